From an optimization exercise on the open Yosys and OpenROAD flow, aimed at small area, a short achievable clock period and few clock cycles per item; shortcuts taken in it are not production practice.
At most, simulation tests tie the RTL to the original design; equivalence was not proved.
Runs are listed by start time; runs that overlapped did not see each other's results, and the first one shown may already differ from the original design.
Not every run is shown, and edits may drop behaviour that the tests do not exercise.
No functional check of the RTL was part of runs 2 to 13.

===== flow/config.mk =====
export PLATFORM = sky130hd
export DESIGN_NAME = bigreg_bcd
export DESIGN_NICKNAME = bigreg_bcd
export VERILOG_FILES = /design/flow/design.v
export SDC_FILE = /design/flow/constraint.sdc
export NUM_CORES = 4
export LEC_CHECK = 0
export CAP_MARGIN = 20
export CORE_MARGIN = 2
export CORE_UTILIZATION = 40
export SLEW_MARGIN = 20

===== flow/constraint.sdc =====
create_clock -name core_clock -period 10.0 [get_ports {clk}]
set_input_delay 2.0000 -clock core_clock [delete_from_list [all_inputs] [get_ports {clk}]]
set_output_delay 2.0000 -clock core_clock [all_outputs]
set_load 0.01 [all_outputs]

===== flow/design.v =====
module bigreg_bcd (
    input  wire         clk,
    input  wire         rst,       
    input  wire         start,     
    input  wire         op,        
    input  wire [127:0] src,
    output wire         ready,
    output reg          done,
    output wire [255:0] result
);
    localparam OP_I2BCD = 1'b0;
    localparam OP_F2BCD = 1'b1;
    localparam NDIG_I   = 39;      
    localparam NDIG_F   = 38;      
    reg         busy;
    reg         op_r;
    reg [7:0]   count;             
    reg [127:0] work;              
    reg [155:0] digits;            
    assign ready  = !busy;
    assign result = (op_r == OP_F2BCD) ? {digits[151:0], 104'd0} : {100'd0, digits};
    reg [155:0] adjusted;
    integer i;
    always @(*) begin
        for (i = 0; i < NDIG_I; i = i + 1) begin
            if (digits[4*i +: 4] >= 4'd5)
                adjusted[4*i +: 4] = digits[4*i +: 4] + 4'd3;
            else
                adjusted[4*i +: 4] = digits[4*i +: 4];
        end
    end
    wire [131:0] times10 = {1'b0, work, 3'b000} + {3'b000, work, 1'b0};
    always @(posedge clk) begin
        if (rst) begin
            busy  <= 1'b0;
            done  <= 1'b0;
            count <= 8'd0;
        end else begin
            done <= 1'b0;
            if (!busy) begin
                if (start) begin
                    busy   <= 1'b1;
                    op_r   <= op;
                    work   <= src;
                    digits <= 156'd0;
                    if (op == OP_I2BCD)
                        count <= 8'd128;
                    else
                        count <= NDIG_F;
                end
            end else begin
                if (op_r == OP_I2BCD) begin
                    digits <= {adjusted[154:0], work[127]};
                    work   <= {work[126:0], 1'b0};
                end else begin
                    digits <= {digits[151:0], times10[131:128]};
                    work   <= times10[127:0];
                end
                count <= count - 8'd1;
                if (count == 8'd1) begin
                    busy <= 1'b0;
                    done <= 1'b1;
                end
            end
        end
    end
endmodule

===== flow/run.sh =====
#!/bin/bash
# synth_recipe.tcl (not shown) runs the flow's synth.tcl, then flattens the netlist and writes it again
# the make line also repeats each setting of config.mk as NAME=value (left out here)
make -C /OpenROAD-flow-scripts/flow DESIGN_CONFIG=/design/flow/config.mk WORK_HOME=/design/flow/orfs CLKGATE_MAP_FILE= SYNTH_SCRIPT=/design/flow/synth_recipe.tcl finish

==> results.txt, run 1 <==
- DIE AREA: 0.0702 mm^2
- Vias after detailed routing: 25600
- Gate Count Post-Synth: 3403
- Cell-by-cell trace of the critical path: buf_4 -> buf_4 -> buf_4 -> nand2_1 -> o21ai_0 -> clkdlybuf4s50_1
- Leftover overflow at the end of global routing: 0
- Height of the die: 265 um
- Post-detailed-route count of antenna-violating nets: 0
- Post-Synthesis Mean Instance Area: 8.00 um^2
- Top-count cell post-synth: sky130_fd_sc_hd__nor2_1
- Fraction of synthesized area in multiplexers: 3.45%
- Highest cell delay on the worst timing path: 920 ps
- All-Layer GR Usage: 24.6%
- Post-CTS repair timing setup buffer count: 0
- Adder-cell area share of the yosys netlist: 9.54%
- Count of TritonRoute iterations in the first routing pass: 5
- Setup TNS: 0 ps
- Cts hold-fix bufs: 0
- Leading cell types by total area after synthesis: sky130_fd_sc_hd__edfxtp_1 31%, sky130_fd_sc_hd__ha_1 9.5%, sky130_fd_sc_hd__a21oi_1 8.0%
- DIE WIDTH: 265 um
- Xor/xnor share of the synthesized area: 5.05%
- Final Net Count: 3998
- Number of distinct library cells after synthesis: 81
- TritonCTS clock tree: done
- Startpoint type of the worst setup path: flip-flop
- Most frequent cell on the critical path: sky130_fd_sc_hd__buf_4
- Number of antenna violations at the first check in global routing: 0
- Relative max-transition margin: 27.3%
- Final critical-path required period: 6290 ps
- Fraction of the cycle the final worst path needs: 62.9%
- # IOs: 390
- Maximum clock frequency: 159 MHz
- Post-route core utilization: 48.9%
- FP Rows: 95
- Number of buffers on the longest clock path: 3
- Total of endpoints with negative setup slack in the final report: 0
- Share of final-layout standard cells stronger than drive strength 1: 3.14%
- CTS Buf Count: 40
- Most frequent cells after synthesis: 490 x sky130_fd_sc_hd__nor2_1, 433 x sky130_fd_sc_hd__a21oi_1, 296 x sky130_fd_sc_hd__nand2_1, 285 x sky130_fd_sc_hd__edfxtp_1, 247 x sky130_fd_sc_hd__o21ai_0
- Overall routed net length: 89100 um
- Final worst clock skew: 25.0 ps
- Number of global-route vias before repair: 24400
- Worst hold-check path type: reg2reg
- Routed len/inst: 19.5 um
- CP Max Fanout: 115
- Half-perimeter wire length after placement: 65900 um
- Setup repair after global routing missed its margin: false
- Share of the synthesized area in the top cell type: 31.4%
- Hold Vio Cnt, Final: 0
- Pin count of the biggest net entering global routing: 184
- Post-synth top flop: sky130_fd_sc_hd__edfxtp_1
- Number of fillers in the final layout: 6647
- Dominant combinational cell family by area after synthesis: compound AO/OA/AOI/OAI gates
- Post-place instance area: 0.0316 mm^2
- Quantity of gates resized following cts: 0
- Syn. warnings: 1
- Number of nets produced by synthesis: 3742
- Max-Cap Viols: 0
- Number of enable flip-flop cells after synthesis: 285
- CTS Sinks: 295
- Clock transition at the registers of the reported paths: 60 ps
- Clock tree root driver cell: sky130_fd_sc_hd__clkbuf_16
- Area growth from synthesis to final layout: 20.9%
- Crit. End Element: output port
- Drc violations: 0
- Run status: no timing/DRC/antenna violations
- Number of levels in the clock H-tree: 2
- Proportion of synthesized flip-flops having asynchronous set or reset: 0%
- Worst skew pair latency: 570 ps
- Compound-gate portion of the synthesized area: 24.1%
- Library cell occupying the most area in the post-synthesis netlist: sky130_fd_sc_hd__edfxtp_1
- Initial core utilization: 40.5%
- Iteration-0 DRC Markers: 1941
- Netlist area before placement: 0.0272 mm^2
- Final cell area excluding filler cells: 0.0329 mm^2
- Critical path type: reg2out
- Input/output buffers: 389
- First-pass GRT wire length: 138000 um
- Routability-driven placement congestion ratio: 0.923
- Proportion of synthesized chip area in sequential cells: 32.2%
- Data required time of the critical path: 8000 ps
- Simple-gate area share of the yosys netlist: 20.9%
- Slew Viols, Final: 0
- Flip-flop and latch count after synthesis: 295
- Arrival time of the worst setup path: 4290 ps
- Slew at the pin with the worst max-slew slack: 1090 ps
- Via-to-Cell Ratio: 5.61
- Area of the core region: 0.0673 mm^2
- Slowest library cell on the worst path: sky130_fd_sc_hd__buf_4
## layout make-up
| class | instances | area (um^2) | area share, % |
|---|---|---|---|
| Multi-Input combinational cell | 2770 | 17200 | 52.2 |
| Sequential cell | 295 | 8760 | 26.6 |
| Timing Repair Buffer | 404 | 4050 | 12.3 |
| Clock buffer | 52 | 1120 | 3.40 |
| Tap cell | 873 | 1090 | 3.32 |
| Inverter | 148 | 566 | 1.72 |
| Clock inverter | 21 | 138 | 0.418 |
| Antenna cell | 1 | 2.50 | 0.00760 |
## metrics by stage
step	instances	setup WS, ps	hold slack [ps]
6_report	4564	3710	482
5_1_grt	4563	3430	508
4_1_cts	4562	3720	484
3_5_place_dp	4489	4360	473
3_3_place_gp	4489	4410	462
2_1_floorplan	3403	33.4	450
## cells by family (layout without fill, tap and decap cells)
group	after synthesis	after routing
AND/OR/NAND/NOR	1235	1235
multiplexers	93	93
adder cells (fa/ha/maj)	207	207
other	0	1
XOR/XNOR	157	157
AO/OA/AOI/OAI	1078	1078
flip-flops	295	295
buffers and inverters	338	625
## cells in the final DEF (no fill, tap or decap), drive strengths merged, types with 7 or more instances in the layout
cell type and count:
o31ai 8, clkbuf 52, or3 36, nand3 43, nand4 66, a221o 14
a21o 71, edfxtp 285, xor2 47, a21boi 8, inv 149, a21oi 436
a31oi 21, nand2 296, mux2i 87, a211o 14, o2111ai 7, o21ai 268
o211ai 8, nor2 490, a211oi 43, a311oi 13, ha 206, nand2b 48
nor4 9, xnor2 110, nor3 52, clkdlybuf4s50 389, clkinv 19, nor2b 116
dfxtp 10, and3 9, a22oi 38, buf 15, o21bai 31, o21a 67
and2 46
## layer usage
layer / share of wire, % / vias to the layer above / track usage [%]
met5: 0 / - / 0
met1: 46 / 12000 / 33.0
met3: 4.7 / 121 / 3.13
met4: 2.4 / 0 / 6.02
li1: - / 12700 / -
met2: 47 / 688 / 41.7
## flip-flops by register name, indices dropped and copies added, names as in the netlist
| register | count |
|---|---|
| op_r | 1 |
| busy | 1 |
| work | 128 |
| count | 8 |
| done | 1 |
| digits | 156 |
## worst max-delay path, delay by kind of cell, from the launching register on
| family | cells | cell delay (ps) |
|---|---|---|
| AND/OR/NAND/NOR | 1 | 160 |
| buffers and inverters | 4 | 3050 |
| flip-flops | 1 | 320 |
| AO/OA/AOI/OAI | 1 | 120 |
## final timing paths
check	startpoint	endpoint	slack (ps)	cells past startpoint
min reg2reg	count[6]	count[6]	480	2
min	count[6]	count[6]	480	2
max	op_r	result[117]	3710	6
max reg2reg	work[2]	work[79]	5360	16
Testbench counts, summed over its fixed seeds: cycles 31,004, items 384.
Power of run 1 is not shown: the default activity estimate is doubtful for this run.
==> run 2, diff against run 1 <==
==> flow/design.v (replaced) <==
module bigreg_bcd (
    input  wire         clk,
    input  wire         rst,       
    input  wire         start,     
    input  wire         op,        
    input  wire [127:0] src,
    output wire         ready,
    output reg          done,
    output wire [255:0] result
);
    localparam K  = 8;             
    localparam NC = 128 / K;       
    localparam PW = $clog2(NC);
    localparam ND = 39;            
    reg          busy;
    reg          op_r;
    reg [PW-1:0] ptr;              
    reg [127:0]  work;
    reg [155:0]  bcd;
    assign ready  = !busy;
    assign result = op_r ? {bcd[155:4], 104'd0} : {100'd0, bcd};
    wire [PW-1:0] csel  = ptr ^ {PW{op_r}};
    wire [K-1:0]  chunk = work[csel*K +: K];
    reg [PW-1:0] top;
    integer c;
    always @(*) begin
        top = {PW{1'b0}};
        for (c = 1; c < NC; c = c + 1)
            if (|src[c*K +: K])
                top = c;
    end
    wire [155:0] lv [0:K];
    assign lv[0] = bcd;
    genvar l, i;
    generate
        for (l = 0; l < K; l = l + 1) begin : g_lvl
            wire bit_in = op_r ? chunk[l] : chunk[K-1-l];
            wire [155:0] d = lv[l];
            wire [155:0] n;
            for (i = 0; i < ND; i = i + 1) begin : g_dig
                wire [3:0] x = d[4*i +: 4];
                wire ci = (i == 0) ? bit_in
                        : (d[4*i-1] | (d[4*i-2] & (d[4*i-3] | d[4*i-4])));
                wire m2 = (x[2] & ~x[1] & ~x[0]) | (x[3] & x[0]);
                wire m1 = (~x[2] & x[1]) | (x[2] & x[1] & x[0]) | (x[3] & ~x[0]);
                wire m0 = (~x[3] & ~x[2] & x[0]) | (x[2] & x[1] & ~x[0]) | (x[3] & ~x[0]);
                wire b  = (i == ND-1) ? bit_in : d[4*i+4];
                wire h2 = x[3], h1 = x[2], h0 = x[1];
                wire f3 = b & (h2 | (h1 & h0));
                wire f2 = b ? (~h2 & ~(h1 & h0)) : h2;
                wire f1 = b ? (h1 ^ h0) : h1;
                wire f0 = b ^ h0;
                assign n[4*i +: 4] = op_r ? {f3, f2, f1, f0} : {m2, m1, m0, ci};
            end
            assign lv[l+1] = n;
        end
    endgenerate
    always @(posedge clk) begin
        if (rst) begin
            busy <= 1'b0;
            done <= 1'b0;
        end else begin
            done <= 1'b0;
            if (!busy) begin
                if (start) begin
                    busy <= 1'b1;
                    op_r <= op;
                    work <= src;
                    ptr  <= op ? NC - 1 : top;
                end
            end else begin
                ptr <= ptr - 1'b1;
                if (ptr == {PW{1'b0}}) begin
                    busy <= 1'b0;
                    done <= 1'b1;
                end
            end
        end
        bcd <= busy ? lv[K] : 156'd0;
    end
endmodule
==> run 2 against run 1 <==
Against the previous run:
- synthesized area increased to 2.8 times the previous value
- clock skew increased by 37 ps
- setup slack got worse by 3000 ps
- synthesized cell count increased to 3.0 times the previous value
- core utilization decreased by 5.0 points
- final cell count increased to 2.8 times the previous value
- count of clock-buffer cells in the layout increased by 7
- critical endpoint is now bcd[150]
==> results.txt, run 2 <==
- Quantity of gates resized following cts: 0 (unchanged)
- Clock tree root driver cell: sky130_fd_sc_hd__clkbuf_16 (unchanged)
- Run status: no timing/DRC/antenna violations (unchanged)
- Iteration-0 DRC Markers: 7101 (was 1941)
- Arrival time of the worst setup path: 9860 ps (was 4290 ps)
- Crit. End Element: flip-flop (was output port)
- DIE AREA: 0.197 mm^2 (was 0.0702 mm^2)
- Routability-driven placement congestion ratio: 0.972 (was 0.923)
- Slew at the pin with the worst max-slew slack: 1090 ps (about the same)
- Most frequent cells in the layout: 926 x sky130_fd_sc_hd__ha_1, 893 x sky130_fd_sc_hd__nor2_1, 805 x sky130_fd_sc_hd__inv_1 (was 488 x sky130_fd_sc_hd__nor2_1, 433 x sky130_fd_sc_hd__a21oi_1, 389 x sky130_fd_sc_hd__clkdlybuf4s50_1)
- Detailed-routing wirelength on met1: 126000 um (was 41000 um)
- Number of nets produced by synthesis: 11300 (was 3742)
- Number of enable flip-flop cells after synthesis: 133 (was 285)
- Height of the die: 444 um (was 265 um)
- Netlist area before placement: 0.0774 mm^2 (was 0.0272 mm^2)
- Post-synth top flop: sky130_fd_sc_hd__dfxtp_1 (was sky130_fd_sc_hd__edfxtp_1)
- FP Rows: 161 (was 95)
- Half-perimeter wire length after placement: 224000 um (was 65900 um)
- Maximum clock frequency: 108 MHz (was 159 MHz)
- Met2 wire length: 127000 um (was 41700 um)
- Number of distinct library cells after synthesis: 159 (was 81)
- Area growth from synthesis to final layout: 9.16% (was 20.9%)
- Most frequent cell on the critical path: sky130_fd_sc_hd__ha_1 (was sky130_fd_sc_hd__buf_4)
- TritonCTS clock tree: done (unchanged)
- Share of the synthesized area in the top cell type: 15.2% (was 31.4%)
- Fraction of the cycle the final worst path needs: 92.5% (was 62.9%)
- Worst skew pair latency: 700 ps (was 570 ps)
- Number of levels in the clock H-tree: 2 (unchanged)
- Highest cell delay on the worst timing path: 610 ps (was 920 ps)
- Number of global-route vias before repair: 74700 (was 24400)
- Gate Count Post-Synth: 10300 (was 3403)
- Setup repair after global routing missed its margin: false (unchanged)
- Slew Viols, Final: 0 (unchanged)
- Flip-flop and latch count after synthesis: 291 (was 295)
- Routed len/inst: 22.0 um (was 19.5 um)
- Number of antenna violations at the first check in global routing: 8 (was 0)
- CTS Buf Count: 46 (was 40)
- Clock transition at the registers of the reported paths: 70 ps (was 60 ps)
- Post-CTS repair timing setup buffer count: 0 (unchanged)
- Relative max-transition margin: 26.9% (was 27.3%)
- Final critical-path required period: 9250 ps (was 6290 ps)
- CTS Sinks: 291 (was 295)
- Largest registers: bcd (156), work (128), ptr (4) (was digits (156), work (128), count (8))
- Worst setup timing slack at the placement stage: 771 ps (was 4360 ps)
- Share of final-layout standard cells stronger than drive strength 1: 10.3% (was 3.14%)
- Hold Vio Cnt, Final: 0 (unchanged)
- Count of TritonRoute iterations in the first routing pass: 9 (was 5)
- Final Net Count: 11400 (was 3998)
- Cts hold-fix bufs: 0 (unchanged)
- Max-Cap Viols: 0 (unchanged)
- Critical path type: reg2reg (was reg2out)
- Pin count of the biggest net entering global routing: 136 (was 184)
- Data required time of the critical path: 10610 ps (was 8000 ps)
- Via-to-Cell Ratio: 6.21 (was 5.61)
- First-pass GRT wire length: 435000 um (was 138000 um)
- Post-Synthesis Mean Instance Area: 7.54 um^2 (was 8.00 um^2)
- Overall routed net length: 283000 um (was 89100 um)
- Total of endpoints with negative setup slack in the final report: 0 (unchanged)
- Post-detailed-route count of antenna-violating nets: 0 (unchanged)
- Final worst-path setup slack: 750 ps (was 3710 ps)
- Initial core utilization: 40.2% (was 40.5%)
- DIE WIDTH: 444 um (was 265 um)
- Area of the core region: 0.192 mm^2 (was 0.0673 mm^2)
- Syn. warnings: 1 (unchanged)
- Slowest library cell on the worst path: sky130_fd_sc_hd__edfxtp_1 (was sky130_fd_sc_hd__buf_4)
- Startpoint type of the worst setup path: flip-flop (unchanged)
- Count of non-filler cells in the finished layout: 12900 (was 4564)
- Total length of routed met3 wires: 18400 um (was 4190 um)
- Worst hold-check path type: reg2reg (unchanged)
- Commonest non-fill, non-tap cell in the layout: sky130_fd_sc_hd__ha_1 (was sky130_fd_sc_hd__nor2_1)
- Input/output buffers: 389 (unchanged)
- Post-Place Cells: 12800 (was 4489)
- Top register by number of flip-flops: bcd (was digits)
- Proportion of synthesized flip-flops having asynchronous set or reset: 0% (unchanged)
- # IOs: 390 (unchanged)
- Highest metal layer with signal wires: met4 (unchanged)
- Vias after detailed routing: 79900 (was 25600)
- Leading cell types by total area after synthesis: sky130_fd_sc_hd__ha_1 15%, sky130_fd_sc_hd__mux2i_1 6.7%, sky130_fd_sc_hd__edfxtp_1 5.2% (was sky130_fd_sc_hd__edfxtp_1 31%, sky130_fd_sc_hd__ha_1 9.5%, sky130_fd_sc_hd__a21oi_1 8.0%)
- Number of buffers on the longest clock path: 3 (unchanged)
- Final worst clock skew: 62.2 ps (was 25.0 ps)
- Library cell occupying the most area in the post-synthesis netlist: sky130_fd_sc_hd__ha_1 (was sky130_fd_sc_hd__edfxtp_1)
- CP Max Fanout: 35 (was 115)
- Leftover overflow at the end of global routing: 0 (unchanged)
- All-Layer GR Usage: 27.1% (was 24.6%)
- Most frequent cells after synthesis: 937 x sky130_fd_sc_hd__ha_1, 897 x sky130_fd_sc_hd__nor2_1, 809 x sky130_fd_sc_hd__inv_1, 703 x sky130_fd_sc_hd__nand2_1, 601 x sky130_fd_sc_hd__o21ai_0 (was 490 x sky130_fd_sc_hd__nor2_1, 433 x sky130_fd_sc_hd__a21oi_1, 296 x sky130_fd_sc_hd__nand2_1, 285 x sky130_fd_sc_hd__edfxtp_1, 247 x sky130_fd_sc_hd__o21ai_0)
- Proportion of synthesized chip area in sequential cells: 9.25% (was 32.2%)
- Top-count cell post-synth: sky130_fd_sc_hd__ha_1 (was sky130_fd_sc_hd__nor2_1)
- Largest register FFs: 156 (unchanged)
- Drc violations: 0 (unchanged)
## run 2: cells by family after synthesis
kind of cell,count (synthesis),share of synthesized area [%]
AOI/OAI and AO/OA,3350,31.8
xor gates and xnor gates,298,3.65
adders and majority gates,937,15.2
buffers and inverters,1359,7.90
DFF,291,9.25
muxes,835,11.7
and+or+nand+nor,3189,20.5
## run 2: cell type report
cell class	instances	area (um^2)
Antenna cell	2	5.00
Clock buffer	59	1270
Clock inverter	24	236
Fill cell	19500	108000
Inverter	837	3150
Multi-Input combinational cell	8609	64400
Sequential cell	291	7160
Tap cell	2526	3160
Timing Repair Buffer	521	5040
## run 2: metal layers
metal | global-route usage (%) | vias to the layer above
met5 | 0 | -
met4 | 10.2 | 0
met3 | 3.03 | 418
met2 | 43.8 | 2857
met1 | 36.9 | 38500
li1 | - | 38100
## run 2: final timing paths
path                            slack [ps]       end  cells after the start   start
worst max register to register         750  bcd[150]                     38  ptr[0]
worst min register to register         650      busy                      2    busy
worst max-delay path                   750  bcd[150]                     38  ptr[0]
worst min-delay path                   650      busy                      2    busy
## run 2: worst max-delay path: cells and delay by family, from the launching register on
| kind | cells | cell delay, ps |
|---|---|---|
| muxes | 5 | 1390 |
| and+or+nand+nor | 13 | 2650 |
| DFF | 1 | 610 |
| AOI/OAI and AO/OA | 10 | 2030 |
| adders and majority gates | 6 | 1540 |
| buffers and inverters | 4 | 880 |
## run 2: stage by stage
stage	utilization, %	hold WS, ps	cell area [um^2]	TNS [ps]
floorplan	-	666	77800	-463
global placement	43.1	635	82900	0
detailed placement	43.1	636	82900	0
CTS	43.9	650	84400	0
global route	43.9	679	84500	0
finish	43.9	652	84500	0
Power of run 2 is not shown: default switching activity piles up to over one toggle a cycle in this logic, so the estimate is an artifact.
==> run 3, diff against run 2 <==
==> flow/design.v (replaced) <==
module bigreg_bcd (
    input  wire         clk,
    input  wire         rst,       
    input  wire         start,     
    input  wire         op,        
    input  wire [127:0] src,
    output wire         ready,
    output reg          done,
    output wire [255:0] result
);
    localparam K  = 4;             
    localparam NC = 128 / K;       
    localparam PW = $clog2(NC);
    localparam ND = 39;            
    reg          busy;
    reg          first;            
    reg          last;             
    reg          op_r;
    reg [PW-1:0] ptr;              
    reg [K-1:0]  chunk_r;          
    reg [127:0]  work;
    reg [155:0]  bcd;
    assign ready  = !busy;
    assign result = op_r ? {bcd[155:4], 104'd0} : {100'd0, bcd};
    reg [PW-1:0] top;
    integer c;
    always @(*) begin
        top = {PW{1'b0}};
        for (c = 1; c < NC; c = c + 1)
            if (|work[c*K +: K])
                top = c;
    end
    wire [PW-1:0] q     = first ? (op_r ? {PW{1'b1}} : top) : ptr;
    wire [PW-1:0] csel  = q ^ {PW{op_r}};
    wire [K-1:0]  chunk = work[csel*K +: K];
    reg  [K-1:0]  chunk_ord;
    integer j;
    always @(*)
        for (j = 0; j < K; j = j + 1)
            chunk_ord[j] = op_r ? chunk[j] : chunk[K-1-j];
    wire [155:0] lv [0:K];
    assign lv[0] = bcd;
    genvar l, i;
    generate
        for (l = 0; l < K; l = l + 1) begin : g_lvl
            wire bit_in = chunk_r[l];
            wire [155:0] d = lv[l];
            wire [155:0] n;
            for (i = 0; i < ND; i = i + 1) begin : g_dig
                wire [3:0] x = d[4*i +: 4];
                wire ci = (i == 0) ? bit_in
                        : (d[4*i-1] | (d[4*i-2] & (d[4*i-3] | d[4*i-4])));
                wire m2 = (x[2] & ~x[1] & ~x[0]) | (x[3] & x[0]);
                wire m1 = (~x[2] & x[1]) | (x[2] & x[1] & x[0]) | (x[3] & ~x[0]);
                wire m0 = (~x[3] & ~x[2] & x[0]) | (x[2] & x[1] & ~x[0]) | (x[3] & ~x[0]);
                wire b  = (i == ND-1) ? bit_in : d[4*i+4];
                wire t  = x[3] | (x[2] & x[1]);
                wire f3 = b & t;
                wire f2 = (b & ~t) | (~b & x[3]);
                wire f1 = (b & x[2] & ~x[1]) | (b & ~x[2] & x[1]) | (~b & x[2]);
                wire f0 = (b & ~x[1]) | (~b & x[1]);
                assign n[4*i +: 4] = op_r ? {f3, f2, f1, f0} : {m2, m1, m0, ci};
            end
            assign lv[l+1] = n;
        end
    endgenerate
    always @(posedge clk) begin
        if (rst) begin
            busy <= 1'b0;
            done <= 1'b0;
        end else begin
            done <= 1'b0;
            if (!busy) begin
                if (start) begin
                    busy  <= 1'b1;
                    first <= 1'b1;
                    op_r  <= op;
                    work  <= src;
                end
            end else begin
                first   <= 1'b0;
                chunk_r <= chunk_ord;
                ptr     <= q - 1'b1;
                last    <= (q == {PW{1'b0}});
                if (!first && last) begin
                    busy <= 1'b0;
                    done <= 1'b1;
                end
            end
        end
        bcd <= (busy && !first) ? lv[K] : 156'd0;
    end
endmodule
--- a/flow/config.mk
+++ b/flow/config.mk
@@ -5,6 +5,7 @@
 export SDC_FILE = /design/flow/constraint.sdc
 export NUM_CORES = 4
 export LEC_CHECK = 0
+export ABC_AREA = 1
 export CAP_MARGIN = 20
 export CORE_MARGIN = 2
 export CORE_UTILIZATION = 40
==> run 3 against run 2 <==
Against the previous run:
- still clean
- final cell count fell by 46%
- first-iteration DRC count down 53%
- critical path depth down 32
- highest routed layer unchanged
==> results.txt, run 3 <==
- Number of enable flip-flop cells after synthesis: 140 (was 133)
- Flip-flop and latch count after synthesis: 298 (was 291)
- Arrival time of the worst setup path: 3730 ps (was 9860 ps)
- All-Layer GR Usage: 26.3% (was 27.1%)
- TritonCTS clock tree: done (unchanged)
- Post-detailed-route count of antenna-violating nets: 0 (unchanged)
- Commonest non-fill, non-tap cell in the layout: sky130_fd_sc_hd__nand2_1 (was sky130_fd_sc_hd__ha_1)
- Startpoint type of the worst setup path: flip-flop (unchanged)
- Largest register FFs: 156 (unchanged)
- Maximum clock frequency: 174 MHz (was 108 MHz)
- Hold Vio Cnt, Final: 0 (unchanged)
- Worst skew pair latency: 600 ps (was 700 ps)
- Number of nets produced by synthesis: 5721 (was 11300)
- Cells on worst reg2reg path: 22 (was 38)
- Max-Cap Viols: 0 (unchanged)
- Number of global-route vias before repair: 34400 (was 74700)
- Setup repair after global routing missed its margin: false (unchanged)
- Crit. End Element: output port (was flip-flop)
- Number of distinct library cells after synthesis: 56 (was 159)
- CTS Sinks: 298 (was 291)
- Min-Delay Path Depth: 1 (was 2)
- Leading cell types by total area after synthesis: sky130_fd_sc_hd__nand2_1 14%, sky130_fd_sc_hd__edfxtp_1 13%, sky130_fd_sc_hd__inv_1 11% (was sky130_fd_sc_hd__ha_1 15%, sky130_fd_sc_hd__mux2i_1 6.7%, sky130_fd_sc_hd__edfxtp_1 5.2%)
- Input/output buffers: 389 (unchanged)
- CTS Buf Count: 38 (was 46)
- Count of TritonRoute iterations in the first routing pass: 6 (was 9)
- Met2 wire length: 50900 um (was 127000 um)
- Number of fillers in the final layout: 8434 (was 19500)
- Final Net Count: 5968 (was 11400)
- Clock transition at the registers of the reported paths: 60 ps (was 70 ps)
- Leftover overflow at the end of global routing: 0 (unchanged)
- Most frequent cell on the critical path: sky130_fd_sc_hd__buf_12 (was sky130_fd_sc_hd__ha_1)
- Number of antenna violations at the first check in global routing: 1 (was 8)
- Buf/Inv on CP: 5 (was 4)
- Total length of routed met3 wires: 8710 um (was 18400 um)
- Share of final-layout standard cells stronger than drive strength 1: 3.07% (was 10.3%)
- Crit. path cell count: 6 (was 38)
- Cell family contributing the most delay on the critical path: buffers and inverters (was simple AND/OR/NAND/NOR gates)
- DIE WIDTH: 287 um (was 444 um)
- Pin count of the biggest net entering global routing: 192 (was 136)
- Final worst clock skew: 37.6 ps (was 62.2 ps)
- Most frequent cells in the layout: 1223 x sky130_fd_sc_hd__nand2_1, 977 x sky130_fd_sc_hd__inv_1, 681 x sky130_fd_sc_hd__o21ai_0 (was 926 x sky130_fd_sc_hd__ha_1, 893 x sky130_fd_sc_hd__nor2_1, 805 x sky130_fd_sc_hd__inv_1)
- DIE AREA: 0.0826 mm^2 (was 0.197 mm^2)
- Highest cell delay on the worst timing path: 630 ps (was 610 ps)
- Height of the die: 287 um (was 444 um)
- Vias after detailed routing: 37800 (was 79900)
- Slew Viols, Final: 0 (unchanged)
- Slowest library cell on the worst path: sky130_fd_sc_hd__buf_4 (was sky130_fd_sc_hd__edfxtp_1)
- Routability-driven placement congestion ratio: 0.972 (about the same)
- Routed len/inst: 16.5 um (was 22.0 um)
- Library cell occupying the most area in the post-synthesis netlist: sky130_fd_sc_hd__nand2_1 (was sky130_fd_sc_hd__ha_1)
- Data required time of the critical path: 8000 ps (was 10610 ps)
- Post-CTS repair timing setup buffer count: 0 (unchanged)
- Via-to-Cell Ratio: 5.47 (was 6.21)
- Share of the synthesized area in the top cell type: 14.3% (was 15.2%)
- Post-synth top flop: sky130_fd_sc_hd__dfxtp_1 (unchanged)
- Proportion of synthesized chip area in sequential cells: 22.9% (was 9.25%)
- Syn. warnings: 1 (unchanged)
- Clock tree root driver cell: sky130_fd_sc_hd__clkbuf_16 (unchanged)
- Largest registers: bcd (156), work (128), ptr (5) (was bcd (156), work (128), ptr (4))
- Detailed-routing wirelength on met1: 51100 um (was 126000 um)
- Cts hold-fix bufs: 0 (unchanged)
- Highest metal layer with signal wires: met4 (unchanged)
- Worst hold-check path type: reg2reg (unchanged)
- Number of buffers on the longest clock path: 3 (unchanged)
- Final critical-path required period: 5730 ps (was 9250 ps)
- Gate Count Post-Synth: 5587 (was 10300)
- Number of levels in the clock H-tree: 2 (unchanged)
- Proportion of synthesized flip-flops having asynchronous set or reset: 0% (unchanged)
- Slew at the pin with the worst max-slew slack: 1030 ps (was 1090 ps)
- Critical path type: reg2out (was reg2reg)
- Overall routed net length: 114000 um (was 283000 um)
- Quantity of gates resized following cts: 0 (unchanged)
- Post-Synthesis Mean Instance Area: 5.75 um^2 (was 7.54 um^2)
- Drc violations: 0 (unchanged)
- Cell-by-cell trace of the critical path: buf_12 -> buf_12 -> buf_4 -> nand2_1 -> inv_1 -> clkdlybuf4s50_1
- First-pass GRT wire length: 179000 um (was 435000 um)
- Top-count cell post-synth: sky130_fd_sc_hd__nand2_1 (was sky130_fd_sc_hd__ha_1)
- Setup TNS: 0 ps (unchanged)
- Run status: no timing/DRC/antenna violations (unchanged)
- Fraction of the cycle the final worst path needs: 57.3% (was 92.5%)
- Relative max-transition margin: 30.6% (was 26.9%)
- Initial core utilization: 40.6% (was 40.2%)
- Iteration-0 DRC Markers: 3337 (was 7101)
- Most frequent cells after synthesis: 1223 x sky130_fd_sc_hd__nand2_1, 978 x sky130_fd_sc_hd__inv_1, 681 x sky130_fd_sc_hd__o21ai_0, 614 x sky130_fd_sc_hd__nor2_1, 381 x sky130_fd_sc_hd__a21oi_1 (was 937 x sky130_fd_sc_hd__ha_1, 897 x sky130_fd_sc_hd__nor2_1, 809 x sky130_fd_sc_hd__inv_1, 703 x sky130_fd_sc_hd__nand2_1, 601 x sky130_fd_sc_hd__o21ai_0)
- # IOs: 390 (unchanged)
- Top register by number of flip-flops: bcd (unchanged)
- Half-perimeter wire length after placement: 87000 um (was 224000 um)
- Netlist area before placement: 0.0321 mm^2 (was 0.0774 mm^2)
- FP Rows: 103 (was 161)
- Area of the core region: 0.0793 mm^2 (was 0.192 mm^2)
- Total of endpoints with negative setup slack in the final report: 0 (unchanged)
- Area growth from synthesis to final layout: 17.7% (was 9.16%)
- CP Max Fanout: 175 (was 35)
[run 3: changes by cell type after synthesis, sizes merged, moves of 155 or more]
cell | before | now
mux2i | 523 | 0
nor2 | 909 | 623
mux2 | 289 | 0
buf | 334 | 114
ha | 937 | 2
nand2 | 706 | 1225
or2 | 167 | 12
inv | 836 | 1006
[run 3: logic make-up after synthesis]
family	synth area share, %
simple gates	30.6
compound gates	30.2
buf+inv	14.8
flops	22.9
xor+xnor	1.34
fa+ha+maj	0.0778
[run 3: worst reg2reg max path, delay by kind of cell, from the launching register on]
kind | cells | cell delay (ps)
AO/OA/AOI/OAI | 10 | 1830
buffers and inverters | 8 | 2460
flip-flops | 1 | 370
AND/OR/NAND/NOR | 4 | 480
[run 3: final timing paths]
kind,start,to,slack [ps]
hold / removal,busy,busy,550
setup / recovery,op_r,result[206],4270
hold reg to reg,busy,busy,550
setup reg to reg,op_r,bcd[83],4800
[run 3: layout make-up]
class,instances,area (um^2),area share [%]
Multi-Input combinational cell,4083,20000,52.9
Tap cell,1050,1310,3.47
Clock buffer,47,1010,2.68
Timing Repair Buffer,407,4090,10.8
Inverter,1006,3790,10.0
Antenna cell,1,2.50,0.00661
Clock inverter,18,240,0.635
Sequential cell,298,7370,19.5
[run 3: routing by layer]
layer,up-vias,global-route usage [%]
li1,19100,-
met4,0,7.19
met2,1277,42.4
met5,-,0
met3,155,4.41
met1,17300,36.0
[run 3: per-stage QoR]
| step | worst slack (ps) | utilization [%] | instances | hold WS (ps) | cell area (um^2) |
|---|---|---|---|---|---|
| final | 4270 | 47.7 | 6910 | 547 | 37800 |
| after global routing | 3980 | 47.7 | 6909 | 581 | 37800 |
| after CTS | 4230 | 47.7 | 6909 | 552 | 37800 |
| after detailed placement | 4870 | 46.2 | 6844 | 533 | 36600 |
| after global placement | 4880 | 46.2 | 6844 | 507 | 36600 |
| after floorplan | 1910 | - | 5587 | 446 | 32100 |
Power of run 3 is not shown: the default activity estimate is doubtful for this run.
==> run 4, diff against run 3 <==
==> flow/design.v (replaced) <==
module bigreg_bcd (
    input  wire         clk,
    input  wire         rst,       
    input  wire         start,     
    input  wire         op,        
    input  wire [127:0] src,
    output wire         ready,
    output reg          done,
    output wire [255:0] result
);
    localparam K  = 4;             
    localparam NC = 128 / K;       
    localparam PW = $clog2(NC);
    localparam NI = 39;            
    localparam F0 = 26;            
    reg          busy;
    reg          first;            
    reg          last;             
    reg          op_r;
    reg [PW-1:0] ptr;              
    reg [K-1:0]  chunk_r;          
    reg [127:0]  work;
    reg [255:0]  res;
    assign ready  = !busy;
    assign result = res;
    reg [PW-1:0] top;
    integer c;
    always @(*) begin
        top = {PW{1'b0}};
        for (c = 1; c < NC - 1; c = c + 1)
            if (|work[c*K +: K])
                top = c;
    end
    wire top_nz = |work[127 -: K];
    wire [PW-1:0] q     = first ? ((op_r | top_nz) ? NC - 2 : top) : ptr;
    wire [PW-1:0] csel  = q ^ {PW{op_r}};
    wire [K-1:0]  chunk = work[csel*K +: K];
    reg  [K-1:0]  chunk_ord;
    integer j;
    always @(*)
        for (j = 0; j < K; j = j + 1)
            chunk_ord[j] = op_r ? chunk[j] : chunk[K-1-j];
    reg  [K-1:0]  chunk_in;
    always @(*)
        for (j = 0; j < K; j = j + 1)
            chunk_in[j] = op ? src[j] : src[127-j];
    wire [255:0] lv [0:K];
    assign lv[0] = res;
    genvar l, i;
    generate
        for (l = 0; l < K; l = l + 1) begin : g_lvl
            wire bit_in = chunk_r[l];
            wire [255:0] d = lv[l];
            wire [255:0] n;
            for (i = 0; i < 64; i = i + 1) begin : g_dig
                wire [3:0] x = d[4*i +: 4];
                wire [3:0] ni, nf;
                if (i < NI) begin : g_i
                    wire ci = (i == 0) ? bit_in
                            : (d[4*i-1] | (d[4*i-2] & (d[4*i-3] | d[4*i-4])));
                    wire m2 = (x[2] & ~x[1] & ~x[0]) | (x[3] & x[0]);
                    wire m1 = (~x[2] & x[1]) | (x[2] & x[1] & x[0]) | (x[3] & ~x[0]);
                    wire m0 = (~x[3] & ~x[2] & x[0]) | (x[2] & x[1] & ~x[0]) | (x[3] & ~x[0]);
                    assign ni = {m2, m1, m0, ci};
                end else begin : g_ni
                    assign ni = 4'd0;
                end
                if (i >= F0) begin : g_f
                    wire b  = (i == 63) ? bit_in : d[4*i+4];
                    wire t  = x[3] | (x[2] & x[1]);
                    wire f3 = b & t;
                    wire f2 = (b & ~t) | (~b & x[3]);
                    wire f1 = (b & x[2] & ~x[1]) | (b & ~x[2] & x[1]) | (~b & x[2]);
                    wire f0 = (b & ~x[1]) | (~b & x[1]);
                    assign nf = {f3, f2, f1, f0};
                end else begin : g_nf
                    assign nf = 4'd0;
                end
                if (i < F0) begin : g_oi
                    assign n[4*i +: 4] = ni;
                end else if (i >= NI) begin : g_of
                    assign n[4*i +: 4] = nf;
                end else begin : g_ob
                    assign n[4*i +: 4] = op_r ? nf : ni;
                end
            end
            assign lv[l+1] = n;
        end
    endgenerate
    wire run_i = busy & !op_r;
    wire run_f = busy &  op_r;
    wire [255:0] keep = {{(256-4*F0){run_f}}, {(4*F0){run_i}}} |
                        {{(256-4*NI){1'b0}}, {(4*(NI-F0)){busy}}, {(4*F0){1'b0}}};
    always @(posedge clk) begin
        if (rst) begin
            busy <= 1'b0;
            done <= 1'b0;
        end else begin
            done <= 1'b0;
            if (!busy) begin
                op_r    <= op;
                work    <= src;
                chunk_r <= chunk_in;
                first   <= 1'b1;
                last    <= 1'b0;
                if (start)
                    busy <= 1'b1;
            end else begin
                first   <= 1'b0;
                chunk_r <= chunk_ord;
                ptr     <= q - 1'b1;
                last    <= (q == {PW{1'b0}});
                if (last) begin
                    busy <= 1'b0;
                    done <= 1'b1;
                end
            end
        end
        res <= lv[K] & keep;
    end
endmodule
--- a/flow/config.mk
+++ b/flow/config.mk
@@ -9,4 +9,5 @@
 export CAP_MARGIN = 20
 export CORE_MARGIN = 2
 export CORE_UTILIZATION = 40
+export SETUP_SLACK_MARGIN = 5
 export SLEW_MARGIN = 20
==> run 4 against run 3 <==
Against the previous run:
- register-to-register slack better by 670 ps
- sequential cell count increased by 100
- non-clock buffer count shrank 4
- count of clock-buffer cells in the layout grew 25
- sequential share of layout area is 6.4 points higher
- via count is 16% lower
- critical path type is now reg2reg
- design area fell by 4.3%
- wire length shrank 20%
- clock skew shrank 22 ps
- first-iteration DRC count decreased by 33%
- maximum frequency increased by 27%
==> results.txt, run 4 <==
- Cts hold-fix bufs: 0 (unchanged)
- Initial core utilization: 40.3% (was 40.6%)
- Commonest non-fill, non-tap cell in the layout: sky130_fd_sc_hd__nand2_1 (unchanged)
- Proportion of synthesized flip-flops having asynchronous set or reset: 0% (unchanged)
- Critical R2R Launch: work[28] (was op_r)
- Most frequent cell on the critical path: sky130_fd_sc_hd__nand3_1 (was sky130_fd_sc_hd__buf_12)
- Routability-driven placement congestion ratio: 0.906 (was 0.972)
- Slew Viols, Final: 0 (unchanged)
- Slew at the pin with the worst max-slew slack: 908 ps (was 1030 ps)
- Fraction of synthesized area in multiplexers: 0% (unchanged)
- Number of fillers in the final layout: 7586 (was 8434)
- Post-Synthesis Mean Instance Area: 6.10 um^2 (was 5.75 um^2)
- Iteration-0 DRC Markers: 2235 (was 3337)
- Share of the synthesized area in the top cell type: 17.3% (was 14.3%)
- Gate Count Post-Synth: 4901 (was 5587)
- Height of the die: 277 um (was 287 um)
- Adder-cell area share of the yosys netlist: 0.0419% (was 0.0779%)
- Setup TNS: 0 ps (unchanged)
- Netlist area before placement: 0.0299 mm^2 (was 0.0321 mm^2)
- Min-Delay Path Depth: 1 (unchanged)
- Most frequent cells in the layout: 987 x sky130_fd_sc_hd__nand2_1, 902 x sky130_fd_sc_hd__inv_1, 599 x sky130_fd_sc_hd__nor2_1 (was 1223 x sky130_fd_sc_hd__nand2_1, 977 x sky130_fd_sc_hd__inv_1, 681 x sky130_fd_sc_hd__o21ai_0)
- Arrival time of the worst setup path: 4890 ps (was 3730 ps)
- Proportion of synthesized chip area in sequential cells: 31.3% (was 22.9%)
- Routed len/inst: 14.5 um (was 16.5 um)
- Leftover overflow at the end of global routing: 0 (unchanged)
- Clock transition at the registers of the reported paths: 60 ps (about the same)
- Number of global-route vias before repair: 29000 (was 34400)
- Maximum clock frequency: 221 MHz (was 174 MHz)
- Top register by number of flip-flops: res (was bcd)
- Worst hold margin: 509 ps (was 547 ps)
- Run status: no timing/DRC/antenna violations (unchanged)
- Input/output buffers: 389 (unchanged)
- Hold worst-path end: busy (unchanged)
- Total of endpoints with negative setup slack in the final report: 0 (unchanged)
- Crit. End Element: flip-flop (was output port)
- Area growth from synthesis to final layout: 21.2% (was 17.7%)
- Drc violations: 0 (unchanged)
- Number of buffers on the longest clock path: 3 (unchanged)
- Worst skew pair latency: 610 ps (was 600 ps)
- Half-perimeter wire length after placement: 67900 um (was 87000 um)
- Max-Cap Viols: 0 (unchanged)
- TritonCTS clock tree: done (unchanged)
- Post-detailed-route count of antenna-violating nets: 0 (unchanged)
- CTS Sinks: 398 (was 298)
- Flip-flop and latch count after synthesis: 398 (was 298)
- Cells on worst reg2reg path: 20 (was 22)
- Critical path type: reg2reg (was reg2out)
- Final critical-path required period: 4530 ps (was 5730 ps)
- Hold Vio Cnt, Final: 0 (unchanged)
- Number of levels in the clock H-tree: 2 (unchanged)
- Flop2flop setup slack: 5470 ps (was 4800 ps)
- Cell-by-cell trace of the critical path: nor4_1 -> nand2_1 -> nor2_1 -> o21bai_1 -> a31oi_1 -> nor2_1 -> nor2_1 -> o211ai_1 -> a31oi_1 -> o21ai_1 -> o21ai_1 -> xor2_2 -> buf_4 -> clkinvlp_4 -> nand3_1 -> nand3_1 -> nand3_1 -> nand3_1 -> nand3_1 -> nand3_1 (was buf_12 -> buf_12 -> buf_4 -> nand2_1 -> inv_1 -> clkdlybuf4s50_1)
- Number of distinct library cells after synthesis: 48 (was 56)
- Overall routed net length: 90600 um (was 114000 um)
- Vias after detailed routing: 31900 (was 37800)
- Antenna diode count: 0 (was 1)
- Highest cell delay on the worst timing path: 620 ps (was 630 ps)
- Number of antenna violations at the first check in global routing: 2 (was 1)
- Final worst clock skew: 15.4 ps (was 37.6 ps)
- Critical register-to-register path endpoint: chunk_r[1] (was bcd[83])
- Data required time of the critical path: 10360 ps (was 8000 ps)
- Simple-gate area share of the yosys netlist: 29.0% (was 30.6%)
- Clock tree root driver cell: sky130_fd_sc_hd__clkbuf_16 (unchanged)
- CTS Buf Count: 51 (was 38)
- Slowest library cell on the worst path: sky130_fd_sc_hd__clkinvlp_4 (was sky130_fd_sc_hd__buf_4)
- DIE WIDTH: 277 um (was 287 um)
- Number of enable flip-flop cells after synthesis: 140 (unchanged)
- Share of final-layout standard cells stronger than drive strength 1: 2.89% (was 3.07%)
- Count of TritonRoute iterations in the first routing pass: 6 (unchanged)
- Largest register FFs: 256 (was 156)
- Dominant combinational cell family by area after synthesis: simple AND/OR/NAND/NOR gates (unchanged)
- Post-CTS repair timing setup buffer count: 0 (unchanged)
- Final Net Count: 5356 (was 5968)
- Top-count cell post-synth: sky130_fd_sc_hd__nand2_1 (unchanged)
- First-pass GRT wire length: 144000 um (was 179000 um)
- Xor/xnor share of the synthesized area: 2.75% (was 1.34%)
- Library cell occupying the most area in the post-synthesis netlist: sky130_fd_sc_hd__dfxtp_1 (was sky130_fd_sc_hd__nand2_1)
- Relative max-transition margin: 39.4% (was 30.6%)
- Area of the core region: 0.0742 mm^2 (was 0.0793 mm^2)
- Number of nets produced by synthesis: 5034 (was 5721)
- HP Start: last (was busy)
- Post-synth top flop: sky130_fd_sc_hd__dfxtp_1 (unchanged)
- Leading cell types by total area after synthesis: sky130_fd_sc_hd__dfxtp_1 17%, sky130_fd_sc_hd__edfxtp_1 14%, sky130_fd_sc_hd__nand2_1 12% (was sky130_fd_sc_hd__nand2_1 14%, sky130_fd_sc_hd__edfxtp_1 13%, sky130_fd_sc_hd__inv_1 11%)
- CP Max Fanout: 33 (was 175)
- Worst hold-check path type: reg2reg (unchanged)
- All-Layer GR Usage: 22.6% (was 26.3%)
- Compound-gate portion of the synthesized area: 23.0% (was 30.2%)
- DIE AREA: 0.0769 mm^2 (was 0.0826 mm^2)
- Startpoint type of the worst setup path: flip-flop (unchanged)
- Reg area: 0.00937 mm^2 (was 0.00737 mm^2)
- Syn. warnings: 1 (unchanged)
- Pin count of the biggest net entering global routing: 151 (was 192)
- Setup repair after global routing missed its margin: false (unchanged)
- Final worst-path setup slack: 5470 ps (was 4270 ps)
- Worst setup timing slack at the placement stage: 4850 ps (was 4870 ps)
- # IOs: 390 (unchanged)
- Most frequent cells after synthesis: 988 x sky130_fd_sc_hd__nand2_1, 904 x sky130_fd_sc_hd__inv_1, 601 x sky130_fd_sc_hd__nor2_1, 596 x sky130_fd_sc_hd__o21ai_0, 385 x sky130_fd_sc_hd__a21oi_1 (was 1223 x sky130_fd_sc_hd__nand2_1, 978 x sky130_fd_sc_hd__inv_1, 681 x sky130_fd_sc_hd__o21ai_0, 614 x sky130_fd_sc_hd__nor2_1, 381 x sky130_fd_sc_hd__a21oi_1)
- Fraction of the cycle the final worst path needs: 45.3% (was 57.3%)
- Via-to-Cell Ratio: 5.12 (was 5.47)
- FP Rows: 100 (was 103)
- Footprint of the multi-input gates: 0.0165 mm^2 (was 0.0200 mm^2)
- Largest registers: res (256), work (128), ptr (5) (was bcd (156), work (128), ptr (5))
[run 4: cell types whose count changed after synthesis, moves of 51 or more]
| cell | delta |
|---|---|
| sky130_fd_sc_hd__o21a_1 | -51 |
| sky130_fd_sc_hd__o21ai_0 | -85 |
| sky130_fd_sc_hd__inv_1 | -74 |
| sky130_fd_sc_hd__nand2_1 | -235 |
| sky130_fd_sc_hd__o21ai_1 | -79 |
| sky130_fd_sc_hd__dfxtp_1 | +100 |
| sky130_fd_sc_hd__a211oi_1 | -58 |
[run 4: cell type report]
cell class / count / share of cell area, %
clock buffers: 72 / 4.10
repair buffers: 403 / 11.1
multi-input cells: 3455 / 45.4
flip-flops and latches: 398 / 25.9
inverters: 914 / 9.50
well taps: 969 / 3.35
clock inverters: 20 / 0.677
[run 4: cells by family after synthesis]
| family | after synthesis |
|---|---|
| and+or+nand+nor | 2101 |
| AOI/OAI and AO/OA | 1257 |
| buffers and inverters | 1050 |
| DFF | 398 |
| xor gates and xnor gates | 94 |
| adders and majority gates | 1 |
[run 4: routing by layer]
metal  track usage (%)  wire length, um  vias to the layer above
li1                  -                -                    16700
met1              28.6            40900                    14300
met2              38.9            41900                      789
met3              3.74             5050                      155
met4              7.68             2780                        4
met5                 0               26                        -
[run 4: worst max-delay path by stage]
stage	cells after the start	startpoint	endpoint
6_report	20	work[28]	chunk_r[1]
5_1_grt	17	op_r	res[130]
4_1_cts	34	work[28]	chunk_r[1]
3_5_place_dp	34	work[28]	chunk_r[1]
3_3_place_gp	34	work[28]	chunk_r[1]
2_1_floorplan	1	rst	op_r
[run 4: worst max-delay path: cells and delay by family, from the launching register on]
kind | cells | cell delay (ps)
XOR/XNOR | 1 | 160
AO/OA/AOI/OAI | 6 | 910
AND/OR/NAND/NOR | 11 | 1810
flip-flops | 1 | 390
buffers and inverters | 2 | 990
[run 4: metrics by stage]
step,instances,cell area [um^2],util (%)
2_1_floorplan,4901,29900,-
3_3_place_gp,6137,34400,46.4
3_5_place_dp,6137,34400,46.4
4_1_cts,6229,36200,48.8
5_1_grt,6231,36200,48.8
6_report,6231,36200,48.8
[run 4: repair_timing]
item / in CTS / in global routing
pin swaps: 0 / 1
resized for setup: 1 / 5
endpoints found under the setup margin: 4 / 17
gates cloned: 0 / 2
Power of run 4 is not shown: the default activity estimate is doubtful for this run.
==> run 5, diff against run 4 <==
--- a/flow/config.mk
+++ b/flow/config.mk
@@ -9,5 +9,4 @@
 export CAP_MARGIN = 20
 export CORE_MARGIN = 2
 export CORE_UTILIZATION = 40
-export SETUP_SLACK_MARGIN = 5
 export SLEW_MARGIN = 20
==> run 5 against run 4 <==
Against the previous run:
- clock skew is 16 ps higher
- critical path depth is 20 higher
- synthesized area stayed put
- sequential cell count stayed put
- count of clock-buffer cells in the layout is 2 lower
- design area is 0.25% lower
- sequential share of layout area is 0.064 points higher
- critical path type unchanged
- largest cell class unchanged
==> results.txt, run 5 <==
- Slew Viols, Final: 0 (unchanged)
- Data required time of the critical path: 10350 ps (was 10360 ps)
- Largest registers: res (256), work (128), ptr (5) (unchanged)
- Syn. warnings: 1 (unchanged)
- Netlist area before placement: 0.0299 mm^2 (unchanged)
- Number of buffers on the longest clock path: 3 (unchanged)
- Number of enable flip-flop cells after synthesis: 140 (unchanged)
- Share of final-layout standard cells stronger than drive strength 1: 2.76% (was 2.89%)
- Post-Synthesis Mean Instance Area: 6.10 um^2 (unchanged)
- Highest cell delay on the worst timing path: 780 ps (was 620 ps)
- TritonCTS clock tree: done (unchanged)
- Leading cell types by total area after synthesis: sky130_fd_sc_hd__dfxtp_1 17%, sky130_fd_sc_hd__edfxtp_1 14%, sky130_fd_sc_hd__nand2_1 12% (unchanged)
- Most frequent cell on the critical path: sky130_fd_sc_hd__nand2_1 (was sky130_fd_sc_hd__nand3_1)
- Proportion of synthesized chip area in sequential cells: 31.3% (unchanged)
- Routed len/inst: 14.4 um (was 14.5 um)
- DIE WIDTH: 277 um (unchanged)
- Most frequent cells after synthesis: 988 x sky130_fd_sc_hd__nand2_1, 904 x sky130_fd_sc_hd__inv_1, 601 x sky130_fd_sc_hd__nor2_1, 596 x sky130_fd_sc_hd__o21ai_0, 385 x sky130_fd_sc_hd__a21oi_1 (unchanged)
- Final critical-path required period: 4820 ps (was 4530 ps)
- Library cell occupying the most area in the post-synthesis netlist: sky130_fd_sc_hd__dfxtp_1 (unchanged)
- Vias after detailed routing: 31800 (was 31900)
- Initial core utilization: 40.3% (unchanged)
- Compound-gate portion of the synthesized area: 23.0% (unchanged)
- Pin count of the biggest net entering global routing: 151 (unchanged)
- Xor/xnor share of the synthesized area: 2.75% (unchanged)
- Iteration-0 DRC Markers: 2297 (was 2235)
- Drc violations: 0 (unchanged)
- Area growth from synthesis to final layout: 20.9% (was 21.2%)
- Setup repair after global routing missed its margin: false (unchanged)
- Arrival time of the worst setup path: 5170 ps (was 4890 ps)
- Fraction of synthesized area in multiplexers: 0% (unchanged)
- Slew at the pin with the worst max-slew slack: 1120 ps (was 908 ps)
- Critical path type: reg2reg (unchanged)
- Clock tree root driver cell: sky130_fd_sc_hd__clkbuf_16 (unchanged)
- Dominant combinational cell family by area after synthesis: simple AND/OR/NAND/NOR gates (unchanged)
- CTS Buf Count: 49 (was 51)
- Leftover overflow at the end of global routing: 0 (unchanged)
- FP Rows: 100 (unchanged)
- Crit. End Element: flip-flop (unchanged)
- Clock transition at the registers of the reported paths: 60 ps (about the same)
- Fraction of the cycle the final worst path needs: 48.2% (was 45.3%)
- Top-count cell post-synth: sky130_fd_sc_hd__nand2_1 (unchanged)
- Setup TNS: 0 ps (unchanged)
- Gate Count Post-Synth: 4901 (unchanged)
- Largest register FFs: 256 (unchanged)
- Startpoint type of the worst setup path: flip-flop (unchanged)
- Simple-gate area share of the yosys netlist: 29.0% (unchanged)
- CP Max Fanout: 65 (was 33)
- Adder-cell area share of the yosys netlist: 0.0419% (unchanged)
- Input/output buffers: 389 (unchanged)
- Slowest library cell on the worst path: sky130_fd_sc_hd__nand2_4 (was sky130_fd_sc_hd__clkinvlp_4)
- Cts hold-fix bufs: 0 (unchanged)
- Flip-flop and latch count after synthesis: 398 (unchanged)
- # IOs: 390 (unchanged)
- Total of endpoints with negative setup slack in the final report: 0 (unchanged)
- Area of the core region: 0.0742 mm^2 (unchanged)
- Number of nets produced by synthesis: 5034 (unchanged)
- All-Layer GR Usage: 22.5% (was 22.6%)
- CTS Sinks: 398 (unchanged)
- Routability-driven placement congestion ratio: 0.897 (was 0.906)
- Max-Cap Viols: 0 (unchanged)
- Most frequent cells in the layout: 987 x sky130_fd_sc_hd__nand2_1, 903 x sky130_fd_sc_hd__inv_1, 599 x sky130_fd_sc_hd__nor2_1 (was 987 x sky130_fd_sc_hd__nand2_1, 902 x sky130_fd_sc_hd__inv_1, 599 x sky130_fd_sc_hd__nor2_1)
- Number of global-route vias before repair: 28500 (was 29000)
- Count of TritonRoute iterations in the first routing pass: 6 (unchanged)
- Post-synth top flop: sky130_fd_sc_hd__dfxtp_1 (unchanged)
- Hold Vio Cnt, Final: 0 (unchanged)
- Number of fillers in the final layout: 7516 (was 7586)
- Run status: no timing/DRC/antenna violations (unchanged)
- Via-to-Cell Ratio: 5.11 (was 5.12)
- Height of the die: 277 um (unchanged)
- Overall routed net length: 89900 um (was 90600 um)
- Half-perimeter wire length after placement: 67500 um (was 67900 um)
- Number of distinct library cells after synthesis: 48 (unchanged)
- Number of levels in the clock H-tree: 2 (unchanged)
- DIE AREA: 0.0769 mm^2 (unchanged)
- First-pass GRT wire length: 144000 um (about the same)
- Post-detailed-route count of antenna-violating nets: 0 (unchanged)
- Quantity of gates resized following cts: 0 (was 1)
- Post-CTS repair timing setup buffer count: 0 (unchanged)
- Maximum clock frequency: 207 MHz (was 221 MHz)
- Worst hold-check path type: reg2reg (unchanged)
- Proportion of synthesized flip-flops having asynchronous set or reset: 0% (unchanged)
- Final worst clock skew: 31.4 ps (was 15.4 ps)
- Relative max-transition margin: 25.3% (was 39.4%)
- Final Net Count: 5351 (was 5356)
- Top register by number of flip-flops: res (unchanged)
- Number of antenna violations at the first check in global routing: 2 (unchanged)
- Share of the synthesized area in the top cell type: 17.3% (unchanged)
- Worst skew pair latency: 620 ps (was 610 ps)
- Commonest non-fill, non-tap cell in the layout: sky130_fd_sc_hd__nand2_1 (unchanged)
==> run 5: cell counts after synthesis <==
No cell type changed its count.
==> run 5: path summary, 6_finish.rpt <==
check	from	endpoint	slack (ps)	cells after the start
max reg2reg	work[12]	chunk_r[1]	5180	40
min reg2reg	last	busy	500	1
min	last	busy	500	1
max	work[12]	chunk_r[1]	5180	40
==> run 5: area by class of cell <==
type                       count  area [um^2]  area share, %
antenna                        1         2.50        0.00693
clock buffer                  70         1420           3.92
inverter                     914         3430           9.50
clock inverter                21          279          0.772
tap                          969         1210           3.36
timing repair buffer         402         4000           11.1
multi-input combinational   3453        16400           45.4
sequential                   398         9370           25.9
==> run 5: cell families after synthesis <==
logic type	Yosys count
compound gates	1257
xor+xnor	94
fa+ha+maj	1
buf+inv	1050
flops	398
simple gates	2101
==> run 5: layer usage <==
| layer | GRT usage [%] | routed length, um |
|---|---|---|
| met3 | 3.55 | 4710 |
| met4 | 7.86 | 3120 |
| met2 | 37.5 | 41100 |
| met1 | 29.6 | 40900 |
| met5 | 0 | 13 |
==> run 5: metrics by stage <==
stage / hold WS, ps / setup slack [ps] / util, % / cell area [um^2] / cells
floorplan: 440 / 1980 / - / 29900 / 4901
global placement: 481 / 4930 / 46.4 / 34400 / 6136
detailed placement: 493 / 4920 / 46.4 / 34400 / 6136
CTS: 495 / 4890 / 48.7 / 36100 / 6227
global route: 525 / 4470 / 48.7 / 36100 / 6228
finish: 497 / 5180 / 48.7 / 36100 / 6228
==> run 5: worst max-delay path, delay by kind of cell (launching register included) <==
family,cells,cell delay (ps)
simple gates,39,4070
flops,1,390
buf+inv,1,70
Power of run 5 is not shown: the default activity estimate is doubtful for this run.
==> run 6, diff against run 5 <==
--- a/flow/design.v
+++ b/flow/design.v
@@ -14,9 +14,9 @@
     localparam NI = 39;            
     localparam F0 = 26;            
     reg          busy;
-    reg          first;            
     reg          last;             
     reg          op_r;
+    reg          run_i, run_f;     
     reg [PW-1:0] ptr;              
     reg [K-1:0]  chunk_r;          
     reg [127:0]  work;
@@ -28,12 +28,12 @@
     always @(*) begin
         top = {PW{1'b0}};
         for (c = 1; c < NC - 1; c = c + 1)
-            if (|work[c*K +: K])
+            if (|src[c*K +: K])
                 top = c;
     end
-    wire top_nz = |work[127 -: K];
-    wire [PW-1:0] q     = first ? ((op_r | top_nz) ? NC - 2 : top) : ptr;
-    wire [PW-1:0] csel  = q ^ {PW{op_r}};
+    wire top_nz = |src[127 -: K];
+    wire [PW-1:0] q1    = (op | top_nz) ? NC - 2 : top;
+    wire [PW-1:0] csel  = ptr ^ {PW{op_r}};
     wire [K-1:0]  chunk = work[csel*K +: K];
     reg  [K-1:0]  chunk_ord;
     integer j;
@@ -55,7 +55,10 @@
             for (i = 0; i < 64; i = i + 1) begin : g_dig
                 wire [3:0] x = d[4*i +: 4];
                 wire [3:0] ni, nf;
-                if (i < NI) begin : g_i
+                if (i == NI - 1) begin : g_it
+                    wire ci = d[4*i-1] | (d[4*i-2] & (d[4*i-3] | d[4*i-4]));
+                    assign ni = {x[2:0], ci};
+                end else if (i < NI) begin : g_i
                     wire ci = (i == 0) ? bit_in
                             : (d[4*i-1] | (d[4*i-2] & (d[4*i-3] | d[4*i-4])));
                     wire m2 = (x[2] & ~x[1] & ~x[0]) | (x[3] & x[0]);
@@ -87,32 +90,36 @@
             assign lv[l+1] = n;
         end
     endgenerate
-    wire run_i = busy & !op_r;
-    wire run_f = busy &  op_r;
     wire [255:0] keep = {{(256-4*F0){run_f}}, {(4*F0){run_i}}} |
                         {{(256-4*NI){1'b0}}, {(4*(NI-F0)){busy}}, {(4*F0){1'b0}}};
     always @(posedge clk) begin
         if (rst) begin
-            busy <= 1'b0;
-            done <= 1'b0;
+            busy  <= 1'b0;
+            run_i <= 1'b0;
+            run_f <= 1'b0;
+            done  <= 1'b0;
         end else begin
             done <= 1'b0;
             if (!busy) begin
                 op_r    <= op;
                 work    <= src;
                 chunk_r <= chunk_in;
-                first   <= 1'b1;
+                ptr     <= q1;
                 last    <= 1'b0;
-                if (start)
-                    busy <= 1'b1;
+                if (start) begin
+                    busy  <= 1'b1;
+                    run_i <= !op;
+                    run_f <= op;
+                end
             end else begin
-                first   <= 1'b0;
                 chunk_r <= chunk_ord;
-                ptr     <= q - 1'b1;
-                last    <= (q == {PW{1'b0}});
+                ptr     <= ptr - 1'b1;
+                last    <= (ptr == {PW{1'b0}});
                 if (last) begin
-                    busy <= 1'b0;
-                    done <= 1'b1;
+                    busy  <= 1'b0;
+                    run_i <= 1'b0;
+                    run_f <= 1'b0;
+                    done  <= 1'b1;
                 end
             end
         end
--- a/flow/config.mk
+++ b/flow/config.mk
@@ -9,4 +9,5 @@
 export CAP_MARGIN = 20
 export CORE_MARGIN = 2
 export CORE_UTILIZATION = 40
+export SETUP_SLACK_MARGIN = 5
 export SLEW_MARGIN = 20
==> run 6 against run 5 <==
Against the previous run:
- still clean
- wire length grew 0.25%
- count of clock-buffer cells in the layout down 7
- first-iteration DRC count down 5.1%
- non-clock buffer count up 1
- clock skew grew 17 ps
- worst hold slack better by 43 ps
- maximum frequency is 5.3% higher
- sequential cell count increased by 1
- die area rose by 1.0%
- via count decreased by 1.7%
- setup slack gained 240 ps
- synthesized area grew 1.0%
- critical path type is now in2reg
==> results.txt, run 6 <==
- Run status: no timing/DRC/antenna violations (unchanged)
- Initial core utilization: 40.5% (was 40.3%)
- Vias after detailed routing: 31200 (was 31800)
- Number of fillers in the final layout: 7583 (was 7516)
- Largest register FFs: 256 (unchanged)
- Count of non-filler cells in the finished layout: 6155 (was 6228)
- Netlist area before placement: 0.0302 mm^2 (was 0.0299 mm^2)
- Post-detailed-route count of antenna-violating nets: 0 (unchanged)
- Post-Synthesis Mean Instance Area: 6.27 um^2 (was 6.10 um^2)
- Relative max-transition margin: 29.8% (was 25.3%)
- Number of global-route vias before repair: 28200 (was 28500)
- Half-perimeter wire length after placement: 68200 um (was 67500 um)
- Crit. End Element: flip-flop (unchanged)
- Area of the core region: 0.0746 mm^2 (was 0.0742 mm^2)
- Library cell occupying the most area in the post-synthesis netlist: sky130_fd_sc_hd__dfxtp_1 (unchanged)
- Clock transition at the registers of the reported paths: 60 ps (about the same)
- Worst hold-check path type: reg2reg (unchanged)
- TritonCTS clock tree: done (unchanged)
- Number of buffers on the longest clock path: 3 (unchanged)
- Proportion of synthesized chip area in sequential cells: 31.1% (was 31.3%)
- Leading cell types by total area after synthesis: sky130_fd_sc_hd__dfxtp_1 17%, sky130_fd_sc_hd__edfxtp_1 14%, sky130_fd_sc_hd__nand2_1 12% (unchanged)
- Via-to-Cell Ratio: 5.08 (was 5.11)
- Number of distinct library cells after synthesis: 62 (was 48)
- Overall routed net length: 90100 um (was 89900 um)
- Proportion of synthesized flip-flops having asynchronous set or reset: 0% (unchanged)
- Height of the die: 279 um (was 277 um)
- Number of enable flip-flop cells after synthesis: 139 (was 140)
- First-pass GRT wire length: 143000 um (was 144000 um)
- Share of the synthesized area in the top cell type: 17.2% (was 17.3%)
- Worst hold margin: 541 ps (was 497 ps)
- Hold Vio Cnt, Final: 0 (unchanged)
- Number of antenna violations at the first check in global routing: 15 (was 2)
- Largest registers: res (256), work (128), ptr (5) (unchanged)
- Flip-flop and latch count after synthesis: 399 (was 398)
- Final Net Count: 5269 (was 5351)
- Post-synth top flop: sky130_fd_sc_hd__dfxtp_1 (unchanged)
- FP Rows: 100 (unchanged)
- # IOs: 390 (unchanged)
- Startpoint type of the worst setup path: input pin (was flip-flop)
- DIE WIDTH: 279 um (was 277 um)
- Top-count cell post-synth: sky130_fd_sc_hd__nand2_1 (unchanged)
- Routability-driven placement congestion ratio: 0.869 (was 0.897)
- Most frequent cells after synthesis: 951 x sky130_fd_sc_hd__nand2_1, 737 x sky130_fd_sc_hd__inv_1, 658 x sky130_fd_sc_hd__nor2_1, 487 x sky130_fd_sc_hd__o21ai_0, 385 x sky130_fd_sc_hd__a21oi_1 (was 988 x sky130_fd_sc_hd__nand2_1, 904 x sky130_fd_sc_hd__inv_1, 601 x sky130_fd_sc_hd__nor2_1, 596 x sky130_fd_sc_hd__o21ai_0, 385 x sky130_fd_sc_hd__a21oi_1)
- Maximum clock frequency: 218 MHz (was 207 MHz)
- Final critical-path required period: 4580 ps (was 4820 ps)
- Syn. warnings: 1 (unchanged)
- Share of final-layout standard cells stronger than drive strength 1: 7.23% (was 2.76%)
- Critical path type: in2reg (was reg2reg)
- CP Max Fanout: 2 (was 65)
- Pin count of the biggest net entering global routing: 139 (was 151)
- CTS Buf Count: 47 (was 49)
- Post-Place Cells: 6055 (was 6136)
- Input/output buffers: 389 (unchanged)
- Leftover overflow at the end of global routing: 0 (unchanged)
- Quantity of gates resized following cts: 0 (unchanged)
- Drc violations: 0 (unchanged)
- Worst skew pair latency: 620 ps (about the same)
- Final worst clock skew: 48.3 ps (was 31.4 ps)
- Slew at the pin with the worst max-slew slack: 1050 ps (was 1120 ps)
- Slew Viols, Final: 0 (unchanged)
- Number of nets produced by synthesis: 4951 (was 5034)
- CTS Sinks: 399 (was 398)
- Setup repair after global routing missed its margin: false (unchanged)
- Top register by number of flip-flops: res (unchanged)
- DIE AREA: 0.0777 mm^2 (was 0.0769 mm^2)
- Arrival time of the worst setup path: 4950 ps (was 5170 ps)
- Fraction of the cycle the final worst path needs: 45.8% (was 48.2%)
- Commonest non-fill, non-tap cell in the layout: sky130_fd_sc_hd__nand2_1 (unchanged)
- Total of endpoints with negative setup slack in the final report: 0 (unchanged)
- Post-CTS repair timing setup buffer count: 0 (unchanged)
- Post-route core utilization: 48.8% (was 48.7%)
- Data required time of the critical path: 10370 ps (was 10350 ps)
- Count of TritonRoute iterations in the first routing pass: 5 (was 6)
- Routed len/inst: 14.6 um (was 14.4 um)
- Area growth from synthesis to final layout: 20.5% (was 20.9%)
- Number of levels in the clock H-tree: 2 (unchanged)
- All-Layer GR Usage: 22.4% (was 22.5%)
- Max-Cap Viols: 0 (unchanged)
- Most frequent cells in the layout: 950 x sky130_fd_sc_hd__nand2_1, 735 x sky130_fd_sc_hd__inv_1, 656 x sky130_fd_sc_hd__nor2_1 (was 987 x sky130_fd_sc_hd__nand2_1, 903 x sky130_fd_sc_hd__inv_1, 599 x sky130_fd_sc_hd__nor2_1)
- Setup TNS: 0 ps (unchanged)
- Cts hold-fix bufs: 0 (unchanged)
- Gate Count Post-Synth: 4817 (was 4901)
- Iteration-0 DRC Markers: 2181 (was 2297)
- Clock tree root driver cell: sky130_fd_sc_hd__clkbuf_16 (unchanged)
[run 6: changes by cell type after synthesis, moves of 21 or more]
| cell | previous run | this run |
|---|---|---|
| sky130_fd_sc_hd__a21oi_2 | 0 | 21 |
| sky130_fd_sc_hd__clkbuf_1 | 69 | 44 |
| sky130_fd_sc_hd__inv_1 | 904 | 737 |
| sky130_fd_sc_hd__inv_2 | 9 | 112 |
| sky130_fd_sc_hd__nand2_1 | 988 | 951 |
| sky130_fd_sc_hd__nand2_2 | 2 | 28 |
| sky130_fd_sc_hd__nand3_1 | 312 | 168 |
| sky130_fd_sc_hd__nor2_1 | 601 | 658 |
| sky130_fd_sc_hd__o21ai_0 | 596 | 487 |
| sky130_fd_sc_hd__o21ai_1 | 11 | 125 |
[run 6: per-stage QoR]
stage	setup slack (ps)	area (um^2)
6_report	5420	36400
5_1_grt	5110	36400
4_1_cts	5510	36300
3_5_place_dp	4860	34700
3_3_place_gp	4810	34700
2_1_floorplan	5700	30200
[run 6: final cells by class]
type	count	area, um^2	area share [%]
sequential	399	9380	25.8
clock buffer	63	1330	3.65
antenna	13	32.5	0.0894
timing repair buffer	403	4010	11.0
tap	969	1210	3.33
inverter	854	3210	8.82
clock inverter	24	355	0.977
multi-input combinational	3430	16900	46.3
[run 6: cell families after synthesis]
| family | Yosys count | share of synthesized area [%] |
|---|---|---|
| compound gates | 1331 | 25.8 |
| xor+xnor | 82 | 2.43 |
| fa+ha+maj | 2 | 0.0828 |
| buf+inv | 988 | 13.2 |
| flops | 399 | 31.1 |
| simple gates | 2015 | 27.4 |
[run 6: worst max-delay path, cell delays in order]
cell	delay [ps]
sky130_fd_sc_hd__clkdlybuf4s50_1	410
sky130_fd_sc_hd__nor4_1	770
sky130_fd_sc_hd__nand2_1	230
sky130_fd_sc_hd__nand2_1	110
sky130_fd_sc_hd__nand2_1	50
sky130_fd_sc_hd__nand2_1	70
sky130_fd_sc_hd__nand2_1	40
sky130_fd_sc_hd__nand2_1	70
sky130_fd_sc_hd__nand2_1	50
sky130_fd_sc_hd__nand2_1	80
sky130_fd_sc_hd__nand2_1	50
sky130_fd_sc_hd__nand2_1	80
sky130_fd_sc_hd__nand2_1	80
sky130_fd_sc_hd__nand2_1	80
sky130_fd_sc_hd__nand2_1	50
sky130_fd_sc_hd__nand2_1	70
sky130_fd_sc_hd__nand2_1	50
sky130_fd_sc_hd__nand2_1	70
sky130_fd_sc_hd__nand2_1	50
sky130_fd_sc_hd__nand2_1	70
sky130_fd_sc_hd__nand2_1	50
sky130_fd_sc_hd__nand2_1	70
sky130_fd_sc_hd__nand2_1	50
sky130_fd_sc_hd__nand2_1	70
sky130_fd_sc_hd__nand2_1	50
sky130_fd_sc_hd__nand2_1	90
sky130_fd_sc_hd__nand2_1	50
[run 6: final timing paths]
path                               from       end  slack (ps)  cells past startpoint
worst max-delay path            src[29]    ptr[0]        5420                     27
worst min-delay path               last      done         540                      2
worst max register to register     op_r  res[142]        5890                     20
worst min register to register     last      done         540                      2
[run 6: per-layer routing]
| layer | up-vias | part of all wire, % | global-route usage, % |
|---|---|---|---|
| met5 | - | 0.012 | 0 |
| met2 | 708 | 45 | 36.9 |
| met3 | 131 | 6.8 | 5.16 |
| li1 | 16500 | - | - |
| met4 | 2 | 2.7 | 6.98 |
| met1 | 13900 | 45 | 29.1 |
Power of run 6 is not shown: the default activity estimate is doubtful for this run.
==> run 7, diff against run 6 <==
==> flow/flow/run.sh (new file) <==
#!/bin/bash
set -euo pipefail
bash standard.sh SETUP_SLACK_MARGIN=6.5 finish > standard.log 2>&1
==> flow/standard.sh (new file) <==
#!/bin/bash
# synth_recipe.tcl (not shown) runs the flow's synth.tcl, then flattens the netlist and writes it again
# the make line also repeats each setting of config.mk as NAME=value (left out here)
make -C /OpenROAD-flow-scripts/flow DESIGN_CONFIG=/design/flow/config.mk WORK_HOME=/design/flow/orfs CLKGATE_MAP_FILE= SYNTH_SCRIPT=/design/flow/synth_recipe.tcl "${@:-finish}"
removed: flow/run.sh
==> run 7 against run 6 <==
Against the previous run:
- maximum frequency increased by 25%
- first-iteration DRC count fell by 18%
- setup slack improved by 920 ps
- synthesized cell count unchanged
- final cell count up 0.47%
- critical path depth increased by 5
- via count grew 0.55%
- clock skew shrank 10 ps
- sequential share of layout area hardly changed
- largest cell class unchanged
- highest routed layer unchanged
==> results.txt, run 7 <==
- Run status: no timing/DRC/antenna violations (unchanged)
- All-Layer GR Usage: 22.4% (about the same)
- Highest cell delay on the worst timing path: 140 ps (was 770 ps)
- Critical path type: in2reg (unchanged)
- Count of TritonRoute iterations in the first routing pass: 7 (was 5)
- Number of global-route vias before repair: 28700 (was 28200)
- Number of distinct library cells after synthesis: 62 (unchanged)
- Number of fillers in the final layout: 7712 (was 7583)
- DIE AREA: 0.0777 mm^2 (unchanged)
- Routed len/inst: 14.7 um (was 14.6 um)
- Largest register FFs: 256 (unchanged)
- First-pass GRT wire length: 144000 um (was 143000 um)
- # IOs: 390 (unchanged)
- CTS Buf Count: 49 (was 47)
- Hold Vio Cnt, Final: 0 (unchanged)
- Max-Cap Viols: 0 (unchanged)
- CP Max Fanout: 2 (unchanged)
- Proportion of synthesized chip area in sequential cells: 31.1% (unchanged)
- Most frequent cell on the critical path: sky130_fd_sc_hd__nand2_1 (unchanged)
- Maximum clock frequency: 273 MHz (was 218 MHz)
- Setup TNS: 0 ps (unchanged)
- Vias after detailed routing: 31400 (was 31200)
- Overall routed net length: 91000 um (was 90100 um)
- Routing usage on met3: 4.64% (was 5.16%)
- Share of the synthesized area in the top cell type: 17.2% (unchanged)
- Via-to-Cell Ratio: 5.08 (about the same)
- Cts hold-fix bufs: 0 (unchanged)
- Footprint of the multi-input gates: 0.0171 mm^2 (was 0.0169 mm^2)
- Final Net Count: 5297 (was 5269)
- DIE WIDTH: 279 um (unchanged)
- Slowest library cell on the worst path: sky130_fd_sc_hd__and2_4 (was sky130_fd_sc_hd__nor4_1)
- Global routing's busiest layer: met2 (unchanged)
- Most frequent cells after synthesis: 951 x sky130_fd_sc_hd__nand2_1, 737 x sky130_fd_sc_hd__inv_1, 658 x sky130_fd_sc_hd__nor2_1, 487 x sky130_fd_sc_hd__o21ai_0, 385 x sky130_fd_sc_hd__a21oi_1 (unchanged)
- Reg area: 0.00951 mm^2 (was 0.00938 mm^2)
- Slew Viols, Final: 0 (unchanged)
- Number of levels in the clock H-tree: 2 (unchanged)
- Slew at the pin with the worst max-slew slack: 814 ps (was 1050 ps)
- Iteration-0 DRC Markers: 1795 (was 2181)
- Gate Count Post-Synth: 4817 (unchanged)
- Top-count cell post-synth: sky130_fd_sc_hd__nand2_1 (unchanged)
- Startpoint type of the worst setup path: input pin (unchanged)
- Total of endpoints with negative setup slack in the final report: 0 (unchanged)
- Largest registers: res (256), work (128), ptr (5) (unchanged)
- Drc violations: 0 (unchanged)
- CTS Sinks: 399 (unchanged)
- Half-perimeter wire length after placement: 67900 um (was 68200 um)
- Top register by number of flip-flops: res (unchanged)
- Arrival time of the worst setup path: 4040 ps (was 4950 ps)
- Pin count of the biggest net entering global routing: 70 (was 139)
- Post-Synthesis Mean Instance Area: 6.27 um^2 (unchanged)
- Number of buffers on the longest clock path: 3 (unchanged)
- Fraction of the cycle the final worst path needs: 36.6% (was 45.8%)
- Final worst clock skew: 38.2 ps (was 48.3 ps)
- Number of antenna violations at the first check in global routing: 15 (unchanged)
- Worst skew pair latency: 620 ps (about the same)
- Area growth from synthesis to final layout: 22.2% (was 20.5%)
- Clock tree root driver cell: sky130_fd_sc_hd__clkbuf_16 (unchanged)
- Syn. warnings: 1 (unchanged)
- Met2 Use GR: 37.9% (was 36.9%)
- Post-detailed-route count of antenna-violating nets: 0 (unchanged)
- Relative max-transition margin: 45.7% (was 29.8%)
- Proportion of synthesized flip-flops having asynchronous set or reset: 0% (unchanged)
- Clock transition at the registers of the reported paths: 60 ps (about the same)
- Crit. End Element: flip-flop (unchanged)
- Number of enable flip-flop cells after synthesis: 139 (unchanged)
- Leftover overflow at the end of global routing: 0 (unchanged)
- Worst hold-check path type: reg2reg (unchanged)
- Post-synth top flop: sky130_fd_sc_hd__dfxtp_1 (unchanged)
- Initial core utilization: 40.5% (unchanged)
- TritonCTS clock tree: done (unchanged)
- Share of final-layout standard cells stronger than drive strength 1: 10.4% (was 7.23%)
- Most frequent cells in the layout: 944 x sky130_fd_sc_hd__nand2_1, 731 x sky130_fd_sc_hd__inv_1, 650 x sky130_fd_sc_hd__nor2_1 (was 950 x sky130_fd_sc_hd__nand2_1, 735 x sky130_fd_sc_hd__inv_1, 656 x sky130_fd_sc_hd__nor2_1)
- Routability-driven placement congestion ratio: 0.881 (was 0.869)
- Number of nets produced by synthesis: 4951 (unchanged)
- Commonest non-fill, non-tap cell in the layout: sky130_fd_sc_hd__nand2_1 (unchanged)
- Area of the core region: 0.0746 mm^2 (unchanged)
- Met1 usage: 28.3% (was 29.1%)
- Height of the die: 279 um (unchanged)
- Final critical-path required period: 3660 ps (was 4580 ps)
- Data required time of the critical path: 10390 ps (was 10370 ps)
- FP Rows: 100 (unchanged)
- Library cell occupying the most area in the post-synthesis netlist: sky130_fd_sc_hd__dfxtp_1 (unchanged)
- Netlist area before placement: 0.0302 mm^2 (unchanged)
- Flip-flop and latch count after synthesis: 399 (unchanged)
- Input/output buffers: 389 (unchanged)
- Leading cell types by total area after synthesis: sky130_fd_sc_hd__dfxtp_1 17%, sky130_fd_sc_hd__edfxtp_1 14%, sky130_fd_sc_hd__nand2_1 12% (unchanged)
- Setup repair after global routing missed its margin: true (was false)
run 7: worst max-delay path, delay by kind of cell:
kind | cells | cell delay (ps)
and+or+nand+nor | 31 | 1970
buffers and inverters | 1 | 90
run 7: logic make-up after synthesis:
kind of cell,synth area share (%)
and+or+nand+nor,27.4
AOI/OAI and AO/OA,25.8
buffers and inverters,13.2
DFF,31.1
xor gates and xnor gates,2.43
adders and majority gates,0.0828
run 7: repair_timing:
item                       in CTS  in global routing
setup endpoints to repair     414                 90
gates cloned                    1                  7
pin swaps                      25                 35
setup buffers                  10                  7
resized for setup             475                 77
run 7: per-layer routing:
layer  part of all wire [%]  routed length [um]  vias up
met3                    5.9                5410      160
met4                    3.0                2690        4
met1                     44               40400    14100
met5                  0.033                  30        -
met2                     47               42400      659
li1                       -                   -    16500
run 7: cell type report:
class	count	area share, %
Clock buffer	62	3.62
Timing Repair inverter	1	0.0203
Tap cell	969	3.28
Multi-Input combinational cell	3431	46.5
Clock inverter	29	0.990
Timing Repair Buffer	427	11.0
Sequential cell	399	25.7
Inverter	854	8.78
Antenna cell	12	0.0813
run 7: path summary, 6_finish.rpt:
check	start	to	slack (ps)	cells after the start
hold / removal	last	busy	590	3
setup / recovery	src[12]	ptr[0]	6340	32
setup reg to reg	op_r	chunk_r[0]	6740	14
hold reg to reg	last	busy	590	3
run 7: per-stage QoR:
stage | worst slack (ps) | instance area, um^2 | util, % | hold WS [ps] | cells
2_1_floorplan | 5700 | 30200 | - | 457 | 4817
3_3_place_gp | 5040 | 34700 | 46.5 | 572 | 6056
3_5_place_dp | 5000 | 34700 | 46.5 | 563 | 6056
4_1_cts | 6330 | 36400 | 48.8 | 584 | 6158
5_1_grt | 6070 | 36900 | 49.5 | 633 | 6184
6_report | 6340 | 36900 | 49.5 | 594 | 6184
Power of run 7 is not shown: the default activity estimate is doubtful for this run.
==> run 8, diff against run 7 <==
--- a/flow/design.v
+++ b/flow/design.v
@@ -23,14 +23,27 @@
     reg [255:0]  res;
     assign ready  = !busy;
     assign result = res;
-    reg [PW-1:0] top;
+    reg [NC-1:0] nz;
     integer c;
     always @(*) begin
-        top = {PW{1'b0}};
+        nz = {NC{1'b0}};
         for (c = 1; c < NC - 1; c = c + 1)
-            if (|src[c*K +: K])
-                top = c;
+            nz[c] = |src[c*K +: K];
     end
+    wire [PW-1:0] top;
+    genvar h;
+    generate
+        for (h = PW - 1; h >= 0; h = h - 1) begin : g_top
+            wire [(2 << h)-1:0] v;
+            if (h == PW - 1) begin : g_a
+                assign v = nz;
+            end else begin : g_b
+                assign v = top[h+1] ? g_top[h+1].v[(4 << h)-1 -: (2 << h)]
+                                    : g_top[h+1].v[(2 << h)-1:0];
+            end
+            assign top[h] = |v[(2 << h)-1 -: (1 << h)];
+        end
+    endgenerate
     wire top_nz = |src[127 -: K];
     wire [PW-1:0] q1    = (op | top_nz) ? NC - 2 : top;
     wire [PW-1:0] csel  = ptr ^ {PW{op_r}};
@@ -93,6 +106,17 @@
     wire [255:0] keep = {{(256-4*F0){run_f}}, {(4*F0){run_i}}} |
                         {{(256-4*NI){1'b0}}, {(4*(NI-F0)){busy}}, {(4*F0){1'b0}}};
     always @(posedge clk) begin
+        if (!busy) begin
+            op_r    <= op;
+            work    <= src;
+            chunk_r <= chunk_in;
+            ptr     <= q1;
+            last    <= 1'b0;
+        end else begin
+            chunk_r <= chunk_ord;
+            ptr     <= ptr - 1'b1;
+            last    <= (ptr == {PW{1'b0}});
+        end
         if (rst) begin
             busy  <= 1'b0;
             run_i <= 1'b0;
@@ -101,20 +125,12 @@
         end else begin
             done <= 1'b0;
             if (!busy) begin
-                op_r    <= op;
-                work    <= src;
-                chunk_r <= chunk_in;
-                ptr     <= q1;
-                last    <= 1'b0;
                 if (start) begin
                     busy  <= 1'b1;
                     run_i <= !op;
                     run_f <= op;
                 end
             end else begin
-                chunk_r <= chunk_ord;
-                ptr     <= ptr - 1'b1;
-                last    <= (ptr == {PW{1'b0}});
                 if (last) begin
                     busy  <= 1'b0;
                     run_i <= 1'b0;
==> flow/flow/run.sh (replaced) <==
#!/bin/bash
set -euo pipefail
cp -r "$FLOW_HOME/scripts" scripts_mod
cp flow/abc_area.script scripts_mod/abc_area.script
bash standard.sh SCRIPTS_DIR="$PWD/scripts_mod" SETUP_SLACK_MARGIN=7 finish > standard.log 2>&1
==> flow/flow/abc_area.script (new file) <==
strash
dc2
dch -f
amap
==> run 8 against run 7 <==
Against the previous run:
- still clean
- sequential cell count unchanged
- sequential share of layout area down 3.7 points
- synthesized area down 11%
- final cell count down 4.0%
- setup slack worse by 1400 ps
- count of clock-buffer cells in the layout up 6
- design area up 22%
- first-iteration DRC count up 97%
- core utilization up 18 points
- die area down 11%
- critical path depth down 13
- worst hold slack worse by 170 ps
- critical endpoint is now ptr[0]
- largest cell class unchanged
==> results.txt, run 8 <==
- Syn. warnings: 1 (unchanged)
- Start point of the critical path: src[91] (was src[12])
- Top register by number of flip-flops: res (unchanged)
- Worst skew pair latency: 620 ps (about the same)
- Vias after detailed routing: 35200 (was 31400)
- Number of levels in the clock H-tree: 2 (unchanged)
- Clock tree root driver cell: sky130_fd_sc_hd__clkbuf_16 (unchanged)
- Proportion of synthesized chip area in sequential cells: 34.4% (was 31.1%)
- Arrival time of the worst setup path: 5570 ps (was 4040 ps)
- Most frequent cells after synthesis: 891 x sky130_fd_sc_hd__nor2_1, 559 x sky130_fd_sc_hd__clkinv_1, 417 x sky130_fd_sc_hd__o21ai_0, 302 x sky130_fd_sc_hd__a21oi_1, 294 x sky130_fd_sc_hd__nand2_1 (was 951 x sky130_fd_sc_hd__nand2_1, 737 x sky130_fd_sc_hd__inv_1, 658 x sky130_fd_sc_hd__nor2_1, 487 x sky130_fd_sc_hd__o21ai_0, 385 x sky130_fd_sc_hd__a21oi_1)
- Critical R2R Launch: op_r (unchanged)
- Final worst clock skew: 38.7 ps (was 38.2 ps)
- Height of the die: 264 um (was 279 um)
- Clock transition at the registers of the reported paths: 60 ps (about the same)
- Input/output buffers: 389 (unchanged)
- Count of TritonRoute iterations in the first routing pass: 6 (was 7)
- Post-synth top flop: sky130_fd_sc_hd__dfxtp_1 (unchanged)
- Maximum clock frequency: 199 MHz (was 273 MHz)
- Number of buffers on the longest clock path: 3 (unchanged)
- Routability-driven placement congestion ratio: 0.892 (was 0.881)
- Post-detailed-route count of antenna-violating nets: 0 (unchanged)
- Crit. End Element: flip-flop (unchanged)
- Count of non-filler cells in the finished layout: 5936 (was 6184)
- Compound-gate portion of the synthesized area: 34.0% (was 25.8%)
- Critical register-to-register path endpoint: res[118] (was chunk_r[0])
- Fraction of the cycle the final worst path needs: 50.2% (was 36.6%)
- Area of the core region: 0.0669 mm^2 (was 0.0746 mm^2)
- Relative max-transition margin: 17.6% (was 45.7%)
- Largest registers: res (256), work (128), ptr (5) (unchanged)
- Flop2flop setup slack: 5540 ps (was 6740 ps)
- Fraction of synthesized area in multiplexers: 0% (unchanged)
- Largest register FFs: 256 (unchanged)
- Via-to-Cell Ratio: 5.92 (was 5.08)
- Number of distinct library cells after synthesis: 43 (was 62)
- Setup repair after global routing missed its margin: true (unchanged)
- Total of endpoints with negative setup slack in the final report: 0 (unchanged)
- Post-Synthesis Mean Instance Area: 6.91 um^2 (was 6.27 um^2)
- DIE WIDTH: 264 um (was 279 um)
- Startpoint type of the worst setup path: input pin (unchanged)
- Initial core utilization: 40.3% (was 40.5%)
- TritonCTS clock tree: done (unchanged)
- Max-Cap Viols: 0 (unchanged)
- Number of antenna violations at the first check in global routing: 3 (was 15)
- First-pass GRT wire length: 160000 um (was 144000 um)
- Hold Vio Cnt, Final: 0 (unchanged)
- Worst hold-check path type: reg2reg (unchanged)
- Data required time of the critical path: 10550 ps (was 10390 ps)
- Cells on worst reg2reg path: 29 (was 14)
- Most frequent cells in the layout: 778 x sky130_fd_sc_hd__nor2_1, 577 x sky130_fd_sc_hd__buf_4, 462 x sky130_fd_sc_hd__clkinv_1 (was 944 x sky130_fd_sc_hd__nand2_1, 731 x sky130_fd_sc_hd__inv_1, 650 x sky130_fd_sc_hd__nor2_1)
- Dominant combinational cell family by area after synthesis: compound AO/OA/AOI/OAI gates (was simple AND/OR/NAND/NOR gates)
- All-Layer GR Usage: 27.9% (was 22.4%)
- Flip-flop and latch count after synthesis: 399 (unchanged)
- # IOs: 390 (unchanged)
- Pin count of the biggest net entering global routing: 94 (was 70)
- DIE AREA: 0.0695 mm^2 (was 0.0777 mm^2)
- Routed len/inst: 19.9 um (was 14.7 um)
- Iteration-0 DRC Markers: 3530 (was 1795)
- Post-Place Cells: 5141 (was 6056)
- Number of nets produced by synthesis: 4036 (was 4951)
- Slew at the pin with the worst max-slew slack: 1220 ps (was 814 ps)
- Half-perimeter wire length after placement: 63100 um (was 67900 um)
- Leading cell types by total area after synthesis: sky130_fd_sc_hd__dfxtp_1 20%, sky130_fd_sc_hd__edfxtp_1 14%, sky130_fd_sc_hd__nor2_1 12% (was sky130_fd_sc_hd__dfxtp_1 17%, sky130_fd_sc_hd__edfxtp_1 14%, sky130_fd_sc_hd__nand2_1 12%)
- Critical path type: in2reg (unchanged)
- Simple-gate area share of the yosys netlist: 22.7% (was 27.4%)
- Area growth from synthesis to final layout: 67.5% (was 22.2%)
- Final Net Count: 5155 (was 5297)
- Cts hold-fix bufs: 0 (unchanged)
- Final critical-path required period: 5020 ps (was 3660 ps)
- Share of final-layout standard cells stronger than drive strength 1: 39.7% (was 10.4%)
- CTS Sinks: 399 (unchanged)
- CTS Buf Count: 49 (unchanged)
- Drc violations: 0 (unchanged)
- Overall routed net length: 118000 um (was 91000 um)
- Number of enable flip-flop cells after synthesis: 129 (was 139)
- Adder-cell area share of the yosys netlist: 0.0928% (was 0.0829%)
- CP Max Fanout: 4 (was 2)
- Library cell occupying the most area in the post-synthesis netlist: sky130_fd_sc_hd__dfxtp_1 (unchanged)
- Gate Count Post-Synth: 3902 (was 4817)
- Top-count cell post-synth: sky130_fd_sc_hd__nor2_1 (was sky130_fd_sc_hd__nand2_1)
- Share of the synthesized area in the top cell type: 20.0% (was 17.2%)
- Slew Viols, Final: 0 (unchanged)
- Commonest non-fill, non-tap cell in the layout: sky130_fd_sc_hd__nor2_1 (was sky130_fd_sc_hd__nand2_1)
- Netlist area before placement: 0.0270 mm^2 (was 0.0302 mm^2)
- Leftover overflow at the end of global routing: 0 (unchanged)
- Run status: no timing/DRC/antenna violations (unchanged)
- FP Rows: 95 (was 100)
- Proportion of synthesized flip-flops having asynchronous set or reset: 0% (unchanged)
- Number of global-route vias before repair: 30900 (was 28700)
- Xor/xnor share of the synthesized area: 0% (was 2.43%)
- Last element of the critical path: ptr[0] (unchanged)
[run 8: worst min path at each step]
| stage | to | slack, ps | startpoint | cells after the start |
|---|---|---|---|---|
| 6_report | busy | 430 | last | 1 |
| 5_1_grt | busy | 440 | last | 1 |
| 4_1_cts | busy | 430 | last | 1 |
| 3_5_place_dp | busy | 430 | last | 1 |
| 3_3_place_gp | busy | 420 | last | 1 |
| 2_1_floorplan | busy | 410 | last | 1 |
[run 8: logic make-up after synthesis]
group	Yosys count
buffers and inverters	596
AO/OA/AOI/OAI	1423
adder cells (fa/ha/maj)	2
flip-flops	399
AND/OR/NAND/NOR	1482
[run 8: critical path, stage by stage]
cell                       delay (ps)
sky130_fd_sc_hd__clkbuf_2         110
sky130_fd_sc_hd__nor4_4           260
sky130_fd_sc_hd__buf_4            170
sky130_fd_sc_hd__nand4_1          330
sky130_fd_sc_hd__nor4b_4          460
sky130_fd_sc_hd__nand2_2          190
sky130_fd_sc_hd__buf_6            180
sky130_fd_sc_hd__o21ai_4          170
sky130_fd_sc_hd__nor4_2            70
sky130_fd_sc_hd__nand2_1          160
sky130_fd_sc_hd__buf_4            150
sky130_fd_sc_hd__buf_4            120
sky130_fd_sc_hd__nor2_1            60
sky130_fd_sc_hd__o21ai_2          180
sky130_fd_sc_hd__or3b_4           430
sky130_fd_sc_hd__o21a_1           210
sky130_fd_sc_hd__nor2_1           150
sky130_fd_sc_hd__o21ai_1           90
sky130_fd_sc_hd__o21ai_1           80
[run 8: layer usage]
layer	up-vias	global-route usage [%]	routed length [um]
met5	-	0	13
met2	1933	48.2	54600
met3	652	5.58	11600
li1	16400	-	-
met1	16200	34.7	44700
met4	2	9.67	7370
[run 8: layout make-up]
type / count / area [um^2]
fillers: 5035 / 21700
multi-input cells: 2908 / 19500
repair buffers: 1097 / 10600
flip-flops and latches: 399 / 9950
inverters: 559 / 2290
clock buffers: 68 / 1430
well taps: 873 / 1090
clock inverters: 23 / 283
repair inverters: 7 / 100
diodes: 2 / 5.00
[run 8: repair_timing]
item                                    4_1_cts  5_1_grt
gates cloned                                 22        5
resized for setup                          2550      521
pin swaps                                   176      220
setup buffers                               495      180
endpoints found under the setup margin      319      372
[run 8: per-stage QoR]
step                TNS [ps]  setup WS [ps]  utilization [%]  hold WS [ps]  area, um^2
detailed placement         0           3960             47.8           430       32000
global placement           0           4010             47.8           425       32000
CTS                        0           5460             62.5           429       41800
finish                     0           4980             67.5           426       45200
global route               0           4940             67.5           436       45200
floorplan             -10020          -2520                -           414       27200
Power of run 8 is not shown: the default activity estimate is doubtful for this run.
==> run 9, diff against run 8 <==
==> flow/flow/run.sh (replaced) <==
#!/bin/bash
set -euo pipefail
bash standard.sh SETUP_SLACK_MARGIN=7 finish > standard.log 2>&1
removed: flow/flow/abc_area.script
==> run 9 against run 8 <==
Against the previous run:
- via count grew 2.7%
- critical path depth decreased by 3
- non-clock buffer count fell by 256
==> results.txt, run 9 <==
- Run status: no timing/DRC/antenna violations (unchanged)
- Clock tree root driver cell: sky130_fd_sc_hd__clkbuf_16 (unchanged)
- Commonest non-fill, non-tap cell in the layout: sky130_fd_sc_hd__nand2_1 (was sky130_fd_sc_hd__nor2_1)
- Total of endpoints with negative setup slack in the final report: 0 (unchanged)
- Number of buffers on the longest clock path: 3 (unchanged)
- CTS Sinks: 399 (unchanged)
- Clock transition at the registers of the reported paths: 70 ps (was 60 ps)
- Slew at the pin with the worst max-slew slack: 987 ps (was 1220 ps)
- Hold Vio Cnt, Final: 0 (unchanged)
- Fraction of the cycle the final worst path needs: 35.0% (was 50.2%)
- Routed len/inst: 15.6 um (was 19.9 um)
- Maximum clock frequency: 285 MHz (was 199 MHz)
- Most frequent cells after synthesis: 1426 x sky130_fd_sc_hd__nand2_1, 751 x sky130_fd_sc_hd__inv_1, 649 x sky130_fd_sc_hd__nor2_1, 455 x sky130_fd_sc_hd__o21ai_0, 359 x sky130_fd_sc_hd__nand3_1 (was 891 x sky130_fd_sc_hd__nor2_1, 559 x sky130_fd_sc_hd__clkinv_1, 417 x sky130_fd_sc_hd__o21ai_0, 302 x sky130_fd_sc_hd__a21oi_1, 294 x sky130_fd_sc_hd__nand2_1)
- Number of distinct library cells after synthesis: 59 (was 43)
- Top register by number of flip-flops: res (unchanged)
- Post-Synthesis Mean Instance Area: 6.01 um^2 (was 6.91 um^2)
- FP Rows: 102 (was 95)
- Flip-flop and latch count after synthesis: 399 (unchanged)
- Initial core utilization: 40.4% (was 40.3%)
- Height of the die: 283 um (was 264 um)
- Drc violations: 0 (unchanged)
- Input/output buffers: 389 (unchanged)
- Top-count cell post-synth: sky130_fd_sc_hd__nand2_1 (was sky130_fd_sc_hd__nor2_1)
- CTS Buf Count: 50 (was 49)
- Worst skew pair latency: 610 ps (was 620 ps)
- Pin count of the biggest net entering global routing: 85 (was 94)
- DIE AREA: 0.0804 mm^2 (was 0.0695 mm^2)
- Post-detailed-route count of antenna-violating nets: 0 (unchanged)
- Relative max-transition margin: 34.1% (was 17.6%)
- Number of nets produced by synthesis: 5330 (was 4036)
- Number of global-route vias before repair: 32300 (was 30900)
- Slew Viols, Final: 0 (unchanged)
- # IOs: 390 (unchanged)
- Number of levels in the clock H-tree: 2 (unchanged)
- Data required time of the critical path: 10520 ps (was 10550 ps)
- Library cell occupying the most area in the post-synthesis netlist: sky130_fd_sc_hd__dfxtp_1 (unchanged)
- Netlist area before placement: 0.0312 mm^2 (was 0.0270 mm^2)
- Max-Cap Viols: 0 (unchanged)
- Iteration-0 DRC Markers: 2610 (was 3530)
- TritonCTS clock tree: done (unchanged)
- Half-perimeter wire length after placement: 72500 um (was 63100 um)
- Most frequent cells in the layout: 1205 x sky130_fd_sc_hd__nand2_1, 723 x sky130_fd_sc_hd__inv_1, 590 x sky130_fd_sc_hd__nor2_1 (was 778 x sky130_fd_sc_hd__nor2_1, 577 x sky130_fd_sc_hd__buf_4, 462 x sky130_fd_sc_hd__clkinv_1)
- Proportion of synthesized chip area in sequential cells: 29.7% (was 34.4%)
- Number of antenna violations at the first check in global routing: 8 (was 3)
- Setup repair after global routing missed its margin: true (unchanged)
- Proportion of synthesized flip-flops having asynchronous set or reset: 0% (unchanged)
- Area of the core region: 0.0773 mm^2 (was 0.0669 mm^2)
- Crit. End Element: flip-flop (unchanged)
- Arrival time of the worst setup path: 4020 ps (was 5570 ps)
- Largest registers: res (256), work (128), ptr (5) (unchanged)
- Final Net Count: 6095 (was 5155)
- Final critical-path required period: 3500 ps (was 5020 ps)
- Leading cell types by total area after synthesis: sky130_fd_sc_hd__dfxtp_1 17%, sky130_fd_sc_hd__nand2_1 17%, sky130_fd_sc_hd__edfxtp_1 12% (was sky130_fd_sc_hd__dfxtp_1 20%, sky130_fd_sc_hd__edfxtp_1 14%, sky130_fd_sc_hd__nor2_1 12%)
- Critical path type: in2reg (unchanged)
- Count of TritonRoute iterations in the first routing pass: 6 (unchanged)
- Largest register FFs: 256 (unchanged)
- CP Max Fanout: 6 (was 4)
- Overall routed net length: 110000 um (was 118000 um)
- Setup TNS: 0 ps (unchanged)
- Final worst clock skew: 29.8 ps (was 38.7 ps)
- Vias after detailed routing: 36100 (was 35200)
- DIE WIDTH: 283 um (was 264 um)
- All-Layer GR Usage: 24.8% (was 27.9%)
- Share of final-layout standard cells stronger than drive strength 1: 30.5% (was 39.7%)
- Share of the synthesized area in the top cell type: 17.3% (was 20.0%)
- Gate Count Post-Synth: 5196 (was 3902)
- Worst hold-check path type: reg2reg (unchanged)
- Routability-driven placement congestion ratio: 0.891 (was 0.892)
- Number of enable flip-flop cells after synthesis: 129 (unchanged)
- First-pass GRT wire length: 165000 um (was 160000 um)
- Post-synth top flop: sky130_fd_sc_hd__dfxtp_1 (unchanged)
- Startpoint type of the worst setup path: input pin (unchanged)
- Syn. warnings: 1 (unchanged)
- Leftover overflow at the end of global routing: 0 (unchanged)
- Via-to-Cell Ratio: 5.12 (was 5.92)
- Cts hold-fix bufs: 0 (unchanged)
- Area growth from synthesis to final layout: 42.4% (was 67.5%)
==> run 9: cell count changes after synthesis, moves of 52 or more <==
cell                       change
sky130_fd_sc_hd__o221ai_1     -62
sky130_fd_sc_hd__inv_2        +52
sky130_fd_sc_hd__o21a_1       -96
sky130_fd_sc_hd__xor2_1       +57
sky130_fd_sc_hd__nor2_1      -242
sky130_fd_sc_hd__a21oi_1      +55
sky130_fd_sc_hd__or2_2        +63
sky130_fd_sc_hd__clkinv_1    -557
sky130_fd_sc_hd__a311oi_1     -64
sky130_fd_sc_hd__inv_1       +751
sky130_fd_sc_hd__nand3_1     +320
sky130_fd_sc_hd__nand2_2      +68
sky130_fd_sc_hd__nor3_1       -88
sky130_fd_sc_hd__nand2_1    +1132
==> run 9: routing by layer <==
layer	vias up	share of wire, %	track usage [%]
li1	18300	-	-
met1	16500	42	30.6
met2	1069	47	42.0
met3	259	7.3	5.84
met4	2	3.8	8.78
met5	-	0.014	0
==> run 9: final cells by class <==
class | count | area, um^2
clock buffers | 61 | 1370
diodes | 7 | 17.5
repair inverters | 3 | 30.0
fillers | 7312 | 32900
well taps | 1040 | 1300
repair buffers | 841 | 8040
multi-input cells | 3861 | 20400
inverters | 805 | 3130
clock inverters | 32 | 305
flip-flops and latches | 399 | 9920
==> run 9: what timing repair did <==
action,4_1_cts,5_1_grt
gates cloned,11,10
gates resized for setup,2146,580
setup endpoints to repair,319,321
pin swaps,83,250
setup buffers,289,134
==> run 9: path summary, 6_finish.rpt <==
check	from	end	slack, ps	cells past startpoint
max	src[74]	ptr[1]	6500	16
min	chunk_r[3]	res[0]	510	2
max reg2reg	op_r	res[126]	6890	22
min reg2reg	chunk_r[3]	res[0]	510	2
==> run 9: cells by family (layout without fill, tap and decap cells) <==
kind of cell / count (synthesis) / after routing / synth area share (%)
AOI/OAI and AO/OA: 1086 / 1086 / 19.3
xor gates and xnor gates: 86 / 86 / 2.50
adders and majority gates: 2 / 2 / 0.0801
buffers and inverters: 939 / 1742 / 12.4
DFF: 399 / 399 / 29.7
other: 0 / 7 / 0
and+or+nand+nor: 2684 / 2687 / 36.1
==> run 9: stage by stage <==
stage                     util (%)  std cells  setup slack, ps  hold slack [ps]  cell area [um^2]
after floorplan                  -       5196             6360              424             31300
after global placement        46.3       6505             5530              500             35800
after detailed placement      46.3       6505             5530              504             35800
after CTS                     53.2       6898             6670              511             41200
after global routing          57.5       7049             6350              544             44500
final                         57.5       7049             6500              512             44500
==> run 9: worst max-delay path: stages <==
cell and delay (ps):
sky130_fd_sc_hd__buf_2 110, sky130_fd_sc_hd__nor2_1 130, sky130_fd_sc_hd__nand2_2 80, sky130_fd_sc_hd__nor2_2 110
sky130_fd_sc_hd__nand2_2 110, sky130_fd_sc_hd__nor2_4 240, sky130_fd_sc_hd__nand3_2 120, sky130_fd_sc_hd__nand2_2 90
sky130_fd_sc_hd__nand2_2 70, sky130_fd_sc_hd__nor2_4 220, sky130_fd_sc_hd__nand3_2 110, sky130_fd_sc_hd__nand2_2 100
sky130_fd_sc_hd__inv_2 60, sky130_fd_sc_hd__a31oi_4 180, sky130_fd_sc_hd__nand2_1 70, sky130_fd_sc_hd__o21a_1 210
Power of run 9 is not shown: the default activity estimate is doubtful for this run.
==> run 10, diff against run 9 <==
--- a/flow/design.v
+++ b/flow/design.v
@@ -23,29 +23,32 @@
     reg [255:0]  res;
     assign ready  = !busy;
     assign result = res;
-    reg [NC-1:0] nz;
-    integer c;
+    reg [NC-1:0] nz, a, hi;
+    reg [PW-1:0] top;
+    integer c, k, b0;
     always @(*) begin
         nz = {NC{1'b0}};
-        for (c = 1; c < NC - 1; c = c + 1)
+        for (c = 1; c < NC - 2; c = c + 1)
             nz[c] = |src[c*K +: K];
+        a = nz;
+        for (k = 0; k < PW; k = k + 1)
+            for (c = 0; c < NC; c = c + 1) begin
+                b0 = (c >> (k + 1)) << (k + 1);
+                if (c < b0 + (1 << k))
+                    a[c] = a[c] | a[b0 + (1 << k)];
+            end
+        for (c = 0; c < NC - 1; c = c + 1)
+            hi[c] = nz[c] & ~a[c+1];
+        hi[NC-1] = nz[NC-1];
+        for (k = 0; k < PW; k = k + 1) begin
+            top[k] = 1'b0;
+            for (c = 0; c < NC; c = c + 1)
+                if ((c >> k) & 1)
+                    top[k] = top[k] | hi[c];
+        end
     end
-    wire [PW-1:0] top;
-    genvar h;
-    generate
-        for (h = PW - 1; h >= 0; h = h - 1) begin : g_top
-            wire [(2 << h)-1:0] v;
-            if (h == PW - 1) begin : g_a
-                assign v = nz;
-            end else begin : g_b
-                assign v = top[h+1] ? g_top[h+1].v[(4 << h)-1 -: (2 << h)]
-                                    : g_top[h+1].v[(2 << h)-1:0];
-            end
-            assign top[h] = |v[(2 << h)-1 -: (1 << h)];
-        end
-    endgenerate
-    wire top_nz = |src[127 -: K];
-    wire [PW-1:0] q1    = (op | top_nz) ? NC - 2 : top;
+    wire top_nz = |src[127 -: 2*K];
+    wire [PW-1:0] q1    = (op | top_nz) ? NC - 3 : top;
     wire [PW-1:0] csel  = ptr ^ {PW{op_r}};
     wire [K-1:0]  chunk = work[csel*K +: K];
     reg  [K-1:0]  chunk_ord;
@@ -56,7 +59,22 @@
     reg  [K-1:0]  chunk_in;
     always @(*)
         for (j = 0; j < K; j = j + 1)
-            chunk_in[j] = op ? src[j] : src[127-j];
+            chunk_in[j] = op ? src[K+j] : src[127-K-j];
+    wire [3:0]  ci4 = src[127:124];
+    wire [7:0]  init_i = (ci4 >= 4'd10) ? {4'd1, ci4 - 4'd10} : {4'd0, ci4};
+    reg  [15:0] init_f;
+    always @(*)
+        case (src[3:0])
+        4'd0:  init_f = 16'h0000;  4'd1:  init_f = 16'h0625;
+        4'd2:  init_f = 16'h1250;  4'd3:  init_f = 16'h1875;
+        4'd4:  init_f = 16'h2500;  4'd5:  init_f = 16'h3125;
+        4'd6:  init_f = 16'h3750;  4'd7:  init_f = 16'h4375;
+        4'd8:  init_f = 16'h5000;  4'd9:  init_f = 16'h5625;
+        4'd10: init_f = 16'h6250;  4'd11: init_f = 16'h6875;
+        4'd12: init_f = 16'h7500;  4'd13: init_f = 16'h8125;
+        4'd14: init_f = 16'h8750;  default: init_f = 16'h9375;
+        endcase
+    wire [255:0] init = op ? {init_f, 240'd0} : {248'd0, init_i};
     wire [255:0] lv [0:K];
     assign lv[0] = res;
     genvar l, i;
@@ -97,7 +115,8 @@
                 end else if (i >= NI) begin : g_of
                     assign n[4*i +: 4] = nf;
                 end else begin : g_ob
-                    assign n[4*i +: 4] = op_r ? nf : ni;
+                    wire sel = (l % 3 == 0) ? op_r : (l % 3 == 1) ? run_f : !run_i;
+                    assign n[4*i +: 4] = sel ? nf : ni;
                 end
             end
             assign lv[l+1] = n;
@@ -139,6 +158,6 @@
                 end
             end
         end
-        res <= lv[K] & keep;
+        res <= busy ? (lv[K] & keep) : init;
     end
 endmodule
==> flow/flow/run.sh (replaced) <==
#!/bin/bash
set -euo pipefail
bash standard.sh SETUP_SLACK_MARGIN=6.0 finish > standard.log 2>&1
==> run 10 against run 9 <==
Against the previous run:
- count of clock-buffer cells in the layout rose by 7
- highest routed layer is now met4
- wire length decreased by 12%
- critical endpoint is now ready
- critical path depth shrank 13
==> results.txt, run 10 <==
- Run status: no timing/DRC/antenna violations (unchanged)
- Final Net Count: 5695 (was 6095)
- Hold Vio Cnt, Final: 0 (unchanged)
- Fraction of the cycle the final worst path needs: 39.3% (was 35.0%)
- # IOs: 390 (unchanged)
- Netlist area before placement: 0.0314 mm^2 (was 0.0312 mm^2)
- Routability-driven placement congestion ratio: 0.889 (was 0.891)
- Crit. End Element: output port (was flip-flop)
- Routed len/inst: 14.6 um (was 15.6 um)
- Largest register FFs: 256 (unchanged)
- Syn. warnings: 1 (unchanged)
- Count of non-filler cells in the finished layout: 6641 (was 7049)
- Number of distinct library cells after synthesis: 59 (unchanged)
- Number of levels in the clock H-tree: 2 (unchanged)
- Via-to-Cell Ratio: 5.06 (was 5.12)
- Post-detailed-route count of antenna-violating nets: 0 (unchanged)
- Simple-gate area share of the yosys netlist: 35.2% (was 36.1%)
- Commonest non-fill, non-tap cell in the layout: sky130_fd_sc_hd__nand2_1 (unchanged)
- Initial core utilization: 40.4% (about the same)
- Slew at the pin with the worst max-slew slack: 1010 ps (was 987 ps)
- Drc violations: 0 (unchanged)
- Top register by number of flip-flops: res (unchanged)
- Flop2flop setup slack: 6410 ps (was 6890 ps)
- Overall routed net length: 96900 um (was 110000 um)
- Number of fillers in the final layout: 8163 (was 7312)
- Max-Cap Viols: 0 (unchanged)
- Most frequent cells after synthesis: 1268 x sky130_fd_sc_hd__nand2_1, 808 x sky130_fd_sc_hd__inv_1, 725 x sky130_fd_sc_hd__nor2_1, 448 x sky130_fd_sc_hd__o21ai_0, 389 x sky130_fd_sc_hd__nand3_1 (was 1426 x sky130_fd_sc_hd__nand2_1, 751 x sky130_fd_sc_hd__inv_1, 649 x sky130_fd_sc_hd__nor2_1, 455 x sky130_fd_sc_hd__o21ai_0, 359 x sky130_fd_sc_hd__nand3_1)
- Height of the die: 284 um (was 283 um)
- Cts hold-fix bufs: 0 (unchanged)
- Post-Synthesis Mean Instance Area: 5.99 um^2 (was 6.01 um^2)
- Proportion of synthesized flip-flops having asynchronous set or reset: 0% (unchanged)
- Share of final-layout standard cells stronger than drive strength 1: 5.83% (was 30.5%)
- Proportion of synthesized chip area in sequential cells: 29.6% (was 29.7%)
- Gate Count Post-Synth: 5239 (was 5196)
- TritonCTS clock tree: done (unchanged)
- Number of antenna violations at the first check in global routing: 9 (was 8)
- Adder-cell area share of the yosys netlist: 0.279% (was 0.0801%)
- DIE WIDTH: 284 um (was 283 um)
- Startpoint type of the worst setup path: flip-flop (was input pin)
- Pin count of the biggest net entering global routing: 84 (was 85)
- Clock transition at the registers of the reported paths: 60 ps (was 70 ps)
- Final worst clock skew: 25.5 ps (was 29.8 ps)
- Relative max-transition margin: 32.5% (was 34.1%)
- Half-perimeter wire length after placement: 73700 um (was 72500 um)
- Area of the core region: 0.0776 mm^2 (was 0.0773 mm^2)
- Reg area: 0.00928 mm^2 (was 0.00992 mm^2)
- First-pass GRT wire length: 154000 um (was 165000 um)
- CTS Buf Count: 50 (unchanged)
- Library cell occupying the most area in the post-synthesis netlist: sky130_fd_sc_hd__dfxtp_1 (unchanged)
- Setup TNS: 0 ps (unchanged)
- Post-CTS repair timing setup buffer count: 0 (was 289)
- Leftover overflow at the end of global routing: 0 (unchanged)
- Vias after detailed routing: 33600 (was 36100)
- Compound-gate portion of the synthesized area: 19.3% (about the same)
- Xor/xnor share of the synthesized area: 2.62% (was 2.50%)
- Number of nets produced by synthesis: 5378 (was 5330)
- Maximum clock frequency: 254 MHz (was 285 MHz)
- Total of endpoints with negative setup slack in the final report: 0 (unchanged)
- Arrival time of the worst setup path: 1930 ps (was 4020 ps)
- Slew Viols, Final: 0 (unchanged)
- Post-place instance area: 0.0359 mm^2 (was 0.0358 mm^2)
- Most frequent cells in the layout: 1265 x sky130_fd_sc_hd__nand2_1, 806 x sky130_fd_sc_hd__inv_1, 723 x sky130_fd_sc_hd__nor2_1 (was 1205 x sky130_fd_sc_hd__nand2_1, 723 x sky130_fd_sc_hd__inv_1, 590 x sky130_fd_sc_hd__nor2_1)
- Top-count cell post-synth: sky130_fd_sc_hd__nand2_1 (unchanged)
- Footprint of the multi-input gates: 0.0181 mm^2 (was 0.0204 mm^2)
- Critical path type: reg2out (was in2reg)
- Final cell area excluding filler cells: 0.0376 mm^2 (was 0.0445 mm^2)
- CP Max Fanout: 42 (was 6)
- Worst hold-check path type: reg2reg (unchanged)
- Final critical-path required period: 3930 ps (was 3500 ps)
- Clock tree root driver cell: sky130_fd_sc_hd__clkbuf_16 (unchanged)
- Input/output buffers: 389 (unchanged)
- Worst skew pair latency: 620 ps (was 610 ps)
- Flip-flop and latch count after synthesis: 399 (unchanged)
- Largest registers: res (256), work (128), ptr (5) (unchanged)
- Iteration-0 DRC Markers: 2079 (was 2610)
- All-Layer GR Usage: 23.1% (was 24.8%)
- Leading cell types by total area after synthesis: sky130_fd_sc_hd__dfxtp_1 17%, sky130_fd_sc_hd__nand2_1 15%, sky130_fd_sc_hd__edfxtp_1 12% (was sky130_fd_sc_hd__dfxtp_1 17%, sky130_fd_sc_hd__nand2_1 17%, sky130_fd_sc_hd__edfxtp_1 12%)
- Post-synth top flop: sky130_fd_sc_hd__dfxtp_1 (unchanged)
- Fraction of synthesized area in multiplexers: 0.0638% (was 0%)
- Number of global-route vias before repair: 30400 (was 32300)
- FP Rows: 102 (unchanged)
- Data required time of the critical path: 8000 ps (was 10520 ps)
- Count of TritonRoute iterations in the first routing pass: 6 (unchanged)
- Number of buffers on the longest clock path: 3 (unchanged)
- DIE AREA: 0.0807 mm^2 (was 0.0804 mm^2)
- Post-route core utilization: 48.5% (was 57.5%)
- Post-Place Cells: 6543 (was 6505)
- Share of the synthesized area in the top cell type: 17.2% (was 17.3%)
- Setup repair after global routing missed its margin: true (unchanged)
- Number of enable flip-flop cells after synthesis: 129 (unchanged)
- Dominant combinational cell family by area after synthesis: simple AND/OR/NAND/NOR gates (unchanged)
- CTS Sinks: 399 (unchanged)
- Quantity of gates resized following cts: 6 (was 2146)
- Area growth from synthesis to final layout: 19.8% (was 42.4%)
## run 10: final timing paths
path         from    endpoint  cells after the start
max reg2reg  op_r  chunk_r[0]                     13
min reg2reg  last        done                      2
min          last        done                      2
max          busy       ready                      3
## run 10: metrics by stage
step	hold slack (ps)	setup WS [ps]
finish	492	6070
detailed placement	491	5580
CTS	491	6010
floorplan	425	6210
global placement	494	5600
global route	532	5990
## run 10: per-layer routing
metal | GRT usage (%) | part of all wire, % | vias to the layer above
met3 | 4.41 | 6.5 | 138
met5 | 0 | 0 | -
li1 | - | - | 17600
met4 | 7.37 | 2.8 | 0
met1 | 28.9 | 44 | 15100
met2 | 39.8 | 47 | 819
## run 10: logic make-up after synthesis
logic type / Yosys count
compound gates: 1103
flops: 399
xor+xnor: 92
simple gates: 2633
buf+inv: 1003
fa+ha+maj: 7
mux: 2
## run 10: critical path: stages, from the launching register on
cell                              delay [ps]
sky130_fd_sc_hd__dfxtp_2                 320
sky130_fd_sc_hd__buf_12                  190
sky130_fd_sc_hd__inv_12                  180
sky130_fd_sc_hd__clkdlybuf4s50_1         580
## run 10: final cells by class
type | count | share of cell area (%)
clock buffer | 68 | 3.69
inverter | 859 | 8.64
antenna | 9 | 0.0599
sequential | 399 | 24.7
multi-input combinational | 3837 | 48.1
clock inverter | 20 | 0.529
timing repair buffer | 409 | 10.9
tap | 1040 | 3.46
Power of run 10 is not shown: the default activity estimate is doubtful for this run.
==> run 11, diff against run 10 <==
==> flow/flow/run.sh (replaced) <==
#!/bin/bash
set -euo pipefail
bash standard.sh SETUP_SLACK_MARGIN=6.5 finish > standard.log 2>&1
==> run 11 against run 10 <==
Against the previous run:
- critical endpoint is now result[3]
- critical path depth is 2 lower
- register-to-register slack improved by 390 ps
- largest cell class unchanged
- global-route usage barely moved
==> results.txt, run 11 <==
- Run status: no timing/DRC/antenna violations (unchanged)
- Flip-flop and latch count after synthesis: 399 (unchanged)
- Largest register FFs: 256 (unchanged)
- Height of the die: 284 um (unchanged)
- FP Rows: 102 (unchanged)
- Worst setup timing slack at the placement stage: 5660 ps (was 5580 ps)
- Clock transition at the registers of the reported paths: 60 ps (about the same)
- Post-synth top flop: sky130_fd_sc_hd__dfxtp_1 (unchanged)
- Syn. warnings: 1 (unchanged)
- Share of final-layout standard cells stronger than drive strength 1: 7.87% (was 5.83%)
- Number of antenna violations at the first check in global routing: 10 (was 9)
- Startpoint type of the worst setup path: flip-flop (unchanged)
- Routed len/inst: 14.7 um (was 14.6 um)
- Largest registers: res (256), work (128), ptr (5) (unchanged)
- Crit. End Element: output port (unchanged)
- Arrival time of the worst setup path: 1450 ps (was 1930 ps)
- Final critical-path required period: 3450 ps (was 3930 ps)
- CP Max Fanout: 5 (was 42)
- Setup TNS: 0 ps (unchanged)
- Slew at the pin with the worst max-slew slack: 1060 ps (was 1010 ps)
- Slowest library cell on the worst path: sky130_fd_sc_hd__dfxtp_1 (was sky130_fd_sc_hd__clkdlybuf4s50_1)
- Relative max-transition margin: 29.5% (was 32.5%)
- Share of the synthesized area in the top cell type: 17.2% (unchanged)
- Cts hold-fix bufs: 0 (unchanged)
- DIE WIDTH: 284 um (unchanged)
- Max-Cap Viols: 0 (unchanged)
- Worst skew pair latency: 620 ps (about the same)
- HP Start: last (unchanged)
- Overall routed net length: 98000 um (was 96900 um)
- Cell family contributing the most delay on the critical path: flip-flops (was buffers and inverters)
- Area growth from synthesis to final layout: 20.3% (was 19.8%)
- Routability-driven placement congestion ratio: 0.894 (was 0.889)
- Cell-by-cell trace of the critical path: dlygate4sd2_1 (was buf_12 -> inv_12 -> clkdlybuf4s50_1)
- Slew Viols, Final: 0 (unchanged)
- Buf/Inv on CP: 1 (was 3)
- Critical register-to-register path endpoint: res[119] (was chunk_r[0])
- Clock tree root driver cell: sky130_fd_sc_hd__clkbuf_16 (unchanged)
- Leftover overflow at the end of global routing: 0 (unchanged)
- Drc violations: 0 (unchanged)
- Post-place instance area: 0.0359 mm^2 (about the same)
- Commonest non-fill, non-tap cell in the layout: sky130_fd_sc_hd__nand2_1 (unchanged)
- Final worst-path setup slack: 6550 ps (was 6070 ps)
- Data required time of the critical path: 8000 ps (about the same)
- DIE AREA: 0.0807 mm^2 (unchanged)
- Leading cell types by total area after synthesis: sky130_fd_sc_hd__dfxtp_1 17%, sky130_fd_sc_hd__nand2_1 15%, sky130_fd_sc_hd__edfxtp_1 12% (unchanged)
- Number of enable flip-flop cells after synthesis: 129 (unchanged)
- Most frequent cells in the layout: 1259 x sky130_fd_sc_hd__nand2_1, 804 x sky130_fd_sc_hd__inv_1, 711 x sky130_fd_sc_hd__nor2_1 (was 1265 x sky130_fd_sc_hd__nand2_1, 806 x sky130_fd_sc_hd__inv_1, 723 x sky130_fd_sc_hd__nor2_1)
- Vias after detailed routing: 33700 (was 33600)
- Final cell area excluding filler cells: 0.0378 mm^2 (was 0.0376 mm^2)
- Fraction of the cycle the final worst path needs: 34.5% (was 39.3%)
- Proportion of synthesized flip-flops having asynchronous set or reset: 0% (unchanged)
- Number of buffers on the longest clock path: 3 (unchanged)
- Post-Synthesis Mean Instance Area: 5.99 um^2 (unchanged)
- Iteration-0 DRC Markers: 2190 (was 2079)
- Number of distinct library cells after synthesis: 59 (unchanged)
- CTS Buf Count: 49 (was 50)
- Critical path type: reg2out (unchanged)
- # IOs: 390 (unchanged)
- Setup repair after global routing missed its margin: true (unchanged)
- Final Net Count: 5705 (was 5695)
- Initial core utilization: 40.4% (unchanged)
- TritonCTS clock tree: done (unchanged)
- Library cell occupying the most area in the post-synthesis netlist: sky130_fd_sc_hd__dfxtp_1 (unchanged)
- Netlist area before placement: 0.0314 mm^2 (unchanged)
- Via-to-Cell Ratio: 5.06 (about the same)
- All-Layer GR Usage: 23.1% (about the same)
- Pin count of the biggest net entering global routing: 83 (was 84)
- Flop2flop setup slack: 6800 ps (was 6410 ps)
- First-pass GRT wire length: 154000 um (about the same)
- Hold worst-path end: done (unchanged)
- Proportion of synthesized chip area in sequential cells: 29.6% (unchanged)
- Half-perimeter wire length after placement: 73600 um (was 73700 um)
- Post-detailed-route count of antenna-violating nets: 0 (unchanged)
- Hold Vio Cnt, Final: 0 (unchanged)
- Worst hold-check path type: reg2reg (unchanged)
- Maximum clock frequency: 290 MHz (was 254 MHz)
- Number of nets produced by synthesis: 5378 (unchanged)
- CTS Sinks: 399 (unchanged)
- Highest cell delay on the worst timing path: 420 ps (was 580 ps)
- Input/output buffers: 389 (unchanged)
- Min-Delay Path Depth: 2 (unchanged)
- Area of the core region: 0.0776 mm^2 (unchanged)
- Number of levels in the clock H-tree: 2 (unchanged)
- Total of endpoints with negative setup slack in the final report: 0 (unchanged)
- Worst hold margin: 486 ps (was 492 ps)
- Number of global-route vias before repair: 29800 (was 30400)
- Final worst clock skew: 28.4 ps (was 25.5 ps)
- Most frequent cells after synthesis: 1268 x sky130_fd_sc_hd__nand2_1, 808 x sky130_fd_sc_hd__inv_1, 725 x sky130_fd_sc_hd__nor2_1, 448 x sky130_fd_sc_hd__o21ai_0, 389 x sky130_fd_sc_hd__nand3_1 (unchanged)
- Critical R2R Launch: op_r (unchanged)
- Count of TritonRoute iterations in the first routing pass: 6 (unchanged)
- Cells on worst reg2reg path: 20 (was 13)
- Gate Count Post-Synth: 5239 (unchanged)
- Top register by number of flip-flops: res (unchanged)
- Top-count cell post-synth: sky130_fd_sc_hd__nand2_1 (unchanged)
[run 11: final cells by class]
class                      count  area, um^2
multi-input combinational   3837       18300
tap                         1040        1300
inverter                     859        3270
clock buffer                  74        1490
clock inverter                14         151
fill                        8182       39800
timing repair inverter         3        25.0
timing repair buffer         417        3870
sequential                   399        9380
antenna                        8        20.0
[run 11: metrics by stage]
stage,cells,util [%]
global route,6651,48.7
floorplan,5239,-
CTS,6631,48.3
detailed placement,6540,46.3
global placement,6540,46.3
finish,6651,48.7
[run 11: worst max path at each step]
stage                     startpoint  cells after the start         to  slack [ps]
after floorplan             src[115]                     11     ptr[0]        6530
after global placement       src[57]                      9     ptr[1]        5690
after detailed placement    src[111]                     12     ptr[0]        5660
after CTS                       busy                      2      ready        6440
after global routing         src[57]                      9     ptr[1]        6460
final                         res[3]                      1  result[3]        6550
[run 11: kinds of logic (layout without fill, tap and decap cells)]
| logic type | Yosys count | count (layout) | synth area share, % |
|---|---|---|---|
| flops | 399 | 399 | 29.6 |
| fa+ha+maj | 7 | 7 | 0.279 |
| mux | 2 | 2 | 0.0638 |
| compound gates | 1103 | 1103 | 19.3 |
| simple gates | 2633 | 2633 | 35.2 |
| other cells | 0 | 8 | 0 |
| buf+inv | 1003 | 1367 | 12.9 |
| xor+xnor | 92 | 92 | 2.62 |
[run 11: routing by layer]
layer | track usage (%) | routed length [um] | vias up
met2 | 39.2 | 45600 | 839
li1 | - | - | 17600
met5 | 0 | 0 | -
met1 | 29.4 | 43100 | 15100
met3 | 4.41 | 6230 | 146
met4 | 7.68 | 3090 | 0
[run 11: repair_timing]
action                     CTS  global route
setup endpoints to repair  310            58
pin swaps                    3            22
resized for setup          354            68
setup buffers                1            11
gates cloned                 2             1
Power of run 11 is not shown: the default activity estimate is doubtful for this run.
==> run 12, diff against run 11 <==
==> flow/flow/run.sh (replaced) <==
#!/bin/bash
set -euo pipefail
bash standard.sh SETUP_SLACK_MARGIN=6.5 "BUFFER_PORTS_ARGS=-buffer_cell sky130_fd_sc_hd__buf_1" finish > standard.log 2>&1
--- a/flow/config.mk
+++ b/flow/config.mk
@@ -8,6 +8,6 @@
 export ABC_AREA = 1
 export CAP_MARGIN = 20
 export CORE_MARGIN = 2
-export CORE_UTILIZATION = 40
+export CORE_UTILIZATION = 60
 export SETUP_SLACK_MARGIN = 5
 export SLEW_MARGIN = 20
==> run 12 against run 11 <==
Against the previous run:
- count of clock-buffer cells in the layout is 14 lower
- clock skew rose by 0.62 ps
- setup slack better by 8.0 ps
- final cell count shrank 5.7%
- first-iteration DRC count grew 6.3%
- maximum frequency increased by 0.23%
==> results.txt, run 12 <==
- Number of fillers in the final layout: 4911 (was 8182)
- Cell-by-cell trace of the critical path: buf_16 -> clkinv_16 -> buf_1 (was dlygate4sd2_1)
- Gate Count Post-Synth: 5239 (unchanged)
- Post-detailed-route count of antenna-violating nets: 0 (unchanged)
- Start point of the critical path: busy (was res[3])
- Highest cell delay on the worst timing path: 420 ps (about the same)
- Proportion of synthesized flip-flops having asynchronous set or reset: 0% (unchanged)
- Most frequent cells in the layout: 1265 x sky130_fd_sc_hd__nand2_1, 805 x sky130_fd_sc_hd__inv_1, 719 x sky130_fd_sc_hd__nor2_1 (was 1259 x sky130_fd_sc_hd__nand2_1, 804 x sky130_fd_sc_hd__inv_1, 711 x sky130_fd_sc_hd__nor2_1)
- Critical R2R Launch: op_r (unchanged)
- Post-place instance area: 0.0330 mm^2 (was 0.0359 mm^2)
- Slew at the pin with the worst max-slew slack: 932 ps (was 1060 ps)
- Startpoint type of the worst setup path: flip-flop (unchanged)
- CTS Buf Count: 46 (was 49)
- Syn. warnings: 1 (unchanged)
- Drc violations: 0 (unchanged)
- Cell family contributing the most delay on the critical path: flip-flops (unchanged)
- Final worst-path setup slack: 6560 ps (was 6550 ps)
- # IOs: 390 (unchanged)
- Fraction of synthesized area in multiplexers: 0.0638% (unchanged)
- First-pass GRT wire length: 143000 um (was 154000 um)
- Arrival time of the worst setup path: 1440 ps (was 1450 ps)
- Share of final-layout standard cells stronger than drive strength 1: 5.93% (was 7.87%)
- Hold Vio Cnt, Final: 0 (unchanged)
- Number of buffers on the longest clock path: 3 (unchanged)
- Vias after detailed routing: 34200 (was 33700)
- Setup repair after global routing missed its margin: false (was true)
- Largest registers: res (256), work (128), ptr (5) (unchanged)
- Simple-gate area share of the yosys netlist: 35.2% (unchanged)
- Leading cell types by total area after synthesis: sky130_fd_sc_hd__dfxtp_1 17%, sky130_fd_sc_hd__nand2_1 15%, sky130_fd_sc_hd__edfxtp_1 12% (unchanged)
- Critical path type: reg2out (unchanged)
- Worst setup timing slack at the placement stage: 6010 ps (was 5660 ps)
- Routability-driven placement congestion ratio: 0.939 (was 0.894)
- Top register by number of flip-flops: res (unchanged)
- Number of levels in the clock H-tree: 2 (unchanged)
- Setup TNS: 0 ps (unchanged)
- Iteration-0 DRC Markers: 2328 (was 2190)
- TritonCTS clock tree: done (unchanged)
- Proportion of synthesized chip area in sequential cells: 29.6% (unchanged)
- Via-to-Cell Ratio: 5.45 (was 5.06)
- Number of antenna violations at the first check in global routing: 7 (was 10)
- Final cell area excluding filler cells: 0.0348 mm^2 (was 0.0378 mm^2)
- Worst skew pair latency: 600 ps (was 620 ps)
- Adder-cell area share of the yosys netlist: 0.279% (unchanged)
- Slew Viols, Final: 0 (unchanged)
- Footprint of the multi-input gates: 0.0181 mm^2 (was 0.0183 mm^2)
- Final critical-path required period: 3440 ps (was 3450 ps)
- DIE WIDTH: 233 um (was 284 um)
- Worst hold-check path type: reg2reg (unchanged)
- Largest register FFs: 256 (unchanged)
- Total of endpoints with negative setup slack in the final report: 0 (unchanged)
- Dominant combinational cell family by area after synthesis: simple AND/OR/NAND/NOR gates (unchanged)
- Commonest non-fill, non-tap cell in the layout: sky130_fd_sc_hd__nand2_1 (unchanged)
- DIE AREA: 0.0542 mm^2 (was 0.0807 mm^2)
- Initial core utilization: 60.9% (was 40.4%)
- Slowest library cell on the worst path: sky130_fd_sc_hd__dfxtp_4 (was sky130_fd_sc_hd__dfxtp_1)
- Data required time of the critical path: 8000 ps (about the same)
- Leftover overflow at the end of global routing: 0 (unchanged)
- Netlist area before placement: 0.0314 mm^2 (unchanged)
- Compound-gate portion of the synthesized area: 19.3% (unchanged)
- Xor/xnor share of the synthesized area: 2.62% (unchanged)
- Number of nets produced by synthesis: 5378 (unchanged)
- Input/output buffers: 389 (unchanged)
- Area of the core region: 0.0515 mm^2 (was 0.0776 mm^2)
- Post-synth top flop: sky130_fd_sc_hd__dfxtp_1 (unchanged)
- Number of distinct library cells after synthesis: 59 (unchanged)
- Height of the die: 233 um (was 284 um)
- Post-Synthesis Mean Instance Area: 5.99 um^2 (unchanged)
- Number of global-route vias before repair: 30100 (was 29800)
- Relative max-transition margin: 37.3% (was 29.5%)
- Library cell occupying the most area in the post-synthesis netlist: sky130_fd_sc_hd__dfxtp_1 (unchanged)
- Overall routed net length: 90700 um (was 98000 um)
- Flip-flop and latch count after synthesis: 399 (unchanged)
- Area growth from synthesis to final layout: 10.8% (was 20.3%)
- Top-count cell post-synth: sky130_fd_sc_hd__nand2_1 (unchanged)
- Share of the synthesized area in the top cell type: 17.2% (unchanged)
- Maximum clock frequency: 290 MHz (about the same)
- Run status: no timing/DRC/antenna violations (unchanged)
- Count of TritonRoute iterations in the first routing pass: 8 (was 6)
- Half-perimeter wire length after placement: 67200 um (was 73600 um)
- Crit. End Element: output port (unchanged)
- Cts hold-fix bufs: 0 (unchanged)
- Final Net Count: 5690 (was 5705)
- Most frequent cells after synthesis: 1268 x sky130_fd_sc_hd__nand2_1, 808 x sky130_fd_sc_hd__inv_1, 725 x sky130_fd_sc_hd__nor2_1, 448 x sky130_fd_sc_hd__o21ai_0, 389 x sky130_fd_sc_hd__nand3_1 (unchanged)
- Buf/Inv on CP: 3 (was 1)
- Final worst clock skew: 29.0 ps (was 28.4 ps)
- CTS Sinks: 399 (unchanged)
- Number of enable flip-flop cells after synthesis: 129 (unchanged)
- HP Start: ptr[4] (was last)
- All-Layer GR Usage: 31.9% (was 23.1%)
- Fraction of the cycle the final worst path needs: 34.4% (was 34.5%)
- FP Rows: 83 (was 102)
- CP Max Fanout: 28 (was 5)
- Pin count of the biggest net entering global routing: 113 (was 83)
- Max-Cap Viols: 0 (unchanged)
- Clock transition at the registers of the reported paths: 60 ps (about the same)
- Reg area: 0.00929 mm^2 (was 0.00938 mm^2)
- Routed len/inst: 14.5 um (was 14.7 um)
- Clock tree root driver cell: sky130_fd_sc_hd__clkbuf_16 (unchanged)
run 12: final timing paths:
kind              slack, ps    endpoint  depth (start not counted)
setup / recovery       6560       ready                          3
hold / removal          520        last                          1
setup reg to reg       6780  chunk_r[3]                         12
hold reg to reg         520        last                          1
run 12: cell type report:
class	count	share of cell area, %
repair inverters	2	0.0540
clock buffers	60	3.64
clock inverters	22	0.835
well taps	680	2.45
multi-input cells	3837	52.1
repair buffers	406	4.74
diodes	5	0.0360
flip-flops and latches	399	26.7
inverters	859	9.41
run 12: per-layer routing:
layer  global-route usage [%]  wire [um]  share of wire, %  vias to the layer above
li1                         -          -                 -                    17500
met1                     38.1      37600                41                    15300
met2                     54.2      41500                46                     1079
met3                     8.32       7750               8.5                      243
met4                     13.2       3870               4.3                        4
met5                        0         23             0.025                        -
run 12: timing repair:
item | in CTS | in global routing
setup buffers | 1 | 1
pin swaps | 0 | 2
endpoints found under the setup margin | 47 | 57
resized for setup | 13 | 24
gates cloned | 0 | 3
run 12: logic make-up after synthesis:
family	Yosys count
simple gates	2633
compound gates	1103
buf+inv	1003
flops	399
xor+xnor	92
fa+ha+maj	7
mux	2
run 12: metrics by stage:
stage	std cells	hold slack [ps]	util (%)
after detailed placement	6178	508	64.1
after global placement	6178	504	64.1
final	6270	524	67.5
after CTS	6261	503	67.2
after floorplan	5239	425	-
after global routing	6269	522	67.5
Power of run 12 is not shown: the default activity estimate is doubtful for this run.
==> run 13, diff against run 12 <==
==> flow/flow/run.sh (replaced) <==
#!/bin/bash
set -euo pipefail
bash standard.sh SETUP_SLACK_MARGIN=6.8 "BUFFER_PORTS_ARGS=-buffer_cell sky130_fd_sc_hd__buf_1" finish > standard.log 2>&1
==> run 13 against run 12 <==
Against the previous run:
- critical path depth stayed put
- still clean
- design area rose by 2.2%
- count of clock-buffer cells in the layout fell by 6
- largest cell class unchanged
- sequential share of layout area fell by 0.15 points
==> results.txt, run 13 <==
- Run status: no timing/DRC/antenna violations (unchanged)
- Commonest non-fill, non-tap cell in the layout: sky130_fd_sc_hd__nand2_1 (unchanged)
- Share of the synthesized area in the top cell type: 17.2% (unchanged)
- Final cell area excluding filler cells: 0.0356 mm^2 (was 0.0348 mm^2)
- Initial core utilization: 60.9% (unchanged)
- Gate Count Post-Synth: 5239 (unchanged)
- Number of nets produced by synthesis: 5378 (unchanged)
- Clock transition at the registers of the reported paths: 60 ps (about the same)
- CTS Sinks: 399 (unchanged)
- Pin count of the biggest net entering global routing: 113 (unchanged)
- Routed len/inst: 14.7 um (was 14.5 um)
- Flip-flop and latch count after synthesis: 399 (unchanged)
- All-Layer GR Usage: 32.5% (was 31.9%)
- Number of levels in the clock H-tree: 2 (unchanged)
- Final worst clock skew: 48.4 ps (was 29.0 ps)
- Half-perimeter wire length after placement: 66700 um (was 67200 um)
- Post-synth top flop: sky130_fd_sc_hd__dfxtp_1 (unchanged)
- Number of distinct library cells after synthesis: 59 (unchanged)
- Via-to-Cell Ratio: 5.48 (was 5.45)
- Leading cell types by total area after synthesis: sky130_fd_sc_hd__dfxtp_1 17%, sky130_fd_sc_hd__nand2_1 15%, sky130_fd_sc_hd__edfxtp_1 12% (unchanged)
- Data required time of the critical path: 8000 ps (about the same)
- First-pass GRT wire length: 145000 um (was 143000 um)
- Most frequent cells in the layout: 1257 x sky130_fd_sc_hd__nand2_1, 805 x sky130_fd_sc_hd__inv_1, 713 x sky130_fd_sc_hd__nor2_1 (was 1265 x sky130_fd_sc_hd__nand2_1, 805 x sky130_fd_sc_hd__inv_1, 719 x sky130_fd_sc_hd__nor2_1)
- Vias after detailed routing: 34500 (was 34200)
- CP Max Fanout: 2 (was 28)
- CTS Buf Count: 46 (unchanged)
- Top register by number of flip-flops: res (unchanged)
- Worst skew pair latency: 620 ps (was 600 ps)
- Drc violations: 0 (unchanged)
- Setup repair after global routing missed its margin: true (was false)
- Highest cell delay on the worst timing path: 350 ps (was 420 ps)
- Overall routed net length: 92400 um (was 90700 um)
- Crit. End Element: output port (unchanged)
- Hold Vio Cnt, Final: 0 (unchanged)
- Syn. warnings: 1 (unchanged)
- Top-count cell post-synth: sky130_fd_sc_hd__nand2_1 (unchanged)
- Netlist area before placement: 0.0314 mm^2 (unchanged)
- Largest register FFs: 256 (unchanged)
- Input/output buffers: 389 (unchanged)
- Final Net Count: 5706 (was 5690)
- Total of endpoints with negative setup slack in the final report: 0 (unchanged)
- Fraction of the cycle the final worst path needs: 32.7% (was 34.4%)
- Clock tree root driver cell: sky130_fd_sc_hd__clkbuf_16 (unchanged)
- Largest registers: res (256), work (128), ptr (5) (unchanged)
- FP Rows: 83 (unchanged)
- Leftover overflow at the end of global routing: 0 (unchanged)
- Number of enable flip-flop cells after synthesis: 129 (unchanged)
- Slew at the pin with the worst max-slew slack: 1050 ps (was 932 ps)
- Maximum clock frequency: 306 MHz (was 290 MHz)
- Slew Viols, Final: 0 (unchanged)
- Post-detailed-route count of antenna-violating nets: 0 (unchanged)
- Start point of the critical path: busy (unchanged)
- Number of global-route vias before repair: 30200 (was 30100)
- DIE WIDTH: 233 um (unchanged)
- Cts hold-fix bufs: 0 (unchanged)
- Proportion of synthesized chip area in sequential cells: 29.6% (unchanged)
- TritonCTS clock tree: done (unchanged)
- Library cell occupying the most area in the post-synthesis netlist: sky130_fd_sc_hd__dfxtp_1 (unchanged)
- Max-Cap Viols: 0 (unchanged)
- Min-Delay Path Depth: 1 (unchanged)
- DIE AREA: 0.0542 mm^2 (unchanged)
- Number of antenna violations at the first check in global routing: 10 (was 7)
- Post-place instance area: 0.0330 mm^2 (about the same)
- Proportion of synthesized flip-flops having asynchronous set or reset: 0% (unchanged)
- Count of TritonRoute iterations in the first routing pass: 7 (was 8)
- Flop2flop setup slack: 6880 ps (was 6780 ps)
- # IOs: 390 (unchanged)
- Routability-driven placement congestion ratio: 0.942 (was 0.939)
- Most frequent cells after synthesis: 1268 x sky130_fd_sc_hd__nand2_1, 808 x sky130_fd_sc_hd__inv_1, 725 x sky130_fd_sc_hd__nor2_1, 448 x sky130_fd_sc_hd__o21ai_0, 389 x sky130_fd_sc_hd__nand3_1 (unchanged)
- Startpoint type of the worst setup path: flip-flop (unchanged)
- Iteration-0 DRC Markers: 2601 (was 2328)
- Last element of the critical path: ready (unchanged)
- Share of final-layout standard cells stronger than drive strength 1: 10.5% (was 5.93%)
- Slowest library cell on the worst path: sky130_fd_sc_hd__dfxtp_4 (unchanged)
- Cells on worst reg2reg path: 12 (unchanged)
- Height of the die: 233 um (unchanged)
- Final critical-path required period: 3270 ps (was 3440 ps)
- Worst hold-check path type: reg2reg (unchanged)
- Area growth from synthesis to final layout: 13.3% (was 10.8%)
- Critical register-to-register path endpoint: chunk_r[3] (unchanged)
- Critical path type: reg2out (unchanged)
- Number of buffers on the longest clock path: 3 (unchanged)
- Cell-by-cell trace of the critical path: buf_12 -> inv_16 -> buf_6 (was buf_16 -> clkinv_16 -> buf_1)
- Critical R2R Launch: op_r (unchanged)
- Arrival time of the worst setup path: 1270 ps (was 1440 ps)
- Post-Synthesis Mean Instance Area: 5.99 um^2 (unchanged)
- Relative max-transition margin: 29.1% (was 37.3%)
- Setup TNS: 0 ps (unchanged)
- Area of the core region: 0.0515 mm^2 (unchanged)
run 13: timing repair:
| item | CTS | global route |
|---|---|---|
| resized for setup | 197 | 119 |
| setup buffers | 7 | 7 |
| cloned | 5 | 3 |
| hold endpoints to repair | 0 | 0 |
| endpoints found under the setup margin | 178 | 136 |
| pin swaps | 4 | 10 |
run 13: kinds of logic after synthesis:
logic type,after synthesis,synth area share [%]
XOR/XNOR,92,2.62
AO/OA/AOI/OAI,1103,19.3
adder cells (fa/ha/maj),7,0.279
multiplexers,2,0.0638
flip-flops,399,29.6
buffers and inverters,1003,12.9
AND/OR/NAND/NOR,2633,35.2
run 13: critical path: cells and delay by family, from the launching register on:
family	cells	cell delay (ps)
buffers and inverters	3	290
DFF	1	350
run 13: how the worst min path moves through the flow:
stage,startpoint,endpoint,slack [ps]
final,ptr[4],last,520
after detailed placement,ptr[4],last,500
after global routing,ptr[4],last,520
after floorplan,last,done,420
after CTS,ptr[4],last,510
after global placement,ptr[4],last,480
run 13: layer usage:
| layer | up-vias | wire length, um | global-route usage (%) |
|---|---|---|---|
| li1 | 17600 | - | - |
| met4 | 0 | 4230 | 15.0 |
| met2 | 1191 | 42400 | 54.8 |
| met1 | 15400 | 37600 | 39.1 |
| met3 | 247 | 8240 | 7.76 |
| met5 | - | 0 | 0 |
run 13: cell type report:
| class | instances | area, um^2 |
|---|---|---|
| multi-input combinational | 3838 | 18300 |
| tap | 680 | 851 |
| antenna | 10 | 25.0 |
| sequential | 399 | 9440 |
| inverter | 859 | 3270 |
| timing repair inverter | 4 | 35.0 |
| clock buffer | 54 | 1230 |
| fill | 4767 | 16000 |
| clock inverter | 32 | 385 |
| timing repair buffer | 419 | 2030 |
run 13: metrics by stage:
stage               utilization, %  hold WS (ps)  std cells  setup slack [ps]
finish                        69.0           524       6295              6730
floorplan                        -           425       5239              6570
CTS                           68.3           508       6275              6710
global route                  69.0           517       6293              6700
detailed placement            64.2           498       6177              5990
global placement              64.2           481       6177              5900
Power of run 13 is not shown: the default activity estimate is doubtful for this run.
==> run 14, diff against run 13 <==
--- a/flow/design.v
+++ b/flow/design.v
@@ -10,7 +10,7 @@
 );
     localparam K  = 4;             
     localparam NC = 128 / K;       
-    localparam PW = $clog2(NC);
+    localparam PW = 5;             
     localparam NI = 39;            
     localparam F0 = 26;            
     reg          busy;
==> run 14 against run 13 <==
Against the previous run:
- final cell count did not move
- first-iteration DRC count unchanged
- setup slack unchanged
- core utilization unchanged
- largest cell class unchanged
- critical endpoint unchanged
- clock skew is the same
- worst hold slack stayed put
- via count unchanged
- design area stayed put
==> results.txt, run 14 <==
- Relative max-transition margin: 29.1% (unchanged)
- Library cell occupying the most area in the post-synthesis netlist: sky130_fd_sc_hd__dfxtp_1 (unchanged)
- Max-Cap Viols: 0 (unchanged)
- Top-count cell post-synth: sky130_fd_sc_hd__nand2_1 (unchanged)
- Post-Synthesis Mean Instance Area: 5.99 um^2 (unchanged)
- Post-synth top flop: sky130_fd_sc_hd__dfxtp_1 (unchanged)
- Slew Viols, Final: 0 (unchanged)
- CTS Sinks: 399 (unchanged)
- Total length of routed met3 wires: 8240 um (unchanged)
- Setup repair after global routing missed its margin: true (unchanged)
- Cell family contributing the most delay on the critical path: flip-flops (unchanged)
- Netlist area before placement: 0.0314 mm^2 (unchanged)
- Half-perimeter wire length after placement: 66700 um (unchanged)
- FP Rows: 83 (unchanged)
- Input/output buffers: 389 (unchanged)
- Routed len/inst: 14.7 um (unchanged)
- DIE AREA: 0.0542 mm^2 (unchanged)
- Proportion of synthesized flip-flops having asynchronous set or reset: 0% (unchanged)
- Fraction of the cycle the final worst path needs: 32.7% (unchanged)
- Most frequent cells in the layout: 1257 x sky130_fd_sc_hd__nand2_1, 805 x sky130_fd_sc_hd__inv_1, 713 x sky130_fd_sc_hd__nor2_1 (unchanged)
- Data required time of the critical path: 8000 ps (about the same)
- Share of the synthesized area in the top cell type: 17.2% (unchanged)
- Pin count of the biggest net entering global routing: 113 (unchanged)
- Flip-flop and latch count after synthesis: 399 (unchanged)
- Cell-by-cell trace of the critical path: buf_12 -> inv_16 -> buf_6 (unchanged)
- Final critical-path required period: 3270 ps (unchanged)
- Highest metal layer with signal wires: met4 (unchanged)
- Count of TritonRoute iterations in the first routing pass: 7 (unchanged)
- Startpoint type of the worst setup path: flip-flop (unchanged)
- Via-to-Cell Ratio: 5.48 (unchanged)
- Leading cell types by total area after synthesis: sky130_fd_sc_hd__dfxtp_1 17%, sky130_fd_sc_hd__nand2_1 15%, sky130_fd_sc_hd__edfxtp_1 12% (unchanged)
- Vias after detailed routing: 34500 (unchanged)
- Syn. warnings: 1 (unchanged)
- Commonest non-fill, non-tap cell in the layout: sky130_fd_sc_hd__nand2_1 (unchanged)
- Drc violations: 0 (unchanged)
- Critical path type: reg2out (unchanged)
- # IOs: 390 (unchanged)
- Proportion of synthesized chip area in sequential cells: 29.6% (unchanged)
- Post-route core utilization: 69.0% (unchanged)
- DIE WIDTH: 233 um (unchanged)
- Total of endpoints with negative setup slack in the final report: 0 (unchanged)
- Clock transition at the registers of the reported paths: 60 ps (about the same)
- Slowest library cell on the worst path: sky130_fd_sc_hd__dfxtp_4 (unchanged)
- Maximum clock frequency: 306 MHz (unchanged)
- First-pass GRT wire length: 145000 um (unchanged)
- Area of the core region: 0.0515 mm^2 (unchanged)
- Final worst clock skew: 48.4 ps (unchanged)
- Routability-driven placement congestion ratio: 0.942 (unchanged)
- Crit. End Element: output port (unchanged)
- Overall routed net length: 92400 um (unchanged)
- Number of distinct library cells after synthesis: 59 (unchanged)
- Number of global-route vias before repair: 30200 (unchanged)
- Arrival time of the worst setup path: 1270 ps (about the same)
- Run status: no timing/DRC/antenna violations (unchanged)
- All-Layer GR Usage: 32.5% (unchanged)
- Gate Count Post-Synth: 5239 (unchanged)
- Hold Vio Cnt, Final: 0 (unchanged)
- Clock tree root driver cell: sky130_fd_sc_hd__clkbuf_16 (unchanged)
- Worst hold-check path type: reg2reg (unchanged)
- Post-detailed-route count of antenna-violating nets: 0 (unchanged)
- Initial core utilization: 60.9% (unchanged)
- Number of enable flip-flop cells after synthesis: 129 (unchanged)
- Iteration-0 DRC Markers: 2601 (unchanged)
- Largest register FFs: 256 (unchanged)
- Worst hold margin: 524 ps (unchanged)
- Number of levels in the clock H-tree: 2 (unchanged)
- CTS Buf Count: 46 (unchanged)
- Largest registers: res (256), work (128), ptr (5) (unchanged)
- Leftover overflow at the end of global routing: 0 (unchanged)
- Number of antenna violations at the first check in global routing: 10 (unchanged)
- Met2 wire length: 42400 um (unchanged)
- Area growth from synthesis to final layout: 13.3% (unchanged)
- Share of final-layout standard cells stronger than drive strength 1: 10.5% (unchanged)
- Worst skew pair latency: 620 ps (about the same)
- Highest cell delay on the worst timing path: 350 ps (about the same)
- Number of nets produced by synthesis: 5378 (unchanged)
- Final Net Count: 5706 (unchanged)
- Top register by number of flip-flops: res (unchanged)
- Slew at the pin with the worst max-slew slack: 1050 ps (unchanged)
- CP Max Fanout: 2 (unchanged)
- Number of buffers on the longest clock path: 3 (unchanged)
- TritonCTS clock tree: done (unchanged)
- Detailed-routing wirelength on met1: 37600 um (unchanged)
- Height of the die: 233 um (unchanged)
- Setup TNS: 0 ps (unchanged)
- Buf/Inv on CP: 3 (unchanged)
- Most frequent cells after synthesis: 1268 x sky130_fd_sc_hd__nand2_1, 808 x sky130_fd_sc_hd__inv_1, 725 x sky130_fd_sc_hd__nor2_1, 448 x sky130_fd_sc_hd__o21ai_0, 389 x sky130_fd_sc_hd__nand3_1 (unchanged)
-- run 14: through the flow --
stage / setup slack, ps / area (um^2) / cells
detailed placement: 5990 / 33000 / 6177
floorplan: 6570 / 31500 / 5239
global placement: 5900 / 33000 / 6177
CTS: 6710 / 35200 / 6275
global route: 6700 / 35600 / 6293
finish: 6730 / 35600 / 6295
-- run 14: timing repair --
action                                 4_1_cts  5_1_grt
cloned                                       5        3
hold buffers                                 0        0
pin swaps                                    4       10
setup endpoints to repair                  178      136
gates resized for setup                    197      119
setup buffers                                7        7
endpoints found under the hold margin        0        0
-- run 14: final timing paths --
kind           from          to  slack [ps]  cells past startpoint
max            busy       ready        6730                      3
max reg2reg    op_r  chunk_r[3]        6880                     12
min          ptr[4]        last         520                      1
min reg2reg  ptr[4]        last         520                      1
-- run 14: layout make-up --
type,count,area (um^2)
Clock inverter,32,385
Inverter,859,3270
Sequential cell,399,9440
Timing Repair Buffer,419,2030
Clock buffer,54,1230
Fill cell,4767,16000
Multi-Input combinational cell,3838,18300
Antenna cell,10,25.0
Tap cell,680,851
Timing Repair inverter,4,35.0
-- run 14: cell families after synthesis --
logic type               after synthesis  share of synthesized area (%)
AND/OR/NAND/NOR                     2633                           35.2
AO/OA/AOI/OAI                       1103                           19.3
buffers and inverters               1003                           12.9
flip-flops                           399                           29.6
XOR/XNOR                              92                           2.62
adder cells (fa/ha/maj)                7                          0.279
multiplexers                           2                         0.0638
-- run 14: metal layers --
layer	global-route usage [%]	vias to the layer above
li1	-	17600
met4	15.0	0
met3	7.76	247
met5	0	-
met1	39.1	15400
met2	54.8	1191
Testbench counts for the RTL of run 14, summed over its fixed seeds: cycles 10,856, items 384.
Power of run 14 is not shown: the default activity estimate is doubtful for this run.
==> run 15, diff against run 14 <==
==> flow/flow/run.sh (replaced) <==
#!/bin/bash
set -euo pipefail
cp -r "$FLOW_HOME/scripts" scripts_mod
cp flow/abc_area.script scripts_mod/abc_area.script
bash standard.sh SCRIPTS_DIR="$PWD/scripts_mod" SETUP_SLACK_MARGIN=6.8 "BUFFER_PORTS_ARGS=-buffer_cell sky130_fd_sc_hd__buf_1" finish > standard.log 2>&1
==> flow/flow/abc_area.script (new file) <==
strash
&get -n
&deepsyn -T 60
&dch -f
&nf
&put
==> run 15 against run 14 <==
Against the previous run:
- synthesized area shrank 11%
- non-clock buffer count grew 197
- setup slack lost 550 ps
- synthesized cell count shrank 33%
- critical path depth grew 14
- register-to-register slack lost 700 ps
- maximum frequency shrank 14%
- via count shrank 5.8%
- clock skew shrank 11 ps
==> results.txt, run 15 <==
- Proportion of synthesized flip-flops having asynchronous set or reset: 0% (unchanged)
- Clock transition at the registers of the reported paths: 60 ps (about the same)
- Worst hold-check path type: reg2reg (unchanged)
- Overall routed net length: 106000 um (was 92400 um)
- Post-synth top flop: sky130_fd_sc_hd__dfxtp_1 (unchanged)
- All-Layer GR Usage: 37.0% (was 32.5%)
- Maximum clock frequency: 262 MHz (was 306 MHz)
- Drc violations: 0 (unchanged)
- Number of levels in the clock H-tree: 2 (unchanged)
- Routed len/inst: 22.2 um (was 14.7 um)
- Leftover overflow at the end of global routing: 0 (unchanged)
- Critical R2R Launch: op_r (unchanged)
- DIE AREA: 0.0481 mm^2 (was 0.0542 mm^2)
- Final Net Count: 4289 (was 5706)
- Relative max-transition margin: 27.3% (was 29.1%)
- Gate Count Post-Synth: 3518 (was 5239)
- Fraction of the cycle the final worst path needs: 38.2% (was 32.7%)
- Share of final-layout standard cells stronger than drive strength 1: 25.2% (was 10.5%)
- Clock tree root driver cell: sky130_fd_sc_hd__clkbuf_16 (unchanged)
- Commonest non-fill, non-tap cell in the layout: sky130_fd_sc_hd__nor2_1 (was sky130_fd_sc_hd__nand2_1)
- Number of distinct library cells after synthesis: 67 (was 59)
- Netlist area before placement: 0.0278 mm^2 (was 0.0314 mm^2)
- Cts hold-fix bufs: 0 (unchanged)
- Half-perimeter wire length after placement: 61600 um (was 66700 um)
- Vias after detailed routing: 32500 (was 34500)
- Count of TritonRoute iterations in the first routing pass: 7 (unchanged)
- Library cell occupying the most area in the post-synthesis netlist: sky130_fd_sc_hd__dfxtp_1 (unchanged)
- Hold Vio Cnt, Final: 0 (unchanged)
- Iteration-0 DRC Markers: 3839 (was 2601)
- Max-Cap Viols: 0 (unchanged)
- Data required time of the critical path: 10500 ps (was 8000 ps)
- Final critical-path required period: 3820 ps (was 3270 ps)
- Number of nets produced by synthesis: 3657 (was 5378)
- Area growth from synthesis to final layout: 32.8% (was 13.3%)
- Height of the die: 219 um (was 233 um)
- Via-to-Cell Ratio: 6.78 (was 5.48)
- Worst setup timing slack at the placement stage: 5310 ps (was 5990 ps)
- Slew at the pin with the worst max-slew slack: 1090 ps (was 1050 ps)
- Total of endpoints with negative setup slack in the final report: 0 (unchanged)
- Start point of the critical path: op_r (was busy)
- Cells on worst reg2reg path: 17 (was 12)
- Number of enable flip-flop cells after synthesis: 129 (unchanged)
- Slew Viols, Final: 0 (unchanged)
- Number of global-route vias before repair: 28500 (was 30200)
- Initial core utilization: 61.0% (was 60.9%)
- Top-count cell post-synth: sky130_fd_sc_hd__nor2_1 (was sky130_fd_sc_hd__nand2_1)
- Pin count of the biggest net entering global routing: 103 (was 113)
- Top register by number of flip-flops: res (unchanged)
- Post-Synthesis Mean Instance Area: 7.91 um^2 (was 5.99 um^2)
- Number of antenna violations at the first check in global routing: 6 (was 10)
- Final worst-path setup slack: 6180 ps (was 6730 ps)
- Number of buffers on the longest clock path: 3 (unchanged)
- Last element of the critical path: res[129] (was ready)
- Setup TNS: 0 ps (unchanged)
- Critical register-to-register path endpoint: res[129] (was chunk_r[3])
- Flip-flop and latch count after synthesis: 399 (unchanged)
- Proportion of synthesized chip area in sequential cells: 33.4% (was 29.6%)
- FP Rows: 78 (was 83)
- Largest registers: res (256), work (128), ptr (5) (unchanged)
- DIE WIDTH: 219 um (was 233 um)
- Most frequent cells in the layout: 409 x sky130_fd_sc_hd__nor2_1, 355 x sky130_fd_sc_hd__a21oi_1, 334 x sky130_fd_sc_hd__nand2_1 (was 1257 x sky130_fd_sc_hd__nand2_1, 805 x sky130_fd_sc_hd__inv_1, 713 x sky130_fd_sc_hd__nor2_1)
- Crit. End Element: flip-flop (was output port)
- # IOs: 390 (unchanged)
- TritonCTS clock tree: done (unchanged)
- Most frequent cells after synthesis: 431 x sky130_fd_sc_hd__nor2_1, 413 x sky130_fd_sc_hd__a21oi_1, 356 x sky130_fd_sc_hd__nand2_1, 323 x sky130_fd_sc_hd__o21ai_0, 270 x sky130_fd_sc_hd__dfxtp_1 (was 1268 x sky130_fd_sc_hd__nand2_1, 808 x sky130_fd_sc_hd__inv_1, 725 x sky130_fd_sc_hd__nor2_1, 448 x sky130_fd_sc_hd__o21ai_0, 389 x sky130_fd_sc_hd__nand3_1)
- Critical path type: reg2reg (was reg2out)
- Flop2flop setup slack: 6180 ps (was 6880 ps)
- Share of the synthesized area in the top cell type: 19.4% (was 17.2%)
- Syn. warnings: 1 (unchanged)
- Setup repair after global routing missed its margin: true (unchanged)
- Startpoint type of the worst setup path: flip-flop (unchanged)
- Post-detailed-route count of antenna-violating nets: 0 (unchanged)
- Arrival time of the worst setup path: 4320 ps (was 1270 ps)
- First-pass GRT wire length: 144000 um (was 145000 um)
- Routability-driven placement congestion ratio: 0.908 (was 0.942)
- Leading cell types by total area after synthesis: sky130_fd_sc_hd__dfxtp_1 19%, sky130_fd_sc_hd__edfxtp_1 14%, sky130_fd_sc_hd__a21oi_1 7.4% (was sky130_fd_sc_hd__dfxtp_1 17%, sky130_fd_sc_hd__nand2_1 15%, sky130_fd_sc_hd__edfxtp_1 12%)
- Worst skew pair latency: 620 ps (about the same)
- Final worst clock skew: 36.9 ps (was 48.4 ps)
- CTS Sinks: 399 (unchanged)
- CTS Buf Count: 45 (was 46)
- Input/output buffers: 389 (unchanged)
- Run status: no timing/DRC/antenna violations (unchanged)
- CP Max Fanout: 9 (was 2)
- Area of the core region: 0.0456 mm^2 (was 0.0515 mm^2)
- Largest register FFs: 256 (unchanged)
[run 15: cell types whose count changed after synthesis, sizes merged, moves of 76 or more]
cell	delta
nand2	-1000
inv	-856
nand3	-340
nor2	-309
o21ai	-185
xnor2	+161
nand2b	+83
o21a	+76
[run 15: routing by layer]
layer	part of all wire (%)	track usage, %	routed length [um]	vias up
met3	11	8.04	12200	695
met1	36	44.1	38100	15200
met5	0.027	0	29	-
li1	-	-	-	14400
met2	46	62.7	48800	2188
met4	6.9	18.9	7330	4
[run 15: cell families after synthesis]
family | after synthesis | synth area share, %
buf+inv | 109 | 1.97
compound gates | 1431 | 33.2
mux | 22 | 1.14
flops | 399 | 33.4
xor+xnor | 285 | 9.02
simple gates | 1265 | 21.0
fa+ha+maj | 7 | 0.315
[run 15: worst min-delay path by stage]
stage | start | end | slack, ps | cells past startpoint
after floorplan | last | busy | 400 | 1
after global placement | last | busy | 420 | 1
after detailed placement | last | busy | 430 | 1
after CTS | last | busy | 450 | 1
after global routing | last | busy | 490 | 1
final | last | busy | 460 | 1
[run 15: repair_timing]
item,in CTS,in global routing
gates resized for setup,575,505
endpoints found under the hold margin,0,0
pin swaps,41,156
setup endpoints to repair,271,183
setup buffers,76,123
gates cloned,12,8
[run 15: cell type report]
class | instances | area [um^2]
repair buffers | 616 | 3990
well taps | 600 | 751
repair inverters | 4 | 65.1
fillers | 2885 | 8640
multi-input cells | 3012 | 20600
diodes | 4 | 10.0
inverters | 72 | 322
clock inverters | 16 | 244
flip-flops and latches | 399 | 9610
clock buffers | 67 | 1300
[run 15: metrics by stage]
step	cell area (um^2)	utilization (%)	std cells	hold WS (ps)
3_5_place_dp	30100	66.0	4484	428
3_3_place_gp	30100	66.0	4484	423
6_report	36900	81.0	4790	460
2_1_floorplan	28000	-	3518	404
5_1_grt	36900	81.0	4787	487
4_1_cts	34100	74.7	4655	448
[run 15: critical path, cell delays in order, from the launching register on]
cell	delay, ps
sky130_fd_sc_hd__edfxtp_1	410
sky130_fd_sc_hd__buf_6	170
sky130_fd_sc_hd__buf_4	160
sky130_fd_sc_hd__buf_16	170
sky130_fd_sc_hd__a21oi_4	180
sky130_fd_sc_hd__nand2_2	110
sky130_fd_sc_hd__o22a_2	300
sky130_fd_sc_hd__o211ai_1	350
sky130_fd_sc_hd__a22o_4	260
sky130_fd_sc_hd__and3_4	200
sky130_fd_sc_hd__buf_4	120
sky130_fd_sc_hd__o21a_1	150
sky130_fd_sc_hd__a32oi_2	100
sky130_fd_sc_hd__buf_4	250
sky130_fd_sc_hd__and2_0	190
sky130_fd_sc_hd__o21ai_0	260
sky130_fd_sc_hd__a21oi_1	110
sky130_fd_sc_hd__nor3_1	250
Power of run 15 is not shown: the default activity estimate is doubtful for this run.
==> run 16, diff against run 15 <==
==> flow/flow/run.sh (replaced) <==
#!/bin/bash
set -euo pipefail
bash standard.sh SETUP_SLACK_MARGIN=6.8 \
  "BUFFER_PORTS_ARGS=-buffer_cell sky130_fd_sc_hd__buf_1" \
  "CTS_ARGS=-sink_clustering_enable -repair_clock_nets -dont_use_dummy_load" \
  finish > standard.log 2>&1
removed: flow/flow/abc_area.script
==> run 16 against run 15 <==
Against the previous run:
- sequential share of layout area is 0.74 points higher
- synthesized area is 13% higher
- critical path depth is 14 lower
- setup slack better by 560 ps
- design area is 5.3% lower
- non-clock buffer count is 192 lower
- clock skew is 28 ps higher
==> results.txt, run 16 <==
- Run status: no timing/DRC/antenna violations (unchanged)
- Library cell occupying the most area in the post-synthesis netlist: sky130_fd_sc_hd__dfxtp_1 (unchanged)
- Drc violations: 0 (unchanged)
- Met2 wire length: 42200 um (was 48800 um)
- FP Rows: 83 (was 78)
- Total length of routed met3 wires: 8020 um (was 12200 um)
- Number of nets produced by synthesis: 5378 (was 3657)
- Overall routed net length: 91800 um (was 106000 um)
- Routability-driven placement congestion ratio: 0.942 (was 0.908)
- All-Layer GR Usage: 32.2% (was 37.0%)
- Data required time of the critical path: 8000 ps (was 10500 ps)
- DIE AREA: 0.0542 mm^2 (was 0.0481 mm^2)
- Clock transition at the registers of the reported paths: 60 ps (about the same)
- Number of distinct library cells after synthesis: 59 (was 67)
- Setup TNS: 0 ps (unchanged)
- Detailed-routing wirelength on met1: 37300 um (was 38100 um)
- Slew Viols, Final: 0 (unchanged)
- Number of enable flip-flop cells after synthesis: 129 (unchanged)
- Flip-flop and latch count after synthesis: 399 (unchanged)
- Maximum clock frequency: 307 MHz (was 262 MHz)
- Syn. warnings: 1 (unchanged)
- Area growth from synthesis to final layout: 11.5% (was 32.8%)
- CTS Sinks: 399 (unchanged)
- First-pass GRT wire length: 144000 um (about the same)
- Highest metal layer with signal wires: met4 (was met5)
- Proportion of synthesized chip area in sequential cells: 29.6% (was 33.4%)
- Slew at the pin with the worst max-slew slack: 1060 ps (was 1090 ps)
- Total of endpoints with negative setup slack in the final report: 0 (unchanged)
- Most frequent cells after synthesis: 1268 x sky130_fd_sc_hd__nand2_1, 808 x sky130_fd_sc_hd__inv_1, 725 x sky130_fd_sc_hd__nor2_1, 448 x sky130_fd_sc_hd__o21ai_0, 389 x sky130_fd_sc_hd__nand3_1 (was 431 x sky130_fd_sc_hd__nor2_1, 413 x sky130_fd_sc_hd__a21oi_1, 356 x sky130_fd_sc_hd__nand2_1, 323 x sky130_fd_sc_hd__o21ai_0, 270 x sky130_fd_sc_hd__dfxtp_1)
- Proportion of synthesized flip-flops having asynchronous set or reset: 0% (unchanged)
- Number of global-route vias before repair: 30000 (was 28500)
- Half-perimeter wire length after placement: 66700 um (was 61600 um)
- CP Max Fanout: 7 (was 9)
- Height of the die: 233 um (was 219 um)
- Input/output buffers: 389 (unchanged)
- Gate Count Post-Synth: 5239 (was 3518)
- Largest registers: res (256), work (128), ptr (5) (unchanged)
- Post-detailed-route count of antenna-violating nets: 0 (unchanged)
- Routed len/inst: 14.7 um (was 22.2 um)
- CTS Buf Count: 46 (was 45)
- Startpoint type of the worst setup path: flip-flop (unchanged)
- Top-count cell post-synth: sky130_fd_sc_hd__nand2_1 (was sky130_fd_sc_hd__nor2_1)
- Clock tree root driver cell: sky130_fd_sc_hd__clkbuf_16 (unchanged)
- Pin count of the biggest net entering global routing: 113 (was 103)
- Netlist area before placement: 0.0314 mm^2 (was 0.0278 mm^2)
- Post-synth top flop: sky130_fd_sc_hd__dfxtp_1 (unchanged)
- Vias after detailed routing: 34400 (was 32500)
- Final Net Count: 5710 (was 4289)
- Count of TritonRoute iterations in the first routing pass: 10 (was 7)
- Post-Synthesis Mean Instance Area: 5.99 um^2 (was 7.91 um^2)
- Number of buffers on the longest clock path: 3 (unchanged)
- DIE WIDTH: 233 um (was 219 um)
- Final worst clock skew: 64.9 ps (was 36.9 ps)
- Leftover overflow at the end of global routing: 0 (unchanged)
- Arrival time of the worst setup path: 1260 ps (was 4320 ps)
- Crit. End Element: output port (was flip-flop)
- Critical path type: reg2out (was reg2reg)
- Fraction of the cycle the final worst path needs: 32.6% (was 38.2%)
- Hold Vio Cnt, Final: 0 (unchanged)
- Largest register FFs: 256 (unchanged)
- Setup repair after global routing missed its margin: true (unchanged)
- Final critical-path required period: 3260 ps (was 3820 ps)
- Area of the core region: 0.0515 mm^2 (was 0.0456 mm^2)
- Via-to-Cell Ratio: 5.49 (was 6.78)
- Iteration-0 DRC Markers: 2458 (was 3839)
- Leading cell types by total area after synthesis: sky130_fd_sc_hd__dfxtp_1 17%, sky130_fd_sc_hd__nand2_1 15%, sky130_fd_sc_hd__edfxtp_1 12% (was sky130_fd_sc_hd__dfxtp_1 19%, sky130_fd_sc_hd__edfxtp_1 14%, sky130_fd_sc_hd__a21oi_1 7.4%)
- Number of levels in the clock H-tree: 2 (unchanged)
- Share of the synthesized area in the top cell type: 17.2% (was 19.4%)
- Number of antenna violations at the first check in global routing: 11 (was 6)
- Relative max-transition margin: 28.9% (was 27.3%)
- Most frequent cells in the layout: 1259 x sky130_fd_sc_hd__nand2_1, 804 x sky130_fd_sc_hd__inv_1, 712 x sky130_fd_sc_hd__nor2_1 (was 409 x sky130_fd_sc_hd__nor2_1, 355 x sky130_fd_sc_hd__a21oi_1, 334 x sky130_fd_sc_hd__nand2_1)
- Max-Cap Viols: 0 (unchanged)
- Worst skew pair latency: 600 ps (was 620 ps)
- Top register by number of flip-flops: res (unchanged)
- Share of final-layout standard cells stronger than drive strength 1: 8.69% (was 25.2%)
- TritonCTS clock tree: done (unchanged)
- Commonest non-fill, non-tap cell in the layout: sky130_fd_sc_hd__nand2_1 (was sky130_fd_sc_hd__nor2_1)
- Initial core utilization: 60.9% (was 61.0%)
- Worst hold-check path type: reg2reg (unchanged)
- # IOs: 390 (unchanged)
-- run 16: cell types whose count changed after synthesis, sizes merged, moves of 161 or more --
| cell | delta |
|---|---|
| inv | +856 |
| o21ai | +185 |
| nor2 | +309 |
| nand3 | +340 |
| xnor2 | -161 |
| nand2 | +1000 |
-- run 16: repair_timing --
item / 4_1_cts / 5_1_grt
hold buffers: 0 / 0
pin swaps: 4 / 9
endpoints found under the setup margin: 132 / 102
setup buffers: 4 / 14
gates resized for setup: 123 / 85
cloned: 5 / 3
-- run 16: cell type report --
cell class                 instances  area (um^2)
timing repair buffer             424         1990
timing repair inverter             4         35.0
tap                              680          851
sequential                       399         9370
clock buffer                      46         1150
antenna                           11         27.5
inverter                         859         3280
fill                            4848        16500
multi-input combinational       3837        18300
-- run 16: stage by stage --
stage	setup WS, ps	instance area [um^2]	util, %	instances	hold slack (ps)
floorplan	6570	31500	-	5239	425
global placement	5900	33000	64.2	6177	481
detailed placement	5990	33000	64.2	6177	498
CTS	6720	34600	67.1	6232	507
global route	6670	35000	67.9	6258	518
finish	6740	35000	67.9	6260	504
-- run 16: worst paths after layout --
| kind | from | endpoint | slack (ps) | cells after the start |
|---|---|---|---|---|
| worst min-delay path | ptr[4] | last | 500 | 1 |
| worst min register to register | ptr[4] | last | 500 | 1 |
| worst max register to register | op_r | res[134] | 7030 | 14 |
| worst max-delay path | busy | ready | 6740 | 3 |
-- run 16: logic make-up (layout without fill, tap and decap cells) --
family,count (synthesis),count (layout),synth area share (%)
mux,2,2,0.0638
other cells,0,11,0
buf+inv,1003,1333,12.9
xor+xnor,92,92,2.62
fa+ha+maj,7,7,0.279
compound gates,1103,1103,19.3
flops,399,399,29.6
simple gates,2633,2633,35.2
-- run 16: worst max-delay path, stage by stage (launching register included) --
cell	delay (ps)
sky130_fd_sc_hd__dfxtp_4	360
sky130_fd_sc_hd__buf_12	130
sky130_fd_sc_hd__clkinv_16	70
sky130_fd_sc_hd__buf_6	120
-- run 16: per-layer routing --
| metal | vias to the layer above | track usage [%] |
|---|---|---|
| met5 | - | 0 |
| met1 | 15400 | 38.9 |
| li1 | 17600 | - |
| met3 | 265 | 7.63 |
| met2 | 1172 | 54.3 |
| met4 | 0 | 14.7 |
Power of run 16 is not shown: the default activity estimate is doubtful for this run.
==> run 17, diff against run 16 <==
==> flow/flow/run.sh (replaced) <==
#!/bin/bash
set -euo pipefail
bash standard.sh SETUP_SLACK_MARGIN=6.9 \
  "BUFFER_PORTS_ARGS=-buffer_cell sky130_fd_sc_hd__buf_1" \
  "CTS_ARGS=-sink_clustering_enable -repair_clock_nets -dont_use_dummy_load" \
  finish > standard.log 2>&1
==> run 17 against run 16 <==
Against the previous run:
- synthesized area unchanged
- count of clock-buffer cells in the layout down 1
- design area up 4.8%
- final cell count up 0.96%
- setup slack better by 51 ps
- critical path depth unchanged
- wire length up 3.6%
- worst hold slack better by 15 ps
- die area unchanged
- global-route usage up 0.81 points
- maximum frequency up 1.6%
- largest cell class unchanged
==> results.txt, run 17 <==
- Slew at the pin with the worst max-slew slack: 1000 ps (was 1060 ps)
- Post-detailed-route count of antenna-violating nets: 0 (unchanged)
- Setup repair after global routing missed its margin: true (unchanged)
- Half-perimeter wire length after placement: 66600 um (was 66700 um)
- Overall routed net length: 95100 um (was 91800 um)
- Footprint of the multi-input gates: 0.0184 mm^2 (was 0.0183 mm^2)
- Post-synth top flop: sky130_fd_sc_hd__dfxtp_1 (unchanged)
- Top register by number of flip-flops: res (unchanged)
- First-pass GRT wire length: 147000 um (was 144000 um)
- Area of the core region: 0.0515 mm^2 (unchanged)
- Final critical-path required period: 3210 ps (was 3260 ps)
- Hold Vio Cnt, Final: 0 (unchanged)
- Number of levels in the clock H-tree: 2 (unchanged)
- Cells on worst reg2reg path: 21 (was 14)
- Share of the synthesized area in the top cell type: 17.2% (unchanged)
- Largest registers: res (256), work (128), ptr (5) (unchanged)
- Fraction of synthesized area in multiplexers: 0.0638% (unchanged)
- Most frequent cells in the layout: 1256 x sky130_fd_sc_hd__nand2_1, 801 x sky130_fd_sc_hd__inv_1, 706 x sky130_fd_sc_hd__nor2_1 (was 1259 x sky130_fd_sc_hd__nand2_1, 804 x sky130_fd_sc_hd__inv_1, 712 x sky130_fd_sc_hd__nor2_1)
- Leading cell types by total area after synthesis: sky130_fd_sc_hd__dfxtp_1 17%, sky130_fd_sc_hd__nand2_1 15%, sky130_fd_sc_hd__edfxtp_1 12% (unchanged)
- Gate Count Post-Synth: 5239 (unchanged)
- Min-Delay Path Depth: 2 (was 1)
- HP Start: last (was ptr[4])
- Most frequent cells after synthesis: 1268 x sky130_fd_sc_hd__nand2_1, 808 x sky130_fd_sc_hd__inv_1, 725 x sky130_fd_sc_hd__nor2_1, 448 x sky130_fd_sc_hd__o21ai_0, 389 x sky130_fd_sc_hd__nand3_1 (unchanged)
- Proportion of synthesized chip area in sequential cells: 29.6% (unchanged)
- TritonCTS clock tree: done (unchanged)
- Count of TritonRoute iterations in the first routing pass: 5 (was 10)
- Largest register FFs: 256 (unchanged)
- Maximum clock frequency: 312 MHz (was 307 MHz)
- Initial core utilization: 60.9% (unchanged)
- Leftover overflow at the end of global routing: 0 (unchanged)
- Share of final-layout standard cells stronger than drive strength 1: 16.2% (was 8.69%)
- Pin count of the biggest net entering global routing: 113 (unchanged)
- Post-Synthesis Mean Instance Area: 5.99 um^2 (unchanged)
- # IOs: 390 (unchanged)
- Worst setup timing slack at the placement stage: 5950 ps (was 5990 ps)
- Top-count cell post-synth: sky130_fd_sc_hd__nand2_1 (unchanged)
- Post-Place Cells: 6178 (was 6177)
- Worst hold-check path type: reg2reg (unchanged)
- Data required time of the critical path: 8000 ps (about the same)
- Flop2flop setup slack: 7100 ps (was 7030 ps)
- Highest cell delay on the worst timing path: 350 ps (was 360 ps)
- Drc violations: 0 (unchanged)
- Dominant combinational cell family by area after synthesis: simple AND/OR/NAND/NOR gates (unchanged)
- Highest metal layer with signal wires: met5 (was met4)
- Proportion of synthesized flip-flops having asynchronous set or reset: 0% (unchanged)
- Number of distinct library cells after synthesis: 59 (unchanged)
- Via-to-Cell Ratio: 5.52 (was 5.49)
- Clock tree root driver cell: sky130_fd_sc_hd__clkbuf_16 (unchanged)
- Slew Viols, Final: 0 (unchanged)
- Total length of routed met3 wires: 8930 um (was 8020 um)
- Adder-cell area share of the yosys netlist: 0.279% (unchanged)
- Relative max-transition margin: 33.0% (was 28.9%)
- Clock transition at the registers of the reported paths: 60 ps (about the same)
- Compound-gate portion of the synthesized area: 19.3% (unchanged)
- Cell-by-cell trace of the critical path: buf_12 -> inv_16 -> buf_6 (was buf_12 -> clkinv_16 -> buf_6)
- Netlist area before placement: 0.0314 mm^2 (unchanged)
- Final worst clock skew: 42.1 ps (was 64.9 ps)
- Simple-gate area share of the yosys netlist: 35.2% (unchanged)
- CTS Sinks: 399 (unchanged)
- Met2 wire length: 43200 um (was 42200 um)
- Commonest non-fill, non-tap cell in the layout: sky130_fd_sc_hd__nand2_1 (unchanged)
- Height of the die: 233 um (unchanged)
- Reg area: 0.00975 mm^2 (was 0.00937 mm^2)
- DIE AREA: 0.0542 mm^2 (unchanged)
- CTS Buf Count: 45 (was 46)
- Crit. End Element: output port (unchanged)
- Arrival time of the worst setup path: 1210 ps (was 1260 ps)
- Critical R2R Launch: op_r (unchanged)
- All-Layer GR Usage: 33.0% (was 32.2%)
- Number of nets produced by synthesis: 5378 (unchanged)
- Critical register-to-register path endpoint: res[109] (was res[134])
- Number of fillers in the final layout: 4555 (was 4848)
- FP Rows: 83 (unchanged)
- DIE WIDTH: 233 um (unchanged)
- CP Max Fanout: 2 (was 7)
- Critical path type: reg2out (unchanged)
- Area growth from synthesis to final layout: 16.8% (was 11.5%)
- Max-Cap Viols: 0 (unchanged)
- Run status: no timing/DRC/antenna violations (unchanged)
- Number of antenna violations at the first check in global routing: 6 (was 11)
- Number of global-route vias before repair: 30700 (was 30000)
- Worst skew pair latency: 590 ps (was 600 ps)
- Routed len/inst: 15.1 um (was 14.7 um)
- Count of non-filler cells in the finished layout: 6320 (was 6260)
- Routability-driven placement congestion ratio: 0.953 (was 0.942)
- Final worst-path setup slack: 6790 ps (was 6740 ps)
- Cts hold-fix bufs: 0 (unchanged)
- Post-route core utilization: 71.2% (was 67.9%)
- Flip-flop and latch count after synthesis: 399 (unchanged)
- Number of buffers on the longest clock path: 3 (unchanged)
- Hold worst-path end: done (was last)
- Number of enable flip-flop cells after synthesis: 129 (unchanged)
- Final Net Count: 5775 (was 5710)
- Input/output buffers: 389 (unchanged)
- Vias after detailed routing: 34900 (was 34400)
- Slowest library cell on the worst path: sky130_fd_sc_hd__dfxtp_4 (unchanged)
- Library cell occupying the most area in the post-synthesis netlist: sky130_fd_sc_hd__dfxtp_1 (unchanged)
- Iteration-0 DRC Markers: 2533 (was 2458)
- Syn. warnings: 1 (unchanged)
- Startpoint type of the worst setup path: flip-flop (unchanged)
- Detailed-routing wirelength on met1: 37900 um (was 37300 um)
- Xor/xnor share of the synthesized area: 2.62% (unchanged)
- Total of endpoints with negative setup slack in the final report: 0 (unchanged)
- Fraction of the cycle the final worst path needs: 32.1% (was 32.6%)
- Setup TNS: 0 ps (unchanged)
## run 17: layout make-up
class                   instances  area share, %
diodes                          6         0.0410
flip-flops and latches        399           26.6
multi-input cells            3837           50.3
well taps                     680           2.32
inverters                     859           8.96
clock buffers                  45           3.07
repair buffers                489           8.60
repair inverters                5          0.113
## run 17: how the worst max path moves through the flow
stage                 start          to  slack (ps)  cells after the start
finish                 busy       ready        6790                      3
global route        src[89]      ptr[2]        6730                     14
CTS                    busy       ready        6780                      3
detailed placement     op_r  chunk_r[3]        5950                     12
global placement    src[61]      ptr[1]        6050                      9
floorplan              busy       ready        6570                      4
## run 17: cells by family (layout without fill, tap and decap cells)
logic type | count (synthesis) | count (layout)
buffers and inverters | 1003 | 1398
xor gates and xnor gates | 92 | 92
other | 0 | 6
AOI/OAI and AO/OA | 1103 | 1103
muxes | 2 | 2
and+or+nand+nor | 2633 | 2633
DFF | 399 | 399
adders and majority gates | 7 | 7
## run 17: layer usage
| metal | global-route usage [%] | vias up |
|---|---|---|
| met5 | 0 | - |
| met4 | 15.1 | 2 |
| met3 | 8.30 | 300 |
| met2 | 55.6 | 1294 |
| met1 | 39.5 | 15600 |
| li1 | - | 17700 |
## run 17: metrics by stage
stage | hold WS [ps] | cell area [um^2]
after floorplan | 425 | 31500
after global placement | 503 | 33100
after detailed placement | 503 | 33100
after CTS | 503 | 35800
after global routing | 529 | 36700
final | 519 | 36700
## run 17: critical path, delay by kind of cell (launching register included)
kind	cells	cell delay [ps]
flip-flops	1	350
buffers and inverters	3	290
## run 17: timing repair
action                     4_1_cts  5_1_grt
resized for setup              594      201
gates cloned                     5        5
setup buffers                   48       33
pin swaps                        9       25
setup endpoints to repair      289      177
Power of run 17 is not shown: the default activity estimate is doubtful for this run.
==> run 18, diff against run 17 <==
==> flow/flow/run.sh (replaced) <==
#!/bin/bash
set -euo pipefail
bash standard.sh SETUP_SLACK_MARGIN=6.7 \
  "BUFFER_PORTS_ARGS=-buffer_cell sky130_fd_sc_hd__buf_1" \
  "CTS_ARGS=-sink_clustering_enable -repair_clock_nets -dont_use_dummy_load" \
  finish > standard.log 2>&1
==> run 18 against run 17 <==
Against the previous run:
- still clean on timing, DRC and antenna
- synthesized area did not move
- global-route usage decreased by 0.92 points
- non-clock buffer count shrank 68
- register-to-register slack got worse by 200 ps
- critical path depth decreased by 2
- core utilization decreased by 3.7 points
- synthesized cell count unchanged
- die area unchanged
- sequential cell count did not move
- wire length is 3.9% lower
- count of clock-buffer cells in the layout is 1 higher
- critical endpoint is now result[142]
==> results.txt, run 18 <==
- Syn. warnings: 1 (unchanged)
- Buf/Inv on CP: 1 (was 3)
- Most frequent cells in the layout: 1261 x sky130_fd_sc_hd__nand2_1, 805 x sky130_fd_sc_hd__inv_1, 712 x sky130_fd_sc_hd__nor2_1 (was 1256 x sky130_fd_sc_hd__nand2_1, 801 x sky130_fd_sc_hd__inv_1, 706 x sky130_fd_sc_hd__nor2_1)
- Global routing's busiest layer: met2 (unchanged)
- Largest registers: res (256), work (128), ptr (5) (unchanged)
- Top-count cell post-synth: sky130_fd_sc_hd__nand2_1 (unchanged)
- Setup TNS: 0 ps (unchanged)
- Fraction of the cycle the final worst path needs: 32.8% (was 32.1%)
- Reg area: 0.00930 mm^2 (was 0.00975 mm^2)
- Gate Count Post-Synth: 5239 (unchanged)
- Leftover overflow at the end of global routing: 0 (unchanged)
- Setup repair after global routing missed its margin: true (unchanged)
- Footprint of the multi-input gates: 0.0183 mm^2 (was 0.0184 mm^2)
- Count of TritonRoute iterations in the first routing pass: 6 (was 5)
- Relative max-transition margin: 25.4% (was 33.0%)
- Number of antenna violations at the first check in global routing: 9 (was 6)
- Share of the synthesized area in the top cell type: 17.2% (unchanged)
- Overall routed net length: 91400 um (was 95100 um)
- Max-Cap Viols: 0 (unchanged)
- Data required time of the critical path: 8000 ps (about the same)
- Worst hold-check path type: reg2reg (unchanged)
- CP Max Fanout: 7 (was 2)
- Final worst clock skew: 64.0 ps (was 42.1 ps)
- Slew Viols, Final: 0 (unchanged)
- Routability-driven placement congestion ratio: 0.942 (was 0.953)
- First-pass GRT wire length: 143000 um (was 147000 um)
- Crit. End Element: output port (unchanged)
- Cts hold-fix bufs: 0 (unchanged)
- Startpoint type of the worst setup path: flip-flop (unchanged)
- Largest register FFs: 256 (unchanged)
- Met2 Use GR: 54.1% (was 55.6%)
- Netlist area before placement: 0.0314 mm^2 (unchanged)
- Routed len/inst: 14.6 um (was 15.1 um)
- Number of levels in the clock H-tree: 2 (unchanged)
- Number of nets produced by synthesis: 5378 (unchanged)
- Hold Vio Cnt, Final: 0 (unchanged)
- Maximum clock frequency: 305 MHz (was 312 MHz)
- Clock tree root driver cell: sky130_fd_sc_hd__clkbuf_16 (unchanged)
- Vias after detailed routing: 34300 (was 34900)
- Highest cell delay on the worst timing path: 460 ps (was 350 ps)
- Number of distinct library cells after synthesis: 59 (unchanged)
- Proportion of synthesized flip-flops having asynchronous set or reset: 0% (unchanged)
- Area of the core region: 0.0515 mm^2 (unchanged)
- Routing usage on met3: 7.83% (was 8.30%)
- Input/output buffers: 389 (unchanged)
- Number of enable flip-flop cells after synthesis: 129 (unchanged)
- Critical R2R Launch: op_r (unchanged)
- Critical path type: reg2out (unchanged)
- CTS Sinks: 399 (unchanged)
- Number of fillers in the final layout: 4860 (was 4555)
- Run status: no timing/DRC/antenna violations (unchanged)
- TritonCTS clock tree: done (unchanged)
- Drc violations: 0 (unchanged)
- Number of global-route vias before repair: 29900 (was 30700)
- Post-synth top flop: sky130_fd_sc_hd__dfxtp_1 (unchanged)
- Leading cell types by total area after synthesis: sky130_fd_sc_hd__dfxtp_1 17%, sky130_fd_sc_hd__nand2_1 15%, sky130_fd_sc_hd__edfxtp_1 12% (unchanged)
- Post-detailed-route count of antenna-violating nets: 0 (unchanged)
- Arrival time of the worst setup path: 1280 ps (was 1210 ps)
- Met1 usage: 38.6% (was 39.5%)
- Total of endpoints with negative setup slack in the final report: 0 (unchanged)
- Start point of the critical path: res[142] (was busy)
- Cell family contributing the most delay on the critical path: flip-flops (unchanged)
- Slowest library cell on the worst path: sky130_fd_sc_hd__dfxtp_1 (was sky130_fd_sc_hd__dfxtp_4)
- FP Rows: 83 (unchanged)
- Proportion of synthesized chip area in sequential cells: 29.6% (unchanged)
- Pin count of the biggest net entering global routing: 113 (unchanged)
- Via-to-Cell Ratio: 5.48 (was 5.52)
- Cell-by-cell trace of the critical path: buf_1 (was buf_12 -> inv_16 -> buf_6)
- Slew at the pin with the worst max-slew slack: 1110 ps (was 1000 ps)
- Clock transition at the registers of the reported paths: 60 ps (about the same)
- DIE AREA: 0.0542 mm^2 (unchanged)
- Most frequent cells after synthesis: 1268 x sky130_fd_sc_hd__nand2_1, 808 x sky130_fd_sc_hd__inv_1, 725 x sky130_fd_sc_hd__nor2_1, 448 x sky130_fd_sc_hd__o21ai_0, 389 x sky130_fd_sc_hd__nand3_1 (unchanged)
- Flip-flop and latch count after synthesis: 399 (unchanged)
- Final critical-path required period: 3280 ps (was 3210 ps)
- Half-perimeter wire length after placement: 66700 um (was 66600 um)
- All-Layer GR Usage: 32.1% (was 33.0%)
- Final Net Count: 5707 (was 5775)
- Initial core utilization: 60.9% (unchanged)
- DIE WIDTH: 233 um (unchanged)
- HP Start: ptr[4] (was last)
- Top register by number of flip-flops: res (unchanged)
- Iteration-0 DRC Markers: 2527 (was 2533)
- CTS Buf Count: 46 (was 45)
- Post-Synthesis Mean Instance Area: 5.99 um^2 (unchanged)
- Commonest non-fill, non-tap cell in the layout: sky130_fd_sc_hd__nand2_1 (unchanged)
- Share of final-layout standard cells stronger than drive strength 1: 6.54% (was 16.2%)
- Library cell occupying the most area in the post-synthesis netlist: sky130_fd_sc_hd__dfxtp_1 (unchanged)
- # IOs: 390 (unchanged)
- Height of the die: 233 um (unchanged)
- Number of buffers on the longest clock path: 3 (unchanged)
- Worst skew pair latency: 600 ps (was 590 ps)
- Area growth from synthesis to final layout: 10.8% (was 16.8%)
==> run 18: worst paths after layout <==
| path | to | slack, ps | cells past startpoint |
|---|---|---|---|
| setup / recovery | result[142] | 6720 | 1 |
| hold / removal | last | 510 | 1 |
| setup reg to reg | chunk_r[3] | 6900 | 12 |
| hold reg to reg | last | 510 | 1 |
==> run 18: layer usage <==
layer	part of all wire (%)	wire (um)
met4	4.4	4040
met3	8.8	8020
met2	46	42000
met1	41	37300
met5	0	0
==> run 18: final cells by class <==
| class | count | share of cell area, % |
|---|---|---|
| inverter | 859 | 9.44 |
| antenna | 10 | 0.0720 |
| tap | 680 | 2.45 |
| multi-input combinational | 3837 | 52.5 |
| timing repair inverter | 4 | 0.108 |
| sequential | 399 | 26.7 |
| clock buffer | 46 | 3.31 |
| timing repair buffer | 421 | 5.33 |
==> run 18: kinds of logic (layout without fill, tap and decap cells) <==
logic type	count (synthesis)	in the layout	synth area share, %
flip-flops	399	399	29.6
other	0	10	0
multiplexers	2	2	0.0638
AND/OR/NAND/NOR	2633	2633	35.2
buffers and inverters	1003	1330	12.9
XOR/XNOR	92	92	2.62
adder cells (fa/ha/maj)	7	7	0.279
AO/OA/AOI/OAI	1103	1103	19.3
==> run 18: through the flow <==
step / instance area, um^2 / setup WS (ps) / instances / hold slack, ps / utilization (%)
after floorplan: 31500 / 6570 / 5239 / 425 / -
after CTS: 34400 / 6540 / 6227 / 507 / 66.7
after detailed placement: 33000 / 5990 / 6177 / 498 / 64.2
after global placement: 33000 / 5900 / 6177 / 481 / 64.2
after global routing: 34800 / 6630 / 6254 / 516 / 67.5
final: 34800 / 6720 / 6256 / 513 / 67.5
==> run 18: what timing repair did <==
action	4_1_cts	5_1_grt
resized for setup	28	56
pin swaps	0	11
endpoints found under the setup margin	63	63
setup buffers	0	16
gates cloned	4	3
Power of run 18 is not shown: the default activity estimate is doubtful for this run.
==> run 19, diff against run 18 <==
==> flow/flow/run.sh (replaced) <==
#!/bin/bash
set -euo pipefail
bash standard.sh SETUP_SLACK_MARGIN=6.8 \
  "BUFFER_PORTS_ARGS=-buffer_cell sky130_fd_sc_hd__buf_1" \
  "CTS_ARGS=-sink_clustering_enable -repair_clock_nets -dont_use_dummy_load" \
  finish > standard.log 2>&1
--- a/flow/config.mk
+++ b/flow/config.mk
@@ -8,6 +8,6 @@
 export ABC_AREA = 1
 export CAP_MARGIN = 20
 export CORE_MARGIN = 2
-export CORE_UTILIZATION = 60
+export CORE_UTILIZATION = 70
 export SETUP_SLACK_MARGIN = 5
 export SLEW_MARGIN = 20
==> run 19 against run 18 <==
Against the previous run:
- via count increased by 3.9%
- worst hold slack got worse by 3.0 ps
- synthesized area is the same
- final cell count down 1.5%
- non-clock buffer count unchanged
- design area rose by 0.24%
- sequential share of layout area grew 0.093 points
- critical path depth rose by 11
- maximum frequency shrank 4.0%
- global-route usage up 5.6 points
- first-iteration DRC count rose by 63%
- clock skew decreased by 2.0 ps
==> results.txt, run 19 <==
- Pin count of the biggest net entering global routing: 113 (unchanged)
- Crit. path cell count: 12 (was 1)
- # IOs: 390 (unchanged)
- Post-detailed-route count of antenna-violating nets: 0 (unchanged)
- Input/output buffers: 389 (unchanged)
- Via-to-Cell Ratio: 5.78 (was 5.48)
- Critical R2R Launch: op_r (unchanged)
- Met2 Use GR: 63.7% (was 54.1%)
- TritonCTS clock tree: done (unchanged)
- Total of endpoints with negative setup slack in the final report: 0 (unchanged)
- Top register by number of flip-flops: res (unchanged)
- Iteration-0 DRC Markers: 4119 (was 2527)
- Final critical-path required period: 3420 ps (was 3280 ps)
- Routed len/inst: 15.6 um (was 14.6 um)
- Vias after detailed routing: 35600 (was 34300)
- Setup repair after global routing missed its margin: true (unchanged)
- Post-Place Cells: 6086 (was 6177)
- Number of nets produced by synthesis: 5378 (unchanged)
- Setup TNS: 0 ps (unchanged)
- Leading cell types by total area after synthesis: sky130_fd_sc_hd__dfxtp_1 17%, sky130_fd_sc_hd__nand2_1 15%, sky130_fd_sc_hd__edfxtp_1 12% (unchanged)
- Number of distinct library cells after synthesis: 59 (unchanged)
- Overall routed net length: 96100 um (was 91400 um)
- All-Layer GR Usage: 37.7% (was 32.1%)
- Height of the die: 216 um (was 233 um)
- Number of buffers on the longest clock path: 3 (unchanged)
- Slowest library cell on the worst path: sky130_fd_sc_hd__edfxtp_1 (was sky130_fd_sc_hd__dfxtp_1)
- Buf/Inv on CP: 2 (was 1)
- Maximum clock frequency: 292 MHz (was 305 MHz)
- Relative max-transition margin: 24.0% (was 25.4%)
- Cts hold-fix bufs: 0 (unchanged)
- Most frequent cells in the layout: 1259 x sky130_fd_sc_hd__nand2_1, 804 x sky130_fd_sc_hd__inv_1, 707 x sky130_fd_sc_hd__nor2_1 (was 1261 x sky130_fd_sc_hd__nand2_1, 805 x sky130_fd_sc_hd__inv_1, 712 x sky130_fd_sc_hd__nor2_1)
- Max-Cap Viols: 0 (unchanged)
- Post-Synthesis Mean Instance Area: 5.99 um^2 (unchanged)
- Number of antenna violations at the first check in global routing: 10 (was 9)
- Hold worst-path end: last (unchanged)
- Clock transition at the registers of the reported paths: 60 ps (about the same)
- Data required time of the critical path: 10440 ps (was 8000 ps)
- Startpoint type of the worst setup path: flip-flop (unchanged)
- Start point of the critical path: op_r (was res[142])
- Top-count cell post-synth: sky130_fd_sc_hd__nand2_1 (unchanged)
- Largest registers: res (256), work (128), ptr (5) (unchanged)
- Global routing's busiest layer: met2 (unchanged)
- Crit. End Element: flip-flop (was output port)
- Routability-driven placement congestion ratio: 0.970 (was 0.942)
- Initial core utilization: 71.0% (was 60.9%)
- Area of the core region: 0.0442 mm^2 (was 0.0515 mm^2)
- Met1 usage: 44.0% (was 38.6%)
- Library cell occupying the most area in the post-synthesis netlist: sky130_fd_sc_hd__dfxtp_1 (unchanged)
- Clock tree root driver cell: sky130_fd_sc_hd__clkbuf_16 (unchanged)
- Cell-by-cell trace of the critical path: bufinv_16 -> nand2_1 -> nand2_8 -> inv_4 -> nor2_1 -> o22ai_1 -> o21ai_0 -> o22ai_1 -> o21ai_1 -> nand2_1 -> nand3_1 -> nand2_1 (was buf_1)
- First-pass GRT wire length: 146000 um (was 143000 um)
- Cell family contributing the most delay on the critical path: simple AND/OR/NAND/NOR gates (was flip-flops)
- Count of TritonRoute iterations in the first routing pass: 15 (was 6)
- Share of final-layout standard cells stronger than drive strength 1: 8.59% (was 6.54%)
- Worst skew pair latency: 610 ps (was 600 ps)
- Hold Vio Cnt, Final: 0 (unchanged)
- Final Net Count: 5706 (was 5707)
- Final worst clock skew: 62.0 ps (was 64.0 ps)
- Netlist area before placement: 0.0314 mm^2 (unchanged)
- DIE WIDTH: 216 um (was 233 um)
- Fraction of the cycle the final worst path needs: 34.2% (was 32.8%)
- Gate Count Post-Synth: 5239 (unchanged)
- Share of the synthesized area in the top cell type: 17.2% (unchanged)
- Number of fillers in the final layout: 3510 (was 4860)
- Worst setup timing slack at the placement stage: 5970 ps (was 5990 ps)
- HP Start: ptr[4] (unchanged)
- Number of enable flip-flop cells after synthesis: 129 (unchanged)
- Area growth from synthesis to final layout: 11.0% (was 10.8%)
- Routing usage on met3: 9.81% (was 7.83%)
- CTS Sinks: 399 (unchanged)
- Run status: no timing/DRC/antenna violations (unchanged)
- Number of global-route vias before repair: 31300 (was 29900)
- Min-Delay Path Depth: 1 (unchanged)
- Half-perimeter wire length after placement: 65600 um (was 66700 um)
- Critical path type: reg2reg (was reg2out)
- Slew at the pin with the worst max-slew slack: 1140 ps (was 1110 ps)
- Drc violations: 0 (unchanged)
- Arrival time of the worst setup path: 3860 ps (was 1280 ps)
- Post-synth top flop: sky130_fd_sc_hd__dfxtp_1 (unchanged)
- Commonest non-fill, non-tap cell in the layout: sky130_fd_sc_hd__nand2_1 (unchanged)
- Worst hold-check path type: reg2reg (unchanged)
- Cells on worst reg2reg path: 12 (unchanged)
- Most frequent cells after synthesis: 1268 x sky130_fd_sc_hd__nand2_1, 808 x sky130_fd_sc_hd__inv_1, 725 x sky130_fd_sc_hd__nor2_1, 448 x sky130_fd_sc_hd__o21ai_0, 389 x sky130_fd_sc_hd__nand3_1 (unchanged)
- Final worst-path setup slack: 6580 ps (was 6720 ps)
- Critical register-to-register path endpoint: chunk_r[3] (unchanged)
- Most frequent cell on the critical path: sky130_fd_sc_hd__nand2_1
- Largest register FFs: 256 (unchanged)
- DIE AREA: 0.0465 mm^2 (was 0.0542 mm^2)
- FP Rows: 77 (was 83)
- Flip-flop and latch count after synthesis: 399 (unchanged)
- CP Max Fanout: 65 (was 7)
- Syn. warnings: 1 (unchanged)
- Flop2flop setup slack: 6580 ps (was 6900 ps)
- CTS Buf Count: 44 (was 46)
- Highest cell delay on the worst timing path: 480 ps (was 460 ps)
- Number of levels in the clock H-tree: 2 (unchanged)
- Count of non-filler cells in the finished layout: 6164 (was 6256)
- Post-route core utilization: 78.8% (was 67.5%)
- Slew Viols, Final: 0 (unchanged)
- Proportion of synthesized flip-flops having asynchronous set or reset: 0% (unchanged)
- Proportion of synthesized chip area in sequential cells: 29.6% (unchanged)
- Leftover overflow at the end of global routing: 0 (unchanged)
[run 19: cell counts after synthesis]
Identical to the previous run, type by type.
[run 19: repair_timing]
item	CTS	global route
gates resized for setup	106	101
gates cloned	5	4
endpoints found under the hold margin	0	0
pin swaps	2	18
setup buffers	4	13
setup endpoints to repair	124	106
[run 19: cell type report]
| cell class | instances | area, um^2 | share of cell area (%) |
|---|---|---|---|
| Tap cell | 592 | 741 | 2.13 |
| Timing Repair inverter | 4 | 33.8 | 0.0969 |
| Inverter | 859 | 3280 | 9.40 |
| Multi-Input combinational cell | 3838 | 18300 | 52.7 |
| Antenna cell | 7 | 17.5 | 0.0503 |
| Clock buffer | 44 | 1100 | 3.16 |
| Sequential cell | 399 | 9350 | 26.8 |
| Timing Repair Buffer | 421 | 1980 | 5.67 |
[run 19: metrics by stage]
stage               hold WS, ps  cell area [um^2]
global route                518             34800
global placement            487             32900
detailed placement          490             32900
floorplan                   425             31500
finish                      510             34800
CTS                         500             34400
[run 19: metal layers]
layer	wire, um	up-vias
met2	43000	1812
met4	6390	6
met1	36000	15800
met3	10700	498
met5	50	-
li1	-	17600
[run 19: logic make-up after synthesis]
logic type	after synthesis	synth area share (%)
DFF	399	29.6
xor gates and xnor gates	92	2.62
and+or+nand+nor	2633	35.2
buffers and inverters	1003	12.9
AOI/OAI and AO/OA	1103	19.3
muxes	2	0.0638
adders and majority gates	7	0.279
[run 19: worst max-delay path by stage]
stage                            end  slack (ps)
after floorplan                ready        6570
after global placement        ptr[2]        5950
after detailed placement  chunk_r[0]        5970
after CTS                 chunk_r[3]        6710
after global routing      chunk_r[3]        6310
final                     chunk_r[3]        6580
Power of run 19 is not shown: the default activity estimate is doubtful for this run.
==> run 20, diff against run 19 <==
==> flow/flow/run.sh (replaced) <==
#!/bin/bash
set -euo pipefail
bash standard.sh SETUP_SLACK_MARGIN=6.8 \
  "BUFFER_PORTS_ARGS=-buffer_cell sky130_fd_sc_hd__buf_1" \
  "CTS_ARGS=-sink_clustering_enable -repair_clock_nets -dont_use_dummy_load -buf_list sky130_fd_sc_hd__clkbuf_8" \
  finish > standard.log 2>&1
--- a/flow/config.mk
+++ b/flow/config.mk
@@ -8,6 +8,6 @@
 export ABC_AREA = 1
 export CAP_MARGIN = 20
 export CORE_MARGIN = 2
-export CORE_UTILIZATION = 70
+export CORE_UTILIZATION = 60
 export SETUP_SLACK_MARGIN = 5
 export SLEW_MARGIN = 20
==> run 20 against run 19 <==
Against the previous run:
- worst hold slack better by 2.2 ps
- synthesized area unchanged
- core utilization down 9.4 points
- synthesized cell count unchanged
- register-to-register slack better by 460 ps
- die area up 16%
- global-route usage down 4.8 points
- highest routed layer is now met4
- first-iteration DRC count down 43%
- maximum frequency up 3.4%
==> results.txt, run 20 <==
- DIE WIDTH: 233 um (was 216 um)
- Input/output buffers: 389 (unchanged)
- Area of the core region: 0.0515 mm^2 (was 0.0442 mm^2)
- Leading cell types by total area after synthesis: sky130_fd_sc_hd__dfxtp_1 17%, sky130_fd_sc_hd__nand2_1 15%, sky130_fd_sc_hd__edfxtp_1 12% (unchanged)
- Crit. End Element: output port (was flip-flop)
- FP Rows: 83 (was 77)
- Fraction of the cycle the final worst path needs: 33.1% (was 34.2%)
- CTS Sinks: 399 (unchanged)
- TritonCTS clock tree: done (unchanged)
- Setup repair after global routing missed its margin: true (unchanged)
- Library cell occupying the most area in the post-synthesis netlist: sky130_fd_sc_hd__dfxtp_1 (unchanged)
- Start point of the critical path: busy (was op_r)
- Largest register FFs: 256 (unchanged)
- Flip-flop and latch count after synthesis: 399 (unchanged)
- Most frequent cells after synthesis: 1268 x sky130_fd_sc_hd__nand2_1, 808 x sky130_fd_sc_hd__inv_1, 725 x sky130_fd_sc_hd__nor2_1, 448 x sky130_fd_sc_hd__o21ai_0, 389 x sky130_fd_sc_hd__nand3_1 (unchanged)
- Run status: no timing/DRC/antenna violations (unchanged)
- Cells on worst reg2reg path: 12 (unchanged)
- Commonest non-fill, non-tap cell in the layout: sky130_fd_sc_hd__nand2_1 (unchanged)
- Relative max-transition margin: 30.9% (was 24.0%)
- Max-Cap Viols: 0 (unchanged)
- Post-detailed-route count of antenna-violating nets: 0 (unchanged)
- Worst hold-check path type: reg2reg (unchanged)
- Flop2flop setup slack: 7040 ps (was 6580 ps)
- Last element of the critical path: ready (was chunk_r[3])
- Critical register-to-register path endpoint: chunk_r[1] (was chunk_r[3])
- Post-route core utilization: 69.4% (was 78.8%)
- Clock tree root driver cell: sky130_fd_sc_hd__clkbuf_8 (was sky130_fd_sc_hd__clkbuf_16)
- Vias after detailed routing: 34600 (was 35600)
- Setup TNS: 0 ps (unchanged)
- Routability-driven placement congestion ratio: 0.942 (was 0.970)
- Slew Viols, Final: 0 (unchanged)
- Syn. warnings: 1 (unchanged)
- Worst skew pair latency: 650 ps (was 610 ps)
- # IOs: 390 (unchanged)
- Number of distinct library cells after synthesis: 59 (unchanged)
- Maximum clock frequency: 302 MHz (was 292 MHz)
- DIE AREA: 0.0542 mm^2 (was 0.0465 mm^2)
- CP Max Fanout: 2 (was 65)
- Post-synth top flop: sky130_fd_sc_hd__dfxtp_1 (unchanged)
- Proportion of synthesized flip-flops having asynchronous set or reset: 0% (unchanged)
- Critical path type: reg2out (was reg2reg)
- Iteration-0 DRC Markers: 2334 (was 4119)
- Post-place instance area: 0.0330 mm^2 (was 0.0329 mm^2)
- Highest cell delay on the worst timing path: 350 ps (was 480 ps)
- Final Net Count: 5760 (was 5706)
- Height of the die: 233 um (was 216 um)
- Number of buffers on the longest clock path: 3 (unchanged)
- Number of antenna violations at the first check in global routing: 7 (was 10)
- Arrival time of the worst setup path: 1310 ps (was 3860 ps)
- Slowest library cell on the worst path: sky130_fd_sc_hd__dfxtp_4 (was sky130_fd_sc_hd__edfxtp_1)
- Routed len/inst: 14.8 um (was 15.6 um)
- Largest registers: res (256), work (128), ptr (5) (unchanged)
- Total of endpoints with negative setup slack in the final report: 0 (unchanged)
- Count of TritonRoute iterations in the first routing pass: 7 (was 15)
- Post-Synthesis Mean Instance Area: 5.99 um^2 (unchanged)
- Hold Vio Cnt, Final: 0 (unchanged)
- First-pass GRT wire length: 146000 um (about the same)
- Clock transition at the registers of the reported paths: 60 ps (about the same)
- Final cell area excluding filler cells: 0.0358 mm^2 (was 0.0348 mm^2)
- Initial core utilization: 60.9% (was 71.0%)
- Proportion of synthesized chip area in sequential cells: 29.6% (unchanged)
- Most frequent cells in the layout: 1260 x sky130_fd_sc_hd__nand2_1, 804 x sky130_fd_sc_hd__inv_1, 711 x sky130_fd_sc_hd__nor2_1 (was 1259 x sky130_fd_sc_hd__nand2_1, 804 x sky130_fd_sc_hd__inv_1, 707 x sky130_fd_sc_hd__nor2_1)
- Number of global-route vias before repair: 30300 (was 31300)
- Critical R2R Launch: op_r (unchanged)
- Drc violations: 0 (unchanged)
- Area growth from synthesis to final layout: 13.9% (was 11.0%)
- Data required time of the critical path: 8000 ps (was 10440 ps)
- Netlist area before placement: 0.0314 mm^2 (unchanged)
- Slew at the pin with the worst max-slew slack: 1030 ps (was 1140 ps)
- CTS Buf Count: 70 (was 44)
- Final critical-path required period: 3310 ps (was 3420 ps)
- Via-to-Cell Ratio: 5.48 (was 5.78)
- Overall routed net length: 93300 um (was 96100 um)
- Cell-by-cell trace of the critical path: buf_12 -> inv_16 -> buf_6 (was bufinv_16 -> nand2_1 -> nand2_8 -> inv_4 -> nor2_1 -> o22ai_1 -> o21ai_0 -> o22ai_1 -> o21ai_1 -> nand2_1 -> nand3_1 -> nand2_1)
- Gate Count Post-Synth: 5239 (unchanged)
- All-Layer GR Usage: 32.9% (was 37.7%)
- Leftover overflow at the end of global routing: 0 (unchanged)
- Share of final-layout standard cells stronger than drive strength 1: 14.7% (was 8.59%)
- Share of the synthesized area in the top cell type: 17.2% (unchanged)
- Number of levels in the clock H-tree: 3 (was 2)
- Half-perimeter wire length after placement: 66700 um (was 65600 um)
- Number of nets produced by synthesis: 5378 (unchanged)
- Top register by number of flip-flops: res (unchanged)
- Startpoint type of the worst setup path: flip-flop (unchanged)
- Pin count of the biggest net entering global routing: 113 (unchanged)
- Top-count cell post-synth: sky130_fd_sc_hd__nand2_1 (unchanged)
- Final worst clock skew: 43.9 ps (was 62.0 ps)
- Number of enable flip-flop cells after synthesis: 129 (unchanged)
run 20: cell counts after synthesis:
No cell type changed its count.
run 20: kinds of logic after synthesis:
kind of cell             after synthesis  share of synthesized area, %
AO/OA/AOI/OAI                       1103                          19.3
adder cells (fa/ha/maj)                7                         0.279
flip-flops                           399                          29.6
XOR/XNOR                              92                          2.62
buffers and inverters               1003                          12.9
AND/OR/NAND/NOR                     2633                          35.2
multiplexers                           2                        0.0638
run 20: area by class of cell:
| class | instances | area (um^2) |
|---|---|---|
| Antenna cell | 9 | 22.5 |
| Clock buffer | 70 | 963 |
| Fill cell | 4743 | 15800 |
| Inverter | 859 | 3270 |
| Multi-Input combinational cell | 3837 | 18300 |
| Sequential cell | 399 | 9680 |
| Tap cell | 680 | 851 |
| Timing Repair Buffer | 450 | 2660 |
| Timing Repair inverter | 4 | 35.0 |
run 20: timing repair:
| action | CTS | global route |
|---|---|---|
| pin swaps | 0 | 11 |
| gates cloned | 5 | 3 |
| resized for setup | 519 | 126 |
| setup endpoints to repair | 280 | 141 |
| setup buffers | 28 | 16 |
| hold buffers | 0 | 0 |
run 20: worst min-delay path by stage:
stage,start,end,slack [ps],cells after the start
6_report,ptr[4],last,510,1
5_1_grt,ptr[4],last,510,1
4_1_cts,ptr[4],last,500,1
3_5_place_dp,ptr[4],last,500,1
3_3_place_gp,ptr[4],last,480,1
2_1_floorplan,last,done,420,2
run 20: stage by stage:
| step | worst slack, ps | hold slack, ps | std cells |
|---|---|---|---|
| 2_1_floorplan | 6570 | 425 | 5239 |
| 3_3_place_gp | 5900 | 481 | 6177 |
| 3_5_place_dp | 5990 | 498 | 6177 |
| 4_1_cts | 6670 | 501 | 6280 |
| 5_1_grt | 6660 | 510 | 6304 |
| 6_report | 6690 | 512 | 6308 |
run 20: worst max-delay path, delay by kind of cell (launching register included):
kind	cells	cell delay, ps
buffers and inverters	3	300
DFF	1	350
run 20: routing by layer:
layer,up-vias,part of all wire [%],GRT usage [%]
met5,-,0,0
met1,15400,41,39.3
li1,17700,-,-
met4,0,4.8,15.2
met3,300,8.9,8.81
met2,1174,46,55.2
Power of run 20 is not shown: the default activity estimate is doubtful for this run.

[what the ideal ports hide]
No port has a modelled driver above. Below, the same layouts with a new extraction and two added sets of constraints. Step 1 sets driving cells, clkbuf_16 on the clock port and buf_2 on the other inputs (assumed; they add their load-dependent delay and slew). Step 2 adds t to the input delays and takes it off the output delays; t is the mean of the earliest and latest rising clock arrival at the registers after step 1. Input paths then give back, and output paths get back, about the clock's delay inside the block. a / b / c = ideal ports / drivers / drivers and shift; a / b = the first two.
| run | t (ns) | setup slack, ns | worst setup path at the end |
|---|---|---|---|
| run 1 | 0.619 | 3.710 / 3.649 / 4.267 | register to output |
| run 2 | 0.752 | 0.750 / 0.750 / 0.750 | register to register |
| run 3 | 0.639 | 4.267 / 4.204 / 4.803 | register to register |
| run 4 | 0.675 | 5.471 / 5.471 / 5.471 | register to register |
| run 5 | 0.670 | 5.179 / 5.179 / 5.179 | register to register |
| run 6 | 0.657 | 5.422 / 5.463 / 4.807 | input to register |
| run 7 | 0.667 | 6.340 / 6.366 / 5.699 | input to register |
| run 8 | 0.672 | 4.982 / 5.016 / 4.343 | input to register |
| run 9 | 0.667 | 6.496 / 6.529 / 5.862 | input to register |
| run 10 | 0.675 | 6.065 / 6.000 / 5.488 | input to register |
| run 11 | 0.673 | 6.547 / 6.483 / 5.901 | input to register |
| run 12 | 0.646 | 6.555 / 6.493 / 6.002 | input to register |
| run 13 | 0.662 | 6.727 / 6.665 / 6.091 | input to register |
| run 14 | 0.662 | 6.727 / 6.665 / 6.091 | input to register |
| run 15 | 0.669 | 6.180 / 6.180 / 5.791 | input to register |
| run 16 | 0.631 | 6.744 / 6.682 / 6.219 | input to register |
| run 17 | 0.635 | 6.795 / 6.730 / 6.241 | input to register |
| run 18 | 0.629 | 6.718 / 6.655 / 6.120 | input to register |
| run 19 | 0.642 | 6.580 / 6.580 / 6.099 | input to register |
| run 20 | 0.701 | 6.694 / 6.630 / 6.141 | input to register |
After both steps setup and hold are still met in every run listed. For run 11, which loses most, drivers alone change the setup slack by -0.064 ns; drivers and shift together by -0.646 ns.
